This is an optimization exercise on Yosys and OpenROAD, whose aim is small area, a short achievable clock period and few clock cycles, not a production implementation.
The RTL was checked by simulation tests, not by an equivalence proof against the original design.
The runs stand in the order in which they began. Some may have run side by side, so a run need not build on the results above it, and the first need not be the original design.
Some runs may be left out. An edit can pass the tests and still lose a function that they never use.

**design.v**
```verilog
module mont_mul (
    input  wire        clk,
    input  wire        rst,
    input  wire        start,
    input  wire [63:0] a,
    input  wire [63:0] b,
    input  wire [63:0] n,
    input  wire [6:0]  nbits,    
    output reg         done,
    output reg  [63:0] y
);
    reg        run;
    reg        fix;
    reg [6:0]  cnt;
    reg [63:0] areg;
    reg [63:0] breg;
    reg [65:0] acc;
    wire [65:0] add_b  = acc + (areg[0] ? {2'b00, breg} : 66'd0);
    wire [65:0] add_n  = add_b + (add_b[0] ? {2'b00, n} : 66'd0);
    wire [65:0] red    = acc - {2'b00, n};
    wire        ge_n   = (acc >= {2'b00, n});
    always @(posedge clk) begin
        if (rst) begin
            run  <= 1'b0;
            fix  <= 1'b0;
            done <= 1'b0;
        end else begin
            done <= 1'b0;
            if (start) begin
                run  <= 1'b1;
                fix  <= 1'b0;
                cnt  <= nbits;
                areg <= a;
                breg <= b;
                acc  <= 66'd0;
            end else if (run) begin
                acc  <= add_n >> 1;
                areg <= areg >> 1;
                cnt  <= cnt - 7'd1;
                if (cnt == 7'd1) begin
                    run <= 1'b0;
                    fix <= 1'b1;
                end
            end else if (fix) begin
                fix  <= 1'b0;
                done <= 1'b1;
                y    <= ge_n ? red[63:0] : acc[63:0];
            end
        end
    end
endmodule
module mrpt_mr (
    input  wire        clk,
    input  wire        rst,
    input  wire        start,
    input  wire [1:0]  wsel,
    input  wire [63:0] p,
    output wire        busy,
    output reg         done,
    output reg         res,
    output reg         err,
    output reg  [23:0] aux
);
    localparam [255:0] SIEVE_PRIME =
        256'h08028228800800a28028208820a00a08800228a20208828828208a20a08a28ac;
    localparam [63:0] CASCADE_BOUND = 64'd1795265022;
    localparam [63:0] SIEVE_LEN     = 64'd255;
    localparam [3:0] S_IDLE   = 4'd0,
                     S_CHECK  = 4'd1,
                     S_DECOMP = 4'd2,
                     S_RM     = 4'd3,
                     S_WIT    = 4'd4,
                     S_CONV   = 4'd5,
                     S_POW    = 4'd6,
                     S_POW_MA = 4'd7,
                     S_POW_SQ = 4'd8,
                     S_CHK1   = 4'd9,
                     S_SQ     = 4'd10,
                     S_SQ_W   = 4'd11,
                     S_NEXT   = 4'd12;
    reg [3:0]  state;
    reg [63:0] n;         
    reg [1:0]  ws;        
    reg [6:0]  ew;        
    reg        casc;
    reg [63:0] t;         
    reg [6:0]  s;         
    reg [6:0]  cnt;
    reg [64:0] r;         
    reg [63:0] rm;        
    reg [63:0] pmrm;      
    reg [3:0]  widx;
    reg [63:0] acc;
    reg [63:0] bb;
    reg [63:0] k;
    reg [63:0] x;
    reg [6:0]  j;
    assign busy = (state != S_IDLE);
    function [63:0] witness(input is64, input [3:0] idx);
        begin
            if (is64) begin
                case (idx)
                    4'd0:    witness = 64'd2;
                    4'd1:    witness = 64'd325;
                    4'd2:    witness = 64'd9375;
                    4'd3:    witness = 64'd28178;
                    4'd4:    witness = 64'd450775;
                    4'd5:    witness = 64'd9780504;
                    default: witness = 64'd1795265022;
                endcase
            end else begin
                case (idx)
                    4'd0:    witness = 64'd2;
                    4'd1:    witness = 64'd7;
                    default: witness = 64'd61;
                endcase
            end
        end
    endfunction
    wire [3:0] nwit = (ew == 7'd64) ? 4'd7 : 4'd3;
    wire [6:0] req_bits = 7'd8 << ws;
    wire       range_err = (ws == 2'd0) ? (n[63:8]  != 56'd0) :
                           (ws == 2'd1) ? (n[63:16] != 48'd0) :
                           (ws == 2'd2) ? (n[63:32] != 32'd0) : 1'b0;
    wire       do_casc   = (ws == 2'd3) && (n < CASCADE_BOUND);
    wire [64:0] dbl     = {r[63:0], 1'b0};
    wire [64:0] dbl_red = (dbl >= {1'b0, n}) ? dbl - {1'b0, n} : dbl;
    reg         mm_start;
    reg  [63:0] mm_a;
    reg  [63:0] mm_b;
    wire        mm_done;
    wire [63:0] mm_y;
    mont_mul u_mul (
        .clk   (clk),
        .rst   (rst),
        .start (mm_start),
        .a     (mm_a),
        .b     (mm_b),
        .n     (n),
        .nbits (ew),
        .done  (mm_done),
        .y     (mm_y)
    );
    always @(*) begin
        mm_start = 1'b0;
        mm_a     = acc;
        mm_b     = bb;
        case (state)
            S_POW: begin
                if (k != 64'd0) begin
                    mm_start = 1'b1;
                    if (k[0]) begin
                        mm_a = acc;
                        mm_b = bb;
                    end else begin
                        mm_a = bb;
                        mm_b = bb;
                    end
                end
            end
            S_POW_MA: begin
                if (mm_done) begin
                    mm_start = 1'b1;
                    mm_a     = bb;
                    mm_b     = bb;
                end
            end
            S_SQ: begin
                if (j < s) begin
                    mm_start = 1'b1;
                    mm_a     = x;
                    mm_b     = x;
                end
            end
            default: ;
        endcase
    end
    always @(posedge clk) begin
        if (rst) begin
            state <= S_IDLE;
            done  <= 1'b0;
            res   <= 1'b0;
            err   <= 1'b0;
            aux   <= 24'd0;
        end else begin
            case (state)
                S_IDLE: begin
                    if (start) begin
                        n     <= p;
                        ws    <= wsel;
                        done  <= 1'b0;
                        state <= S_CHECK;
                    end
                end
                S_CHECK: begin
                    casc <= do_casc;
                    ew   <= do_casc ? 7'd32 : req_bits;
                    t    <= n - 64'd1;
                    s    <= 7'd0;
                    if (range_err) begin
                        err   <= 1'b1;
                        res   <= 1'b0;
                        aux   <= 24'd0;
                        done  <= 1'b1;
                        state <= S_IDLE;
                    end else if (n == 64'd1 || n[0] == 1'b0) begin
                        err   <= 1'b0;
                        res   <= (n == 64'd2);
                        aux   <= 24'h0000F0;
                        done  <= 1'b1;
                        state <= S_IDLE;
                    end else if (n < SIEVE_LEN) begin
                        err   <= 1'b0;
                        res   <= SIEVE_PRIME[n[7:0]];
                        aux   <= {16'h0000, 4'hF, 1'b0, do_casc, 2'd1};
                        done  <= 1'b1;
                        state <= S_IDLE;
                    end else begin
                        state <= S_DECOMP;
                    end
                end
                S_DECOMP: begin
                    if (t[0] == 1'b0) begin
                        t <= t >> 1;
                        s <= s + 7'd1;
                    end else begin
                        r     <= 65'd1;
                        cnt   <= ew;
                        state <= S_RM;
                    end
                end
                S_RM: begin
                    r   <= dbl_red;
                    cnt <= cnt - 7'd1;
                    if (cnt == 7'd1) begin
                        rm    <= dbl_red[63:0];
                        pmrm  <= n - dbl_red[63:0];
                        widx  <= 4'd0;
                        state <= S_WIT;
                    end
                end
                S_WIT: begin
                    r     <= {1'b0, witness(ew == 7'd64, widx)};
                    cnt   <= ew;
                    state <= S_CONV;
                end
                S_CONV: begin
                    r   <= dbl_red;
                    cnt <= cnt - 7'd1;
                    if (cnt == 7'd1) begin
                        bb    <= dbl_red[63:0];
                        acc   <= rm;
                        k     <= t;
                        state <= S_POW;
                    end
                end
                S_POW: begin
                    if (k == 64'd0) begin
                        x     <= acc;
                        state <= S_CHK1;
                    end else if (k[0]) begin
                        state <= S_POW_MA;
                    end else begin
                        state <= S_POW_SQ;
                    end
                end
                S_POW_MA: begin
                    if (mm_done) begin
                        acc   <= mm_y;
                        state <= S_POW_SQ;
                    end
                end
                S_POW_SQ: begin
                    if (mm_done) begin
                        bb    <= mm_y;
                        k     <= k >> 1;
                        state <= S_POW;
                    end
                end
                S_CHK1: begin
                    if (x == rm || x == pmrm) begin
                        state <= S_NEXT;
                    end else begin
                        j     <= 7'd1;
                        state <= S_SQ;
                    end
                end
                S_SQ: begin
                    if (j < s) begin
                        state <= S_SQ_W;
                    end else begin
                        err   <= 1'b0;
                        res   <= 1'b0;
                        aux   <= {1'b0, s, 8'h00, widx, 1'b0, casc, 2'd2};
                        done  <= 1'b1;
                        state <= S_IDLE;
                    end
                end
                S_SQ_W: begin
                    if (mm_done) begin
                        x <= mm_y;
                        j <= j + 7'd1;
                        if (mm_y == pmrm)
                            state <= S_NEXT;
                        else
                            state <= S_SQ;
                    end
                end
                S_NEXT: begin
                    if (widx + 4'd1 == nwit) begin
                        err   <= 1'b0;
                        res   <= 1'b1;
                        aux   <= {1'b0, s, 8'h00, 4'hF, 1'b0, casc, 2'd2};
                        done  <= 1'b1;
                        state <= S_IDLE;
                    end else begin
                        widx  <= widx + 4'd1;
                        state <= S_WIT;
                    end
                end
                default: state <= S_IDLE;
            endcase
        end
    end
endmodule
```
**run.sh**
```bash
#!/bin/bash
# synth_recipe.tcl (not shown) runs the flow's synth.tcl, then flattens the netlist and writes it again
# the make line also repeats each setting of config.mk as NAME=value (left out here)
make -C /OpenROAD-flow-scripts/flow DESIGN_CONFIG=/design/flow/config.mk WORK_HOME=/design/flow/orfs CLKGATE_MAP_FILE= SYNTH_SCRIPT=/design/flow/synth_recipe.tcl finish
```
**config.mk**
```make
export PLATFORM = sky130hd
export DESIGN_NAME = mrpt_mr
export DESIGN_NICKNAME = mrpt_mr
export VERILOG_FILES = /design/flow/design.v
export SDC_FILE = /design/flow/constraint.sdc
export NUM_CORES = 4
export LEC_CHECK = 0
export CAP_MARGIN = 20
export CORE_MARGIN = 2
export CORE_UTILIZATION = 40
export SLEW_MARGIN = 20
```
**constraint.sdc**
```tcl
create_clock -name core_clock -period 11.0 [get_ports {clk}]
set_input_delay 2.2000 -clock core_clock [delete_from_list [all_inputs] [get_ports {clk}]]
set_output_delay 2.2000 -clock core_clock [all_outputs]
set_load 0.01 [all_outputs]
```
==> results.json, run 1 <==
{
  "cpMostUsedCell": "a21oi_1",
  "start_util_pct": 40.4,
  "syn2layout_area_growth_pct": 11.0,
  "viasPerCell": 6.06,
  "num_vias": 49156,
  "cts_hold_buffers": 0,
  "wl_per_cell_um": 27.7,
  "synthCells": 6120,
  "worstMarginPinSlew_ns": 1.20,
  "clockBufferDepth": 3,
  "post-route-period-util_pct": 92.6,
  "grt_pass1_vias": 45581,
  "max_stage_delay_ns": 0.85,
  "antenna_found_initial": 15,
  "end_kind": "flip-flop",
  "ys_seq_area_share_pct": 45.3,
  "setup_viol_count_final": 0,
  "clkTransAtPathRegs_ns": 0.06,
  "grt_pass1_wl_um": 322000,
  "totalWireLength_um": 225000,
  "crit_type": "reg2reg",
  "grt_overflow": 0,
  "ctsResizeCount": 0,
  "numCtsBuffers": 107,
  "cts_setup_buffers": 0,
  "grt.total_usage_pct": 29.0,
  "post_route_cells_drive_above_1_share_pct": 6.46,
  "async_flop_share_pct": 0,
  "hpwlAfterDp_um": 168000,
  "final.setup_skew_ns": 0.0409,
  "grt_max_degree": 130,
  "cts_tree": "built",
  "route.detailed.drc": 0,
  "fp.dieW_um": 388,
  "portBuffers": 86,
  "synth_edf_count": 872,
  "cp_max_fo": 18,
  "timing.fmax_ghz": 0.0982,
  "cts_sinks": 896,
  "drt_iter0_drc": 6363,
  "ys_ff_latch": 896,
  "drv_cap": 0,
  "rsz0062_at_grt": "false",
  "postLayoutCellArea_sq_mm": 0.0654,
  "first_pass_iters": 8,
  "hold_slack_ns": 0.449,
  "dieArea_sq_mm": 0.150,
  "instances_no_fill": 8112,
  "root_buffer": "clkbuf_16",
  "critPathRequiredTime_ns": 11.49,
  "setup_tns_ns": 0,
  "ant_nets": 0,
  "num_rows": 140,
  "cp.arrival_ns": 10.67,
  "hold_path_class": "reg2reg",
  "cp_slowest_cell": "nor4_1",
  "ioPinCount": 97,
  "synthFlopType": "edfxtp_1",
  "fill_cells": 13861,
  "die_h_um": 388,
  "finalHoldViolCount": 0,
  "min_period_ns": 10.18,
  "coreArea_sq_mm": 0.146,
  "syn_area_sq_mm": 0.0589,
  "ys_types": 112,
  "outcome": "finished clean",
  "place_inst": 7916,
  "finalMaxSlewViolations": 0,
  "post_dp_cell_area_sq_mm": 0.0618,
  "syn_area_per_cell_sq_um": 9.63,
  "place_congestion": 1.03,
  "ys.warnings.count": 2,
  "clkLatencyLatePin_ns": 0.76,
  "nets": 6493,
  "startpoint_type": "flip-flop",
  "cts.htree.levels": 3,
  "slew_headroom_pct": 19.6
}
sequential cells by signal, indices dropped and copies added, names as in the netlist, 64 cells and up:
name and count:
u_mul.acc 65, acc 64, bb 64, k 64
n 64, pmrm 64, r 64, rm 64
t 64, u_mul.areg 64, u_mul.breg 64, u_mul.y 64
x 64
cell families after synthesis:
logic type / Yosys count / synth area share, %
buf+inv: 508 / 3.41
mux: 98 / 1.90
simple gates: 2265 / 17.9
other cells: 1 / 0.00636
xor+xnor: 570 / 8.54
fa+ha+maj: 341 / 7.20
flops: 896 / 45.3
compound gates: 1441 / 15.8
placed cells by master, fill, tap and decap left out, types with 57 or more instances in the layout:
cell type / count
nor4_1: 89
and2_1: 149
nand2b_1: 67
ha_1: 309
edfxtp_1: 872
nor2b_1: 68
a21o_1: 191
nand3_1: 156
a21oi_1: 489
clkdlybuf4s50_1: 85
o21ai_0: 276
nor3_1: 97
mux2_2: 67
nand4_1: 86
xor2_1: 285
a222oi_1: 64
buf_4: 57
clkbuf_16: 108
xnor2_1: 281
nand2_1: 867
inv_1: 220
nor2_1: 515
final timing paths:
check	start	end	slack (ns)	cells past startpoint
setup / recovery	n[30]	pmrm[61]	0.82	28
setup reg to reg	n[30]	pmrm[61]	0.82	28
hold reg to reg	aux[7]	aux[7]	0.45	2
hold / removal	aux[7]	aux[7]	0.45	2
per-stage QoR:
stage	worst slack (ns)	utilization (%)
3_5_place_dp	1.18	42.4
6_report	0.819	44.8
5_1_grt	0.230	44.8
2_1_floorplan	1.25	-
4_1_cts	1.10	44.8
3_3_place_gp	0.818	42.4
final cells by class:
type                    instances  area, sq um  area share (%)
inverters                     226          848            1.30
multi-input cells            4726        30500            46.7
repair buffers                152         1450            2.21
clock inverters                63          724            1.11
flip-flops and latches        896        26700            40.8
diodes                          2         5.00         0.00765
well taps                    1917         2400            3.67
clock buffers                 130         2790            4.26
routing by layer:
layer  GRT usage, %  wire [um]  vias to the layer above
met4           13.2      11700                       10
li1               -          -                    22256
met3           6.76      23000                      434
met5              0         61                        -
met2           43.3      96100                     2638
met1           39.9      93800                    23818
worst max-delay path, delay by kind of cell (launching register included):
family	cells	cell delay, ns
AO/OA/AOI/OAI	17	4.81
AND/OR/NAND/NOR	6	2.45
adder cells (fa/ha/maj)	3	1.37
flip-flops	1	0.65
buffers and inverters	1	0.47
XOR/XNOR	1	0.16
synth_stat cells, types with 34 or more instances:
library cell	count	area share, %
xor2_1	285	4.2
o31ai_1	34	0.43
nor2b_1	69	0.73
nand3_1	159	1.4
o21ai_0	277	2.4
and3_1	48	0.51
a222oi_1	64	1.1
edfxtp_1	872	44
xnor2_1	281	4.2
and2_1	151	1.6
nor4_1	91	0.97
nand2b_1	67	0.71
a21oi_1	493	4.2
a31oi_1	43	0.46
ha_1	310	6.6
nand4_1	86	0.91
clkbuf_1	229	1.5
a21o_1	191	2.4
o21a_1	43	0.55
nor2_1	518	3.3
inv_1	220	1.4
nor3_1	97	0.82
mux2_2	67	1.3
nand2_1	870	5.5
Testbench counts, summed over its fixed seeds: cycles 3,588,855.
Power of run 1 is not shown: the default activity estimate is doubtful for this run.
==> inputs of run 2 (changes only) <==
==> design.v (replaced) <==
module mont_mul (
    input  wire [65:0] s,
    input  wire [65:0] c,
    input  wire        ci,
    input  wire [1:0]  d,
    input  wire [1:0]  pb,
    input  wire [64:0] b,
    input  wire [63:0] n,
    output wire [65:0] so,
    output wire [65:0] co,
    output wire        cio
);
    wire [1:0] u  = s[1:0] + c[1:0] + pb + {1'b0, ci};
    wire [1:0] q  = n[1] ? u : {u[1] ^ u[0], u[0]};
    wire [67:0] pp0 = d[0] ? {3'b000, b}       : 68'd0;
    wire [67:0] pp1 = d[1] ? {2'b00, b, ci}    : {67'd0, ci};
    wire [67:0] qq0 = q[0] ? {4'b0000, n}      : 68'd0;
    wire [67:0] qq1 = q[1] ? {3'b000, n, 1'b0} : 68'd0;
    wire [67:0] s0  = {2'b00, s};
    wire [67:0] c0  = {2'b00, c};
    wire [67:0] s1 = s0 ^ c0 ^ pp0;
    wire [67:0] c1 = {((s0 & c0) | (s0 & pp0) | (c0 & pp0)), 1'b0};
    wire [67:0] s2 = s1 ^ c1 ^ pp1;
    wire [67:0] c2 = {((s1 & c1) | (s1 & pp1) | (c1 & pp1)), 1'b0};
    wire [67:0] s3 = s2 ^ c2 ^ qq0;
    wire [67:0] c3 = {((s2 & c2) | (s2 & qq0) | (c2 & qq0)), 1'b0};
    wire [67:0] s4 = s3 ^ c3 ^ qq1;
    wire [67:0] c4 = {((s3 & c3) | (s3 & qq1) | (c3 & qq1)), 1'b0};
    assign so  = s4[67:2];
    assign co  = c4[67:2];
    assign cio = s4[1];
endmodule
module mrpt_mr (
    input  wire        clk,
    input  wire        rst,
    input  wire        start,
    input  wire [1:0]  wsel,
    input  wire [63:0] p,
    output reg         busy,
    output reg         done,
    output reg         res,
    output reg         err,
    output reg  [23:0] aux
);
    localparam [255:0] SIEVE_PRIME =
        256'h08028228800800a28028208820a00a08800228a20208828828208a20a08a28ac;
    localparam [63:0] CASCADE_BOUND = 64'd1795265022;
    localparam [63:0] SIEVE_LEN     = 64'd255;
    localparam [2:0] S_IDLE  = 3'd0,
                     S_CHECK = 3'd1,
                     S_TZ    = 3'd2,
                     S_MSB   = 3'd3,
                     S_CONV  = 3'd4,
                     S_NEXT  = 3'd5,
                     S_MUL   = 3'd6,
                     S_CPA   = 3'd7;
    localparam [1:0] P_LOOP = 2'd0,    
                     P_SQS  = 2'd1,    
                     P_CHK  = 2'd2;    
    localparam [1:0] B_X = 2'd0, B_A = 2'd1, B_ONE = 2'd2;
    reg [2:0]  state;
    reg [63:0] n;         
    reg [1:0]  ws;        
    reg        is64;      
    reg [5:0]  dlen;      
    reg        casc;
    reg [1:0]  ewr;       
    reg [5:0]  s;         
    reg [5:0]  msb;       
    reg [5:0]  idx;       
    reg [5:0]  jc;        
    reg [2:0]  widx;
    reg        pend;      
    reg [6:0]  cnt;       
    reg [1:0]  ph;
    reg [1:0]  bsel;
    reg [64:0] x;         
    reg [64:0] ar;        
    reg [65:0] acc_s;
    reg [65:0] acc_c;
    reg        acc_ci;
    reg [1:0]  dig;
    reg [1:0]  pb;
    function [30:0] witness(input w64, input [2:0] i);
        begin
            if (w64) begin
                case (i)
                    3'd0:    witness = 31'd2;
                    3'd1:    witness = 31'd325;
                    3'd2:    witness = 31'd9375;
                    3'd3:    witness = 31'd28178;
                    3'd4:    witness = 31'd450775;
                    3'd5:    witness = 31'd9780504;
                    default: witness = 31'd1795265022;
                endcase
            end else begin
                case (i)
                    3'd0:    witness = 31'd2;
                    3'd1:    witness = 31'd7;
                    default: witness = 31'd61;
                endcase
            end
        end
    endfunction
    wire range_err = (ws == 2'd0) ? (n[63:8]  != 56'd0) :
                     (ws == 2'd1) ? (n[63:16] != 48'd0) :
                     (ws == 2'd2) ? (n[63:32] != 32'd0) : 1'b0;
    wire do_casc   = (ws == 2'd3) && (n < CASCADE_BOUND);
    wire [1:0] ews = do_casc ? 2'd2 : ws;
    wire nbit = n[idx];
    wire [6:0] wtop = (7'd8 << ewr) - 7'd1;    
    wire last_wit = is64 ? (widx == 3'd6) : (widx == 3'd2);
    wire [65:0] xmn = {1'b0, x} - {2'b00, n};
    wire [64:0] dbl = xmn[65] ? {x[63:0], 1'b0} : {xmn[63:0], 1'b0};
    wire [64:0] bmul = (bsel == B_X) ? x :
                       (bsel == B_A) ? ar : 65'd1;
    wire [65:0] st_s, st_c;
    wire        st_ci;
    mont_mul u_step (
        .s   (acc_s),
        .c   (acc_c),
        .ci  (acc_ci),
        .d   (dig),
        .pb  (pb),
        .b   (bmul),
        .n   (n),
        .so  (st_s),
        .co  (st_c),
        .cio (st_ci)
    );
    wire [65:0] sum = acc_s + acc_c + {65'd0, acc_ci};
    wire [67:0] xpad = {3'b000, x};
    wire [1:0]  dnext = xpad[{cnt[5:0] + 6'd1, 1'b0} +: 2];
    wire a_one = (ar == 65'd1);
    wire a_nm1 = (ar == {1'b0, n[63:1], 1'b0});
    task launch(input [1:0] bs, input [1:0] phase);
        reg [64:0] bv;
        begin
            bv = (bs == B_X) ? x : (bs == B_A) ? ar : 65'd1;
            bsel   <= bs;
            ph     <= phase;
            acc_s  <= 66'd0;
            acc_c  <= 66'd0;
            acc_ci <= 1'b0;
            dig    <= x[1:0];
            pb     <= {(x[1] & bv[0]) ^ (x[0] & bv[1]), x[0] & bv[0]};
            cnt    <= 7'd0;
            state  <= S_MUL;
        end
    endtask
    task finish(input r, input e, input [23:0] ax);
        begin
            res   <= r;
            err   <= e;
            aux   <= ax;
            done  <= 1'b1;
            busy  <= 1'b0;
            state <= S_IDLE;
        end
    endtask
    always @(posedge clk) begin
        if (rst) begin
            state <= S_IDLE;
            busy  <= 1'b0;
            done  <= 1'b0;
        end else begin
            case (state)
                S_IDLE: begin
                    n  <= p;
                    ws <= wsel;
                    if (start) begin
                        busy  <= 1'b1;
                        done  <= 1'b0;
                        state <= S_CHECK;
                    end
                end
                S_CHECK: begin
                    casc <= do_casc;
                    is64 <= (ews == 2'd3);
                    dlen <= 6'd4 << ews;                  
                    ewr  <= ews;
                    idx  <= 6'd1;
                    widx <= 3'd0;
                    if (range_err) begin
                        finish(1'b0, 1'b1, 24'd0);
                    end else if (n == 64'd1 || n[0] == 1'b0) begin
                        finish(n == 64'd2, 1'b0, 24'h0000F0);
                    end else if (n < SIEVE_LEN) begin
                        finish(SIEVE_PRIME[n[7:0]], 1'b0,
                               {16'h0000, 4'hF, 1'b0, do_casc, 2'd1});
                    end else begin
                        state <= S_TZ;
                    end
                end
                S_TZ: begin
                    if (nbit) begin
                        s     <= idx;
                        idx   <= wtop[5:0];
                        state <= S_MSB;
                    end else begin
                        idx <= idx + 6'd1;
                    end
                end
                S_MSB: begin
                    if (nbit) begin
                        msb   <= idx;
                        x     <= {34'd0, witness(is64, widx)};
                        cnt   <= {dlen, 1'b0} + 7'd2;
                        state <= S_CONV;
                    end else begin
                        idx <= idx - 6'd1;
                    end
                end
                S_CONV: begin
                    x   <= dbl;
                    ar  <= dbl;
                    cnt <= cnt - 7'd1;
                    if (cnt == 7'd1) begin
                        idx   <= msb;
                        pend  <= 1'b0;
                        ph    <= P_LOOP;
                        state <= S_NEXT;
                    end
                end
                S_NEXT: begin
                    case (ph)
                        P_LOOP: begin
                            if (pend) begin
                                pend <= 1'b0;
                                if (widx == 3'd0)
                                    x <= dbl;             
                                else
                                    launch(B_A, P_LOOP);
                            end else if (idx == s) begin
                                jc <= 6'd0;
                                launch(B_ONE, P_CHK);
                            end else begin
                                idx  <= idx - 6'd1;
                                pend <= n[idx - 6'd1];
                                launch(B_X, P_LOOP);
                            end
                        end
                        P_SQS: begin
                            launch(B_ONE, P_CHK);
                        end
                        default: begin
                            if (a_nm1 || (jc == 6'd0 && a_one)) begin
                                if (last_wit) begin
                                    finish(1'b1, 1'b0, {2'b00, s, 8'h00, 4'hF, 1'b0, casc, 2'd2});
                                end else begin
                                    widx  <= widx + 3'd1;
                                    x     <= {34'd0, witness(is64, widx + 3'd1)};
                                    cnt   <= {dlen, 1'b0} + 7'd2;
                                    state <= S_CONV;
                                end
                            end else if (a_one || jc + 6'd1 >= s) begin
                                finish(1'b0, 1'b0, {2'b00, s, 8'h00, 1'b0, widx, 1'b0, casc, 2'd2});
                            end else begin
                                jc <= jc + 6'd1;
                                launch(B_X, P_SQS);
                            end
                        end
                    endcase
                end
                S_MUL: begin
                    acc_s  <= st_s;
                    acc_c  <= st_c;
                    acc_ci <= st_ci;
                    dig    <= dnext;
                    pb     <= {(dnext[1] & bmul[0]) ^ (dnext[0] & bmul[1]), dnext[0] & bmul[0]};
                    cnt    <= cnt + 7'd1;
                    if (cnt[5:0] == dlen)
                        state <= S_CPA;
                end
                S_CPA: begin
                    if (ph == P_CHK)
                        ar <= sum[64:0];
                    else
                        x  <= sum[64:0];
                    state <= S_NEXT;
                end
                default: state <= S_IDLE;
            endcase
        end
    end
endmodule
==> results.json, run 2 <==
{
  "finalWorstSetupSlack_ns": 5.73,
  "synth_edf_count": 395,
  "dieArea_sq_mm": 0.0936,
  "synthCells": 3733,
  "synth-adder-area-share_pct": 19.7,
  "antenna_cells": 0,
  "synth_top_area_cell": "edfxtp_1",
  "start_util_pct": 40.4,
  "viasPerCell": 5.92,
  "post_route_cells_drive_above_1_share_pct": 7.03,
  "syn2layout_area_growth_pct": 9.94,
  "ys_ff_latch": 400,
  "synthSimpleGateAreaFrac_pct": 15.8,
  "ys_seq_area_share_pct": 32.8,
  "grt_pass1_vias": 29186,
  "ant_nets": 0,
  "setup_tns_ns": 0,
  "cts_setup_buffers": 0,
  "grt.total_usage_pct": 26.4,
  "crit_type": "reg2reg",
  "regArea_sq_mm": 0.0120,
  "synth_compound_area_share_pct": 13.4,
  "die_h_um": 306,
  "synthXorXnorAreaFrac_pct": 4.66,
  "grt_overflow": 0,
  "nets": 4211,
  "antenna_found_initial": 2,
  "root_buffer": "clkbuf_16",
  "drv_cap": 0,
  "synthFlopType": "edfxtp_1",
  "post-route-period-util_pct": 47.9,
  "post_dp_cell_area_sq_mm": 0.0384,
  "ctsResizeCount": 0,
  "cp_max_fo": 43,
  "worstPathCellList": "clkinv_1, ha_1, nor2b_1, o31ai_1, a211o_1, a21bo_1, a21oi_1, o21ai_1, a21oi_4, buf_4, mux2i_1, a21oi_1, o41a_1",
  "hold_path_class": "reg2reg",
  "timing.fmax_ghz": 0.190,
  "slew_headroom_pct": 22.4,
  "setup_viol_count_final": 0,
  "critPathBufInv": 2,
  "fp.dieW_um": 306,
  "ioPinCount": 97,
  "final_common_cell": "edfxtp_1",
  "min_period_ns": 5.27,
  "first_pass_iters": 6,
  "clkLatencyLatePin_ns": 0.68,
  "synth_comb_area_leader": "adder cells",
  "startpoint_type": "flip-flop",
  "clockBufferDepth": 3,
  "clkTransAtPathRegs_ns": 0.06,
  "worstMarginPinSlew_ns": 1.16,
  "fill_cells": 8665,
  "yosys.cell_count.top_type": "edfxtp_1",
  "max_stage_delay_ns": 0.78,
  "portBuffers": 85,
  "finalMaxSlewViolations": 0,
  "grt_pass1_wl_um": 188000,
  "multi_input_area_sq_mm": 0.0223,
  "cts_tree": "built",
  "ys.warnings.count": 1,
  "cts_sinks": 400,
  "place_congestion": 0.997,
  "totalWireLength_um": 123000,
  "rsz0062_at_grt": "false",
  "coreArea_sq_mm": 0.0901,
  "finalHoldViolCount": 0,
  "cp.arrival_ns": 5.69,
  "cp_slowest_cell": "edfxtp_1",
  "hpwlAfterDp_um": 94100,
  "syn_area_per_cell_sq_um": 9.76,
  "drt_iter0_drc": 2934,
  "pre_cts_ws_ns": 5.68,
  "cts_hold_buffers": 0,
  "route.detailed.drc": 0,
  "synth.area.mux_share_pct": 7.15,
  "cts.htree.levels": 2,
  "grt_max_degree": 91,
  "critPathRequiredTime_ns": 11.42,
  "ys_types": 93,
  "synth.area.top_cells": "edfxtp_1 33%, fa_1 14%, ha_1 5.4%",
  "reg.largest.list": "acc_c (66), acc_s (66)",
  "outcome": "finished clean",
  "wl_per_cell_um": 24.8,
  "async_flop_share_pct": 0,
  "cpMostUsedCell": "a21oi_1",
  "end_kind": "flip-flop",
  "postLayoutCellArea_sq_mm": 0.0401,
  "num_vias": 29283,
  "ys_top_cells_by_count": "395 x edfxtp_1, 391 x inv_1, 356 x nand2_1, 262 x fa_1, 229 x nor2_1",
  "syn_area_sq_mm": 0.0364,
  "path_delay_family": "compound AO/OA/AOI/OAI gates",
  "synth_top_area_share_pct": 32.5,
  "final_cell_mix": "395 x edfxtp_1, 391 x inv_1, 355 x nand2_1",
  "num_rows": 110,
  "final.setup_skew_ns": 0.0489,
  "numCtsBuffers": 52
}
-- run 2: cell families (layout without fill, tap and decap cells) --
| family | after synthesis | count (layout) |
|---|---|---|
| other | 1 | 11 |
| muxes | 182 | 182 |
| xor gates and xnor gates | 194 | 194 |
| buffers and inverters | 595 | 619 |
| AOI/OAI and AO/OA | 774 | 774 |
| and+or+nand+nor | 1169 | 1169 |
| adders and majority gates | 418 | 418 |
| DFF | 400 | 400 |
-- run 2: worst register-to-register path, cell delays in order, from the launching register on --
cell and delay (ns):
edfxtp_1 0.78, clkinv_1 0.53, ha_1 0.43, nor2b_1 0.16, o31ai_1 0.15, a211o_1 0.35
a21bo_1 0.28, a21oi_1 0.42, o21ai_1 0.23, a21oi_4 0.17, buf_4 0.47, mux2i_1 0.48
a21oi_1 0.14, o41a_1 0.42
-- run 2: final timing paths --
kind	slack, ns	cells after the start	from	endpoint
max	5.73	13	n[1]	x[27]
min	0.50	2	busy	busy
max reg2reg	5.73	13	n[1]	x[27]
min reg2reg	0.50	2	busy	busy
-- run 2: routing by layer --
layer	track usage [%]	routed length [um]	share of wire, %
met1	35.7	51400	42
met5	0.517	64	0.052
met2	42.4	56700	46
met4	10.1	5020	4.1
met3	4.28	9570	7.8
-- run 2: area by class of cell --
class / instances / share of cell area [%]
clock inverter: 38 / 0.837
tap: 1176 / 3.67
timing repair buffer: 127 / 2.92
sequential: 400 / 29.9
inverter: 395 / 3.70
multi-input combinational: 2748 / 55.7
clock buffer: 59 / 3.31
-- run 2: through the flow --
step	util, %	hold WS [ns]	cells
after floorplan	-	0.443	3743
after global placement	42.6	0.498	4846
after detailed placement	42.6	0.511	4846
after CTS	44.4	0.521	4943
after global routing	44.4	0.548	4943
final	44.4	0.502	4943
Testbench counts for the RTL of run 2, summed over its fixed seeds: cycles 1,721,005.
Power of run 2 is not shown: the default activity estimate is doubtful for this run.
==> inputs of run 3 (changes only) <==
==> design.v (replaced) <==
module mont_mul (
    input  wire [65:0] s,
    input  wire [65:0] c,
    input  wire        ci,
    input  wire [1:0]  d,
    input  wire [64:0] b,
    input  wire [63:0] n,
    output wire [65:0] so,
    output wire [65:0] co,
    output wire        cio
);
    wire [1:0] pb = {(d[1] & b[0]) ^ (d[0] & b[1]), d[0] & b[0]};
    wire [1:0] u  = s[1:0] + c[1:0] + pb + {1'b0, ci};
    wire [1:0] q  = n[1] ? u : {u[1] ^ u[0], u[0]};
    wire [67:0] pp0 = d[0] ? {3'b000, b}       : 68'd0;
    wire [67:0] pp1 = d[1] ? {2'b00, b, ci}    : {67'd0, ci};
    wire [67:0] qq0 = q[0] ? {4'b0000, n}      : 68'd0;
    wire [67:0] qq1 = q[1] ? {3'b000, n, 1'b0} : 68'd0;
    wire [67:0] s0  = {2'b00, s};
    wire [67:0] c0  = {2'b00, c};
    wire [67:0] s1 = s0 ^ c0 ^ pp0;
    wire [67:0] c1 = {((s0 & c0) | (s0 & pp0) | (c0 & pp0)), 1'b0};
    wire [67:0] s2 = s1 ^ c1 ^ pp1;
    wire [67:0] c2 = {((s1 & c1) | (s1 & pp1) | (c1 & pp1)), 1'b0};
    wire [67:0] s3 = s2 ^ c2 ^ qq0;
    wire [67:0] c3 = {((s2 & c2) | (s2 & qq0) | (c2 & qq0)), 1'b0};
    wire [67:0] s4 = s3 ^ c3 ^ qq1;
    wire [67:0] c4 = {((s3 & c3) | (s3 & qq1) | (c3 & qq1)), 1'b0};
    assign so  = s4[67:2];
    assign co  = c4[67:2];
    assign cio = s4[1];
endmodule
module mrpt_mr (
    input  wire        clk,
    input  wire        rst,
    input  wire        start,
    input  wire [1:0]  wsel,
    input  wire [63:0] p,
    output reg         busy,
    output reg         done,
    output reg         res,
    output reg         err,
    output reg  [23:0] aux
);
    localparam [255:0] SIEVE_PRIME =
        256'h08028228800800a28028208820a00a08800228a20208828828208a20a08a28ac;
    localparam [63:0] CASCADE_BOUND = 64'd1795265022;
    localparam [63:0] SIEVE_LEN     = 64'd255;
    localparam [3:0] S_IDLE  = 4'd0,
                     S_CHECK = 4'd1,
                     S_TZ    = 4'd2,
                     S_MSB   = 4'd3,
                     S_WIT   = 4'd4,
                     S_CONV  = 4'd5,
                     S_NEXT  = 4'd6,
                     S_MUL   = 4'd7,
                     S_CPA   = 4'd8;
    localparam [1:0] P_LOOP = 2'd0,    
                     P_SQS  = 2'd1,    
                     P_CHK  = 2'd2;    
    localparam [1:0] D_X = 2'd0, D_A = 2'd1, D_ONE = 2'd2;
    reg [3:0]  state;
    reg [63:0] n;         
    reg [1:0]  ws;        
    reg        casc;
    reg [1:0]  ewr;       
    reg [5:0]  s;         
    reg [5:0]  msb;       
    reg [5:0]  idx;       
    reg [5:0]  jc;        
    reg [2:0]  widx;
    reg        sq;        
    reg [6:0]  cnt;       
    reg [1:0]  ph;
    reg [1:0]  dsel;
    reg [64:0] x;         
    reg [64:0] ar;        
    reg [65:0] acc_s;
    reg [65:0] acc_c;
    reg        acc_ci;
    reg [1:0]  dig;
    function [30:0] witness(input w64, input [2:0] i);
        begin
            if (w64) begin
                case (i)
                    3'd0:    witness = 31'd2;
                    3'd1:    witness = 31'd325;
                    3'd2:    witness = 31'd9375;
                    3'd3:    witness = 31'd28178;
                    3'd4:    witness = 31'd450775;
                    3'd5:    witness = 31'd9780504;
                    default: witness = 31'd1795265022;
                endcase
            end else begin
                case (i)
                    3'd0:    witness = 31'd2;
                    3'd1:    witness = 31'd7;
                    default: witness = 31'd61;
                endcase
            end
        end
    endfunction
    wire range_err = (ws == 2'd0) ? (n[63:8]  != 56'd0) :
                     (ws == 2'd1) ? (n[63:16] != 48'd0) :
                     (ws == 2'd2) ? (n[63:32] != 32'd0) : 1'b0;
    wire do_casc   = (ws == 2'd3) && (n < CASCADE_BOUND);
    wire [1:0] ews = do_casc ? 2'd2 : ws;
    wire nbit = n[idx];
    wire       is64 = (ewr == 2'd3);              
    wire [5:0] dlen = 6'd4 << ewr;                
    wire [6:0] wtop = (7'd8 << ewr) - 7'd1;    
    wire last_wit = is64 ? (widx == 3'd6) : (widx == 3'd2);
    wire [65:0] xmn = {1'b0, x} - {2'b00, n};
    wire [64:0] dbl = xmn[65] ? {x[63:0], 1'b0} : {xmn[63:0], 1'b0};
    wire [65:0] st_s, st_c;
    wire        st_ci;
    mont_mul u_step (
        .s   (acc_s),
        .c   (acc_c),
        .ci  (acc_ci),
        .d   (dig),
        .b   (x),
        .n   (n),
        .so  (st_s),
        .co  (st_c),
        .cio (st_ci)
    );
    wire [65:0] sum = acc_s + acc_c + {65'd0, acc_ci};
    wire [67:0] dpad  = {3'b000, (dsel == D_A) ? ar : x};
    wire [1:0]  dnext = (dsel == D_ONE) ? 2'b00 : dpad[{cnt[5:0] + 6'd1, 1'b0} +: 2];
    wire a_one = (ar == 65'd1);
    wire a_nm1 = (ar == {1'b0, n[63:1], 1'b0});
    reg [1:0]  go_dsel;
    reg [1:0]  x0;
    task launch(input [1:0] ds, input [1:0] phase);
        begin
            go_dsel = ds;
            dsel   <= ds;
            ph     <= phase;
            cnt    <= 7'd0;
            state  <= S_MUL;
        end
    endtask
    task loop_step;
        begin
            if (idx == s) begin
                jc <= 6'd0;
                launch(D_ONE, P_CHK);
            end else begin
                idx <= idx - 6'd1;
                sq  <= 1'b1;
                launch(D_X, P_LOOP);
            end
        end
    endtask
    task start_witness;
        begin
            x     <= {34'd0, witness(is64, widx)};
            cnt   <= {dlen, 1'b0} + 7'd2;
            state <= S_CONV;
        end
    endtask
    task finish(input r, input e, input [23:0] ax);
        begin
            res   <= r;
            err   <= e;
            aux   <= ax;
            done  <= 1'b1;
            busy  <= 1'b0;
            state <= S_IDLE;
        end
    endtask
    always @(posedge clk) begin
        go_dsel = D_X;
        x0      = x[1:0];
        case (state)
            S_IDLE: begin
                n  <= p;
                ws <= wsel;
                if (start) begin
                    busy  <= 1'b1;
                    done  <= 1'b0;
                    state <= S_CHECK;
                end
            end
            S_CHECK: begin
                casc <= do_casc;
                ewr  <= ews;
                idx  <= 6'd1;
                widx <= 3'd0;
                if (range_err) begin
                    finish(1'b0, 1'b1, 24'd0);
                end else if (n == 64'd1 || n[0] == 1'b0) begin
                    finish(n == 64'd2, 1'b0, 24'h0000F0);
                end else if (n < SIEVE_LEN) begin
                    finish(SIEVE_PRIME[n[7:0]], 1'b0,
                           {16'h0000, 4'hF, 1'b0, do_casc, 2'd1});
                end else begin
                    state <= S_TZ;
                end
            end
            S_TZ: begin
                if (nbit) begin
                    s     <= idx;
                    idx   <= wtop[5:0];
                    state <= S_MSB;
                end else begin
                    idx <= idx + 6'd1;
                end
            end
            S_MSB: begin
                if (nbit) begin
                    msb   <= idx;
                    state <= S_WIT;
                end else begin
                    idx <= idx - 6'd1;
                end
            end
            S_WIT: start_witness;
            S_CONV: begin
                x   <= dbl;
                ar  <= dbl;
                cnt <= cnt - 7'd1;
                if (cnt == 7'd1) begin
                    idx   <= msb;
                    sq    <= 1'b0;
                    ph    <= P_LOOP;
                    state <= S_NEXT;
                end
            end
            S_NEXT: begin
                if (ph == P_LOOP) begin
                    if (sq && nbit) begin
                        sq <= 1'b0;               
                        x  <= dbl;
                    end else begin
                        loop_step;
                    end
                end else begin
                    if (a_nm1 || (jc == 6'd0 && a_one)) begin
                        if (last_wit) begin
                            finish(1'b1, 1'b0, {2'b00, s, 8'h00, 4'hF, 1'b0, casc, 2'd2});
                        end else begin
                            widx  <= widx + 3'd1;
                            state <= S_WIT;
                        end
                    end else if (a_one || jc + 6'd1 >= s) begin
                        finish(1'b0, 1'b0, {2'b00, s, 8'h00, 1'b0, widx, 1'b0, casc, 2'd2});
                    end else begin
                        jc <= jc + 6'd1;
                        launch(D_X, P_SQS);
                    end
                end
            end
            S_MUL: begin
                cnt <= cnt + 7'd1;
                if (cnt[5:0] == dlen)
                    state <= S_CPA;
            end
            S_CPA: begin
                x0 = sum[1:0];
                if (ph == P_CHK) begin
                    ar    <= sum[64:0];
                    state <= S_NEXT;
                end else begin
                    x <= sum[64:0];
                    if (ph == P_SQS) begin
                        launch(D_ONE, P_CHK);
                    end else if (sq && nbit) begin
                        if (widx == 3'd0) begin
                            state <= S_NEXT;       
                        end else begin
                            sq <= 1'b0;
                            launch(D_A, P_LOOP);
                        end
                    end else begin
                        loop_step;
                    end
                end
            end
            default: state <= S_IDLE;
        endcase
        acc_s  <= (state == S_MUL) ? st_s  : 66'd0;
        acc_c  <= (state == S_MUL) ? st_c  : 66'd0;
        acc_ci <= (state == S_MUL) ? st_ci : 1'b0;
        dig    <= (state == S_MUL)    ? dnext :
                  (go_dsel == D_X)    ? x0 :
                  (go_dsel == D_A)    ? ar[1:0] : 2'b01;
        if (rst) begin
            state <= S_IDLE;
            busy  <= 1'b0;
            done  <= 1'b0;
        end
    end
endmodule
==> flow/run.sh (new file) <==
#!/bin/bash
# Layout: the standard ORFS flow (standard.sh, unchanged synthesis and
# steps), with repair_timing asked for a larger setup margin so that it keeps
# improving the critical paths below the 11 ns constraint. The SDC (clock
# period, I/O delays, loads) is the standard flow's, unchanged.
set -euo pipefail
bash standard.sh SETUP_SLACK_MARGIN=7.5 finish > standard_flow.log 2>&1
==> standard.sh (new file) <==
#!/bin/bash
# synth_recipe.tcl (not shown) runs the flow's synth.tcl, then flattens the netlist and writes it again
# the make line also repeats each setting of config.mk as NAME=value (left out here)
make -C /OpenROAD-flow-scripts/flow DESIGN_CONFIG=/design/flow/config.mk WORK_HOME=/design/flow/orfs CLKGATE_MAP_FILE= SYNTH_SCRIPT=/design/flow/synth_recipe.tcl "${@:-finish}"
removed: run.sh
==> results.json, run 3 <==
{
  "outcome": "finished clean",
  "synthFlopType": "edfxtp_1",
  "end_kind": "flip-flop",
  "final_util_pct": 50.4,
  "wl_per_cell_um": 24.1,
  "startpoint_type": "flip-flop",
  "num_rows": 105,
  "synth_top_area_share_pct": 22.8,
  "fill_cells": 7529,
  "start_util_pct": 40.5,
  "ys_top_cells_by_count": "384 x inv_1, 383 x nand2_1, 260 x fa_1, 253 x edfxtp_1, 228 x a21oi_1",
  "hold_path_class": "reg2reg",
  "yosys.cell_count.top_type": "inv_1",
  "nets": 4201,
  "instances_no_fill": 4829,
  "finalMaxSlewViolations": 0,
  "synth.area.top_cells": "edfxtp_1 23%, fa_1 16%, dfxtp_1 8.5%",
  "root_buffer": "clkbuf_16",
  "rsz0062_at_grt": "true",
  "finalWorstSetupSlack_ns": 7.06,
  "critPathRequiredTime_ns": 11.31,
  "route.detailed.drc": 0,
  "num_vias": 28097,
  "finalHoldViolCount": 0,
  "grt_max_degree": 77,
  "ant_nets": 0,
  "setup_tns_ns": 0,
  "first_pass_iters": 5,
  "totalWireLength_um": 116000,
  "cts.htree.levels": 2,
  "grt_pass1_vias": 28271,
  "cts_tree": "built",
  "grt_overflow": 0,
  "post_route_cells_drive_above_1_share_pct": 19.2,
  "synth_top_area_cell": "edfxtp_1",
  "final_cell_mix": "371 x nand2_1, 366 x inv_1, 256 x fa_1",
  "reg.largest.list": "acc_c (66), acc_s (66)",
  "hpwlAfterDp_um": 81600,
  "portBuffers": 85,
  "place_congestion": 0.973,
  "crit_type": "reg2reg",
  "syn2layout_area_growth_pct": 24.3,
  "drv_cap": 0,
  "grt.total_usage_pct": 26.8,
  "final_common_cell": "nand2_1",
  "die_h_um": 293,
  "viasPerCell": 5.82,
  "worstMarginPinSlew_ns": 1.02,
  "numCtsBuffers": 51,
  "async_flop_share_pct": 0,
  "clkTransAtPathRegs_ns": 0.06,
  "grt_pass1_wl_um": 176000,
  "cts_sinks": 394,
  "drt_iter0_drc": 2442,
  "syn_area_sq_mm": 0.0333,
  "cts_hold_buffers": 0,
  "clkLatencyLatePin_ns": 0.62,
  "synthCells": 3513,
  "synth_edf_count": 253,
  "place_inst": 4523,
  "cp.arrival_ns": 4.26,
  "syn_area_per_cell_sq_um": 9.49,
  "post-route-period-util_pct": 35.9,
  "coreArea_sq_mm": 0.0822,
  "slew_headroom_pct": 31.8,
  "ys_ff_latch": 394,
  "cp_max_fo": 6,
  "fp.dieW_um": 293,
  "pre_cts_ws_ns": 6.03,
  "antenna_found_initial": 3,
  "clockBufferDepth": 3,
  "ioPinCount": 97,
  "setup_viol_count_final": 0,
  "final.setup_skew_ns": 0.0243,
  "ys_seq_area_share_pct": 31.3,
  "dieArea_sq_mm": 0.0857,
  "ys_types": 86,
  "min_period_ns": 3.94,
  "ys.warnings.count": 1,
  "timing.fmax_ghz": 0.254
}
[run 3: per-layer routing]
metal	wire (um)	vias to the layer above	track usage [%]	share of wire, %
met4	4990	2	10.0	4.3
met5	8	-	0	0.0069
met1	47600	14017	35.7	41
met2	53900	1201	43.4	46
met3	9710	281	5.05	8.4
li1	-	12596	-	-
[run 3: per-stage QoR]
step	area, sq um	hold slack [ns]
2_1_floorplan	33600	0.443
3_3_place_gp	35200	0.466
3_5_place_dp	35200	0.466
4_1_cts	40100	0.472
5_1_grt	41400	0.497
6_report	41400	0.468
[run 3: repair_timing]
action	in CTS	in global routing
resized for setup	423	153
cloned	15	3
pin swaps	112	66
endpoints found under the setup margin	420	242
setup buffers	132	59
[run 3: cell type report]
| type | count | area, sq um | share of cell area [%] |
|---|---|---|---|
| diodes | 1 | 2.50 | 0.00604 |
| clock inverters | 21 | 231 | 0.559 |
| multi-input cells | 2560 | 23100 | 55.7 |
| inverters | 387 | 1470 | 3.54 |
| repair buffers | 321 | 3330 | 8.04 |
| clock buffers | 75 | 1550 | 3.75 |
| well taps | 1070 | 1340 | 3.23 |
| flip-flops and latches | 394 | 10400 | 25.2 |
[run 3: final timing paths]
| path | startpoint | endpoint | slack [ns] | cells after the start |
|---|---|---|---|---|
| setup reg to reg | x[11] | ar[41] | 7.06 | 15 |
| setup / recovery | x[11] | ar[41] | 7.06 | 15 |
| hold reg to reg | done | done | 0.47 | 2 |
| hold / removal | done | done | 0.47 | 2 |
[run 3: cell families (layout without fill, tap and decap cells)]
family	after synthesis	count (layout)	share of synthesized area, %
AND/OR/NAND/NOR	1074	1074	15.7
AO/OA/AOI/OAI	766	766	14.5
buffers and inverters	569	804	6.64
adder cells (fa/ha/maj)	417	417	21.5
flip-flops	394	394	31.3
XOR/XNOR	192	192	5.04
multiplexers	100	100	5.31
other	1	12	0.0113
[run 3: critical path, stage by stage (launching register included)]
cell and delay [ns]:
edfxtp_1 0.50, ha_4 0.34, nand2_4 0.05, or3_4 0.38, o311ai_4 0.33, a41o_1 0.35, a221oi_4 0.12, o22ai_4 0.23
o31ai_4 0.09, buf_4 0.14, buf_6 0.10, or2_4 0.24, o21ai_4 0.22, buf_12 0.19, mux2i_4 0.24, mux2i_1 0.10
Testbench counts for the RTL of run 3, summed over its fixed seeds: cycles 1,678,691.
Power of run 3 is not shown: the default activity estimate is doubtful for this run.
==> inputs of run 4 (changes only) <==
--- a/design.v
+++ b/design.v
@@ -54,11 +54,18 @@
                      S_CONV  = 4'd5,
                      S_NEXT  = 4'd6,
                      S_MUL   = 4'd7,
-                     S_CPA   = 4'd8;
+                     S_CPA   = 4'd8,
+                     S_LD    = 4'd9,
+                     S_DBL   = 4'd10;
     localparam [1:0] P_LOOP = 2'd0,    
                      P_SQS  = 2'd1,    
                      P_CHK  = 2'd2;    
     localparam [1:0] D_X = 2'd0, D_A = 2'd1, D_ONE = 2'd2;
+    localparam [2:0] A_ZERO = 3'd0,    
+                     A_STEP = 3'd1,    
+                     A_WIT  = 3'd2,    
+                     A_DBL  = 3'd3,    
+                     A_X    = 3'd4;    
     reg [3:0]  state;
     reg [63:0] n;         
     reg [1:0]  ws;        
@@ -108,10 +115,9 @@
     wire nbit = n[idx];
     wire       is64 = (ewr == 2'd3);              
     wire [5:0] dlen = 6'd4 << ewr;                
-    wire [6:0] wtop = (7'd8 << ewr) - 7'd1;    
+    wire [6:0] wtop = (7'd8 << ewr) - 7'd1;       
     wire last_wit = is64 ? (widx == 3'd6) : (widx == 3'd2);
-    wire [65:0] xmn = {1'b0, x} - {2'b00, n};
-    wire [64:0] dbl = xmn[65] ? {x[63:0], 1'b0} : {xmn[63:0], 1'b0};
+    wire [30:0] wval = witness(is64, widx);
     wire [65:0] st_s, st_c;
     wire        st_ci;
     mont_mul u_step (
@@ -126,12 +132,14 @@
         .cio (st_ci)
     );
     wire [65:0] sum = acc_s + acc_c + {65'd0, acc_ci};
+    wire [64:0] dbl = sum[65] ? {acc_s[63:0], 1'b0} : {sum[63:0], 1'b0};
     wire [67:0] dpad  = {3'b000, (dsel == D_A) ? ar : x};
     wire [1:0]  dnext = (dsel == D_ONE) ? 2'b00 : dpad[{cnt[5:0] + 6'd1, 1'b0} +: 2];
     wire a_one = (ar == 65'd1);
     wire a_nm1 = (ar == {1'b0, n[63:1], 1'b0});
     reg [1:0]  go_dsel;
     reg [1:0]  x0;
+    reg [2:0]  aload;
     task launch(input [1:0] ds, input [1:0] phase);
         begin
             go_dsel = ds;
@@ -153,13 +161,6 @@
             end
         end
     endtask
-    task start_witness;
-        begin
-            x     <= {34'd0, witness(is64, widx)};
-            cnt   <= {dlen, 1'b0} + 7'd2;
-            state <= S_CONV;
-        end
-    endtask
     task finish(input r, input e, input [23:0] ax);
         begin
             res   <= r;
@@ -173,6 +174,7 @@
     always @(posedge clk) begin
         go_dsel = D_X;
         x0      = x[1:0];
+        aload   = A_ZERO;
         case (state)
             S_IDLE: begin
                 n  <= p;
@@ -216,26 +218,37 @@
                     idx <= idx - 6'd1;
                 end
             end
-            S_WIT: start_witness;
+            S_WIT: begin
+                aload = A_WIT;
+                cnt   <= {dlen, 1'b0} + 7'd2;
+                state <= S_CONV;
+            end
             S_CONV: begin
                 x   <= dbl;
-                ar  <= dbl;
                 cnt <= cnt - 7'd1;
                 if (cnt == 7'd1) begin
+                    ar    <= dbl;
                     idx   <= msb;
                     sq    <= 1'b0;
                     ph    <= P_LOOP;
                     state <= S_NEXT;
+                end else begin
+                    aload = A_DBL;
                 end
             end
+            S_LD: begin
+                aload = A_X;
+                state <= S_DBL;
+            end
+            S_DBL: begin
+                x  <= dbl;
+                x0 = dbl[1:0];
+                sq <= 1'b0;
+                loop_step;
+            end
             S_NEXT: begin
                 if (ph == P_LOOP) begin
-                    if (sq && nbit) begin
-                        sq <= 1'b0;               
-                        x  <= dbl;
-                    end else begin
-                        loop_step;
-                    end
+                    loop_step;
                 end else begin
                     if (a_nm1 || (jc == 6'd0 && a_one)) begin
                         if (last_wit) begin
@@ -253,6 +266,7 @@
                 end
             end
             S_MUL: begin
+                aload = A_STEP;
                 cnt <= cnt + 7'd1;
                 if (cnt[5:0] == dlen)
                     state <= S_CPA;
@@ -268,7 +282,7 @@
                         launch(D_ONE, P_CHK);
                     end else if (sq && nbit) begin
                         if (widx == 3'd0) begin
-                            state <= S_NEXT;       
+                            state <= S_LD;         
                         end else begin
                             sq <= 1'b0;
                             launch(D_A, P_LOOP);
@@ -280,12 +294,16 @@
             end
             default: state <= S_IDLE;
         endcase
-        acc_s  <= (state == S_MUL) ? st_s  : 66'd0;
-        acc_c  <= (state == S_MUL) ? st_c  : 66'd0;
-        acc_ci <= (state == S_MUL) ? st_ci : 1'b0;
-        dig    <= (state == S_MUL)    ? dnext :
-                  (go_dsel == D_X)    ? x0 :
-                  (go_dsel == D_A)    ? ar[1:0] : 2'b01;
+        case (aload)
+            A_STEP:  begin acc_s <= st_s;              acc_c <= st_c;          acc_ci <= st_ci; end
+            A_WIT:   begin acc_s <= {35'd0, wval};     acc_c <= {2'b11, ~n};   acc_ci <= 1'b1;  end
+            A_DBL:   begin acc_s <= {1'b0, dbl};       acc_c <= {2'b11, ~n};   acc_ci <= 1'b1;  end
+            A_X:     begin acc_s <= {1'b0, x};         acc_c <= {2'b11, ~n};   acc_ci <= 1'b1;  end
+            default: begin acc_s <= 66'd0;             acc_c <= 66'd0;         acc_ci <= 1'b0;  end
+        endcase
+        dig <= (state == S_MUL)    ? dnext :
+               (go_dsel == D_X)    ? x0 :
+               (go_dsel == D_A)    ? ar[1:0] : 2'b01;
         if (rst) begin
             state <= S_IDLE;
             busy  <= 1'b0;
==> results.json, run 4 <==
{
  "root_buffer": "clkbuf_16",
  "synthCells": 3169,
  "timing.fmax_ghz": 0.274,
  "grt_pass1_wl_um": 161000,
  "syn_area_sq_mm": 0.0308,
  "clkLatencyLatePin_ns": 0.61,
  "min_period_ns": 3.65,
  "place_congestion": 0.966,
  "fp.dieW_um": 282,
  "numCtsBuffers": 48,
  "slew_headroom_pct": 21.3,
  "drt_iter0_drc": 2360,
  "cts_sinks": 394,
  "coreArea_sq_mm": 0.0761,
  "setup_tns_ns": 0,
  "cp.arrival_ns": 3.96,
  "num_vias": 25803,
  "portBuffers": 85,
  "synth_edf_count": 253,
  "hpwlAfterDp_um": 72700,
  "clockBufferDepth": 3,
  "hold_path_class": "reg2reg",
  "viasPerCell": 5.84,
  "hold_end": "busy",
  "first_pass_iters": 8,
  "worstMarginPinSlew_ns": 1.18,
  "die_h_um": 282,
  "grt_pass1_vias": 25387,
  "r2r_setup_slack_ns": 7.35,
  "rsz0062_at_grt": "true",
  "regArea_sq_mm": 0.0105,
  "worstReg2RegStart": "acc_s[0]",
  "ys_seq_area_share_pct": 33.8,
  "grt_overflow": 0,
  "ant_nets": 0,
  "end_kind": "flip-flop",
  "async_flop_share_pct": 0,
  "syn2layout_area_growth_pct": 23.8,
  "num_rows": 101,
  "synth_top_area_cell": "edfxtp_1",
  "fill_cells": 6911,
  "nets": 3763,
  "route.detailed.drc": 0,
  "post_route_cells_drive_above_1_share_pct": 19.9,
  "antenna_found_initial": 1,
  "totalWireLength_um": 109000,
  "grt.total_usage_pct": 27.2,
  "ys_ff_latch": 394,
  "critPathRequiredTime_ns": 11.31,
  "crit_type": "reg2reg",
  "startpoint_type": "flip-flop",
  "multi_input_area_sq_mm": 0.0201,
  "post-route-period-util_pct": 33.2,
  "cts_tree": "built",
  "ioPinCount": 97,
  "outcome": "finished clean",
  "synth_top_area_share_pct": 24.7,
  "syn_area_per_cell_sq_um": 9.72,
  "synth.area.top_cells": "edfxtp_1 25%, fa_1 17%, dfxtp_1 9.2%",
  "wl_per_cell_um": 24.7,
  "synthFlopType": "edfxtp_1",
  "cp_max_fo": 8,
  "reg.largest.list": "acc_c (66), acc_s (66)",
  "finalHoldViolCount": 0,
  "ys_types": 89,
  "final_cell_mix": "353 x nand2_1, 349 x inv_1, 253 x edfxtp_1",
  "finalMaxSlewViolations": 0,
  "whs_path_depth": 2,
  "yosys.cell_count.top_type": "nand2_1",
  "final_common_cell": "nand2_1",
  "cts.htree.levels": 2,
  "ys.warnings.count": 1,
  "worstRegToRegCells": 16,
  "start_util_pct": 40.5,
  "reg2reg_to": "x[15]",
  "clkTransAtPathRegs_ns": 0.06,
  "dieArea_sq_mm": 0.0793,
  "grt_max_degree": 79,
  "final.setup_skew_ns": 0.0189,
  "ys_top_cells_by_count": "373 x nand2_1, 367 x inv_1, 259 x fa_1, 253 x edfxtp_1, 178 x nor2_1",
  "drv_cap": 0,
  "setup_viol_count_final": 0,
  "hp-start": "busy"
}
[run 4: cell count changes after synthesis, moves of 33 or more]
cell and change:
o21ai_0 -33, a21oi_1 -51, mux2i_1 +41, xor2_1 -33, o21ai_1 +54, a21o_1 -51, ha_1 -67, a22oi_1 +51
and2_1 -84
[run 4: worst max-delay path by stage]
stage	start	slack, ns	endpoint
floorplan	dig[0]	7.50	acc_s[4]
global placement	dig[0]	6.18	acc_s[9]
detailed placement	dig[0]	6.08	acc_s[9]
CTS	acc_s[0]	7.42	ar[14]
global route	state[2]	7.22	ar[49]
finish	acc_s[0]	7.35	x[15]
[run 4: critical path, cell delays in order, from the launching register on]
cell and delay (ns):
dfxtp_4 0.35, fa_2 0.42, buf_6 0.14, a21oi_4 0.13
nand4b_1 0.21, a211oi_4 0.11, o2111a_2 0.33, o21ai_4 0.18
a211oi_4 0.08, buf_6 0.14, nor2_4 0.14, xor2_4 0.21
buf_12 0.16, buf_12 0.14, buf_16 0.19, mux2i_4 0.28
a21oi_1 0.13
[run 4: kinds of logic after synthesis]
| kind of cell | synth area share, % |
|---|---|
| buffers and inverters | 7.05 |
| other | 0.0122 |
| AOI/OAI and AO/OA | 13.9 |
| adders and majority gates | 20.5 |
| muxes | 6.45 |
| DFF | 33.8 |
| and+or+nand+nor | 14.3 |
| xor gates and xnor gates | 3.96 |
[run 4: metrics by stage]
| stage | cell area, sq um | setup WS [ns] | hold slack [ns] | util (%) | std cells |
|---|---|---|---|---|---|
| after CTS | 36300 | 7.42 | 0.515 | 47.8 | 4333 |
| after global routing | 38100 | 7.22 | 0.550 | 50.1 | 4415 |
| after global placement | 32500 | 6.18 | 0.499 | 42.7 | 4146 |
| after detailed placement | 32500 | 6.08 | 0.505 | 42.7 | 4147 |
| after floorplan | 30900 | 7.50 | 0.443 | - | 3179 |
| final | 38200 | 7.35 | 0.512 | 50.2 | 4417 |
[run 4: repair_timing]
action                                  CTS  global route
setup buffers                            81            77
hold buffers                              0             0
endpoints found under the setup margin  314           295
cloned                                   15             5
pin swaps                                42           133
gates resized for setup                 254           258
[run 4: final cells by class]
class	instances	share of cell area (%)
multi-input cells	2239	52.6
flip-flops and latches	394	27.4
well taps	1030	3.38
repair buffers	292	8.62
inverters	370	3.65
diodes	2	0.0131
clock buffers	62	3.47
clock inverters	28	0.869
[run 4: metal layers]
metal	track usage [%]	wire, um	share of wire (%)	vias up
met5	0	0	0	-
met4	11.6	5420	5.0	0
met3	7.65	12500	11	268
met2	41.5	47900	44	1363
met1	36.4	43300	40	12854
li1	-	-	-	11318
Testbench counts for the RTL of run 4, summed over its fixed seeds: cycles 1,678,691.
Power of run 4 is not shown: the default activity estimate is doubtful for this run.
==> inputs of run 5 (changes only) <==
--- a/design.v
+++ b/design.v
@@ -47,7 +47,6 @@
     localparam [63:0] CASCADE_BOUND = 64'd1795265022;
     localparam [63:0] SIEVE_LEN     = 64'd255;
     localparam [3:0] S_IDLE  = 4'd0,
-                     S_CHECK = 4'd1,
                      S_TZ    = 4'd2,
                      S_MSB   = 4'd3,
                      S_WIT   = 4'd4,
@@ -176,16 +175,10 @@
         x0      = x[1:0];
         aload   = A_ZERO;
         case (state)
-            S_IDLE: begin
+            S_IDLE: if (!busy) begin
                 n  <= p;
                 ws <= wsel;
-                if (start) begin
-                    busy  <= 1'b1;
-                    done  <= 1'b0;
-                    state <= S_CHECK;
-                end
-            end
-            S_CHECK: begin
+            end else begin
                 casc <= do_casc;
                 ewr  <= ews;
                 idx  <= 6'd1;
@@ -294,6 +287,10 @@
             end
             default: state <= S_IDLE;
         endcase
+        if (!busy && start) begin
+            busy <= 1'b1;
+            done <= 1'b0;
+        end
         case (aload)
             A_STEP:  begin acc_s <= st_s;              acc_c <= st_c;          acc_ci <= st_ci; end
             A_WIT:   begin acc_s <= {35'd0, wval};     acc_c <= {2'b11, ~n};   acc_ci <= 1'b1;  end
==> results.json, run 5 <==
{
  "outcome": "finished clean",
  "min_period_ns": 3.57,
  "worstMarginPinSlew_ns": 1.12,
  "synth_top_area_share_pct": 24.1,
  "met1_usage_pct": 38.9,
  "cts.htree.levels": 2,
  "reg.largest.list": "acc_c (66), acc_s (66)",
  "ys_ff_latch": 394,
  "ant_nets": 0,
  "fp.dieW_um": 285,
  "dieArea_sq_mm": 0.0811,
  "async_flop_share_pct": 0,
  "drt_iter0_drc": 3367,
  "numCtsBuffers": 49,
  "clkLatencyLatePin_ns": 0.62,
  "crit_type": "reg2reg",
  "grt_pass1_vias": 25990,
  "final_common_cell": "inv_1",
  "finalHoldViolCount": 0,
  "start_util_pct": 40.6,
  "grt.total_usage_pct": 28.6,
  "finalMaxSlewViolations": 0,
  "post-route-period-util_pct": 32.5,
  "yosys.cell_count.top_type": "inv_1",
  "antenna_found_initial": 9,
  "cp_slowest_cell": "fa_1",
  "synthFlopType": "edfxtp_1",
  "timing.fmax_ghz": 0.280,
  "cts_hold_buffers": 0,
  "totalWireLength_um": 120000,
  "crit_path_end": "acc_s[57]",
  "grt_overflow": 0,
  "synthCells": 3285,
  "synth_top_area_cell": "edfxtp_1",
  "first_pass_iters": 6,
  "final_cell_mix": "356 x inv_1, 328 x nand2_1, 253 x edfxtp_1",
  "num_vias": 27149,
  "syn_area_per_cell_sq_um": 9.60,
  "root_buffer": "clkbuf_16",
  "place_congestion": 0.986,
  "synth.area.top_cells": "edfxtp_1 24%, fa_1 16%, dfxtp_1 9.0%",
  "r2r_setup_slack_ns": 7.43,
  "hold_path_class": "reg2reg",
  "post_route_cells_drive_above_1_share_pct": 17.7,
  "coreArea_sq_mm": 0.0777,
  "slew_headroom_pct": 24.9,
  "num_rows": 102,
  "clkTransAtPathRegs_ns": 0.07,
  "startpoint_type": "flip-flop",
  "max_stage_delay_ns": 0.51,
  "setup_viol_count_final": 0,
  "cts_sinks": 394,
  "hpwlAfterDp_um": 80200,
  "grt_use_met2_pct": 43.0,
  "fill_cells": 7100,
  "grt_max_degree": 75,
  "final.setup_skew_ns": 0.0319,
  "globalRouteMet3Util_pct": 6.52,
  "route.detailed.drc": 0,
  "cp.arrival_ns": 4.10,
  "worstRegToRegCells": 12,
  "drv_cap": 0,
  "worstReg2RegStart": "dig[0]",
  "setup_tns_ns": 0,
  "hold_slack_ns": 0.468,
  "reg2reg_to": "acc_s[57]",
  "ioPinCount": 97,
  "cpMostUsedCell": "fa_1",
  "ys_types": 97,
  "rsz0062_at_grt": "true",
  "cp_max_fo": 8,
  "portBuffers": 85,
  "grt_pass1_wl_um": 173000,
  "syn2layout_area_growth_pct": 20.8,
  "clockBufferDepth": 3,
  "viasPerCell": 6.07,
  "worstPathCellList": "buf_6, buf_6, buf_16, buf_12, nand2_4, fa_2, fa_1, inv_1, fa_1, fa_1, a22o_1, a21o_1",
  "ys_top_cells_by_count": "385 x inv_1, 358 x nand2_1, 259 x fa_1, 253 x edfxtp_1, 194 x a21oi_1",
  "critPathRequiredTime_ns": 11.52,
  "ys.warnings.count": 1,
  "die_h_um": 285,
  "busiest_layer": "met2",
  "cts_tree": "built",
  "syn_area_sq_mm": 0.0315,
  "nets": 3809,
  "ys_seq_area_share_pct": 33.1,
  "synth_edf_count": 253,
  "wl_per_cell_um": 26.9,
  "end_kind": "flip-flop",
  "startpoint": "dig[0]"
}
run 5: layer usage:
metal,vias up,share of wire [%]
li1,11638,-
met1,13478,40
met2,1629,43
met3,398,11
met4,6,6.0
met5,-,0.035
run 5: kinds of logic after synthesis:
logic type	Yosys count	synth area share, %
AOI/OAI and AO/OA	733	14.9
adders and majority gates	349	20.0
and+or+nand+nor	961	14.8
xor gates and xnor gates	134	3.72
muxes	140	6.26
DFF	394	33.1
buffers and inverters	573	7.29
other	1	0.0119
run 5: metrics by stage:
stage,instance area [sq um],cells,worst slack [ns],utilization (%)
finish,38100,4474,7.43,49.0
global route,38100,4474,7.35,49.0
CTS,36400,4421,7.43,46.9
detailed placement,33200,4266,6.64,42.7
global placement,33200,4265,6.46,42.7
floorplan,31600,3295,7.50,-
run 5: repair_timing:
action,CTS,global route
endpoints found under the setup margin,321,239
pin swaps,70,169
setup buffers,49,44
hold endpoints to repair,0,0
gates cloned,15,7
gates resized for setup,194,271
run 5: final cells by class:
class                           count  area (sq um)  share of cell area [%]
Timing Repair Buffer              230          2650                    6.96
Antenna cell                        2          5.00                  0.0131
Tap cell                         1040          1300                    3.42
Clock inverter                     31           373                   0.979
Inverter                          388          1470                    3.86
Multi-Input combinational cell   2329         20500                    53.8
Sequential cell                   394         10500                    27.4
Clock buffer                       60          1350                    3.55
run 5: worst min path at each step:
stage          startpoint  slack [ns]  cells past startpoint     end
2_1_floorplan      idx[2]        0.44                      0  msb[2]
3_3_place_gp         done        0.45                      1    done
3_5_place_dp         done        0.46                      1    done
4_1_cts              done        0.47                      1    done
5_1_grt              done        0.49                      1    done
6_report             done        0.47                      1    done
run 5: worst max-delay path: cells and delay by family (launching register included):
family | cells | cell delay, ns
fa+ha+maj | 4 | 1.93
flops | 1 | 0.46
buf+inv | 5 | 0.62
compound gates | 2 | 0.42
simple gates | 1 | 0.05
Testbench counts for the RTL of run 5, summed over its fixed seeds: cycles 1,678,691.
Power of run 5 is not shown: the default activity estimate is doubtful for this run.
==> inputs of run 6 (changes only) <==
--- a/design.v
+++ b/design.v
@@ -3,13 +3,13 @@
     input  wire [65:0] c,
     input  wire        ci,
     input  wire [1:0]  d,
+    input  wire [1:0]  pb,       
     input  wire [64:0] b,
     input  wire [63:0] n,
     output wire [65:0] so,
     output wire [65:0] co,
     output wire        cio
 );
-    wire [1:0] pb = {(d[1] & b[0]) ^ (d[0] & b[1]), d[0] & b[0]};
     wire [1:0] u  = s[1:0] + c[1:0] + pb + {1'b0, ci};
     wire [1:0] q  = n[1] ? u : {u[1] ^ u[0], u[0]};
     wire [67:0] pp0 = d[0] ? {3'b000, b}       : 68'd0;
@@ -55,25 +55,23 @@
                      S_MUL   = 4'd7,
                      S_CPA   = 4'd8,
                      S_LD    = 4'd9,
-                     S_DBL   = 4'd10;
+                     S_DBL   = 4'd10,
+                     S_LDW   = 4'd11;
     localparam [1:0] P_LOOP = 2'd0,    
                      P_SQS  = 2'd1,    
                      P_CHK  = 2'd2;    
     localparam [1:0] D_X = 2'd0, D_A = 2'd1, D_ONE = 2'd2;
-    localparam [2:0] A_ZERO = 3'd0,    
-                     A_STEP = 3'd1,    
-                     A_WIT  = 3'd2,    
-                     A_DBL  = 3'd3,    
-                     A_X    = 3'd4;    
+    localparam [1:0] A_ZERO = 2'd0,    
+                     A_STEP = 2'd1,    
+                     A_DBL  = 2'd2,    
+                     A_X    = 2'd3;    
     reg [3:0]  state;
     reg [63:0] n;         
     reg [1:0]  ws;        
     reg        casc;
-    reg [1:0]  ewr;       
     reg [5:0]  s;         
     reg [5:0]  msb;       
     reg [5:0]  idx;       
-    reg [5:0]  jc;        
     reg [2:0]  widx;
     reg        sq;        
     reg [6:0]  cnt;       
@@ -85,6 +83,7 @@
     reg [65:0] acc_c;
     reg        acc_ci;
     reg [1:0]  dig;
+    reg [1:0]  pb;        
     function [30:0] witness(input w64, input [2:0] i);
         begin
             if (w64) begin
@@ -112,9 +111,10 @@
     wire do_casc   = (ws == 2'd3) && (n < CASCADE_BOUND);
     wire [1:0] ews = do_casc ? 2'd2 : ws;
     wire nbit = n[idx];
-    wire       is64 = (ewr == 2'd3);              
-    wire [5:0] dlen = 6'd4 << ewr;                
-    wire [6:0] wtop = (7'd8 << ewr) - 7'd1;       
+    wire       is64 = (ws == 2'd3);               
+    wire [5:0] dlen = 6'd4 << ws;                 
+    wire [6:0] wtop = (7'd8 << ws) - 7'd1;        
+    wire [5:0] jc   = idx;
     wire last_wit = is64 ? (widx == 3'd6) : (widx == 3'd2);
     wire [30:0] wval = witness(is64, widx);
     wire [65:0] st_s, st_c;
@@ -124,6 +124,7 @@
         .c   (acc_c),
         .ci  (acc_ci),
         .d   (dig),
+        .pb  (pb),
         .b   (x),
         .n   (n),
         .so  (st_s),
@@ -138,7 +139,11 @@
     wire a_nm1 = (ar == {1'b0, n[63:1], 1'b0});
     reg [1:0]  go_dsel;
     reg [1:0]  x0;
-    reg [2:0]  aload;
+    reg [1:0]  aload;
+    reg [1:0]  dn;
+    function [1:0] pbf(input [1:0] d, input [1:0] b);
+        pbf = {(d[1] & b[0]) ^ (d[0] & b[1]), d[0] & b[0]};
+    endfunction
     task launch(input [1:0] ds, input [1:0] phase);
         begin
             go_dsel = ds;
@@ -151,7 +156,7 @@
     task loop_step;
         begin
             if (idx == s) begin
-                jc <= 6'd0;
+                idx <= 6'd0;
                 launch(D_ONE, P_CHK);
             end else begin
                 idx <= idx - 6'd1;
@@ -180,7 +185,7 @@
                 ws <= wsel;
             end else begin
                 casc <= do_casc;
-                ewr  <= ews;
+                ws   <= ews;
                 idx  <= 6'd1;
                 widx <= 3'd0;
                 if (range_err) begin
@@ -212,7 +217,11 @@
                 end
             end
             S_WIT: begin
-                aload = A_WIT;
+                x     <= {34'd0, wval};
+                state <= S_LDW;
+            end
+            S_LDW: begin
+                aload = A_X;
                 cnt   <= {dlen, 1'b0} + 7'd2;
                 state <= S_CONV;
             end
@@ -234,10 +243,9 @@
                 state <= S_DBL;
             end
             S_DBL: begin
-                x  <= dbl;
-                x0 = dbl[1:0];
-                sq <= 1'b0;
-                loop_step;
+                x     <= dbl;
+                sq    <= 1'b0;
+                state <= S_NEXT;
             end
             S_NEXT: begin
                 if (ph == P_LOOP) begin
@@ -253,7 +261,7 @@
                     end else if (a_one || jc + 6'd1 >= s) begin
                         finish(1'b0, 1'b0, {2'b00, s, 8'h00, 1'b0, widx, 1'b0, casc, 2'd2});
                     end else begin
-                        jc <= jc + 6'd1;
+                        idx <= idx + 6'd1;
                         launch(D_X, P_SQS);
                     end
                 end
@@ -293,14 +301,15 @@
         end
         case (aload)
             A_STEP:  begin acc_s <= st_s;              acc_c <= st_c;          acc_ci <= st_ci; end
-            A_WIT:   begin acc_s <= {35'd0, wval};     acc_c <= {2'b11, ~n};   acc_ci <= 1'b1;  end
             A_DBL:   begin acc_s <= {1'b0, dbl};       acc_c <= {2'b11, ~n};   acc_ci <= 1'b1;  end
             A_X:     begin acc_s <= {1'b0, x};         acc_c <= {2'b11, ~n};   acc_ci <= 1'b1;  end
             default: begin acc_s <= 66'd0;             acc_c <= 66'd0;         acc_ci <= 1'b0;  end
         endcase
-        dig <= (state == S_MUL)    ? dnext :
-               (go_dsel == D_X)    ? x0 :
-               (go_dsel == D_A)    ? ar[1:0] : 2'b01;
+        dn  = (state == S_MUL)    ? dnext :
+              (go_dsel == D_X)    ? x0 :
+              (go_dsel == D_A)    ? ar[1:0] : 2'b01;
+        dig <= dn;
+        pb  <= pbf(dn, (state == S_MUL) ? x[1:0] : x0);
         if (rst) begin
             state <= S_IDLE;
             busy  <= 1'b0;
--- a/config.mk
+++ b/config.mk
@@ -7,5 +7,6 @@
 export LEC_CHECK = 0
 export CAP_MARGIN = 20
 export CORE_MARGIN = 2
-export CORE_UTILIZATION = 40
+export CORE_UTILIZATION = 55
+export PLACE_DENSITY = 0.7
 export SLEW_MARGIN = 20
==> results.json, run 6 <==
{
  "clockBufferDepth": 3,
  "cts_tree": "built",
  "hold_path_class": "reg2reg",
  "cpMostUsedCell": "buf_6",
  "cts_hold_buffers": 0,
  "drv_cap": 0,
  "die_h_um": 244,
  "grt.total_usage_pct": 38.8,
  "worstPathCellList": "fa_2, fa_2, a21o_1, a221o_2, buf_6, buf_6, a311oi_4, buf_6, a211oi_4, nor3b_2, buf_4, o21ai_2, xor2_1, mux2i_2, mux2i_1",
  "min_period_ns": 3.83,
  "synthCells": 3223,
  "post-route-period-util_pct": 34.8,
  "start_util_pct": 55.9,
  "ys_types": 100,
  "num_rows": 87,
  "dieArea_sq_mm": 0.0595,
  "totalWireLength_um": 119000,
  "ys_top_cells_by_count": "320 x nand2_1, 293 x inv_1, 260 x fa_1, 245 x edfxtp_1, 204 x o21ai_0",
  "ioPinCount": 97,
  "cp_max_fo": 3,
  "post_route_cells_drive_above_1_share_pct": 18.4,
  "setup_viol_count_final": 0,
  "cts.htree.levels": 2,
  "grt_pass1_vias": 27127,
  "first_pass_iters": 6,
  "yosys.cell_count.top_type": "nand2_1",
  "grt_max_degree": 77,
  "synth.area.top_cells": "edfxtp_1 23%, fa_1 16%, dfxtp_1 9.0%",
  "syn_area_sq_mm": 0.0317,
  "cp.arrival_ns": 4.14,
  "slew_headroom_pct": 20.1,
  "outcome": "finished clean",
  "final.setup_skew_ns": 0.0227,
  "portBuffers": 85,
  "async_flop_share_pct": 0,
  "clkLatencyLatePin_ns": 0.61,
  "synth_top_area_cell": "edfxtp_1",
  "cts_sinks": 388,
  "root_buffer": "clkbuf_16",
  "drt_iter0_drc": 3746,
  "max_stage_delay_ns": 0.42,
  "timing.fmax_ghz": 0.261,
  "coreArea_sq_mm": 0.0566,
  "numCtsBuffers": 46,
  "ys.warnings.count": 1,
  "wl_per_cell_um": 28.6,
  "startpoint_type": "flip-flop",
  "grt_overflow": 0,
  "viasPerCell": 6.74,
  "ant_nets": 0,
  "grt_pass1_wl_um": 172000,
  "finalMaxSlewViolations": 0,
  "nets": 3779,
  "hpwlAfterDp_um": 79800,
  "setup_tns_ns": 0,
  "synth_top_area_share_pct": 23.2,
  "finalHoldViolCount": 0,
  "ys_ff_latch": 388,
  "end_kind": "flip-flop",
  "critPathRequiredTime_ns": 11.32,
  "fp.dieW_um": 244,
  "final_common_cell": "nand2_1",
  "route.detailed.drc": 0,
  "clkTransAtPathRegs_ns": 0.06,
  "cp_slowest_cell": "fa_2",
  "rsz0062_at_grt": "true",
  "reg.largest.list": "acc_c (66), acc_s (66)",
  "num_vias": 27966,
  "synthFlopType": "edfxtp_1",
  "synth_edf_count": 245,
  "ys_seq_area_share_pct": 32.3,
  "syn2layout_area_growth_pct": 20.5,
  "antenna_found_initial": 6,
  "place_congestion": 1.04,
  "final_cell_mix": "310 x nand2_1, 281 x inv_1, 252 x fa_1",
  "crit_type": "reg2reg",
  "worstMarginPinSlew_ns": 1.20,
  "syn_area_per_cell_sq_um": 9.82
}
run 6: cell count changes after synthesis, sizes merged, moves of 19 or more:
cell | before | now
nor2 | 158 | 135
a22oi | 46 | 77
a21oi | 199 | 147
a221oi | 26 | 5
o21ai | 220 | 253
a21o | 23 | 43
nand2 | 358 | 321
and2 | 132 | 199
xnor2 | 62 | 81
xor2 | 72 | 52
inv | 386 | 295
run 6: stage by stage:
step                      util [%]  std cells  hold WS (ns)  cell area [sq um]  setup slack, ns
final                         67.4       4152         0.474              38200             7.17
after global routing          67.4       4152         0.497              38200             7.13
after CTS                     64.6       4073         0.480              36500             7.19
after detailed placement      58.3       3914         0.471              33000             5.86
after global placement        58.3       3914         0.452              33000             6.05
after floorplan                  -       3233         0.443              31800             6.78
run 6: worst paths after layout:
check | start | end | slack, ns | depth (start not counted)
worst min register to register | done | done | 0.47 | 1
worst min-delay path | done | done | 0.47 | 1
worst max register to register | acc_ci | ar[41] | 7.17 | 15
worst max-delay path | acc_ci | ar[41] | 7.17 | 15
run 6: logic make-up (layout without fill, tap and decap cells):
logic type / count (synthesis) / count (layout) / synth area share [%]
multiplexers: 152 / 152 / 6.94
XOR/XNOR: 133 / 133 / 3.68
AO/OA/AOI/OAI: 773 / 773 / 15.9
other: 1 / 13 / 0.0118
buffers and inverters: 483 / 643 / 6.26
AND/OR/NAND/NOR: 940 / 941 / 14.8
flip-flops: 388 / 388 / 32.3
adder cells (fa/ha/maj): 353 / 353 / 20.1
run 6: metal layers:
metal | global-route usage (%) | vias to the layer above | routed length (um)
met5 | 0.980 | - | 108
met4 | 21.3 | 9 | 8580
met3 | 10.6 | 547 | 14800
met2 | 58.1 | 2000 | 51100
met1 | 51.1 | 13774 | 44400
li1 | - | 11636 | -
run 6: what timing repair did:
action                                  4_1_cts  5_1_grt
pin swaps                                    41       87
gates cloned                                  8        6
setup buffers                                66       71
gates resized for setup                     278      227
endpoints found under the setup margin      377      337
run 6: critical path, delay by kind of cell (launching register included):
kind / cells / cell delay, ns
compound gates: 5 / 0.98
mux: 2 / 0.37
flops: 1 / 0.36
simple gates: 1 / 0.23
fa+ha+maj: 2 / 0.79
buf+inv: 4 / 0.60
xor+xnor: 1 / 0.20
run 6: final cells by class:
cell class	instances	area, sq um
fill	4439	18400
antenna	2	5.00
clock buffer	68	1350
clock inverter	17	218
sequential	388	10300
multi-input combinational	2363	21400
inverter	296	1120
timing repair buffer	262	2850
tap	756	946
Testbench counts for the RTL of run 6, summed over its fixed seeds: cycles 1,685,018.
Power of run 6 is not shown: the default activity estimate is doubtful for this run.
==> inputs of run 7 (changes only) <==
--- a/design.v
+++ b/design.v
@@ -3,13 +3,13 @@
     input  wire [65:0] c,
     input  wire        ci,
     input  wire [1:0]  d,
-    input  wire [1:0]  pb,       
     input  wire [64:0] b,
     input  wire [63:0] n,
     output wire [65:0] so,
     output wire [65:0] co,
     output wire        cio
 );
+    wire [1:0] pb = {(d[1] & b[0]) ^ (d[0] & b[1]), d[0] & b[0]};
     wire [1:0] u  = s[1:0] + c[1:0] + pb + {1'b0, ci};
     wire [1:0] q  = n[1] ? u : {u[1] ^ u[0], u[0]};
     wire [67:0] pp0 = d[0] ? {3'b000, b}       : 68'd0;
@@ -55,16 +55,16 @@
                      S_MUL   = 4'd7,
                      S_CPA   = 4'd8,
                      S_LD    = 4'd9,
-                     S_DBL   = 4'd10,
-                     S_LDW   = 4'd11;
+                     S_DBL   = 4'd10;
     localparam [1:0] P_LOOP = 2'd0,    
                      P_SQS  = 2'd1,    
                      P_CHK  = 2'd2;    
     localparam [1:0] D_X = 2'd0, D_A = 2'd1, D_ONE = 2'd2;
-    localparam [1:0] A_ZERO = 2'd0,    
-                     A_STEP = 2'd1,    
-                     A_DBL  = 2'd2,    
-                     A_X    = 2'd3;    
+    localparam [2:0] A_ZERO = 3'd0,    
+                     A_STEP = 3'd1,    
+                     A_WIT  = 3'd2,    
+                     A_DBL  = 3'd3,    
+                     A_X    = 3'd4;    
     reg [3:0]  state;
     reg [63:0] n;         
     reg [1:0]  ws;        
@@ -83,7 +83,6 @@
     reg [65:0] acc_c;
     reg        acc_ci;
     reg [1:0]  dig;
-    reg [1:0]  pb;        
     function [30:0] witness(input w64, input [2:0] i);
         begin
             if (w64) begin
@@ -124,7 +123,6 @@
         .c   (acc_c),
         .ci  (acc_ci),
         .d   (dig),
-        .pb  (pb),
         .b   (x),
         .n   (n),
         .so  (st_s),
@@ -139,11 +137,7 @@
     wire a_nm1 = (ar == {1'b0, n[63:1], 1'b0});
     reg [1:0]  go_dsel;
     reg [1:0]  x0;
-    reg [1:0]  aload;
-    reg [1:0]  dn;
-    function [1:0] pbf(input [1:0] d, input [1:0] b);
-        pbf = {(d[1] & b[0]) ^ (d[0] & b[1]), d[0] & b[0]};
-    endfunction
+    reg [2:0]  aload;
     task launch(input [1:0] ds, input [1:0] phase);
         begin
             go_dsel = ds;
@@ -217,11 +211,7 @@
                 end
             end
             S_WIT: begin
-                x     <= {34'd0, wval};
-                state <= S_LDW;
-            end
-            S_LDW: begin
-                aload = A_X;
+                aload = A_WIT;
                 cnt   <= {dlen, 1'b0} + 7'd2;
                 state <= S_CONV;
             end
@@ -243,9 +233,10 @@
                 state <= S_DBL;
             end
             S_DBL: begin
-                x     <= dbl;
-                sq    <= 1'b0;
-                state <= S_NEXT;
+                x  <= dbl;
+                x0 = dbl[1:0];
+                sq <= 1'b0;
+                loop_step;
             end
             S_NEXT: begin
                 if (ph == P_LOOP) begin
@@ -301,15 +292,14 @@
         end
         case (aload)
             A_STEP:  begin acc_s <= st_s;              acc_c <= st_c;          acc_ci <= st_ci; end
+            A_WIT:   begin acc_s <= {35'd0, wval};     acc_c <= {2'b11, ~n};   acc_ci <= 1'b1;  end
             A_DBL:   begin acc_s <= {1'b0, dbl};       acc_c <= {2'b11, ~n};   acc_ci <= 1'b1;  end
             A_X:     begin acc_s <= {1'b0, x};         acc_c <= {2'b11, ~n};   acc_ci <= 1'b1;  end
             default: begin acc_s <= 66'd0;             acc_c <= 66'd0;         acc_ci <= 1'b0;  end
         endcase
-        dn  = (state == S_MUL)    ? dnext :
-              (go_dsel == D_X)    ? x0 :
-              (go_dsel == D_A)    ? ar[1:0] : 2'b01;
-        dig <= dn;
-        pb  <= pbf(dn, (state == S_MUL) ? x[1:0] : x0);
+        dig <= (state == S_MUL)    ? dnext :
+               (go_dsel == D_X)    ? x0 :
+               (go_dsel == D_A)    ? ar[1:0] : 2'b01;
         if (rst) begin
             state <= S_IDLE;
             busy  <= 1'b0;
==> results.json, run 7 <==
{
  "outcome": "finished clean",
  "ioPinCount": 97,
  "synth_top_area_cell": "edfxtp_1",
  "setup_viol_count_final": 0,
  "pre_cts_ws_ns": 6.47,
  "crit_type": "reg2reg",
  "startpoint_type": "flip-flop",
  "synth_compound_area_share_pct": 13.8,
  "finalWorstSetupSlack_ns": 7.24,
  "reg.largest.list": "acc_c (66), acc_s (66)",
  "root_buffer": "clkbuf_16",
  "min_period_ns": 3.76,
  "wl_per_cell_um": 27.7,
  "dieArea_sq_mm": 0.0571,
  "grt.total_usage_pct": 37.7,
  "hold_slack_ns": 0.465,
  "syn2layout_area_growth_pct": 18.9,
  "hold_path_class": "reg2reg",
  "worstMarginPinSlew_ns": 1.04,
  "instances_no_fill": 3981,
  "die_h_um": 239,
  "fp.dieW_um": 239,
  "clockBufferDepth": 3,
  "timing.fmax_ghz": 0.266,
  "end_kind": "flip-flop",
  "finalMaxSlewViolations": 0,
  "route.detailed.drc": 0,
  "max_stage_delay_ns": 0.52,
  "async_flop_share_pct": 0,
  "cp_slowest_cell": "fa_1",
  "grt_overflow": 0,
  "syn_area_sq_mm": 0.0304,
  "ys_top_cells_by_count": "385 x inv_1, 353 x nand2_1, 259 x fa_1, 245 x edfxtp_1, 191 x o21ai_0",
  "start_util_pct": 55.3,
  "synthXorXnorAreaFrac_pct": 3.61,
  "cp_max_fo": 7,
  "antenna_found_initial": 2,
  "synth_top_area_share_pct": 24.2,
  "synth_edf_count": 245,
  "cts_tree": "built",
  "post_route_cells_drive_above_1_share_pct": 15.8,
  "fill_cells": 4335,
  "ys_seq_area_share_pct": 33.5,
  "critPathBufInv": 2,
  "drv_cap": 0,
  "synth.area.top_cells": "edfxtp_1 24%, fa_1 17%, dfxtp_1 9.3%",
  "final_common_cell": "inv_1",
  "rsz0062_at_grt": "true",
  "numCtsBuffers": 45,
  "slew_headroom_pct": 30.5,
  "place_congestion": 1.04,
  "coreArea_sq_mm": 0.0549,
  "num_vias": 26144,
  "place_inst": 3769,
  "setup_tns_ns": 0,
  "totalWireLength_um": 110000,
  "drt_iter0_drc": 3509,
  "synth-adder-area-share_pct": 20.7,
  "hpwlAfterDp_um": 73100,
  "viasPerCell": 6.57,
  "post-route-period-util_pct": 34.2,
  "first_pass_iters": 8,
  "synth_comb_area_leader": "adder cells",
  "grt_max_degree": 76,
  "final.setup_skew_ns": 0.0122,
  "yosys.cell_count.top_type": "inv_1",
  "ys_ff_latch": 386,
  "grt_pass1_vias": 25309,
  "synthCells": 3115,
  "synth.area.mux_share_pct": 6.87,
  "synthFlopType": "edfxtp_1",
  "cp.arrival_ns": 4.20,
  "critPathRequiredTime_ns": 11.44,
  "num_rows": 86,
  "cts.htree.levels": 2,
  "ys.warnings.count": 1,
  "worstPathCellList": "and2_4, fa_1, ha_4, xnor2_2, xnor2_1, xnor2_1, buf_4, xnor2_4, buf_12, and2_4, fa_1, a22oi_2, nand3_2, a31oi_4, o21ai_1",
  "nets": 3657,
  "syn_area_per_cell_sq_um": 9.75,
  "clkTransAtPathRegs_ns": 0.06,
  "grt_pass1_wl_um": 160000,
  "clkLatencyLatePin_ns": 0.59,
  "ys_types": 79,
  "cts_sinks": 386,
  "finalHoldViolCount": 0,
  "synthSimpleGateAreaFrac_pct": 14.2,
  "final_cell_mix": "379 x inv_1, 344 x nand2_1, 256 x fa_1",
  "path_delay_family": "adder cells",
  "portBuffers": 85,
  "ant_nets": 0
}
run 7: path summary, 6_finish.rpt:
kind / startpoint / endpoint / slack, ns / depth (start not counted)
min reg2reg: done / done / 0.46 / 1
min: done / done / 0.46 / 1
max reg2reg: x[0] / acc_s[6] / 7.24 / 15
max: x[0] / acc_s[6] / 7.24 / 15
run 7: timing repair:
item	in CTS	in global routing
hold buffers	0	0
setup buffers	55	51
resized for setup	200	196
cloned	12	10
pin swaps	38	63
setup endpoints to repair	445	361
run 7: cell families after synthesis:
group / Yosys count
flops: 386
mux: 131
simple gates: 900
compound gates: 664
fa+ha+maj: 348
buf+inv: 560
other cells: 1
xor+xnor: 125
run 7: routing by layer:
metal | share of wire (%) | track usage, % | vias up
li1 | - | - | 11027
met1 | 37 | 50.6 | 12804
met2 | 43 | 56.1 | 1866
met3 | 14 | 11.1 | 447
met4 | 6.4 | 18.4 | 0
met5 | 0 | 0 | -
run 7: layout make-up:
type	count	area [sq um]	area share, %
sequential	386	10200	28.3
inverter	388	1470	4.08
timing repair buffer	239	2730	7.57
clock buffer	60	1210	3.36
clock inverter	21	205	0.568
multi-input combinational	2180	19400	53.6
antenna	3	7.51	0.0208
tap	704	881	2.44
run 7: per-stage QoR:
step | instance area (sq um) | util, %
2_1_floorplan | 30400 | -
3_3_place_gp | 31700 | 57.8
3_5_place_dp | 31700 | 57.8
4_1_cts | 34600 | 63.1
5_1_grt | 36100 | 65.8
6_report | 36100 | 65.8
Testbench counts for the RTL of run 7, summed over its fixed seeds: cycles 1,678,691.
Power of run 7 is not shown: the default activity estimate is doubtful for this run.
==> inputs of run 8 (changes only) <==
--- a/design.v
+++ b/design.v
@@ -59,7 +59,7 @@
     localparam [1:0] P_LOOP = 2'd0,    
                      P_SQS  = 2'd1,    
                      P_CHK  = 2'd2;    
-    localparam [1:0] D_X = 2'd0, D_A = 2'd1, D_ONE = 2'd2;
+    localparam [1:0] D_X = 2'd0, D_A = 2'd1, D_ONE = 2'd2, D_W = 2'd3;
     localparam [2:0] A_ZERO = 3'd0,    
                      A_STEP = 3'd1,    
                      A_WIT  = 3'd2,    
@@ -74,6 +74,7 @@
     reg [5:0]  idx;       
     reg [2:0]  widx;
     reg        sq;        
+    reg        fm;        
     reg [6:0]  cnt;       
     reg [1:0]  ph;
     reg [1:0]  dsel;
@@ -104,6 +105,18 @@
             end
         end
     endfunction
+    function fewable(input w64, input [2:0] i);
+        fewable = w64 ? (i == 3'd1 || i == 3'd2 || i == 3'd3) :
+                        (i == 3'd1 || i == 3'd2);
+    endfunction
+    function [5:0] fewlen(input w64, input [2:0] i);    
+        begin
+            if (w64)
+                fewlen = (i == 3'd1) ? 6'd4 : 6'd7;    
+            else
+                fewlen = (i == 3'd1) ? 6'd1 : 6'd3;    
+        end
+    endfunction
     wire range_err = (ws == 2'd0) ? (n[63:8]  != 56'd0) :
                      (ws == 2'd1) ? (n[63:16] != 48'd0) :
                      (ws == 2'd2) ? (n[63:32] != 32'd0) : 1'b0;
@@ -130,9 +143,11 @@
         .cio (st_ci)
     );
     wire [65:0] sum = acc_s + acc_c + {65'd0, acc_ci};
-    wire [64:0] dbl = sum[65] ? {acc_s[63:0], 1'b0} : {sum[63:0], 1'b0};
-    wire [67:0] dpad  = {3'b000, (dsel == D_A) ? ar : x};
+    wire [64:0] dbl = sum[65] ? {acc_c[63:0], 1'b0} : {sum[63:0], 1'b0};
+    wire [67:0] dpad  = (dsel == D_W) ? {37'd0, wval} : {3'b000, (dsel == D_A) ? ar : x};
     wire [1:0]  dnext = (dsel == D_ONE) ? 2'b00 : dpad[{cnt[5:0] + 6'd1, 1'b0} +: 2];
+    wire [5:0]  klen  = fewlen(is64, widx);
+    wire        few   = fewable(is64, widx);
     wire a_one = (ar == 65'd1);
     wire a_nm1 = (ar == {1'b0, n[63:1], 1'b0});
     reg [1:0]  go_dsel;
@@ -142,6 +157,7 @@
         begin
             go_dsel = ds;
             dsel   <= ds;
+            fm     <= (ds == D_W);
             ph     <= phase;
             cnt    <= 7'd0;
             state  <= S_MUL;
@@ -233,10 +249,15 @@
                 state <= S_DBL;
             end
             S_DBL: begin
-                x  <= dbl;
-                x0 = dbl[1:0];
-                sq <= 1'b0;
-                loop_step;
+                x   <= dbl;
+                cnt <= cnt - 7'd1;
+                if (cnt == 7'd1) begin
+                    x0 = dbl[1:0];
+                    sq <= 1'b0;
+                    loop_step;
+                end else begin
+                    aload = A_DBL;
+                end
             end
             S_NEXT: begin
                 if (ph == P_LOOP) begin
@@ -260,7 +281,7 @@
             S_MUL: begin
                 aload = A_STEP;
                 cnt <= cnt + 7'd1;
-                if (cnt[5:0] == dlen)
+                if (cnt[5:0] == (fm ? klen : dlen))
                     state <= S_CPA;
             end
             S_CPA: begin
@@ -274,11 +295,15 @@
                         launch(D_ONE, P_CHK);
                     end else if (sq && nbit) begin
                         if (widx == 3'd0) begin
+                            cnt   <= 7'd1;
                             state <= S_LD;         
                         end else begin
                             sq <= 1'b0;
-                            launch(D_A, P_LOOP);
+                            launch(few ? D_W : D_A, P_LOOP);
                         end
+                    end else if (fm) begin
+                        cnt   <= {klen, 1'b0} + 7'd2;    
+                        state <= S_LD;
                     end else begin
                         loop_step;
                     end
@@ -292,14 +317,15 @@
         end
         case (aload)
             A_STEP:  begin acc_s <= st_s;              acc_c <= st_c;          acc_ci <= st_ci; end
-            A_WIT:   begin acc_s <= {35'd0, wval};     acc_c <= {2'b11, ~n};   acc_ci <= 1'b1;  end
-            A_DBL:   begin acc_s <= {1'b0, dbl};       acc_c <= {2'b11, ~n};   acc_ci <= 1'b1;  end
-            A_X:     begin acc_s <= {1'b0, x};         acc_c <= {2'b11, ~n};   acc_ci <= 1'b1;  end
+            A_WIT:   begin acc_s <= {2'b11, ~n};   acc_c <= {35'd0, wval};     acc_ci <= 1'b1;  end
+            A_DBL:   begin acc_s <= {2'b11, ~n};   acc_c <= {1'b0, dbl};       acc_ci <= 1'b1;  end
+            A_X:     begin acc_s <= {2'b11, ~n};   acc_c <= {1'b0, x};         acc_ci <= 1'b1;  end
             default: begin acc_s <= 66'd0;             acc_c <= 66'd0;         acc_ci <= 1'b0;  end
         endcase
         dig <= (state == S_MUL)    ? dnext :
                (go_dsel == D_X)    ? x0 :
-               (go_dsel == D_A)    ? ar[1:0] : 2'b01;
+               (go_dsel == D_A)    ? ar[1:0] :
+               (go_dsel == D_W)    ? wval[1:0] : 2'b01;
         if (rst) begin
             state <= S_IDLE;
             busy  <= 1'b0;
--- a/config.mk
+++ b/config.mk
@@ -7,6 +7,5 @@
 export LEC_CHECK = 0
 export CAP_MARGIN = 20
 export CORE_MARGIN = 2
-export CORE_UTILIZATION = 55
-export PLACE_DENSITY = 0.7
+export CORE_UTILIZATION = 40
 export SLEW_MARGIN = 20
==> results.json, run 8 <==
{
  "synth_top_area_share_pct": 23.5,
  "fill_cells": 7360,
  "cts.htree.levels": 2,
  "clkTransAtPathRegs_ns": 0.06,
  "first_pass_iters": 6,
  "fp.dieW_um": 284,
  "coreArea_sq_mm": 0.0776,
  "min_period_ns": 3.75,
  "nets": 3946,
  "finalHoldViolCount": 0,
  "multi_input_area_sq_mm": 0.0206,
  "drv_cap": 0,
  "crit_type": "reg2reg",
  "wl_per_cell_um": 25.7,
  "cts_tree": "built",
  "final_cell_mix": "360 x nand2_1, 351 x inv_1, 246 x edfxtp_1",
  "syn_area_per_cell_sq_um": 9.27,
  "async_flop_share_pct": 0,
  "drt_iter0_drc": 3073,
  "ioPinCount": 97,
  "worstMarginPinSlew_ns": 1.19,
  "post-route-period-util_pct": 34.1,
  "numCtsBuffers": 48,
  "root_buffer": "clkbuf_16",
  "clockBufferDepth": 3,
  "timing.fmax_ghz": 0.267,
  "grt_overflow": 0,
  "regArea_sq_mm": 0.0102,
  "yosys.cell_count.top_type": "nand2_1",
  "finalMaxSlewViolations": 0,
  "portBuffers": 85,
  "die_h_um": 284,
  "cp.arrival_ns": 4.15,
  "grt_max_degree": 137,
  "ys_ff_latch": 387,
  "outcome": "finished clean",
  "totalWireLength_um": 118000,
  "synth_top_area_cell": "edfxtp_1",
  "ant_nets": 0,
  "synthFlopType": "edfxtp_1",
  "clkLatencyLatePin_ns": 0.62,
  "syn_area_sq_mm": 0.0314,
  "syn2layout_area_growth_pct": 21.6,
  "setup_viol_count_final": 0,
  "synthCells": 3387,
  "num_rows": 102,
  "slew_headroom_pct": 20.1,
  "final_common_cell": "nand2_1",
  "post_route_cells_drive_above_1_share_pct": 17.8,
  "hpwlAfterDp_um": 76600,
  "grt.total_usage_pct": 26.8,
  "setup_tns_ns": 0,
  "hold_path_class": "reg2reg",
  "cts_sinks": 387,
  "grt_pass1_vias": 26587,
  "antenna_found_initial": 8,
  "antenna_cells": 0,
  "route.detailed.drc": 0,
  "ys_top_cells_by_count": "371 x nand2_1, 360 x inv_1, 259 x fa_1, 246 x edfxtp_1, 239 x nor2_1",
  "final.setup_skew_ns": 0.0255,
  "place_congestion": 0.981,
  "num_vias": 27640,
  "startpoint_type": "flip-flop",
  "grt_pass1_wl_um": 166000,
  "rsz0062_at_grt": "true",
  "critPathRequiredTime_ns": 11.40,
  "viasPerCell": 6.01,
  "synth_edf_count": 246,
  "reg.largest.list": "acc_c (66), acc_s (66)",
  "ys.warnings.count": 1,
  "end_kind": "flip-flop",
  "cp_max_fo": 3,
  "synth.area.top_cells": "edfxtp_1 24%, fa_1 17%, dfxtp_1 9.0%",
  "ys_types": 97,
  "ys_seq_area_share_pct": 32.5,
  "start_util_pct": 40.5,
  "dieArea_sq_mm": 0.0808
}
## run 8: cell types whose count changed after synthesis, moves of 20 or more
cell / before / now
nor2b_1: 21 / 48
xor2_1: 58 / 79
mux2i_1: 68 / 41
mux4_2: 59 / 22
inv_1: 385 / 360
a31oi_1: 15 / 35
o21ai_1: 0 / 24
a21oi_1: 182 / 223
and2_1: 131 / 151
a21o_1: 27 / 50
nor2_1: 160 / 239
## run 8: metrics by stage
step | cell area (sq um) | instances | worst slack [ns] | hold WS (ns) | utilization [%]
2_1_floorplan | 31500 | 3397 | 7.51 | 0.439 | -
3_3_place_gp | 33100 | 4356 | 6.45 | 0.452 | 42.6
3_5_place_dp | 33100 | 4357 | 6.36 | 0.456 | 42.7
4_1_cts | 35900 | 4501 | 7.39 | 0.466 | 46.3
5_1_grt | 38200 | 4600 | 7.25 | 0.492 | 49.2
6_report | 38200 | 4600 | 7.25 | 0.458 | 49.2
## run 8: path summary, 6_finish.rpt
path	startpoint	end	slack [ns]	cells past startpoint
max	acc_c[0]	ar[47]	7.25	17
min	done	done	0.46	1
max reg2reg	acc_c[0]	ar[47]	7.25	17
min reg2reg	done	done	0.46	1
## run 8: layer usage
| metal | vias to the layer above | track usage, % | share of wire, % |
|---|---|---|---|
| met5 | - | 0 | 0.010 |
| met4 | 2 | 12.0 | 5.5 |
| met3 | 350 | 3.95 | 9.6 |
| met2 | 1543 | 42.8 | 45 |
| met1 | 13755 | 36.2 | 39 |
| li1 | 11990 | - | - |
## run 8: critical path: stages, from the launching register on
cell and delay, ns:
dfxtp_4 0.36, fa_2 0.23, inv_2 0.04, fa_2 0.39, nor2b_4 0.14, o211ai_1 0.10, buf_4 0.16, a311oi_2 0.19
buf_4 0.19, buf_4 0.13, o2111ai_2 0.22, a21oi_4 0.30, buf_4 0.18, nor2_1 0.04, o21ai_0 0.23, xnor2_1 0.21
a21oi_2 0.11, a21oi_1 0.30
## run 8: timing repair
action / in CTS / in global routing
setup buffers: 47 / 79
pin swaps: 25 / 120
endpoints found under the setup margin: 389 / 303
gates cloned: 9 / 20
resized for setup: 158 / 308
hold buffers: 0 / 0
## run 8: area by class of cell
type / instances / area share [%]
multi-input combinational: 2454 / 54.0
sequential: 387 / 26.8
timing repair buffer: 271 / 8.14
inverter: 360 / 3.56
tap: 1040 / 3.41
clock buffer: 55 / 3.32
clock inverter: 33 / 0.806
## run 8: cell families after synthesis
kind of cell	after synthesis	share of synthesized area, %
buf+inv	560	7.07
xor+xnor	145	4.04
compound gates	816	16.7
flops	387	32.5
mux	76	3.46
other cells	1	0.0119
simple gates	1047	15.9
fa+ha+maj	355	20.3
Testbench counts for the RTL of run 8, summed over its fixed seeds: cycles 1,607,632.
Power of run 8 is not shown: the default activity estimate is doubtful for this run.
==> inputs of run 9 (changes only) <==
--- a/design.v
+++ b/design.v
@@ -59,7 +59,7 @@
     localparam [1:0] P_LOOP = 2'd0,    
                      P_SQS  = 2'd1,    
                      P_CHK  = 2'd2;    
-    localparam [1:0] D_X = 2'd0, D_A = 2'd1, D_ONE = 2'd2, D_W = 2'd3;
+    localparam [1:0] D_X = 2'd0, D_A = 2'd1, D_ONE = 2'd2;
     localparam [2:0] A_ZERO = 3'd0,    
                      A_STEP = 3'd1,    
                      A_WIT  = 3'd2,    
@@ -74,7 +74,6 @@
     reg [5:0]  idx;       
     reg [2:0]  widx;
     reg        sq;        
-    reg        fm;        
     reg [6:0]  cnt;       
     reg [1:0]  ph;
     reg [1:0]  dsel;
@@ -105,18 +104,6 @@
             end
         end
     endfunction
-    function fewable(input w64, input [2:0] i);
-        fewable = w64 ? (i == 3'd1 || i == 3'd2 || i == 3'd3) :
-                        (i == 3'd1 || i == 3'd2);
-    endfunction
-    function [5:0] fewlen(input w64, input [2:0] i);    
-        begin
-            if (w64)
-                fewlen = (i == 3'd1) ? 6'd4 : 6'd7;    
-            else
-                fewlen = (i == 3'd1) ? 6'd1 : 6'd3;    
-        end
-    endfunction
     wire range_err = (ws == 2'd0) ? (n[63:8]  != 56'd0) :
                      (ws == 2'd1) ? (n[63:16] != 48'd0) :
                      (ws == 2'd2) ? (n[63:32] != 32'd0) : 1'b0;
@@ -144,10 +131,8 @@
     );
     wire [65:0] sum = acc_s + acc_c + {65'd0, acc_ci};
     wire [64:0] dbl = sum[65] ? {acc_c[63:0], 1'b0} : {sum[63:0], 1'b0};
-    wire [67:0] dpad  = (dsel == D_W) ? {37'd0, wval} : {3'b000, (dsel == D_A) ? ar : x};
+    wire [67:0] dpad  = {3'b000, (dsel == D_A) ? ar : x};
     wire [1:0]  dnext = (dsel == D_ONE) ? 2'b00 : dpad[{cnt[5:0] + 6'd1, 1'b0} +: 2];
-    wire [5:0]  klen  = fewlen(is64, widx);
-    wire        few   = fewable(is64, widx);
     wire a_one = (ar == 65'd1);
     wire a_nm1 = (ar == {1'b0, n[63:1], 1'b0});
     reg [1:0]  go_dsel;
@@ -157,7 +142,6 @@
         begin
             go_dsel = ds;
             dsel   <= ds;
-            fm     <= (ds == D_W);
             ph     <= phase;
             cnt    <= 7'd0;
             state  <= S_MUL;
@@ -249,15 +233,10 @@
                 state <= S_DBL;
             end
             S_DBL: begin
-                x   <= dbl;
-                cnt <= cnt - 7'd1;
-                if (cnt == 7'd1) begin
-                    x0 = dbl[1:0];
-                    sq <= 1'b0;
-                    loop_step;
-                end else begin
-                    aload = A_DBL;
-                end
+                x  <= dbl;
+                x0 = dbl[1:0];
+                sq <= 1'b0;
+                loop_step;
             end
             S_NEXT: begin
                 if (ph == P_LOOP) begin
@@ -281,7 +260,7 @@
             S_MUL: begin
                 aload = A_STEP;
                 cnt <= cnt + 7'd1;
-                if (cnt[5:0] == (fm ? klen : dlen))
+                if (cnt[5:0] == dlen)
                     state <= S_CPA;
             end
             S_CPA: begin
@@ -295,15 +274,11 @@
                         launch(D_ONE, P_CHK);
                     end else if (sq && nbit) begin
                         if (widx == 3'd0) begin
-                            cnt   <= 7'd1;
                             state <= S_LD;         
                         end else begin
                             sq <= 1'b0;
-                            launch(few ? D_W : D_A, P_LOOP);
+                            launch(D_A, P_LOOP);
                         end
-                    end else if (fm) begin
-                        cnt   <= {klen, 1'b0} + 7'd2;    
-                        state <= S_LD;
                     end else begin
                         loop_step;
                     end
@@ -324,8 +299,7 @@
         endcase
         dig <= (state == S_MUL)    ? dnext :
                (go_dsel == D_X)    ? x0 :
-               (go_dsel == D_A)    ? ar[1:0] :
-               (go_dsel == D_W)    ? wval[1:0] : 2'b01;
+               (go_dsel == D_A)    ? ar[1:0] : 2'b01;
         if (rst) begin
             state <= S_IDLE;
             busy  <= 1'b0;
==> results.json, run 9 <==
{
  "antenna_found_initial": 4,
  "setup_viol_count_final": 0,
  "cts_hold_buffers": 0,
  "syn_area_per_cell_sq_um": 9.72,
  "end_kind": "flip-flop",
  "hpwlAfterDp_um": 72900,
  "syn_area_sq_mm": 0.0305,
  "die_h_um": 280,
  "wl_per_cell_um": 25.2,
  "num_rows": 101,
  "ys_top_cells_by_count": "362 x inv_1, 316 x nand2_1, 259 x fa_1, 245 x edfxtp_1, 205 x a21oi_1",
  "start_util_pct": 40.2,
  "reg.largest.list": "acc_c (66), acc_s (66)",
  "drt_iter0_drc": 2608,
  "grt.total_usage_pct": 27.2,
  "finalMaxSlewViolations": 0,
  "grt_overflow": 0,
  "num_vias": 25814,
  "drv_cap": 0,
  "grt_pass1_vias": 25100,
  "synthCells": 3132,
  "fp.dieW_um": 280,
  "post-route-period-util_pct": 33.8,
  "final.setup_skew_ns": 0.0207,
  "nets": 3730,
  "portBuffers": 85,
  "clkTransAtPathRegs_ns": 0.06,
  "ys_ff_latch": 386,
  "fill_cells": 6790,
  "post_route_cells_drive_above_1_share_pct": 19.9,
  "grt_pass1_wl_um": 162000,
  "crit_type": "reg2reg",
  "final_common_cell": "inv_1",
  "min_period_ns": 3.71,
  "worstMarginPinSlew_ns": 1.06,
  "syn2layout_area_growth_pct": 24.7,
  "startpoint_type": "flip-flop",
  "pre_cts_ws_ns": 6.23,
  "ys.warnings.count": 1,
  "route.detailed.drc": 0,
  "first_pass_iters": 5,
  "hold_path_class": "reg2reg",
  "dieArea_sq_mm": 0.0784,
  "synth_top_area_share_pct": 24.2,
  "final_cell_mix": "359 x inv_1, 310 x nand2_1, 257 x fa_1",
  "async_flop_share_pct": 0,
  "cts_tree": "built",
  "cts.htree.levels": 2,
  "cts_sinks": 386,
  "cp_max_fo": 3,
  "timing.fmax_ghz": 0.269,
  "ys_types": 87,
  "place_congestion": 0.946,
  "yosys.cell_count.top_type": "inv_1",
  "cp.arrival_ns": 4.03,
  "numCtsBuffers": 48,
  "totalWireLength_um": 109000,
  "finalWorstSetupSlack_ns": 7.29,
  "clkLatencyLatePin_ns": 0.61,
  "synth.area.top_cells": "edfxtp_1 24%, fa_1 17%, dfxtp_1 9.3%",
  "synth_edf_count": 245,
  "ioPinCount": 97,
  "critPathRequiredTime_ns": 11.32,
  "synthFlopType": "edfxtp_1",
  "synth_top_area_cell": "edfxtp_1",
  "viasPerCell": 5.96,
  "clockBufferDepth": 3,
  "grt_max_degree": 81,
  "r2r_setup_slack_ns": 7.29,
  "outcome": "finished clean",
  "ys_seq_area_share_pct": 33.4,
  "rsz0062_at_grt": "true",
  "root_buffer": "clkbuf_16",
  "ant_nets": 0,
  "slew_headroom_pct": 29.3,
  "setup_tns_ns": 0,
  "finalHoldViolCount": 0,
  "coreArea_sq_mm": 0.0757
}
-- run 9: through the flow --
step           cells  instance area [sq um]  hold slack (ns)  util (%)
2_1_floorplan   3142                  30500            0.443         -
3_3_place_gp    4059                  32200            0.455      42.5
3_5_place_dp    4059                  32200            0.457      42.5
4_1_cts         4243                  35800            0.465      47.3
5_1_grt         4329                  38000            0.493      50.2
6_report        4330                  38000            0.463      50.2
-- run 9: cells by family (layout without fill, tap and decap cells) --
group           Yosys count  in the layout  synth area share [%]
other cells               1             13                0.0123
mux                     106            106                  6.11
compound gates          711            711                  14.6
buf+inv                 544            749                  6.99
simple gates            912            915                  14.6
fa+ha+maj               349            349                  20.7
xor+xnor                123            123                  3.54
flops                   386            386                  33.4
-- run 9: repair_timing --
item,in CTS,in global routing
setup buffers,85,78
endpoints found under the setup margin,317,275
pin swaps,36,80
gates resized for setup,260,310
gates cloned,12,7
-- run 9: worst max-delay path, cell delays in order, from the launching register on --
cell	delay, ns
dfxtp_4	0.35
fa_2	0.44
a211oi_4	0.26
o21bai_2	0.13
buf_4	0.14
buf_4	0.13
buf_4	0.13
buf_4	0.12
buf_4	0.12
buf_4	0.12
buf_4	0.12
buf_4	0.12
buf_4	0.13
buf_4	0.14
buf_4	0.15
a21oi_4	0.16
o21ai_1	0.10
xnor2_1	0.16
buf_4	0.15
mux2i_4	0.18
a21oi_4	0.10
-- run 9: per-layer routing --
layer,global-route usage [%],vias to the layer above,share of wire [%]
met2,42.9,1306,46
met1,37.8,12993,40
met4,10.8,2,4.7
met5,0,-,0.012
li1,-,11250,-
met3,4.10,263,9.3
-- run 9: worst paths after layout --
path,from,endpoint,cells after the start
setup / recovery,acc_ci,ar[8],20
hold / removal,done,done,1
setup reg to reg,acc_ci,ar[8],20
hold reg to reg,done,done,1
-- run 9: cell type report --
cell class / instances / area [sq um] / area share [%]
sequential: 386 / 10200 / 26.9
clock buffer: 66 / 1350 / 3.55
clock inverter: 21 / 263 / 0.692
antenna: 2 / 5.00 / 0.0132
inverter: 363 / 1370 / 3.60
tap: 978 / 1220 / 3.22
multi-input combinational: 2215 / 20300 / 53.4
timing repair buffer: 299 / 3280 / 8.63
Testbench counts for the RTL of run 9, summed over its fixed seeds: cycles 1,678,691.
Power of run 9 is not shown: the default activity estimate is doubtful for this run.
==> inputs of run 10 (changes only) <==
--- a/design.v
+++ b/design.v
@@ -59,7 +59,7 @@
     localparam [1:0] P_LOOP = 2'd0,    
                      P_SQS  = 2'd1,    
                      P_CHK  = 2'd2;    
-    localparam [1:0] D_X = 2'd0, D_A = 2'd1, D_ONE = 2'd2;
+    localparam [1:0] D_X = 2'd0, D_A = 2'd1, D_ONE = 2'd2, D_W = 2'd3;
     localparam [2:0] A_ZERO = 3'd0,    
                      A_STEP = 3'd1,    
                      A_WIT  = 3'd2,    
@@ -74,6 +74,7 @@
     reg [5:0]  idx;       
     reg [2:0]  widx;
     reg        sq;        
+    reg        fm;        
     reg [6:0]  cnt;       
     reg [1:0]  ph;
     reg [1:0]  dsel;
@@ -104,6 +105,18 @@
             end
         end
     endfunction
+    function fewable(input w64, input [2:0] i);
+        fewable = w64 ? (i == 3'd1 || i == 3'd2 || i == 3'd3) :
+                        (i == 3'd1 || i == 3'd2);
+    endfunction
+    function [5:0] fewlen(input w64, input [2:0] i);    
+        begin
+            if (w64)
+                fewlen = (i == 3'd1) ? 6'd4 : 6'd7;    
+            else
+                fewlen = (i == 3'd1) ? 6'd1 : 6'd3;    
+        end
+    endfunction
     wire range_err = (ws == 2'd0) ? (n[63:8]  != 56'd0) :
                      (ws == 2'd1) ? (n[63:16] != 48'd0) :
                      (ws == 2'd2) ? (n[63:32] != 32'd0) : 1'b0;
@@ -131,8 +144,10 @@
     );
     wire [65:0] sum = acc_s + acc_c + {65'd0, acc_ci};
     wire [64:0] dbl = sum[65] ? {acc_c[63:0], 1'b0} : {sum[63:0], 1'b0};
-    wire [67:0] dpad  = {3'b000, (dsel == D_A) ? ar : x};
+    wire [67:0] dpad  = (dsel == D_W) ? {37'd0, wval} : {3'b000, (dsel == D_A) ? ar : x};
     wire [1:0]  dnext = (dsel == D_ONE) ? 2'b00 : dpad[{cnt[5:0] + 6'd1, 1'b0} +: 2];
+    wire [5:0]  klen  = fewlen(is64, widx);
+    wire        few   = fewable(is64, widx);
     wire a_one = (ar == 65'd1);
     wire a_nm1 = (ar == {1'b0, n[63:1], 1'b0});
     reg [1:0]  go_dsel;
@@ -142,6 +157,7 @@
         begin
             go_dsel = ds;
             dsel   <= ds;
+            fm     <= (ds == D_W);
             ph     <= phase;
             cnt    <= 7'd0;
             state  <= S_MUL;
@@ -219,7 +235,6 @@
                 x   <= dbl;
                 cnt <= cnt - 7'd1;
                 if (cnt == 7'd1) begin
-                    ar    <= dbl;
                     idx   <= msb;
                     sq    <= 1'b0;
                     ph    <= P_LOOP;
@@ -233,13 +248,19 @@
                 state <= S_DBL;
             end
             S_DBL: begin
-                x  <= dbl;
-                x0 = dbl[1:0];
-                sq <= 1'b0;
-                loop_step;
+                x   <= dbl;
+                cnt <= cnt - 7'd1;
+                if (cnt == 7'd1) begin
+                    x0 = dbl[1:0];
+                    sq <= 1'b0;
+                    loop_step;
+                end else begin
+                    aload = A_DBL;
+                end
             end
             S_NEXT: begin
                 if (ph == P_LOOP) begin
+                    ar <= x;                      
                     loop_step;
                 end else begin
                     if (a_nm1 || (jc == 6'd0 && a_one)) begin
@@ -260,7 +281,7 @@
             S_MUL: begin
                 aload = A_STEP;
                 cnt <= cnt + 7'd1;
-                if (cnt[5:0] == dlen)
+                if (cnt[5:0] == (fm ? klen : dlen))
                     state <= S_CPA;
             end
             S_CPA: begin
@@ -274,11 +295,15 @@
                         launch(D_ONE, P_CHK);
                     end else if (sq && nbit) begin
                         if (widx == 3'd0) begin
+                            cnt   <= 7'd1;
                             state <= S_LD;         
                         end else begin
                             sq <= 1'b0;
-                            launch(D_A, P_LOOP);
+                            launch(few ? D_W : D_A, P_LOOP);
                         end
+                    end else if (fm) begin
+                        cnt   <= {klen, 1'b0} + 7'd2;    
+                        state <= S_LD;
                     end else begin
                         loop_step;
                     end
@@ -299,7 +324,8 @@
         endcase
         dig <= (state == S_MUL)    ? dnext :
                (go_dsel == D_X)    ? x0 :
-               (go_dsel == D_A)    ? ar[1:0] : 2'b01;
+               (go_dsel == D_A)    ? ar[1:0] :
+               (go_dsel == D_W)    ? wval[1:0] : 2'b01;
         if (rst) begin
             state <= S_IDLE;
             busy  <= 1'b0;
==> results.json, run 10 <==
{
  "timing.fmax_ghz": 0.257,
  "post_route_cells_drive_above_1_share_pct": 16.6,
  "drv_cap": 0,
  "synthXorXnorAreaFrac_pct": 3.94,
  "rsz0062_at_grt": "true",
  "wl_per_cell_um": 25.1,
  "path_delay_family": "compound AO/OA/AOI/OAI gates",
  "slew_headroom_pct": 26.9,
  "clkTransAtPathRegs_ns": 0.06,
  "die_h_um": 285,
  "finalHoldViolCount": 0,
  "post-route-period-util_pct": 35.4,
  "viasPerCell": 5.91,
  "synth-adder-area-share_pct": 20.0,
  "final_util_pct": 49.3,
  "ys.warnings.count": 1,
  "cts_tree": "built",
  "ys_ff_latch": 387,
  "max_stage_delay_ns": 0.49,
  "final_common_cell": "nand2_1",
  "final_cell_mix": "492 x nand2_1, 359 x inv_1, 257 x fa_1",
  "hp-start": "done",
  "synth.area.top_cells": "edfxtp_1 23%, fa_1 16%, dfxtp_1 8.9%",
  "coreArea_sq_mm": 0.0786,
  "cp.arrival_ns": 4.22,
  "place_congestion": 0.974,
  "min_period_ns": 3.89,
  "synth_top_area_cell": "edfxtp_1",
  "ys_top_cells_by_count": "501 x nand2_1, 360 x inv_1, 259 x fa_1, 246 x edfxtp_1, 209 x o21ai_0",
  "syn2layout_area_growth_pct": 22.7,
  "setup_tns_ns": 0,
  "hold_path_class": "reg2reg",
  "clockBufferDepth": 3,
  "regArea_sq_mm": 0.0102,
  "first_pass_iters": 6,
  "ys_types": 81,
  "synth_compound_area_share_pct": 15.2,
  "root_buffer": "clkbuf_16",
  "drt_iter0_drc": 3084,
  "grt_pass1_wl_um": 169000,
  "num_rows": 103,
  "start_util_pct": 40.2,
  "grt_max_degree": 82,
  "end_kind": "flip-flop",
  "reg.largest.list": "acc_c (66), acc_s (66)",
  "synth_comb_area_leader": "adder cells",
  "grt_overflow": 0,
  "crit_type": "reg2reg",
  "critPathRequiredTime_ns": 11.33,
  "ant_nets": 0,
  "synthFlopType": "edfxtp_1",
  "dieArea_sq_mm": 0.0813,
  "hpwlAfterDp_um": 78000,
  "num_vias": 27765,
  "worstPathCellList": "fa_2, inv_2, fa_2, nor2b_2, o211ai_1, a2111o_1, a41o_4, a21oi_4, o211ai_1, o31a_1, buf_6, xnor2_4, mux2i_4, a21oi_1",
  "nets": 4028,
  "synth.area.mux_share_pct": 4.62,
  "finalMaxSlewViolations": 0,
  "worstReg2RegStart": "acc_ci",
  "multi_input_area_sq_mm": 0.0212,
  "portBuffers": 85,
  "instances_no_fill": 4698,
  "numCtsBuffers": 47,
  "setup_viol_count_final": 0,
  "final.setup_skew_ns": 0.0279,
  "antenna_found_initial": 5,
  "place_inst": 4464,
  "clkLatencyLatePin_ns": 0.61,
  "async_flop_share_pct": 0,
  "ioPinCount": 97,
  "critPathBufInv": 2,
  "cts_sinks": 387,
  "fp.dieW_um": 285,
  "ys_seq_area_share_pct": 32.3,
  "yosys.cell_count.top_type": "nand2_1",
  "synth_edf_count": 246,
  "grt.total_usage_pct": 27.0,
  "cp_slowest_cell": "a2111o_1",
  "syn_area_sq_mm": 0.0316,
  "startpoint": "acc_ci",
  "grt_pass1_vias": 26830,
  "startpoint_type": "flip-flop",
  "outcome": "finished clean",
  "worstMarginPinSlew_ns": 1.10,
  "syn_area_per_cell_sq_um": 9.08,
  "cp_max_fo": 3,
  "fill_cells": 7306,
  "synthCells": 3480,
  "route.detailed.drc": 0,
  "totalWireLength_um": 118000,
  "synthSimpleGateAreaFrac_pct": 16.9,
  "cts.htree.levels": 2,
  "synth_top_area_share_pct": 23.4,
  "hold_slack_ns": 0.457
}
-- run 10: cell count changes after synthesis, moves of 25 or more --
cell,change
nand2_1,+185
o21ai_1,+25
mux2i_1,+45
xor2_1,+40
mux4_2,-33
nor2_1,+31
-- run 10: cells by family (layout without fill, tap and decap cells) --
kind of cell,after synthesis,after routing
compound gates,769,769
xor+xnor,142,142
fa+ha+maj,350,350
buf+inv,566,722
flops,387,387
mux,119,119
other cells,1,13
simple gates,1146,1146
-- run 10: metrics by stage --
step | area [sq um] | setup WS, ns
floorplan | 31700 | 7.52
global route | 38800 | 7.05
global placement | 33400 | 5.96
CTS | 36700 | 7.14
detailed placement | 33400 | 5.92
finish | 38800 | 7.11
-- run 10: layout make-up --
class	count	area share, %
Antenna cell	2	0.0129
Clock buffer	63	3.27
Clock inverter	23	0.442
Inverter	363	3.52
Multi-Input combinational cell	2537	54.8
Sequential cell	387	26.4
Tap cell	1050	3.39
Timing Repair Buffer	273	8.17
-- run 10: metal layers --
metal  up-vias  global-route usage [%]  share of wire (%)
met3       293                    4.80                9.5
li1      12272                       -                  -
met4         2                    9.78                5.1
met1     13714                    37.4                 41
met2      1484                    42.3                 44
met5         -                       0             0.0076
-- run 10: final timing paths --
path | to | slack (ns) | depth (start not counted)
worst max-delay path | x[57] | 7.11 | 14
worst min register to register | done | 0.46 | 1
worst max register to register | x[57] | 7.11 | 14
worst min-delay path | done | 0.46 | 1
-- run 10: what timing repair did --
action                                  CTS  global route
gates resized for setup                 252           352
setup buffers                            75            47
endpoints found under the setup margin  278           313
hold buffers                              0             0
cloned                                   10            14
pin swaps                                28            89
Testbench counts for the RTL of run 10, summed over its fixed seeds: cycles 1,607,632.
Power of run 10 is not shown: the default activity estimate is doubtful for this run.
==> inputs of run 11 (changes only) <==
--- a/design.v
+++ b/design.v
@@ -54,7 +54,6 @@
                      S_NEXT  = 4'd6,
                      S_MUL   = 4'd7,
                      S_CPA   = 4'd8,
-                     S_LD    = 4'd9,
                      S_DBL   = 4'd10;
     localparam [1:0] P_LOOP = 2'd0,    
                      P_SQS  = 2'd1,    
@@ -64,13 +63,14 @@
                      A_STEP = 3'd1,    
                      A_WIT  = 3'd2,    
                      A_DBL  = 3'd3,    
-                     A_X    = 3'd4;    
+                     A_SUM  = 3'd4;    
     reg [3:0]  state;
     reg [63:0] n;         
     reg [1:0]  ws;        
     reg        casc;
     reg [5:0]  s;         
     reg [5:0]  msb;       
+    reg        top;       
     reg [5:0]  idx;       
     reg [2:0]  widx;
     reg        sq;        
@@ -221,6 +221,7 @@
             S_MSB: begin
                 if (nbit) begin
                     msb   <= idx;
+                    top   <= is64 && (idx == 6'd63);
                     state <= S_WIT;
                 end else begin
                     idx <= idx - 6'd1;
@@ -228,7 +229,7 @@
             end
             S_WIT: begin
                 aload = A_WIT;
-                cnt   <= {dlen, 1'b0} + 7'd2;
+                cnt   <= top ? 7'd34 : {dlen, 1'b0} + 7'd2;
                 state <= S_CONV;
             end
             S_CONV: begin
@@ -243,10 +244,6 @@
                     aload = A_DBL;
                 end
             end
-            S_LD: begin
-                aload = A_X;
-                state <= S_DBL;
-            end
             S_DBL: begin
                 x   <= dbl;
                 cnt <= cnt - 7'd1;
@@ -296,14 +293,16 @@
                     end else if (sq && nbit) begin
                         if (widx == 3'd0) begin
                             cnt   <= 7'd1;
-                            state <= S_LD;         
+                            aload = A_SUM;
+                            state <= S_DBL;        
                         end else begin
                             sq <= 1'b0;
                             launch(few ? D_W : D_A, P_LOOP);
                         end
                     end else if (fm) begin
                         cnt   <= {klen, 1'b0} + 7'd2;    
-                        state <= S_LD;
+                        aload = A_SUM;
+                        state <= S_DBL;
                     end else begin
                         loop_step;
                     end
@@ -317,9 +316,10 @@
         end
         case (aload)
             A_STEP:  begin acc_s <= st_s;              acc_c <= st_c;          acc_ci <= st_ci; end
-            A_WIT:   begin acc_s <= {2'b11, ~n};   acc_c <= {35'd0, wval};     acc_ci <= 1'b1;  end
+            A_WIT:   begin acc_s <= {2'b11, ~n};   acc_c <= top ? {3'd0, wval, 32'd0} : {35'd0, wval};
+                           acc_ci <= 1'b1;  end
             A_DBL:   begin acc_s <= {2'b11, ~n};   acc_c <= {1'b0, dbl};       acc_ci <= 1'b1;  end
-            A_X:     begin acc_s <= {2'b11, ~n};   acc_c <= {1'b0, x};         acc_ci <= 1'b1;  end
+            A_SUM:   begin acc_s <= {2'b11, ~n};   acc_c <= {1'b0, sum[64:0]}; acc_ci <= 1'b1;  end
             default: begin acc_s <= 66'd0;             acc_c <= 66'd0;         acc_ci <= 1'b0;  end
         endcase
         dig <= (state == S_MUL)    ? dnext :
==> results.json, run 11 <==
{
  "finalMaxSlewViolations": 0,
  "cp_max_fo": 8,
  "final_util_pct": 51.0,
  "slew_headroom_pct": 17.5,
  "startpoint_type": "flip-flop",
  "worstMarginPinSlew_ns": 1.23,
  "clkLatencyLatePin_ns": 0.63,
  "ys.warnings.count": 1,
  "grt_pass1_vias": 27921,
  "ant_nets": 0,
  "hpwlAfterDp_um": 87600,
  "fp.dieW_um": 287,
  "num_vias": 29907,
  "setup_tns_ns": 0,
  "wl_per_cell_um": 29.7,
  "crit_type": "reg2reg",
  "yosys.cell_count.top_type": "nand2_1",
  "grt_max_degree": 87,
  "synth_top_area_cell": "edfxtp_1",
  "regArea_sq_mm": 0.0103,
  "cts_sinks": 388,
  "multi_input_area_sq_mm": 0.0217,
  "numCtsBuffers": 49,
  "syn2layout_area_growth_pct": 26.2,
  "cp.arrival_ns": 4.25,
  "portBuffers": 85,
  "drv_cap": 0,
  "antenna_found_initial": 8,
  "postLayoutCellArea_sq_mm": 0.0403,
  "post_dp_cell_area_sq_mm": 0.0337,
  "grt_overflow": 0,
  "fill_cells": 7142,
  "post_route_cells_drive_above_1_share_pct": 21.2,
  "syn_area_per_cell_sq_um": 9.22,
  "coreArea_sq_mm": 0.0790,
  "instances_no_fill": 4760,
  "synth_top_area_share_pct": 23.2,
  "grt_pass1_wl_um": 194000,
  "finalHoldViolCount": 0,
  "cts_hold_buffers": 0,
  "min_period_ns": 3.73,
  "reg.largest.list": "acc_c (66), acc_s (66)",
  "async_flop_share_pct": 0,
  "clkTransAtPathRegs_ns": 0.06,
  "ys_ff_latch": 388,
  "ys_types": 90,
  "ys_top_cells_by_count": "468 x nand2_1, 372 x inv_1, 259 x fa_1, 247 x edfxtp_1, 229 x a21oi_1",
  "outcome": "finished clean",
  "ioPinCount": 97,
  "hold_path_class": "reg2reg",
  "final_common_cell": "nand2_1",
  "synthCells": 3467,
  "cts.htree.levels": 2,
  "setup_viol_count_final": 0,
  "rsz0062_at_grt": "true",
  "num_rows": 103,
  "drt_iter0_drc": 4344,
  "timing.fmax_ghz": 0.268,
  "die_h_um": 287,
  "synth.area.top_cells": "edfxtp_1 23%, fa_1 16%, dfxtp_1 8.8%",
  "root_buffer": "clkbuf_16",
  "final_cell_mix": "456 x nand2_1, 360 x inv_1, 247 x edfxtp_1",
  "totalWireLength_um": 141000,
  "ys_seq_area_share_pct": 32.0,
  "synthFlopType": "edfxtp_1",
  "clockBufferDepth": 3,
  "final.setup_skew_ns": 0.0330,
  "end_kind": "flip-flop",
  "dieArea_sq_mm": 0.0822,
  "cts_tree": "built",
  "route.detailed.drc": 0,
  "syn_area_sq_mm": 0.0320,
  "viasPerCell": 6.28,
  "synth_edf_count": 247,
  "post-route-period-util_pct": 33.9,
  "first_pass_iters": 14,
  "start_util_pct": 40.4,
  "place_inst": 4443,
  "place_congestion": 1.02,
  "nets": 4078,
  "critPathRequiredTime_ns": 11.52,
  "grt.total_usage_pct": 32.2
}
==> run 11: cell count changes in the layout (fill, tap and decap cells not counted), moves of 32 or more <==
cell	before	now
nand2_1	492	456
mux2i_4	45	2
buf_4	95	144
a22oi_1	49	17
==> run 11: layout make-up <==
cell class / instances / area share, %
inverters: 374 / 3.52
multi-input cells: 2508 / 53.9
well taps: 1050 / 3.26
repair buffers: 333 / 9.74
flip-flops and latches: 388 / 25.5
clock inverters: 26 / 0.708
diodes: 15 / 0.0931
clock buffers: 66 / 3.32
==> run 11: routing by layer <==
metal	track usage [%]	wire length, um
met4	17.0	10100
met5	0	57
met1	42.8	52000
met2	47.5	59000
met3	9.24	20200
==> run 11: repair_timing <==
item,4_1_cts,5_1_grt
gates cloned,22,16
pin swaps,47,107
gates resized for setup,354,333
setup endpoints to repair,363,291
setup buffers,93,79
==> run 11: stage by stage <==
step / hold slack (ns) / setup WS [ns]
3_5_place_dp: 0.460 / 5.72
3_3_place_gp: 0.456 / 5.30
5_1_grt: 0.487 / 7.23
4_1_cts: 0.469 / 7.29
2_1_floorplan: 0.443 / 7.50
6_report: 0.462 / 7.27
==> run 11: worst paths after layout <==
kind            start   endpoint  slack, ns  cells past startpoint
max          acc_s[0]  acc_c[59]       7.27                     13
min reg2reg      done       done       0.46                      1
max reg2reg  acc_s[0]  acc_c[59]       7.27                     13
min              done       done       0.46                      1
==> run 11: kinds of logic (layout without fill, tap and decap cells) <==
kind of cell,count (synthesis),in the layout,synth area share [%]
compound gates,783,783,15.5
xor+xnor,139,139,3.81
fa+ha+maj,356,356,20.0
buf+inv,585,799,7.29
flops,388,388,32.0
mux,116,116,5.21
other cells,1,26,0.0117
simple gates,1099,1103,16.2
==> run 11: critical path, stage by stage (launching register included) <==
cell and delay (ns):
dfxtp_4 0.36, fa_2 0.44, a21oi_4 0.22, nor2_4 0.08, o2111ai_4 0.22, a31o_4 0.26
a211o_4 0.22, or4b_4 0.48, or4b_4 0.35, buf_16 0.22, nor2_4 0.05, buf_6 0.14
a221o_1 0.30, a221o_1 0.26
Testbench counts for the RTL of run 11, summed over its fixed seeds: cycles 1,584,131.
Power of run 11 is not shown: the default activity estimate is doubtful for this run.
==> inputs of run 12 (changes only) <==
--- a/design.v
+++ b/design.v
@@ -54,7 +54,8 @@
                      S_NEXT  = 4'd6,
                      S_MUL   = 4'd7,
                      S_CPA   = 4'd8,
-                     S_DBL   = 4'd10;
+                     S_DBL   = 4'd10,
+                     S_XL    = 4'd11;
     localparam [1:0] P_LOOP = 2'd0,    
                      P_SQS  = 2'd1,    
                      P_CHK  = 2'd2;    
@@ -71,6 +72,7 @@
     reg [5:0]  s;         
     reg [5:0]  msb;       
     reg        top;       
+    reg        cv;        
     reg [5:0]  idx;       
     reg [2:0]  widx;
     reg        sq;        
@@ -229,35 +231,29 @@
             end
             S_WIT: begin
                 aload = A_WIT;
+                idx   <= msb;
+                sq    <= 1'b0;
+                ph    <= P_LOOP;
+                cv    <= 1'b1;
                 cnt   <= top ? 7'd34 : {dlen, 1'b0} + 7'd2;
                 state <= S_CONV;
             end
-            S_CONV: begin
-                x   <= dbl;
-                cnt <= cnt - 7'd1;
-                if (cnt == 7'd1) begin
-                    idx   <= msb;
-                    sq    <= 1'b0;
-                    ph    <= P_LOOP;
-                    state <= S_NEXT;
-                end else begin
-                    aload = A_DBL;
-                end
-            end
-            S_DBL: begin
-                x   <= dbl;
-                cnt <= cnt - 7'd1;
-                if (cnt == 7'd1) begin
-                    x0 = dbl[1:0];
-                    sq <= 1'b0;
-                    loop_step;
-                end else begin
-                    aload = A_DBL;
-                end
+            S_CONV, S_DBL: begin
+                aload = A_DBL;
+                cnt   <= cnt - 7'd1;
+                if (cnt == 7'd1)
+                    state <= S_XL;
+            end
+            S_XL: begin
+                x  <= acc_c[64:0];
+                if (cv)
+                    ar <= acc_c[64:0];            
+                x0 = acc_c[1:0];
+                sq <= 1'b0;
+                loop_step;
             end
             S_NEXT: begin
                 if (ph == P_LOOP) begin
-                    ar <= x;                      
                     loop_step;
                 end else begin
                     if (a_nm1 || (jc == 6'd0 && a_one)) begin
@@ -293,6 +289,7 @@
                     end else if (sq && nbit) begin
                         if (widx == 3'd0) begin
                             cnt   <= 7'd1;
+                            cv    <= 1'b0;
                             aload = A_SUM;
                             state <= S_DBL;        
                         end else begin
@@ -301,6 +298,7 @@
                         end
                     end else if (fm) begin
                         cnt   <= {klen, 1'b0} + 7'd2;    
+                        cv    <= 1'b0;
                         aload = A_SUM;
                         state <= S_DBL;
                     end else begin
==> results.json, run 12 <==
{
  "fp.dieW_um": 283,
  "setup_viol_count_final": 0,
  "drt_iter0_drc": 3283,
  "cts.htree.levels": 2,
  "clockBufferDepth": 3,
  "startpoint_type": "flip-flop",
  "synth.area.top_cells": "edfxtp_1 24%, fa_1 17%, dfxtp_1 9.1%",
  "synth_edf_count": 248,
  "rsz0062_at_grt": "true",
  "hold_end": "done",
  "min_period_ns": 3.80,
  "cp.arrival_ns": 4.24,
  "num_rows": 102,
  "setup_tns_ns": 0,
  "die_h_um": 283,
  "grt.total_usage_pct": 29.3,
  "finalMaxSlewViolations": 0,
  "clkLatencyLatePin_ns": 0.61,
  "ys_ff_latch": 389,
  "route.detailed.drc": 0,
  "syn2layout_area_growth_pct": 23.4,
  "timing.fmax_ghz": 0.263,
  "final_cell_mix": "388 x nand2_1, 314 x inv_1, 255 x fa_1",
  "grt_pass1_wl_um": 176000,
  "synthFlopType": "edfxtp_1",
  "end_kind": "flip-flop",
  "hold_path_class": "reg2reg",
  "num_vias": 27125,
  "slew_headroom_pct": 17.7,
  "cp_max_fo": 12,
  "grt_max_degree": 66,
  "worstReg2RegStart": "idx[0]",
  "first_pass_iters": 6,
  "post_route_cells_drive_above_1_share_pct": 17.4,
  "worstRegToRegCells": 16,
  "ys_seq_area_share_pct": 33.0,
  "portBuffers": 85,
  "ioPinCount": 97,
  "crit_type": "reg2reg",
  "instances_no_fill": 4475,
  "outcome": "finished clean",
  "start_util_pct": 40.3,
  "place_congestion": 0.991,
  "cts_tree": "built",
  "hold_slack_ns": 0.470,
  "root_buffer": "clkbuf_16",
  "coreArea_sq_mm": 0.0773,
  "grt_overflow": 0,
  "hp-start": "done",
  "totalWireLength_um": 121000,
  "cts_sinks": 389,
  "dieArea_sq_mm": 0.0801,
  "final_common_cell": "nand2_1",
  "synth_top_area_share_pct": 23.9,
  "ys.warnings.count": 1,
  "numCtsBuffers": 48,
  "wl_per_cell_um": 27.1,
  "syn_area_sq_mm": 0.0311,
  "clkTransAtPathRegs_ns": 0.06,
  "drv_cap": 0,
  "cts_hold_buffers": 0,
  "finalHoldViolCount": 0,
  "syn_area_per_cell_sq_um": 9.56,
  "ys_top_cells_by_count": "394 x nand2_1, 317 x inv_1, 259 x fa_1, 248 x edfxtp_1, 198 x o21ai_0",
  "async_flop_share_pct": 0,
  "synthCells": 3257,
  "synth_top_area_cell": "edfxtp_1",
  "hpwlAfterDp_um": 81900,
  "post-route-period-util_pct": 34.5,
  "r2r_setup_slack_ns": 7.20,
  "place_inst": 4236,
  "final.setup_skew_ns": 0.0226,
  "viasPerCell": 6.06,
  "nets": 3819,
  "whs_path_depth": 1,
  "reg2reg_to": "acc_s[34]",
  "antenna_found_initial": 1,
  "ys_types": 78,
  "reg.largest.list": "acc_c (66), acc_s (66)",
  "yosys.cell_count.top_type": "nand2_1",
  "worstMarginPinSlew_ns": 1.23,
  "critPathRequiredTime_ns": 11.44,
  "grt_pass1_vias": 26134,
  "ant_nets": 0
}
-- run 12: changes by cell type in the layout (fill, tap and decap cells not counted), moves of 25 or more --
cell,previous run,this run
nand2_1,456,388
and2_1,109,162
inv_1,360,314
o21ai_1,61,26
and2_4,32,0
buf_4,144,115
a21oi_2,36,11
-- run 12: final cells by class --
| class | instances | area (sq um) |
|---|---|---|
| antenna | 2 | 5.00 |
| clock buffer | 57 | 1270 |
| clock inverter | 31 | 581 |
| fill | 7035 | 38900 |
| inverter | 318 | 1210 |
| multi-input combinational | 2360 | 20500 |
| sequential | 389 | 10300 |
| tap | 1040 | 1300 |
| timing repair buffer | 277 | 3280 |
| timing repair inverter | 1 | 5.00 |
-- run 12: metal layers --
metal,global-route usage [%],share of wire (%),wire length (um)
met3,6.63,11,13000
met4,14.0,5.8,7030
met5,0,0.0091,11
met2,44.8,44,53200
met1,39.5,40,47900
-- run 12: critical path, stage by stage, from the launching register on --
cell       delay (ns)
edfxtp_1         0.42
buf_6            0.17
buf_12           0.13
buf_16           0.15
mux4_2           0.30
mux4_2           0.53
mux2i_2          0.22
mux2_4           0.21
nand2b_4         0.17
mux2i_4          0.30
nor2_4           0.06
clkbuf_16        0.16
nor3_4           0.22
buf_6            0.17
buf_12           0.15
buf_16           0.18
o22ai_2          0.08
-- run 12: how the worst max path moves through the flow --
stage / end / cells past startpoint / from
2_1_floorplan: ar[0] / 6 / state[0]
4_1_cts: ar[50] / 13 / acc_ci
6_report: acc_s[34] / 16 / idx[0]
3_3_place_gp: acc_c[42] / 13 / acc_c[12]
3_5_place_dp: acc_c[42] / 13 / acc_c[6]
5_1_grt: ar[50] / 13 / acc_s[0]
-- run 12: repair_timing --
item,in CTS,in global routing
setup buffers,82,40
endpoints found under the setup margin,387,250
cloned,22,5
gates resized for setup,299,180
pin swaps,51,69
-- run 12: kinds of logic after synthesis --
group	Yosys count	synth area share, %
xor+xnor	145	4.08
mux	120	5.56
flops	389	33.0
simple gates	1028	15.9
compound gates	700	14.4
fa+ha+maj	356	20.5
other cells	1	0.0120
buf+inv	518	6.57
-- run 12: stage by stage --
step / cell area (sq um) / util (%) / worst slack (ns)
after floorplan: 31300 / - / 7.52
after global placement: 33000 / 42.6 / 5.92
after detailed placement: 33000 / 42.6 / 5.87
after CTS: 37200 / 48.1 / 7.24
after global routing: 38400 / 49.7 / 7.14
final: 38400 / 49.7 / 7.20
Testbench counts for the RTL of run 12, summed over its fixed seeds: cycles 1,596,624.
Power of run 12 is not shown: the default activity estimate is doubtful for this run.
==> inputs of run 13 (changes only) <==
--- a/design.v
+++ b/design.v
@@ -54,8 +54,8 @@
                      S_NEXT  = 4'd6,
                      S_MUL   = 4'd7,
                      S_CPA   = 4'd8,
-                     S_DBL   = 4'd10,
-                     S_XL    = 4'd11;
+                     S_LD    = 4'd9,
+                     S_DBL   = 4'd10;
     localparam [1:0] P_LOOP = 2'd0,    
                      P_SQS  = 2'd1,    
                      P_CHK  = 2'd2;    
@@ -64,15 +64,13 @@
                      A_STEP = 3'd1,    
                      A_WIT  = 3'd2,    
                      A_DBL  = 3'd3,    
-                     A_SUM  = 3'd4;    
+                     A_X    = 3'd4;    
     reg [3:0]  state;
     reg [63:0] n;         
     reg [1:0]  ws;        
     reg        casc;
     reg [5:0]  s;         
     reg [5:0]  msb;       
-    reg        top;       
-    reg        cv;        
     reg [5:0]  idx;       
     reg [2:0]  widx;
     reg        sq;        
@@ -145,7 +143,7 @@
         .cio (st_ci)
     );
     wire [65:0] sum = acc_s + acc_c + {65'd0, acc_ci};
-    wire [64:0] dbl = sum[65] ? {acc_c[63:0], 1'b0} : {sum[63:0], 1'b0};
+    wire [64:0] dbl = sum[65] ? {acc_s[63:0], 1'b0} : {sum[63:0], 1'b0};
     wire [67:0] dpad  = (dsel == D_W) ? {37'd0, wval} : {3'b000, (dsel == D_A) ? ar : x};
     wire [1:0]  dnext = (dsel == D_ONE) ? 2'b00 : dpad[{cnt[5:0] + 6'd1, 1'b0} +: 2];
     wire [5:0]  klen  = fewlen(is64, widx);
@@ -223,7 +221,6 @@
             S_MSB: begin
                 if (nbit) begin
                     msb   <= idx;
-                    top   <= is64 && (idx == 6'd63);
                     state <= S_WIT;
                 end else begin
                     idx <= idx - 6'd1;
@@ -231,26 +228,36 @@
             end
             S_WIT: begin
                 aload = A_WIT;
-                idx   <= msb;
-                sq    <= 1'b0;
-                ph    <= P_LOOP;
-                cv    <= 1'b1;
-                cnt   <= top ? 7'd34 : {dlen, 1'b0} + 7'd2;
+                cnt   <= {dlen, 1'b0} + 7'd2;
                 state <= S_CONV;
             end
-            S_CONV, S_DBL: begin
-                aload = A_DBL;
-                cnt   <= cnt - 7'd1;
-                if (cnt == 7'd1)
-                    state <= S_XL;
-            end
-            S_XL: begin
-                x  <= acc_c[64:0];
-                if (cv)
-                    ar <= acc_c[64:0];            
-                x0 = acc_c[1:0];
-                sq <= 1'b0;
-                loop_step;
+            S_CONV: begin
+                x   <= dbl;
+                cnt <= cnt - 7'd1;
+                if (cnt == 7'd1) begin
+                    ar    <= dbl;
+                    idx   <= msb;
+                    sq    <= 1'b0;
+                    ph    <= P_LOOP;
+                    state <= S_NEXT;
+                end else begin
+                    aload = A_DBL;
+                end
+            end
+            S_LD: begin
+                aload = A_X;
+                state <= S_DBL;
+            end
+            S_DBL: begin
+                x   <= dbl;
+                cnt <= cnt - 7'd1;
+                if (cnt == 7'd1) begin
+                    x0 = dbl[1:0];
+                    sq <= 1'b0;
+                    loop_step;
+                end else begin
+                    aload = A_DBL;
+                end
             end
             S_NEXT: begin
                 if (ph == P_LOOP) begin
@@ -289,18 +296,14 @@
                     end else if (sq && nbit) begin
                         if (widx == 3'd0) begin
                             cnt   <= 7'd1;
-                            cv    <= 1'b0;
-                            aload = A_SUM;
-                            state <= S_DBL;        
+                            state <= S_LD;         
                         end else begin
                             sq <= 1'b0;
                             launch(few ? D_W : D_A, P_LOOP);
                         end
                     end else if (fm) begin
                         cnt   <= {klen, 1'b0} + 7'd2;    
-                        cv    <= 1'b0;
-                        aload = A_SUM;
-                        state <= S_DBL;
+                        state <= S_LD;
                     end else begin
                         loop_step;
                     end
@@ -314,10 +317,9 @@
         end
         case (aload)
             A_STEP:  begin acc_s <= st_s;              acc_c <= st_c;          acc_ci <= st_ci; end
-            A_WIT:   begin acc_s <= {2'b11, ~n};   acc_c <= top ? {3'd0, wval, 32'd0} : {35'd0, wval};
-                           acc_ci <= 1'b1;  end
-            A_DBL:   begin acc_s <= {2'b11, ~n};   acc_c <= {1'b0, dbl};       acc_ci <= 1'b1;  end
-            A_SUM:   begin acc_s <= {2'b11, ~n};   acc_c <= {1'b0, sum[64:0]}; acc_ci <= 1'b1;  end
+            A_WIT:   begin acc_s <= {35'd0, wval};     acc_c <= {2'b11, ~n};   acc_ci <= 1'b1;  end
+            A_DBL:   begin acc_s <= {1'b0, dbl};       acc_c <= {2'b11, ~n};   acc_ci <= 1'b1;  end
+            A_X:     begin acc_s <= {1'b0, x};         acc_c <= {2'b11, ~n};   acc_ci <= 1'b1;  end
             default: begin acc_s <= 66'd0;             acc_c <= 66'd0;         acc_ci <= 1'b0;  end
         endcase
         dig <= (state == S_MUL)    ? dnext :
==> results.json, run 13 <==
{
  "outcome": "finished clean",
  "rsz0062_at_grt": "true",
  "numCtsBuffers": 49,
  "clkLatencyLatePin_ns": 0.63,
  "ioPinCount": 97,
  "finalMaxSlewViolations": 0,
  "synth.area.top_cells": "edfxtp_1 24%, fa_1 17%, dfxtp_1 9.1%",
  "reg.largest.list": "acc_c (66), acc_s (66)",
  "final_common_cell": "inv_1",
  "antenna_found_initial": 3,
  "hp-start": "done",
  "timing.fmax_ghz": 0.272,
  "grt_max_degree": 75,
  "portBuffers": 85,
  "hold_path_class": "reg2reg",
  "cts_tree": "built",
  "startpoint_type": "flip-flop",
  "slew_headroom_pct": 24.1,
  "setup_tns_ns": 0,
  "grt_pass1_vias": 25921,
  "syn_area_per_cell_sq_um": 9.46,
  "min_period_ns": 3.68,
  "finalHoldViolCount": 0,
  "totalWireLength_um": 114000,
  "clkTransAtPathRegs_ns": 0.06,
  "wl_per_cell_um": 25.5,
  "ant_nets": 0,
  "hold_end": "done",
  "nets": 3816,
  "setup_viol_count_final": 0,
  "synthCells": 3295,
  "cts_sinks": 387,
  "end_kind": "flip-flop",
  "ys_ff_latch": 387,
  "start_util_pct": 40.3,
  "ys_seq_area_share_pct": 32.8,
  "post_route_cells_drive_above_1_share_pct": 15.3,
  "synthFlopType": "edfxtp_1",
  "cp.arrival_ns": 4.11,
  "r2r_setup_slack_ns": 7.32,
  "ys.warnings.count": 1,
  "synth_top_area_cell": "edfxtp_1",
  "syn_area_sq_mm": 0.0312,
  "syn2layout_area_growth_pct": 20.6,
  "whs_path_depth": 2,
  "async_flop_share_pct": 0,
  "worstRegToRegCells": 15,
  "clockBufferDepth": 3,
  "viasPerCell": 5.94,
  "die_h_um": 283,
  "final_cell_mix": "372 x inv_1, 334 x nand2_1, 256 x fa_1",
  "dieArea_sq_mm": 0.0801,
  "hpwlAfterDp_um": 76000,
  "drt_iter0_drc": 3192,
  "crit_type": "reg2reg",
  "post-route-period-util_pct": 33.4,
  "fp.dieW_um": 283,
  "root_buffer": "clkbuf_16",
  "reg2reg_to": "acc_s[5]",
  "cts.htree.levels": 2,
  "ys_top_cells_by_count": "377 x inv_1, 338 x nand2_1, 259 x fa_1, 246 x edfxtp_1, 226 x o21ai_0",
  "num_rows": 102,
  "cp_max_fo": 7,
  "final.setup_skew_ns": 0.0416,
  "worstMarginPinSlew_ns": 1.14,
  "place_congestion": 0.984,
  "grt_overflow": 0,
  "ys_types": 85,
  "grt.total_usage_pct": 27.8,
  "coreArea_sq_mm": 0.0773,
  "grt_pass1_wl_um": 169000,
  "critPathRequiredTime_ns": 11.43,
  "drv_cap": 0,
  "first_pass_iters": 6,
  "cts_hold_buffers": 0,
  "num_vias": 26611,
  "synth_edf_count": 246,
  "yosys.cell_count.top_type": "inv_1",
  "worstReg2RegStart": "x[0]",
  "synth_top_area_share_pct": 23.7,
  "route.detailed.drc": 0
}
-- run 13: changes by cell type after synthesis, moves of 11 or more --
cell,previous run,this run
and2_1,163,134
xnor2_1,74,109
o22ai_1,36,22
mux2i_1,68,79
o21ai_0,198,226
nand2_1,394,338
a22oi_1,8,52
a21oi_1,180,215
inv_1,317,377
xor2_1,71,41
-- run 13: how the worst max path moves through the flow --
stage	depth (start not counted)	slack, ns	endpoint	from
after floorplan	12	7.50	acc_s[12]	dig[0]
after CTS	13	7.32	acc_s[24]	x[0]
after global routing	15	7.25	acc_s[1]	x[0]
after detailed placement	11	6.29	acc_s[24]	x[0]
after global placement	11	6.30	acc_s[24]	x[0]
final	15	7.32	acc_s[5]	x[0]
-- run 13: stage by stage --
| step | std cells | instance area (sq um) | hold WS (ns) | util [%] | worst slack, ns |
|---|---|---|---|---|---|
| 3_3_place_gp | 4269 | 32900 | 0.489 | 42.5 | 6.30 |
| 6_report | 4478 | 37600 | 0.493 | 48.6 | 7.32 |
| 5_1_grt | 4477 | 37600 | 0.520 | 48.6 | 7.25 |
| 2_1_floorplan | 3305 | 31200 | 0.439 | - | 7.50 |
| 4_1_cts | 4429 | 36400 | 0.499 | 47.1 | 7.32 |
| 3_5_place_dp | 4271 | 32900 | 0.493 | 42.5 | 6.29 |
-- run 13: timing repair --
item / 4_1_cts / 5_1_grt
setup buffers: 50 / 41
endpoints found under the hold margin: 0 / 0
gates resized for setup: 218 / 181
gates cloned: 16 / 3
endpoints found under the setup margin: 317 / 302
pin swaps: 49 / 90
-- run 13: area by class of cell --
cell class	instances	area [sq um]
diodes	5	12.5
multi-input cells	2346	20300
well taps	1040	1300
clock inverters	27	343
clock buffers	65	1410
fillers	7167	39800
inverters	381	1450
flip-flops and latches	387	10200
repair buffers	227	2540
-- run 13: cell families after synthesis --
group | count (synthesis) | share of synthesized area [%]
compound gates | 761 | 15.0
mux | 121 | 5.44
flops | 387 | 32.8
other cells | 1 | 0.0120
buf+inv | 574 | 7.22
simple gates | 945 | 14.8
xor+xnor | 151 | 4.27
fa+ha+maj | 355 | 20.5
-- run 13: layer usage --
layer  vias up  track usage, %  share of wire [%]
li1      11599               -                  -
met1     13077            38.1                 40
met2      1605            42.5                 44
met3       330            5.31                 11
met4         0            12.8                5.4
met5         -               0                  0
-- run 13: critical path: stages, from the launching register on --
cell and delay (ns):
edfxtp_1 0.41, and2_4 0.18, fa_1 0.48, ha_4 0.21
xnor2_4 0.14, xnor2_2 0.16, xnor2_2 0.14, buf_4 0.16
xnor2_4 0.13, buf_12 0.16, buf_16 0.16, buf_12 0.13
and2_1 0.16, fa_1 0.46, a222oi_1 0.25, o21ai_0 0.18
Testbench counts for the RTL of run 13, summed over its fixed seeds: cycles 1,607,632.
Power of run 13 is not shown: the default activity estimate is doubtful for this run.

## static timing again, ports no longer ideal
Ports are ideal in the flow. The routed layouts listed here were re-timed in OpenROAD. Step 1 assumes that a clkbuf_16 drives the clock port and a buf_2 every other input. Step 2 times the ports against the registers' clock, not the clock port: input delays grow and output delays shrink by t, the midpoint of the rising clock arrivals with the driver on. Three values: no drivers, after step 1, after step 2; two values: the first two.
run | shift t [ns] | slack for setup (ns) | worst setup path at the end
run 1 | 0.823 | 0.819 / 0.819 / 0.819 | register to register
run 2 | 0.726 | 5.728 / 5.728 / 5.612 | input to register
run 3 | 0.677 | 7.056 / 7.056 / 7.046 | input to register
run 4 | 0.661 | 7.349 / 7.349 / 7.273 | input to register
run 5 | 0.675 | 7.427 / 7.427 / 7.427 | register to register
run 6 | 0.668 | 7.172 / 7.172 / 7.172 | register to register
run 7 | 0.648 | 7.240 / 7.240 / 7.240 | register to register
run 8 | 0.667 | 7.252 / 7.252 / 7.252 | register to register
run 9 | 0.667 | 7.286 / 7.286 / 7.286 | register to register
run 10 | 0.670 | 7.111 / 7.111 / 7.111 | register to register
run 11 | 0.679 | 7.270 / 7.270 / 7.270 | register to register
run 12 | 0.669 | 7.204 / 7.204 / 7.204 | register to register
run 13 | 0.675 | 7.324 / 7.324 / 7.324 | register to register
After both steps setup and hold are still met in every run listed. The setup slack of run 2, which loses most, moves by 0.000 ns with the drivers and by -0.116 ns with both steps.
